This is an optimization exercise on Yosys and OpenROAD, whose aim is small area and few clock cycles, not a production implementation. At most, simulation tests tie the RTL to the original design; equivalence was not proved. The runs stand in the order in which they began. Some may have run side by side, so a run need not build on the results above it, and the first need not be the original design. Not every run is shown, and edits may drop behaviour that the tests do not exercise. Function not checked in runs 1, 2, 4 and 6: the RTL went through the layout flow alone.

===== design/flow/design.v =====
module fat12_walker (
    input  wire        clk,
    input  wire        rst,            
    input  wire        cmd_valid,
    output wire        cmd_ready,
    input  wire [1:0]  cmd_op,         
    input  wire [15:0] cmd_arg,        
    input  wire        med_present,
    input  wire [20:0] med_size,
    output reg         med_re,
    output reg  [20:0] med_addr,
    input  wire [7:0]  med_rdata,      
    output reg         out_valid,
    input  wire        out_ready,
    output reg  [20:0] out_cluster,
    output reg  [20:0] out_offset,
    output reg         done,
    output reg         done_ok,
    output reg  [31:0] done_count,
    output reg  [31:0] done_total
);
    localparam OP_CHAIN = 2'd0, OP_ALLOC = 2'd1;    
    localparam S_IDLE    = 4'd0,
               S_BPB_RD  = 4'd1,
               S_BPB_CAP = 4'd2,
               S_GEOM    = 4'd3,
               S_DIV     = 4'd4,
               S_LOOP    = 4'd5,
               S_OFF     = 4'd6,
               S_EMIT    = 4'd7,
               S_ENT_LO  = 4'd8,
               S_ENT_HI  = 4'd9,
               S_ENT_CAP = 4'd10,
               S_DONE    = 4'd11;
    reg [3:0]  state;
    reg [1:0]  op;
    reg [15:0] arg;
    reg [5:0]  bpb_idx;            
    reg [15:0] bps, rsv, root_ent, ts16, spf;
    reg [7:0]  spc, nfat;
    reg [31:0] ts32;
    reg [3:0]  gstep;
    reg [32:0] ts;                 
    reg [21:0] rds;                
    reg [47:0] fat_start, fat_len, root_start, data_start;
    reg [23:0] bpc;                
    reg [31:0] tc;                 
    reg [21:0] clu;
    reg [32:0] steps;
    reg [31:0] count;
    reg [22:0] ent_idx;
    reg [7:0]  ent_lo;
    reg        result_ok;
    reg  [31:0] mul_a;
    reg  [23:0] mul_b;
    wire [55:0] mul_p = mul_a * mul_b;
    reg [33:0] div_q;              
    reg [16:0] div_r;
    reg [15:0] div_d;
    reg [5:0]  div_cnt;
    reg [3:0]  div_ret;            
    wire [16:0] div_r_sh = {div_r[15:0], div_q[33]};
    wire        div_ge   = div_r_sh >= {1'b0, div_d};
    assign cmd_ready = (state == S_IDLE);
    wire [22:0] idx_cur   = {1'b0, clu} + {2'b00, clu[21:1]};
    wire        idx_in_fat = ({25'd0, idx_cur} + 48'd1) < fat_len;
    wire [32:0] limit     = {1'b0, tc} + 33'd2;       
    wire        clu_valid = (clu >= 22'd2) && ({11'd0, clu} < limit);
    wire [15:0] ent_word  = {med_rdata, ent_lo};
    wire [11:0] ent_val   = clu[0] ? ent_word[15:4] : ent_word[11:0];
    always @(*) begin
        mul_a = 32'd0;
        mul_b = 24'd0;
        if (state == S_GEOM) begin
            case (gstep)
                4'd2: begin mul_a = {16'd0, rsv};      mul_b = {8'd0, bps}; end
                4'd3: begin mul_a = {16'd0, spf};      mul_b = {8'd0, bps}; end
                4'd4: begin mul_a = fat_len[31:0];     mul_b = {16'd0, nfat}; end
                4'd5: begin mul_a = {10'd0, rds};      mul_b = {8'd0, bps}; end
                4'd6: begin mul_a = {24'd0, spc};      mul_b = {8'd0, bps}; end
                4'd7: begin mul_a = {16'd0, spf};      mul_b = {16'd0, nfat}; end
                default: ;
            endcase
        end else if (state == S_OFF) begin
            mul_a = {10'd0, clu - 22'd2};
            mul_b = bpc;
        end
    end
    always @(*) begin
        med_re   = 1'b0;
        med_addr = 21'd0;
        case (state)
            S_BPB_RD: begin
                med_re   = 1'b1;
                med_addr = {15'd0, bpb_idx};
            end
            S_ENT_LO: begin
                med_re   = 1'b1;
                med_addr = fat_start[20:0] + {1'b0, ent_idx[19:0]};
            end
            S_ENT_HI: begin
                med_re   = 1'b1;
                med_addr = fat_start[20:0] + {1'b0, ent_idx[19:0]} + 21'd1;
            end
            default: ;
        endcase
    end
    task start_div(input [33:0] num, input [15:0] den, input [3:0] ret);
        begin
            div_q   <= num;
            div_r   <= 17'd0;
            div_d   <= den;
            div_cnt <= 6'd34;
            div_ret <= ret;
            state   <= S_DIV;
        end
    endtask
    task finish(input ok);
        begin
            result_ok <= ok;
            state     <= S_DONE;
        end
    endtask
    wire [34:0] ds_signed = {2'b00, ts} - ({19'd0, rsv} + {11'd0, mul_p[23:0]} + {13'd0, rds});
    always @(posedge clk) begin
        if (rst) begin
            state     <= S_IDLE;
            out_valid <= 1'b0;
            done      <= 1'b0;
        end else begin
            done <= 1'b0;
            case (state)
                S_IDLE: begin
                    if (cmd_valid) begin
                        op      <= cmd_op;
                        arg     <= cmd_arg;
                        count   <= 32'd0;
                        bpb_idx <= 6'h0B;
                        if (!med_present || med_size < 21'd512)
                            finish(1'b0);
                        else
                            state <= S_BPB_RD;
                    end
                end
                S_BPB_RD: state <= S_BPB_CAP;
                S_BPB_CAP: begin
                    case (bpb_idx)
                        6'h0B: bps[7:0]       <= med_rdata;
                        6'h0C: bps[15:8]      <= med_rdata;
                        6'h0D: spc            <= med_rdata;
                        6'h0E: rsv[7:0]       <= med_rdata;
                        6'h0F: rsv[15:8]      <= med_rdata;
                        6'h10: nfat           <= med_rdata;
                        6'h11: root_ent[7:0]  <= med_rdata;
                        6'h12: root_ent[15:8] <= med_rdata;
                        6'h13: ts16[7:0]      <= med_rdata;
                        6'h14: ts16[15:8]     <= med_rdata;
                        6'h16: spf[7:0]       <= med_rdata;
                        6'h17: spf[15:8]      <= med_rdata;
                        6'h20: ts32[7:0]      <= med_rdata;
                        6'h21: ts32[15:8]     <= med_rdata;
                        6'h22: ts32[23:16]    <= med_rdata;
                        6'h23: ts32[31:24]    <= med_rdata;
                        default: ;
                    endcase
                    if (bpb_idx == 6'h23) begin
                        gstep <= 4'd0;
                        state <= S_GEOM;
                    end else begin
                        bpb_idx <= bpb_idx + 6'd1;
                        state   <= S_BPB_RD;
                    end
                end
                S_GEOM: begin
                    gstep <= gstep + 4'd1;
                    case (gstep)
                        4'd0: begin
                            if (bps == 16'd0 || spc == 8'd0 || nfat == 8'd0 || spf == 16'd0)
                                finish(1'b0);
                            else if (ts16 != 16'd0)
                                ts <= {17'd0, ts16};
                            else if (ts32 != 32'd0)
                                ts <= {1'b0, ts32};
                            else
                                start_div({13'd0, med_size}, bps, 4'd1);
                        end
                        4'd1: start_div({12'd0, root_ent, 5'd0} + {18'd0, bps} - 34'd1, bps, 4'd2);
                        4'd2: fat_start  <= {16'd0, mul_p[31:0]};
                        4'd3: fat_len    <= {16'd0, mul_p[31:0]};
                        4'd4: root_start <= fat_start + mul_p[47:0];
                        4'd5: data_start <= root_start + mul_p[47:0];
                        4'd6: bpc        <= mul_p[23:0];
                        4'd7: begin
                            if (!ds_signed[34] && ds_signed != 35'd0)
                                start_div(ds_signed[33:0], {8'd0, spc}, 4'd8);
                            else
                                tc <= 32'd0;
                        end
                        4'd8: begin
                            if (fat_start + fat_len > {27'd0, med_size}) begin
                                finish(1'b0);
                            end else begin
                                clu   <= (op == OP_CHAIN) ? {6'd0, arg} : 22'd2;
                                steps <= 33'd0;
                                state <= S_LOOP;
                            end
                        end
                        default: ;
                    endcase
                end
                S_DIV: begin
                    div_q <= {div_q[32:0], div_ge};
                    div_r <= div_ge ? (div_r_sh - {1'b0, div_d}) : div_r_sh;
                    div_cnt <= div_cnt - 6'd1;
                    if (div_cnt == 6'd1) begin
                        state <= S_GEOM;
                        gstep <= div_ret;
                        case (div_ret)
                            4'd1: ts  <= {div_q[31:0], div_ge};
                            4'd2: rds <= {div_q[20:0], div_ge};
                            4'd8: tc  <= {div_q[30:0], div_ge};
                            default: ;
                        endcase
                    end
                end
                S_LOOP: begin
                    ent_idx <= idx_cur;
                    case (op)
                        OP_CHAIN: begin
                            if (steps >= limit || !clu_valid)
                                finish(1'b1);
                            else
                                state <= S_OFF;
                        end
                        OP_ALLOC: begin
                            if (count == {16'd0, arg})
                                finish(1'b1);
                            else if ({11'd0, clu} >= limit || !idx_in_fat)
                                finish(1'b0);
                            else
                                state <= S_ENT_LO;
                        end
                        default: begin  
                            if ({11'd0, clu} >= limit || !idx_in_fat)
                                finish(1'b1);
                            else
                                state <= S_ENT_LO;
                        end
                    endcase
                end
                S_OFF: begin
                    if (data_start + mul_p[47:0] + {24'd0, bpc} > {27'd0, med_size}) begin
                        finish(1'b0);
                    end else begin
                        out_valid   <= 1'b1;
                        out_cluster <= clu[20:0];
                        out_offset  <= data_start[20:0] + mul_p[20:0];
                        state       <= S_EMIT;
                    end
                end
                S_EMIT: begin
                    if (out_ready) begin
                        out_valid <= 1'b0;
                        count     <= count + 32'd1;
                        if (op == OP_CHAIN) begin
                            steps <= steps + 33'd1;
                            if (!idx_in_fat)
                                finish(1'b1);
                            else
                                state <= S_ENT_LO;
                        end else begin
                            clu   <= clu + 22'd1;
                            state <= S_LOOP;
                        end
                    end
                end
                S_ENT_LO: state <= S_ENT_HI;
                S_ENT_HI: begin
                    ent_lo <= med_rdata;
                    state  <= S_ENT_CAP;
                end
                S_ENT_CAP: begin
                    case (op)
                        OP_CHAIN: begin
                            if (ent_val >= 12'hFF8 || ent_val == 12'd0) begin
                                finish(1'b1);
                            end else begin
                                clu   <= {10'd0, ent_val};
                                state <= S_LOOP;
                            end
                        end
                        OP_ALLOC: begin
                            if (ent_val == 12'd0) begin
                                out_valid   <= 1'b1;
                                out_cluster <= clu[20:0];
                                out_offset  <= 21'd0;
                                state       <= S_EMIT;
                            end else begin
                                clu   <= clu + 22'd1;
                                state <= S_LOOP;
                            end
                        end
                        default: begin
                            if (ent_val == 12'd0) count <= count + 32'd1;
                            clu   <= clu + 22'd1;
                            state <= S_LOOP;
                        end
                    endcase
                end
                S_DONE: begin
                    done       <= 1'b1;
                    done_ok    <= result_ok;
                    done_count <= count;
                    done_total <= tc;
                    state      <= S_IDLE;
                end
                default: state <= S_IDLE;
            endcase
        end
    end
endmodule

===== design/flow/constraint.sdc =====
create_clock -name core_clock -period 20.0 [get_ports {clk}]
set_input_delay 4.0000 -clock core_clock [delete_from_list [all_inputs] [get_ports {clk}]]
set_output_delay 4.0000 -clock core_clock [all_outputs]
set_load 0.01 [all_outputs]

===== design/flow/config.mk =====
export PLATFORM = sky130hd
export DESIGN_NAME = fat12_walker
export DESIGN_NICKNAME = fat12_walker
export VERILOG_FILES = /design/flow/design.v
export SDC_FILE = /design/flow/constraint.sdc
export NUM_CORES = 4
export LEC_CHECK = 0
export CAP_MARGIN = 20
export CORE_MARGIN = 2
export CORE_UTILIZATION = 40
export SLEW_MARGIN = 20

===== design/flow/run.sh =====
#!/bin/bash
# synth_recipe.tcl (not shown) runs the flow's synth.tcl, then flattens the netlist and writes it again
# the make line also repeats each setting of config.mk as NAME=value (left out here)
make -C /OpenROAD-flow-scripts/flow DESIGN_CONFIG=/design/flow/config.mk WORK_HOME=/design/flow/orfs CLKGATE_MAP_FILE= SYNTH_SCRIPT=/design/flow/synth_recipe.tcl finish

==> metrics.md, run 1 <==
| Metric | Value |
|---|---|
| Largest cells by area after synthesis | edfxtp_1 30%, fa_1 19%, ha_1 11% |
| Cell taking the most area after synthesis | edfxtp_1 |
| Max stage delay on crit path | 0.86 ns |
| Core Region | around 180000 µm² |
| Clock root buffer | clkbuf_16 |
| Drt pass-1 iters | 6 |
| CP endpoint | out_cluster[11] |
| Die area | 187000 µm² |
| Syn_area_per_cell | roughly 9.6 µm² |
| CTS Buffer Depth | 3 |
| Core Rows | 157 |
| Post-synthesis cell count | between 7000 and 8000 |
| Initial core utilization | about 40% |
| Hold Vio Cnt, Final | 0 |
| Filler cells | about 18000 |
| Post-CTS setup buffer count | 0 |
| CTS buffer count | 85 |
| Top_reg_cell synth | edfxtp_1 |
| Die width | around 430 µm |
| Commonest cells post-synth | 1181 x inv_1, 742 x nor2_1, 731 x nand2_1 |
| TritonCTS clock tree | done |
| IO buf count | between 150 and 200 |
| Post-synthesis async set-or-reset flop share | 0% |
| Via density per instance | about 5.7 |
| Clk sinks | ~730 |
| CP Max Fanout | between 40 and 50 |
| Post-Syn Area | 73400 µm² |
| Global-route congestion overflow total | 0 |
| Storage element area | 21900 µm² |
| Vias | around 59000 |
| Final setup fails | 0 |
| Post-CTS Hold Buffers | 0 |
| Critical path buffers and inverters | 10 |
| Yosys Warn Count | 1 |
| CTS resizes | 0 |
| Arr. time, crit path | roughly 16 ns |
| Setup CP Type | reg -> reg |
| DP HPWL | about 210000 µm |
| Detailed-route DRC error count | 0 |
| Flop2flop setup slack | approximately 4.1 ns |
| Post-route ant nets | 0 |
| Post-synth cell types | approximately 110 |
| Worst hold margin | approximately 0.47 ns |
| Data required, critical path | 20.31 ns |
| Fin crit period | approximately 16 ns |
| Worst path depth | just under 50 |
| Worst setup startpoint | gstep[0] |
| R2R Path End | out_cluster[11] |
| Design Area, Final | roughly 80000 µm² |
| Most frequent cell after synthesis | inv_1 |
| Hold WC Path Type | reg -> reg |
| Slew Limit Fails | 0 |
| Ports | about 180 |
| Multi-input logic area | about 46000 µm² |
| First-pass GRT wire length | between 300000 and 400000 µm |
| R2R cell count | 49 |
| Slew HR | 17.9% |
| Max-cap violations | 0 |
| Dpl cell area | 78600 µm² |
| Worst-path clk slew | 0.06 ns |
| Status | timing/DRC/antenna clean |
| Worst path slowest cell | o22a_1 |
| Final Net Count | between 9000 and 10000 |
| Worst slew pin tran | about 1.2 ns |
| Synth top area share | between 20% and 30% |
| GRT Resource Usage Total | around 28% |
| EDFF count, synth | between 700 and 800 |
| Delay-heaviest family, CP | adder cells |
| DRT iter0 DRCs | between 6000 and 7000 |
| Share of cells above drive strength 1 | about 4.7% |
| Routed WL | 262000 µm |
| Critical path endpoint category | flip-flop |
| Largest net degree at the start of global routing | 68 |
| Seq/Total Area, Yosys | between 20 and 30% |
| Reg2Reg Launch Point | gstep[0] |
| Synth Register Bits | roughly 730 |
| Clk latency of the worst-skew pair | ~0.74 ns |
| Wire per inst | 25.4 µm |
| Area Growth Syn to Fin | 11.0% |
| Setup TNS | 0 ns |
| Fin crit share | between 70% and 80% |
| Worst clock skew | around 0.068 ns |
| Final RePlAce weighted congestion | just under 1 |
| Startpoint types | flip-flop |
| Die Y-Extent | ~430 µm |
| CTS H-tree depth | 3 |
| Fmax | approximately 63 MHz |
| Number of global-route vias before repair | 58068 |
| Initial antenna violation count | 16 |
| Unrepaired setup endpoints after global routing | no |
| Cell mode on critical path | fa_1 |
-- layer usage --
layer | share of wire [%] | up-vias | global-route usage (%)
li1 | - | 26344 | -
met1 | 43 | 29237 | 39.9
met2 | 42 | 2740 | 41.6
met3 | 10 | 395 | 6.27
met5 | 0.0050 | - | 0
met4 | 4.1 | 2 | 9.96
-- logic make-up after synthesis --
| group | Yosys count | share of synthesized area (%) |
|---|---|---|
| flip-flops | 731 | 29.8 |
| adder cells (fa/ha/maj) | 1327 | 29.8 |
| XOR/XNOR | 467 | 5.61 |
| AO/OA/AOI/OAI | 1364 | 12.3 |
| AND/OR/NAND/NOR | 2311 | 14.6 |
| other | 2 | 0.0102 |
| multiplexers | 37 | 0.510 |
| buffers and inverters | 1419 | 7.32 |
-- worst min-delay path by stage --
stage                     slack [ns]  depth (start not counted)       to       from
after global routing            0.48                          0  rds[19]  div_q[18]
final                           0.47                          0  rds[19]  div_q[18]
after global placement          0.45                          0  rds[19]  div_q[18]
after CTS                       0.47                          0  rds[19]  div_q[18]
after detailed placement        0.45                          0  rds[19]  div_q[18]
after floorplan                 0.40                          0  done_ok  result_ok
-- state kept, by name (all words and copies together), names as in the netlist, 22 cells and up --
register    cells
fat_len        32
rds            22
tc             32
div_q          34
data_start     48
bpc            24
done_total     32
ts             33
ts32           32
steps          33
fat_start      32
root_start     48
count          32
done_count     32
clu            22
-- final cells by class --
type | instances | share of cell area, %
clock buffer | 104 | 2.76
sequential | 731 | 26.9
multi-input combinational | 5550 | 57.1
inverter | 1183 | 5.46
clock inverter | 47 | 0.609
timing repair buffer | 318 | 3.50
tap | 2385 | 3.67
antenna | 4 | 0.0123
-- worst reg2reg max path, delay by kind of cell, from the launching register on --
| family | cells | cell delay, ns |
|---|---|---|
| XOR/XNOR | 2 | 0.23 |
| flip-flops | 1 | 0.45 |
| buffers and inverters | 10 | 1.94 |
| adder cells (fa/ha/maj) | 12 | 5.21 |
| AO/OA/AOI/OAI | 9 | 2.75 |
| AND/OR/NAND/NOR | 16 | 4.77 |
-- cell usage in the layout, fill, tap and decap left out, drive strengths merged, types with 16 or more instances in the layout --
master         Yosys  routed
ha               623     623
and2              66      66
xnor2            279     279
nand2            731     731
a2111oi           21      21
clkinv             2      32
nand2b            56      56
a31oi             34      34
a221oi            33      33
o31ai             16      16
fa               704     704
or2               19      19
clkbuf           213     104
xor2             187     187
conb               2      44
inv             1181    1187
nand4             80      80
clkdlybuf4s50      0     182
and3             105     105
o211ai            39      39
nor3              95      95
nor2             742     742
nor4              66      66
edfxtp           725     725
a21o             174     174
o21a              62      62
buf               23     136
mux2i             34      34
nor2b             52      52
a21oi            367     367
o22ai             33      33
a22oi             44      44
a211oi            75      75
o22a              18      18
and4              20      20
o21bai            56      56
o21ai            246     246
or3               37      37
nand3            167     167
-- stage by stage --
stage | utilization (%) | setup WS [ns] | instances
after detailed placement | 43.0 | 4.62 | 10167
after floorplan | - | 5.04 | 7700
after CTS | 44.5 | 4.49 | 10318
after global placement | 43.0 | 4.71 | 10165
after global routing | 44.5 | 3.48 | 10318
final | 44.6 | 4.15 | 10322
Power of run 1 is not shown: the default activity estimate is doubtful for this run.
==> inputs of run 2 (changes only) <==
==> design/flow/design.v (replaced) <==
module fat12_walker (
    input  wire        clk,
    input  wire        rst,            
    input  wire        cmd_valid,
    output wire        cmd_ready,
    input  wire [1:0]  cmd_op,         
    input  wire [15:0] cmd_arg,        
    input  wire        med_present,
    input  wire [20:0] med_size,
    output reg         med_re,
    output reg  [20:0] med_addr,
    input  wire [7:0]  med_rdata,      
    output reg         out_valid,
    input  wire        out_ready,
    output reg  [20:0] out_cluster,
    output reg  [20:0] out_offset,
    output reg         done,
    output reg         done_ok,
    output reg  [31:0] done_count,
    output reg  [31:0] done_total
);
    localparam OP_CHAIN = 2'd0, OP_ALLOC = 2'd1;    
    localparam S_IDLE = 4'd0,    
               S_G    = 4'd1,    
               S_RI   = 4'd2,    
               S_MAC  = 4'd3,    
               S_DIV  = 4'd4,    
               S_RD2  = 4'd5,    
               S_F    = 4'd6,    
               S_F2   = 4'd7,    
               S_CHS  = 4'd8,    
               S_CH1  = 4'd9,    
               S_CH0  = 4'd10,   
               S_CHH  = 4'd11,   
               S_SS   = 4'd12,   
               S_SCAN = 4'd13,   
               S_FIN  = 4'd14;   
    localparam MO_BPC = 3'd0,    
               MO_FS  = 3'd1,    
               MO_FE  = 3'd2,    
               MO_NF  = 3'd3,    
               MO_DS  = 3'd4,    
               MO_OFF = 3'd5,    
               MO_RSV = 3'd6,    
               MO_RDS = 3'd7;    
    reg [3:0]  st;
    reg [3:0]  gs;
    reg [1:0]  op;
    reg [2:0]  mop;
    reg [4:0]  mi;
    reg [1:0]  dop;              
    reg        bad;              
    reg        tsd;              
    reg        offr;             
    reg        tcd;              
    reg [15:0] bps;
    reg [7:0]  spc, nfat, lo;
    reg [15:0] fld;              
    reg [20:0] fs, fe;           
    reg        fs_big, fe_big;
    reg [20:0] bpc;              
    reg        bpc_big;
    reg [24:0] dst;              
    reg        dst_big;
    reg [31:0] tc;               
    reg        obig;             
    reg [20:0] clu;
    reg [32:0] count;
    reg [21:0] a;                
    reg [1:0]  ph;
    reg        okr;
    assign cmd_ready = (st == S_IDLE);
    wire bps_p2  = (bps != 16'd0) && ((bps & (bps - 16'd1)) == 16'd0);
    wire spc_p2  = (spc != 8'd0) && ((spc & (spc - 8'd1)) == 8'd0);
    wire nfat_p2 = (nfat != 8'd0) && ((nfat & (nfat - 8'd1)) == 8'd0);
    wire [3:0] k  = {|bps[15:8], |{bps[15:12], bps[7:4]},
                     |{bps[15:14], bps[11:10], bps[7:6], bps[3:2]},
                     |{bps[15], bps[13], bps[11], bps[9], bps[7], bps[5], bps[3], bps[1]}};
    wire [2:0] j  = {|spc[7:4], |{spc[7:6], spc[3:2]}, |{spc[7], spc[5], spc[3], spc[1]}};
    wire [2:0] ln = {|nfat[7:4], |{nfat[7:6], nfat[3:2]}, |{nfat[7], nfat[5], nfat[3], nfat[1]}};
    wire [4:0] s  = {1'b0, k} + {2'b00, j};
    wire bpc_p2   = bps_p2 && spc_p2;
    reg  [24:0] sx;
    reg  [4:0]  sb;
    reg         sr;
    function [24:0] rev25(input [24:0] v);
        integer q;
        begin
            for (q = 0; q < 25; q = q + 1) rev25[q] = v[24 - q];
        end
    endfunction
    wire [24:0] sxi = sr ? rev25(sx) : sx;
    wire [24:0] sh1 = sb[0] ? {sxi[23:0], 1'b0}  : sxi;
    wire [24:0] sh2 = sb[1] ? {sh1[22:0], 2'b0}  : sh1;
    wire [24:0] sh3 = sb[2] ? {sh2[20:0], 4'b0}  : sh2;
    wire [24:0] sh4 = sb[3] ? {sh3[16:0], 8'b0}  : sh3;
    wire [24:0] sh5 = sb[4] ? {sh4[8:0], 16'b0}  : sh4;
    wire        sovf = (sb[0] & sxi[24]) | (sb[1] & |sh1[24:23]) | (sb[2] & |sh2[24:21]) |
                       (sb[3] & |sh3[24:17]) | (sb[4] & |sh4[24:9]);
    wire [24:0] sy  = sr ? rev25(sh5) : sh5;
    reg  [1:0]  asel;            
    reg         ten, cin;
    wire [24:0] aa  = (asel == 2'd1) ? dst : (asel == 2'd2) ? {4'd0, out_offset} : 25'd0;
    wire [25:0] sum = {1'b0, aa} + {1'b0, ten ? sy : 25'd0} + {25'd0, cin};
    wire        abig = (asel == 2'd2 && obig) || (asel == 2'd1 && dst_big);
    wire        big21 = abig || (ten && sovf) || sum[25] || (|sum[24:21]);
    reg  [15:0] ac;
    wire [16:0] ai   = {1'b0, ac} + {2'b00, ac[15:1]};
    wire [21:0] aent = {1'b0, fs} + {5'd0, ai};
    wire [21:0] a1   = a + 22'd1;
    wire [20:0] cm2      = clu - 21'd2;
    wire        clu_ok   = (clu >= 21'd2) && ((tc[31:21] != 11'd0) || (cm2 < tc[20:0]));
    wire        steps_ok = {1'b0, count} < ({2'b00, tc} + 34'd2);
    wire [20:0] off      = offr ? out_offset : sum[20:0];
    wire        off_big  = offr ? obig : big21;
    wire [21:0] off_end  = {1'b0, off} + {1'b0, bpc};
    wire        off_bad  = off_big || bpc_big || (off_end > {1'b0, med_size});
    wire [11:0] ech  = clu[0] ? {med_rdata, lo[7:4]} : {med_rdata[3:0], lo};
    wire        ech_end = (ech >= 12'hFF8) || (ech == 12'd0);
    wire [20:0] cn     = clu + 21'd1;
    wire [20:0] cnm2   = clu - 21'd1;
    wire        cn_ok  = (tc[31:21] != 11'd0) || (cnm2 < tc[20:0]);
    wire [11:0] esc    = (ph == 2'd1) ? {med_rdata[3:0], lo} : {med_rdata, lo[7:4]};
    wire        s_cmp  = (ph != 2'd0);
    wire        s_in   = (a < {1'b0, fe}) && cn_ok;
    wire        is_alloc = (op == OP_ALLOC);
    wire        n_hit  = is_alloc && (count == {12'd0, bpc});
    wire        o_busy = out_valid && !out_ready;
    wire        s_stall = s_cmp && o_busy;
    wire [15:0] dd   = (dop == 2'd2) ? {8'd0, spc} : bps;
    wire [16:0] dr   = {fld, tc[31]};
    wire [17:0] dsub = {1'b0, dr} - {2'b00, dd};
    wire        dq   = !dsub[17];
    wire [32:0] dsec = {1'b0, tc} - {8'd0, dst};
    reg  [2:0]  cm;              
    reg         cfast;           
    always @(*) begin
        cm = mop;
        case (st)
            S_G: case (gs)
                4'd3:  cm = MO_BPC;
                4'd5:  cm = MO_RDS;
                4'd7:  cm = MO_FS;
                4'd8:  cm = MO_RSV;
                4'd10: cm = MO_FE;
                4'd11: cm = MO_NF;
                default: cm = mop;
            endcase
            S_F:   cm = MO_DS;
            S_CH1: cm = MO_OFF;
            default: cm = mop;
        endcase
        case (cm)
            MO_NF:  cfast = nfat_p2;
            MO_OFF: cfast = bpc_p2;
            MO_RSV, MO_RDS: cfast = 1'b1;
            default: cfast = bps_p2;
        endcase
    end
    reg mbit;
    always @(*) begin
        case (cm)
            MO_NF:  mbit = nfat[mi[2:0]];
            MO_OFF: mbit = bpc[mi];
            default: mbit = bps[mi[3:0]];
        endcase
    end
    wire first = (st != S_MAC) || (mi == 5'd0);
    wire [4:0] mlast = (cm == MO_NF) ? 5'd7 : (cm == MO_OFF) ? 5'd20 : 5'd15;
    always @(*) begin
        sx = 25'd0; sb = 5'd0; sr = 1'b0;
        asel = 2'd0; ten = 1'b1; cin = 1'b0;
        case (cm)
            MO_BPC: begin sx = {17'd0, fld[7:0]}; sb = cfast ? {1'b0, k} : mi; end
            MO_FS:  begin sx = {9'd0, fld};       sb = cfast ? {1'b0, k} : mi; end
            MO_FE:  begin sx = {9'd0, fld};       sb = cfast ? {1'b0, k} : mi; asel = 2'd2; end
            MO_NF:  begin sx = {9'd0, fld};       sb = cfast ? {2'b0, ln} : mi; asel = 2'd1; end
            MO_DS:  begin sx = dst;               sb = cfast ? {1'b0, k} : mi; end
            MO_OFF: begin sx = {4'd0, cm2};       sb = cfast ? s : mi; asel = first ? 2'd1 : 2'd2; end
            MO_RSV: begin sx = {9'd0, fld};       sb = 5'd0; asel = 2'd1; end
            default: begin  
                sx = {9'd0, fld};
                if (k > 4'd5) begin sr = 1'b1; sb = {1'b0, k - 4'd5}; cin = sovf; end
                else                  sb = {2'b0, 3'd5 - k[2:0]};
            end
        endcase
        if (st == S_MAC) begin
            ten = mbit;
            if (!first) asel = (cm == MO_NF) ? 2'd1 : 2'd2;
        end
        if (st == S_RD2) begin
            asel = 2'd1; ten = 1'b0; cin = (fld != 16'd0);
        end
    end
    reg [5:0] ia;
    always @(*) begin
        case (gs)
            4'd0:  ia = 6'h0C;
            4'd1:  ia = 6'h0D;
            4'd2:  ia = 6'h11;
            4'd3:  ia = 6'h12;
            4'd4:  ia = 6'h0E;
            4'd5:  ia = 6'h0F;
            4'd6:  ia = 6'h10;
            4'd7:  ia = 6'h16;
            4'd8:  ia = 6'h17;
            4'd9:  ia = 6'h13;
            4'd10: ia = 6'h14;
            4'd11: ia = 6'h20;
            4'd12: ia = 6'h21;
            4'd13: ia = 6'h22;
            4'd14: ia = 6'h23;
            default: ia = 6'h23;
        endcase
    end
    reg fin, fin_ok;
    always @(*) begin
        fin = 1'b0; fin_ok = 1'b1;
        case (st)
            S_CH1: begin
                if (!clu_ok || !steps_ok) fin = 1'b1;
                else if (off_bad) begin fin = 1'b1; fin_ok = 1'b0; end
            end
            S_CH0: if (ech_end) fin = 1'b1;
            S_SCAN: begin
                if (n_hit) fin = 1'b1;
                else if (s_cmp && !s_in) begin fin = 1'b1; fin_ok = !is_alloc; end
            end
            S_FIN: begin fin = 1'b1; fin_ok = okr; end
            default: ;
        endcase
    end
    wire drained = !o_busy;
    always @(*) begin
        done        = fin && drained;
        done_ok     = fin_ok;
        done_count  = count[31:0];
        done_total  = tc;
        out_cluster = clu;
        med_re      = 1'b1;
    end
    always @(*) begin
        ac = clu[15:0];
        if (st == S_CH0) ac = {4'd0, ech};
        else if (st == S_SS) ac = 16'd2;
        case (st)
            S_IDLE: med_addr = 21'h0B;
            S_G, S_RI: med_addr = {15'd0, ia};
            S_CHS, S_CH0, S_SS: med_addr = aent[20:0];
            S_CH1: med_addr = a1[20:0];
            S_SCAN: med_addr = (s_stall || n_hit) ? a[20:0] : a1[20:0];
            default: med_addr = a[20:0];
        endcase
    end
    always @(posedge clk) begin
        if (rst) begin
            st        <= S_IDLE;
            out_valid <= 1'b0;
        end else begin
            if (out_ready) out_valid <= 1'b0;
            if (fin) begin
                okr <= fin_ok;
                st  <= drained ? S_IDLE : S_FIN;
            end
            case (st)
                S_IDLE: if (cmd_valid) begin
                    op    <= cmd_op;
                    clu   <= {5'd0, cmd_arg};
                    bpc   <= {5'd0, cmd_arg};
                    count <= 33'd0;
                    gs    <= 4'd0;
                    bad   <= 1'b0;
                    tsd   <= 1'b0;
                    tcd   <= 1'b0;
                    offr  <= 1'b0;
                    if (!med_present || med_size < 21'd512) begin
                        okr <= 1'b0;
                        st  <= S_FIN;
                    end else
                        st <= S_G;
                end
                S_G: begin
                    gs <= gs + 4'd1;
                    case (gs)
                        4'd0: lo <= med_rdata;
                        4'd1: bps <= {med_rdata, lo};
                        4'd2: begin spc <= med_rdata; fld <= {8'd0, med_rdata}; end
                        4'd4: fld <= {med_rdata, lo};             
                        4'd6: fld <= {med_rdata, lo};             
                        4'd7: nfat <= med_rdata;
                        4'd9: fld <= {med_rdata, lo};             
                        4'd11: tc <= {16'd0, med_rdata, lo};      
                        4'd12, 4'd13, 4'd14, 4'd15: tc <= {med_rdata, tc[31:8]};
                        default: lo <= med_rdata;
                    endcase
                    case (gs)
                        4'd3: begin
                            if (bps == 16'd0 || spc == 8'd0) bad <= 1'b1;
                            if (cfast) begin
                                if (op == OP_CHAIN) begin bpc <= sum[20:0]; bpc_big <= big21; end
                            end else begin mop <= MO_BPC; mi <= 5'd0; st <= S_MAC; gs <= gs; end
                        end
                        4'd5: begin
                            if (bps_p2) dst <= sum[24:0];
                            else begin
                                tc  <= {11'd0, fld, 5'd0};
                                fld <= 16'd0;
                                dop <= 2'd0; mi <= 5'd0; st <= S_DIV; gs <= gs;
                            end
                        end
                        4'd7: begin
                            if (cfast) begin
                                fs <= sum[20:0]; fs_big <= big21;
                                out_offset <= sum[20:0]; obig <= big21;
                            end else begin mop <= MO_FS; mi <= 5'd0; st <= S_MAC; gs <= gs; end
                        end
                        4'd8: begin
                            if (nfat == 8'd0) bad <= 1'b1;
                            dst <= sum[24:0];
                        end
                        4'd10: begin
                            if (fld == 16'd0) bad <= 1'b1;
                            if (cfast) begin fe <= sum[20:0]; fe_big <= big21; end
                            else begin mop <= MO_FE; mi <= 5'd0; st <= S_MAC; gs <= gs; end
                        end
                        4'd11: begin
                            if (cfast) dst <= sum[24:0];
                            else begin mop <= MO_NF; mi <= 5'd0; st <= S_MAC; gs <= gs; end
                            if ({med_rdata, lo} != 16'd0) st <= cfast ? S_F : S_MAC;
                        end
                        4'd15: st <= S_F;
                        default: ;
                    endcase
                end
                S_RI: begin
                    gs <= gs + 4'd1;
                    st <= (gs == 4'd11 && tc[15:0] != 16'd0) ? S_F : S_G;
                end
                S_MAC: begin
                    mi <= mi + 5'd1;
                    case (cm)
                        MO_NF: dst <= sum[24:0];
                        default: begin out_offset <= sum[20:0]; obig <= big21 || (!first && obig); end
                    endcase
                    if (mi == mlast) begin
                        case (cm)
                            MO_BPC: begin
                                if (op == OP_CHAIN) begin bpc <= sum[20:0]; bpc_big <= big21 || (!first && obig); end
                                st <= S_RI;
                            end
                            MO_FS: begin fs <= sum[20:0]; fs_big <= big21 || (!first && obig); st <= S_RI; end
                            MO_FE: begin fe <= sum[20:0]; fe_big <= big21 || (!first && obig); st <= S_RI; end
                            MO_NF: st <= S_RI;
                            MO_DS: begin dst <= {4'd0, sum[20:0]}; dst_big <= big21 || (!first && obig); mi <= 5'd0; st <= S_F2; end
                            default: begin offr <= 1'b1; st <= S_CHS; end    
                        endcase
                    end
                end
                S_DIV: begin
                    mi  <= mi + 5'd1;
                    fld <= dq ? dsub[15:0] : dr[15:0];
                    tc  <= {tc[30:0], dq};
                    if (mi == 5'd31) begin
                        case (dop)
                            2'd0: st <= S_RD2;
                            2'd1: begin tsd <= 1'b1; st <= S_F; end
                            default: st <= S_F2;
                        endcase
                        if (dop == 2'd0) dst <= {tc[23:0], dq};
                        if (dop == 2'd2) tcd <= 1'b1;
                    end
                end
                S_RD2: begin
                    dst <= sum[24:0];
                    st  <= S_RI;
                end
                S_F: begin
                    if (tc == 32'd0 && !tsd) begin
                        tc  <= {11'd0, med_size};
                        fld <= 16'd0;
                        dop <= 2'd1; mi <= 5'd0; st <= S_DIV;
                    end else begin
                        tc <= (dsec[32] || dsec == 33'd0) ? 32'd0 : dsec[31:0];
                        if (bad || fs_big || fe_big || fe > med_size) begin
                            okr <= 1'b0;
                            st  <= S_FIN;
                        end else if (op != OP_CHAIN || cfast) begin
                            dst <= {4'd0, sum[20:0]}; dst_big <= big21;
                            mi  <= 5'd0;
                            st  <= S_F2;
                        end else begin
                            mop <= MO_DS; mi <= 5'd0; st <= S_MAC;
                        end
                    end
                end
                S_F2: begin
                    if (tcd || (spc_p2 && mi[2:0] == j)) begin
                        if (op == OP_CHAIN) st <= S_CHS;
                        else if (is_alloc && bpc == 21'd0) begin okr <= 1'b1; st <= S_FIN; end
                        else st <= S_SS;
                    end else if (spc_p2) begin
                        tc <= {1'b0, tc[31:1]};
                        mi <= mi + 5'd1;
                    end else begin
                        fld <= 16'd0;
                        dop <= 2'd2; mi <= 5'd0; st <= S_DIV;
                    end
                end
                S_CHS: begin
                    a <= aent;
                    if (!bpc_p2 && !offr && clu_ok && steps_ok && !bpc_big) begin
                        if (!o_busy) begin mop <= MO_OFF; mi <= 5'd0; st <= S_MAC; end
                    end else
                        st <= S_CH1;
                end
                S_CH1: begin
                    lo <= med_rdata;
                    if (!fin) begin
                        if (o_busy) st <= S_CHS;
                        else begin
                            out_valid <= 1'b1;
                            if (!offr) out_offset <= sum[20:0];
                            count <= count + 33'd1;
                            if (a1 >= {1'b0, fe}) begin okr <= 1'b1; st <= S_FIN; end
                            else begin a <= a1; st <= S_CH0; end
                        end
                    end
                end
                S_CH0: if (!fin) begin
                    if (o_busy) st <= S_CHH;
                    else begin
                        clu  <= {9'd0, ech};
                        offr <= 1'b0;
                        a    <= aent;
                        st   <= bpc_p2 ? S_CH1 : S_CHS;
                    end
                end
                S_CHH: st <= S_CH0;
                S_SS: begin
                    a   <= aent;
                    clu <= 21'd1;
                    ph  <= 2'd0;
                    out_offset <= 21'd0;
                    st  <= S_SCAN;
                end
                S_SCAN: if (!fin && !s_stall) begin
                    a  <= a1;
                    lo <= med_rdata;
                    ph <= (ph == 2'd1) ? 2'd2 : (ph == 2'd2) ? 2'd0 : 2'd1;
                    if (s_cmp) begin
                        clu <= cn;
                        if (esc == 12'd0) begin
                            count <= count + 33'd1;
                            if (is_alloc) out_valid <= 1'b1;
                        end
                    end
                end
                S_FIN: ;
                default: st <= S_IDLE;
            endcase
        end
    end
endmodule
==> run 2 against run 1 <==
Net effect:
- synthesized cell count shrank 50%
- clock skew shrank 0.033 ns
- first-iteration DRC count decreased by 27%
- cell area is 54% lower
- sequential share of layout area decreased by 2.0 points
- critical path type is now reg -> out
- global-route usage grew 8.0 points
==> metrics.md, run 2 <==
| Metric | Value |
|---|---|
| Status | timing/DRC/antenna clean |
| Hold WC Path Type | reg -> reg |
| EDFF count, synth | roughly 300 |
| Worst slack, placed | 2.48 ns |
| Max-cap violations | 0 |
| Post-Syn Area | ~33000 µm² |
| Hold Vio Cnt, Final | 0 |
| Post-synthesis cell count | 3854 |
| Setup CP Type | reg -> out |
| Die area | 84000 µm² |
| Worst hold margin | about 0.52 ns |
| Worst path slowest cell | o311ai_0 |
| Delay-heaviest family, CP | compound AO/OA/AOI/OAI gates |
| Max stage delay on crit path | 0.78 ns |
| Ports | 184 |
| CTS buffer count | between 40 and 50 |
| Syn_area_per_cell | 8.48 µm² |
| Cell mode on critical path | o21ai_0 |
| Die Y-Extent | 290 µm |
| Number of flip-flops in the largest register | 33 |
| IO buf count | around 180 |
| Flop2flop setup slack | around 5.5 ns |
| DP HPWL | 124000 µm |
| Slew HR | 26.4% |
| Worst slew pin tran | 1.08 ns |
| Setup TNS | 0 ns |
| CTS resizes | 0 |
| Commonest non-fill, non-tap cell in the layout | nand2_1 |
| Initial antenna violation count | 14 |
| Detailed-route DRC error count | 0 |
| Clock root buffer | clkbuf_16 |
| Commonest cells post-synth | 368 x nand2_1, 312 x nor2_1, 301 x edfxtp_1 |
| TritonCTS clock tree | done |
| Dpl cell area | between 30000 and 40000 µm² |
| Clk latency of the worst-skew pair | slightly above 0.6 ns |
| Post-synth cell types | approximately 110 |
| Worst-path clk slew | around 0.060 ns |
| Design Area, Final | approximately 37000 µm² |
| Largest net degree at the start of global routing | between 50 and 60 |
| Slew Limit Fails | 0 |
| CP Max Fanout | 25 |
| Clk sinks | ~310 |
| Unrepaired setup endpoints after global routing | no |
| First-pass GRT wire length | around 220000 µm |
| Final setup margin | 1.46 ns |
| Final RePlAce weighted congestion | roughly 1.0 |
| Biggest regs | count (33), tc (32), dst (25) |
| Die width | 290 µm |
| Met1 Use GR | about 48% |
| Fin crit period | 18.54 ns |
| Data required, critical path | ~16 ns |
| Initial core utilization | between 40% and 50% |
| Arr. time, crit path | about 15 ns |
| Fin crit share | just over 90% |
| Final Net Count | about 4300 |
| CTS Buffer Depth | 3 |
| Worst clock skew | ~0.035 ns |
| Seq/Total Area, Yosys | between 20% and 30% |
| Synth Register Bits | roughly 310 |
| Final setup fails | 0 |
| Post-CTS Hold Buffers | 0 |
| Routed WL | around 160000 µm |
| Drt pass-1 iters | 11 |
| Yosys Warn Count | 1 |
| Share of cells above drive strength 1 | 7.19% |
| Core Region | 80700 µm² |
| Wire per inst | a little over 30 µm |
| Via density per instance | approximately 6.5 |
| Highest-count cells in the layout ignoring fill and taps | 368 x nand2_1, 311 x nor2_1, 301 x edfxtp_1, 290 x ha_1, 248 x a21oi_1 |
| Most frequent cell after synthesis | nand2_1 |
| Cell taking the most area after synthesis | edfxtp_1 |
| Synth top area share | between 20 and 30% |
| Vias | between 30000 and 40000 |
| Core Rows | roughly 100 |
| CTS H-tree depth | 2 |
| Global-route congestion overflow total | 0 |
| Post-CTS setup buffer count | 0 |
| Startpoint types | flip-flop |
| Critical path buffers and inverters | 4 |
| Area Growth Syn to Fin | 13.5% |
| GRT Resource Usage Total | between 30% and 40% |
| Top reg by flops | count |
| Met3 Usage GRT | under 10% |
| Number of global-route vias before repair | just over 30000 |
| Top_reg_cell synth | edfxtp_1 |
| Largest cells by area after synthesis | edfxtp_1 28%, ha_1 11%, nand2_1 4.2% |
| Post-route ant nets | 0 |
| Met2 Use GR | 54.1% |
| Post-synthesis async set-or-reset flop share | 0% |
| DRT iter0 DRCs | about 4700 |
| Critical path endpoint category | output port |
| Fmax | 53.9 MHz |
| Busiest layer in global routing | met2 |
[run 2: final timing paths]
path                            startpoint    end  cells after the start
worst max-delay path                 st[1]   done                     55
worst min-delay path                 st[3]  st[3]                      2
worst max register to register       st[1]  lo[2]                     56
worst min register to register       st[3]  st[3]                      2
[run 2: layout make-up]
class / instances / area [µm²]
antenna: 3 / 7.51
clock buffer: 46 / 1040
clock inverter: 29 / 348
fill: 8062 / 43600
inverter: 219 / 823
multi-input combinational: 3072 / 21600
sequential: 312 / 9260
tap: 1060 / 1330
timing repair buffer: 297 / 2690
[run 2: stage by stage]
step           utilization [%]  cells
2_1_floorplan                -   3854
3_3_place_gp              44.2   4958
3_5_place_dp              44.2   4958
4_1_cts                   46.0   5033
5_1_grt                   46.0   5035
6_report                  46.0   5038
[run 2: worst reg2reg max path: cells and delay by family (launching register included)]
family / cells / cell delay (ns)
AO/OA/AOI/OAI: 31 / 7.06
multiplexers: 2 / 0.68
AND/OR/NAND/NOR: 13 / 3.22
XOR/XNOR: 2 / 0.64
flip-flops: 1 / 0.52
adder cells (fa/ha/maj): 4 / 1.16
buffers and inverters: 4 / 0.89
[run 2: cells by family after synthesis]
group	synth area share (%)
and+or+nand+nor	18.7
other	0.0115
DFF	28.3
AOI/OAI and AO/OA	24.0
buffers and inverters	5.95
adders and majority gates	12.5
xor gates and xnor gates	6.56
muxes	3.92
[run 2: metal layers]
| metal | share of wire [%] | routed length, µm |
|---|---|---|
| met1 | 40 | 62200 |
| met2 | 43 | 66700 |
| met3 | 12 | 18400 |
| met4 | 5.9 | 9220 |
| met5 | 0.073 | 115 |
Power of run 2 is not shown: the default activity estimate is doubtful for this run.
==> inputs of run 3 (changes only) <==
--- a/design/flow/design.v
+++ b/design/flow/design.v
@@ -58,5 +58,4 @@
     reg [15:0] fld;              
     reg [20:0] fs, fe;           
-    reg        fs_big, fe_big;
     reg [20:0] bpc;              
     reg        bpc_big;
@@ -71,7 +70,38 @@
     reg        okr;
     assign cmd_ready = (st == S_IDLE);
-    wire bps_p2  = (bps != 16'd0) && ((bps & (bps - 16'd1)) == 16'd0);
-    wire spc_p2  = (spc != 8'd0) && ((spc & (spc - 8'd1)) == 8'd0);
-    wire nfat_p2 = (nfat != 8'd0) && ((nfat & (nfat - 8'd1)) == 8'd0);
+    function [34:0] add34(input [33:0] x, input [33:0] y, input ci);
+        integer q;
+        reg c;
+        begin
+            c = ci;
+            for (q = 0; q < 34; q = q + 1) begin
+                add34[q] = x[q] ^ y[q] ^ c;
+                c = (x[q] & y[q]) | (c & (x[q] ^ y[q]));
+            end
+            add34[34] = c;
+        end
+    endfunction
+    function lt34(input [33:0] x, input [33:0] y);
+        reg [34:0] d;
+        begin
+            d = add34(x, ~y, 1'b1);
+            lt34 = !d[34];
+        end
+    endfunction
+    function one16(input [15:0] x);
+        integer q;
+        reg any, two;
+        begin
+            any = 1'b0; two = 1'b0;
+            for (q = 0; q < 16; q = q + 1) begin
+                two = two | (any & x[q]);
+                any = any | x[q];
+            end
+            one16 = any & !two;
+        end
+    endfunction
+    wire bps_p2  = one16(bps);
+    wire spc_p2  = one16({8'd0, spc});
+    wire nfat_p2 = one16({8'd0, nfat});
     wire [3:0] k  = {|bps[15:8], |{bps[15:12], bps[7:4]},
                      |{bps[15:14], bps[11:10], bps[7:6], bps[3:2]},
@@ -84,11 +114,11 @@
     reg  [4:0]  sb;
     reg         sr;
-    function [24:0] rev25(input [24:0] v);
+    function [15:0] rev16(input [15:0] v);
         integer q;
         begin
-            for (q = 0; q < 25; q = q + 1) rev25[q] = v[24 - q];
+            for (q = 0; q < 16; q = q + 1) rev16[q] = v[15 - q];
         end
     endfunction
-    wire [24:0] sxi = sr ? rev25(sx) : sx;
+    wire [24:0] sxi = sr ? {rev16(sx[15:0]), 9'd0} : sx;
     wire [24:0] sh1 = sb[0] ? {sxi[23:0], 1'b0}  : sxi;
     wire [24:0] sh2 = sb[1] ? {sh1[22:0], 2'b0}  : sh1;
@@ -98,39 +128,54 @@
     wire        sovf = (sb[0] & sxi[24]) | (sb[1] & |sh1[24:23]) | (sb[2] & |sh2[24:21]) |
                        (sb[3] & |sh3[24:17]) | (sb[4] & |sh4[24:9]);
-    wire [24:0] sy  = sr ? rev25(sh5) : sh5;
+    wire [24:0] sy  = sr ? {9'd0, rev16(sh5[24:9])} : sh5;
     reg  [1:0]  asel;            
     reg         ten, cin;
     wire [24:0] aa  = (asel == 2'd1) ? dst : (asel == 2'd2) ? {4'd0, out_offset} : 25'd0;
-    wire [25:0] sum = {1'b0, aa} + {1'b0, ten ? sy : 25'd0} + {25'd0, cin};
+    wire [34:0] sumw = add34({9'd0, aa}, {9'd0, ten ? sy : 25'd0}, cin);
+    wire [25:0] sum = sumw[25:0];
     wire        abig = (asel == 2'd2 && obig) || (asel == 2'd1 && dst_big);
     wire        big21 = abig || (ten && sovf) || sum[25] || (|sum[24:21]);
     reg  [15:0] ac;
-    wire [16:0] ai   = {1'b0, ac} + {2'b00, ac[15:1]};
-    wire [21:0] aent = {1'b0, fs} + {5'd0, ai};
-    wire [21:0] a1   = a + 22'd1;
-    wire [20:0] cm2      = clu - 21'd2;
-    wire        clu_ok   = (clu >= 21'd2) && ((tc[31:21] != 11'd0) || (cm2 < tc[20:0]));
-    wire        steps_ok = {1'b0, count} < ({2'b00, tc} + 34'd2);
+    wire [34:0] aiw  = add34({18'd0, ac}, {19'd0, ac[15:1]}, 1'b0);
+    wire [16:0] ai   = aiw[16:0];
+    wire [34:0] aentw = add34({13'd0, fs}, {17'd0, ai}, 1'b0);
+    wire [21:0] aent = aentw[21:0];
+    wire [34:0] a1w  = add34({12'd0, a}, 34'd0, 1'b1);
+    wire [21:0] a1   = a1w[21:0];
+    wire [34:0] cm2w     = add34({14'd0, clu[20:1]}, {34{1'b1}}, 1'b0);
+    wire [20:0] cm2      = {cm2w[19:0], clu[0]};
+    wire [34:0] tc1w     = add34({2'b00, tc}, 34'd0, 1'b1);       
+    wire [34:0] ccw      = add34({13'd0, clu}, ~tc1w[33:0], st == S_SCAN);
+    wire        clu_le   = !ccw[34];
+    wire        clu_ok   = (clu[20:1] != 20'd0) && clu_le;
+    wire [34:0] scw      = add34({1'b0, count}, ~tc1w[33:0], 1'b0);
+    wire        steps_ok = !scw[34];
     wire [20:0] off      = offr ? out_offset : sum[20:0];
     wire        off_big  = offr ? obig : big21;
-    wire [21:0] off_end  = {1'b0, off} + {1'b0, bpc};
-    wire        off_bad  = off_big || bpc_big || (off_end > {1'b0, med_size});
+    wire [34:0] offew    = add34({13'd0, off}, {13'd0, bpc}, 1'b0);
+    wire [21:0] off_end  = offew[21:0];
+    wire        off_bad  = off_big || bpc_big || lt34({13'd0, med_size}, {12'd0, off_end});
     wire [11:0] ech  = clu[0] ? {med_rdata, lo[7:4]} : {med_rdata[3:0], lo};
     wire        ech_end = (ech >= 12'hFF8) || (ech == 12'd0);
-    wire [20:0] cn     = clu + 21'd1;
-    wire [20:0] cnm2   = clu - 21'd1;
-    wire        cn_ok  = (tc[31:21] != 11'd0) || (cnm2 < tc[20:0]);
+    wire [34:0] cnw    = add34({13'd0, clu}, 34'd0, 1'b1);
+    wire [20:0] cn     = cnw[20:0];
+    wire        cn_ok  = clu_le;
     wire [11:0] esc    = (ph == 2'd1) ? {med_rdata[3:0], lo} : {med_rdata, lo[7:4]};
     wire        s_cmp  = (ph != 2'd0);
-    wire        s_in   = (a < {1'b0, fe}) && cn_ok;
+    wire        a_in   = lt34({12'd0, a}, {13'd0, fe});
+    wire        s_in   = a_in && cn_ok;
     wire        is_alloc = (op == OP_ALLOC);
     wire        n_hit  = is_alloc && (count == {12'd0, bpc});
     wire        o_busy = out_valid && !out_ready;
     wire        s_stall = s_cmp && o_busy;
+    wire [34:0] cnt1w  = add34({1'b0, count}, 34'd0, 1'b1);
+    wire [32:0] cnt1   = cnt1w[32:0];
     wire [15:0] dd   = (dop == 2'd2) ? {8'd0, spc} : bps;
     wire [16:0] dr   = {fld, tc[31]};
-    wire [17:0] dsub = {1'b0, dr} - {2'b00, dd};
+    wire [34:0] dsubw = add34({17'd0, dr}, ~{18'd0, dd}, 1'b1);
+    wire [17:0] dsub = {!dsubw[34], dsubw[16:0]};
     wire        dq   = !dsub[17];
-    wire [32:0] dsec = {1'b0, tc} - {8'd0, dst};
+    wire [34:0] dsecw = add34({2'b00, tc}, ~{9'd0, dst}, 1'b1);
+    wire [32:0] dsec = dsecw[32:0];
     reg  [2:0]  cm;              
     reg         cfast;           
@@ -218,9 +263,5 @@
         fin = 1'b0; fin_ok = 1'b1;
         case (st)
-            S_CH1: begin
-                if (!clu_ok || !steps_ok) fin = 1'b1;
-                else if (off_bad) begin fin = 1'b1; fin_ok = 1'b0; end
-            end
-            S_CH0: if (ech_end) fin = 1'b1;
+            S_CH0: if (!a_in || ech_end) fin = 1'b1;
             S_SCAN: begin
                 if (n_hit) fin = 1'b1;
@@ -311,5 +352,5 @@
                         4'd7: begin
                             if (cfast) begin
-                                fs <= sum[20:0]; fs_big <= big21;
+                                fs <= sum[20:0]; if (big21) bad <= 1'b1;
                                 out_offset <= sum[20:0]; obig <= big21;
                             end else begin mop <= MO_FS; mi <= 5'd0; st <= S_MAC; gs <= gs; end
@@ -321,5 +362,5 @@
                         4'd10: begin
                             if (fld == 16'd0) bad <= 1'b1;
-                            if (cfast) begin fe <= sum[20:0]; fe_big <= big21; end
+                            if (cfast) begin fe <= sum[20:0]; if (big21) bad <= 1'b1; end
                             else begin mop <= MO_FE; mi <= 5'd0; st <= S_MAC; gs <= gs; end
                         end
@@ -349,6 +390,6 @@
                                 st <= S_RI;
                             end
-                            MO_FS: begin fs <= sum[20:0]; fs_big <= big21 || (!first && obig); st <= S_RI; end
-                            MO_FE: begin fe <= sum[20:0]; fe_big <= big21 || (!first && obig); st <= S_RI; end
+                            MO_FS: begin fs <= sum[20:0]; if (big21 || (!first && obig)) bad <= 1'b1; st <= S_RI; end
+                            MO_FE: begin fe <= sum[20:0]; if (big21 || (!first && obig)) bad <= 1'b1; st <= S_RI; end
                             MO_NF: st <= S_RI;
                             MO_DS: begin dst <= {4'd0, sum[20:0]}; dst_big <= big21 || (!first && obig); mi <= 5'd0; st <= S_F2; end
@@ -382,5 +423,5 @@
                     end else begin
                         tc <= (dsec[32] || dsec == 33'd0) ? 32'd0 : dsec[31:0];
-                        if (bad || fs_big || fe_big || fe > med_size) begin
+                        if (bad || lt34({13'd0, med_size}, {13'd0, fe})) begin
                             okr <= 1'b0;
                             st  <= S_FIN;
@@ -416,12 +457,14 @@
                 S_CH1: begin
                     lo <= med_rdata;
-                    if (!fin) begin
+                    if (!clu_ok || !steps_ok) begin okr <= 1'b1; st <= S_FIN; end
+                    else if (off_bad) begin okr <= 1'b0; st <= S_FIN; end
+                    else begin
                         if (o_busy) st <= S_CHS;
                         else begin
                             out_valid <= 1'b1;
                             if (!offr) out_offset <= sum[20:0];
-                            count <= count + 33'd1;
-                            if (a1 >= {1'b0, fe}) begin okr <= 1'b1; st <= S_FIN; end
-                            else begin a <= a1; st <= S_CH0; end
+                            count <= cnt1[32:0];
+                            a  <= a1;
+                            st <= S_CH0;
                         end
                     end
@@ -451,5 +494,5 @@
                         clu <= cn;
                         if (esc == 12'd0) begin
-                            count <= count + 33'd1;
+                            count <= cnt1[32:0];
                             if (is_alloc) out_valid <= 1'b1;
                         end
==> run 3 against run 2 <==
Net effect:
- still clean
- core utilization up 1.1 points
- hold slack improved by 0.10 ns
- area after synthesis down 12%
- register-to-register slack lost 4.8 ns
- global-route usage is 0.34 points lower
- synthesized cell count down 21%
- non-clock buffer count grew 40
- sequential share of layout area is 2.5 points higher
- via count down 17%
- critical path depth rose by 16
- maximum frequency shrank 3.9%
- critical endpoint is now a[11]
- largest cell class unchanged
==> metrics.md, run 3 <==
| Metric | Value |
|---|---|
| Status | timing/DRC/antenna clean |
| Post-layout util | between 40% and 50% |
| Cell taking the most area after synthesis | edfxtp_1 |
| Seq/Total Area, Yosys | about a third |
| Worst path slowest cell | or4_4 |
| Unrepaired setup endpoints after global routing | no |
| Hold path depth | 2 |
| Hold Vio Cnt, Final | 0 |
| Die width | 272 µm |
| Worst-path clk slew | roughly 0.06 ns |
| Worst path depth | between 70 and 80 |
| Commonest non-fill, non-tap cell in the layout | nand2_1 |
| Routed WL | around 130000 µm |
| TritonCTS clock tree | done |
| Most frequent cell after synthesis | nand2_1 |
| Post-Syn Area | around 29000 µm² |
| Startpoint types | flip-flop |
| Post-synth cell types | 100 |
| Largest cells by area after synthesis | edfxtp_1 31%, ha_1 12%, fa_1 8.0% |
| Die Y-Extent | ~270 µm |
| Worst clock skew | 0.0207 ns |
| Cell mode on critical path | ha_1 |
| Critical path endpoint category | flip-flop |
| Fin crit share | a little over nine tenths |
| Max-cap violations | 0 |
| Data required, critical path | approximately 20 ns |
| Drt pass-1 iters | 8 |
| Storage element area | ~9000 µm² |
| Ports | between 150 and 200 |
| Global-route congestion overflow total | 0 |
| Final RePlAce weighted congestion | about 1.1 |
| Top_reg_cell synth | edfxtp_1 |
| R2R cell count | between 70 and 80 |
| Design Area, Final | about 34000 µm² |
| CTS Buffer Depth | 3 |
| Number of global-route vias before repair | 26501 |
| Share of cells above drive strength 1 | a little over a tenth |
| Die area | about 74000 µm² |
| Commonest cells post-synth | 300 x nand2_1, 299 x edfxtp_1, 272 x ha_1 |
| Core Region | 71200 µm² |
| Setup TNS | 0 ns |
| Setup CP Type | reg -> reg |
| Highest-count cells in the layout ignoring fill and taps | 300 x nand2_1, 299 x edfxtp_1, 272 x ha_1, 225 x inv_1, 190 x nor2_1 |
| Synth top area share | 31.3% |
| EDFF count, synth | 299 |
| Delay-heaviest family, CP | adder cells |
| Filler cells | roughly 6800 |
| Clock root buffer | clkbuf_16 |
| CTS H-tree depth | 2 |
| Worst slew pin tran | ~1.1 ns |
| Final Net Count | 3648 |
| Post-CTS Hold Buffers | 0 |
| Post-route ant nets | 0 |
| Critical path buffers and inverters | 9 |
| Clk sinks | 310 |
| Initial core utilization | around 40% |
| Syn_area_per_cell | approximately 9.5 µm² |
| CP Max Fanout | 11 |
| Core Rows | a little under 100 |
| Synth Register Bits | 310 |
| Top reg by flops | count |
| Biggest regs | count (33), tc (32), dst (25) |
| Multi-input logic area | ~18000 µm² |
| Fin crit period | 19.29 ns |
| Final setup fails | 0 |
| IO buf count | roughly 180 |
| GRT Resource Usage Total | between 30% and 40% |
| Area Growth Syn to Fin | 16.8% |
| Via density per instance | 6.54 |
| CTS buffer count | 39 |
| Detailed-route DRC error count | 0 |
| Hold WC Path Type | reg -> reg |
| Wire per inst | 32.0 µm |
| Arr. time, crit path | slightly below 20 ns |
| Vias | approximately 27000 |
| Largest net degree at the start of global routing | just under 50 |
| Slew Limit Fails | 0 |
| Yosys Warn Count | 1 |
| Fmax | just over 50 MHz |
| DP HPWL | 107000 µm |
| Dpl cell area | roughly 32000 µm² |
| Slew HR | 23.2% |
| Clk latency of the worst-skew pair | roughly 0.60 ns |
| DRT iter0 DRCs | between 3000 and 4000 |
| Number of flip-flops in the largest register | 33 |
| Post-synthesis async set-or-reset flop share | 0% |
| First-pass GRT wire length | 192000 µm |
| Post-synthesis cell count | ~3000 |
| Initial antenna violation count | 4 |
| Max stage delay on crit path | between 0.5 and 0.6 ns |
-- run 3: cell types whose count changed after synthesis, sizes merged, moves of 28 or more --
cell / change
a21o: -36
a21oi: -72
a22o: -32
clkbuf: -48
fa: +93
nand2: -68
nand3: -50
nor2: -117
nor3: -33
o21a: -33
o21ai: -77
o221ai: -28
xnor2: -105
xor2: -98
-- run 3: cell families after synthesis --
group	synth area share, %
flip-flops	32.1
buffers and inverters	6.25
adder cells (fa/ha/maj)	19.9
other	0.0131
AO/OA/AOI/OAI	20.9
multiplexers	4.53
AND/OR/NAND/NOR	15.1
XOR/XNOR	1.28
-- run 3: through the flow --
step | setup slack [ns] | hold slack, ns | cells
finish | 0.709 | 0.622 | 4191
global route | 0.00581 | 0.639 | 4189
CTS | 0.0123 | 0.612 | 4187
detailed placement | -0.105 | 0.602 | 4114
global placement | 0.129 | 0.602 | 4114
floorplan | 0.00368 | 0.497 | 3031
-- run 3: what timing repair did --
item | in CTS | in global routing
gates cloned | 1 | 0
gates resized for setup | 5 | 13
setup endpoints to repair | 76 | 77
setup buffers | 1 | 2
pin swaps | 2 | 2
-- run 3: layout make-up --
cell class              count  area share (%)
inverters                 228            2.55
multi-input cells        2293            53.4
well taps                 950            3.55
flip-flops and latches    310            27.4
diodes                      2          0.0149
clock inverters            24           0.918
repair buffers            337            9.13
clock buffers              47            3.00
-- run 3: metal layers --
layer / global-route usage [%] / share of wire (%) / wire [µm] / up-vias
li1: - / - / - / 11760
met1: 45.3 / 39 / 52000 / 13574
met2: 55.5 / 44 / 59000 / 1695
met3: 8.97 / 11 / 14100 / 385
met4: 19.6 / 6.9 / 9210 / 4
met5: 0 / 0.021 / 28 / -
-- run 3: final timing paths --
check | from | to | slack (ns)
worst max register to register | clu[1] | a[11] | 0.71
worst min register to register | dst[8] | dst[8] | 0.62
worst min-delay path | dst[8] | dst[8] | 0.62
worst max-delay path | clu[1] | a[11] | 0.71
-- run 3: worst reg2reg max path: cells and delay by family (launching register included) --
kind,cells,cell delay [ns]
adders and majority gates,43,14.02
buffers and inverters,9,1.29
muxes,1,0.23
DFF,1,0.34
and+or+nand+nor,5,1.15
AOI/OAI and AO/OA,12,1.87
xor gates and xnor gates,1,0.12
Testbench counts for the RTL of run 3, summed over its fixed seeds: cycles 72,271.
Power of run 3 is not shown: the default activity estimate is doubtful for this run.
==> inputs of run 4 (changes only) <==
--- a/design/flow/design.v
+++ b/design/flow/design.v
@@ -263,4 +263,8 @@
         fin = 1'b0; fin_ok = 1'b1;
         case (st)
+            S_CH1: begin
+                if (!clu_ok || !steps_ok) fin = 1'b1;
+                else if (off_bad) begin fin = 1'b1; fin_ok = 1'b0; end
+            end
             S_CH0: if (!a_in || ech_end) fin = 1'b1;
             S_SCAN: begin
@@ -457,7 +461,5 @@
                 S_CH1: begin
                     lo <= med_rdata;
-                    if (!clu_ok || !steps_ok) begin okr <= 1'b1; st <= S_FIN; end
-                    else if (off_bad) begin okr <= 1'b0; st <= S_FIN; end
-                    else begin
+                    if (!fin) begin
                         if (o_busy) st <= S_CHS;
                         else begin
==> run 4 against run 3 <==
Net effect:
- now fails the layout checks on setup timing
- die area is 2.3% lower
- flip-flop and latch count stayed put
- area after synthesis is 2.3% lower
- global-route usage is 0.95 points lower
- core utilization is 3.3 points higher
- synthesized cell count is 4.3% lower
- critical path depth is 2 higher
- non-clock buffer count is 229 higher
==> metrics.md, run 4 <==
| Metric | Value |
|---|---|
| Post-CTS Hold Buffers | 0 |
| Hold Path Origin | dst[8] |
| Final setup margin | -0.678 ns |
| Ports | 184 |
| Die Y-Extent | 269 µm |
| Vias | 26873 |
| Clk sinks | between 300 and 400 |
| Top_reg_cell synth | edfxtp_1 |
| Critical path buffers and inverters | 11 |
| Hold Vio Cnt, Final | 0 |
| Flop2flop setup slack | 2.39 ns |
| Synth Register Bits | between 300 and 400 |
| Worst-path clk slew | about 0.060 ns |
| Met2 Use GR | a little over half |
| Ant diodes | 0 |
| Setup CP Type | reg -> out |
| R2R Path End | clu[1] |
| Initial core utilization | between 40% and 50% |
| Fin crit period | around 21 ns |
| Filler cells | approximately 6400 |
| Drt pass-1 iters | 6 |
| Reg2Reg Launch Point | clu[2] |
| CTS H-tree depth | 2 |
| Syn_area_per_cell | 9.66 µm² |
| Post-synthesis async set-or-reset flop share | 0% |
| Max-cap violations | 0 |
| TritonCTS clock tree | done |
| Worst slew pin tran | around 1.3 ns |
| Number of global-route vias before repair | ~27000 |
| Routed WL | 126000 µm |
| Hold path depth | 2 |
| Clk latency of the worst-skew pair | ~0.6 ns |
| Clock root buffer | clkbuf_16 |
| Commonest cells post-synth | 300 x nand2_1, 299 x edfxtp_1, 272 x ha_1 |
| Final setup fails | 2 |
| Hold WC Path Type | reg -> reg |
| Via density per instance | between 6 and 7 |
| Max stage delay on crit path | between 0.4 and 0.5 ns |
| Unrepaired setup endpoints after global routing | yes |
| Post-route ant nets | 0 |
| Worst slack, placed | -1.57 ns |
| Cell mode on critical path | fa_2 |
| Met1 Use GR | between 40% and 50% |
| Synth top area share | between 30% and 40% |
| Wire per inst | roughly 29 µm |
| Storage element area | roughly 9200 µm² |
| Final Net Count | 3758 |
| Data required, critical path | about 16 ns |
| Final RePlAce weighted congestion | between 1 and 1.5 |
| Core Rows | between 90 and 100 |
| Detailed-route DRC error count | 0 |
| DRT iter0 DRCs | about 3100 |
| Top reg by flops | count |
| First-pass GRT wire length | 182000 µm |
| Initial antenna violation count | 3 |
| Fmax | approximately 48 MHz |
| Layout check failures | setup timing |
| Delay-heaviest family, CP | adder cells |
| Die width | between 200 and 300 µm |
| Busiest layer in global routing | met2 |
| Seq/Total Area, Yosys | between 30% and 40% |
| CTS Buffer Depth | 3 |
| Met3 Usage GRT | under 10% |
| Fin crit share | 103% |
| Core Region | around 70000 µm² |
| Global-route congestion overflow total | 0 |
| EDFF count, synth | 299 |
| Largest net degree at the start of global routing | 53 |
| Largest cells by area after synthesis | edfxtp_1 32%, ha_1 12%, fa_1 8.2% |
| Cell taking the most area after synthesis | edfxtp_1 |
| Yosys Warn Count | 1 |
| Most frequent cell after synthesis | nand2_1 |
| Biggest regs | count (33), tc (32), dst (25) |
| Post-synthesis cell count | about 2900 |
| Share of cells above drive strength 1 | 19.1% |
| Commonest non-fill, non-tap cell in the layout | buf_4 |
| Slew Limit Fails | 0 |
| Status | complete, but fails checks |
| Highest-count cells in the layout ignoring fill and taps | 378 x buf_4, 299 x nand2_1, 299 x edfxtp_1, 254 x ha_1, 207 x inv_1 |
| Post-Syn Area | roughly 28000 µm² |
| Post-synth cell types | between 100 and 150 |
| Hold Path End | dst[8] |
| GRT Resource Usage Total | a little over a third |
| Slew HR | between 10% and 20% |
| Die area | approximately 72000 µm² |
| IO buf count | roughly 180 |
| Worst path slowest cell | fa_2 |
| CP Max Fanout | 3 |
| R2R cell count | 75 |
| DP HPWL | 101000 µm |
| Worst clock skew | 0.0200 ns |
| Arr. time, crit path | about 17 ns |
| CTS buffer count | 41 |
| Area Growth Syn to Fin | 25.3% |
| Multi-input logic area | 17700 µm² |
| Critical path endpoint category | output port |
| Startpoint types | flip-flop |
| Number of flip-flops in the largest register | 33 |
[run 4: repair_timing]
item	in CTS	in global routing
resized for setup	82	7
setup buffers	8	3
pin swaps	48	28
setup endpoints to repair	2	2
[run 4: worst max path at each step]
stage | from | to | slack (ns) | cells after the start
after CTS | clu[2] | done | -0.87 | 73
final | clu[2] | done | -0.68 | 73
after detailed placement | clu[1] | done_ok | -1.57 | 64
after global placement | clu[1] | done | -1.37 | 73
after floorplan | clu[1] | done | 0.05 | 72
after global routing | clu[2] | done | -1.05 | 73
[run 4: metal layers]
layer | vias to the layer above | wire (µm)
met4 | 0 | 9580
li1 | 11700 | -
met5 | - | 0
met1 | 13209 | 49100
met3 | 383 | 12200
met2 | 1581 | 55300
[run 4: tightest hold or removal path: stages, from the launching register on]
cell	delay (ns)
edfxtp_1	0.39
nand2_1	0.06
o311ai_0	0.08
[run 4: per-stage QoR]
| step | hold WS [ns] | TNS (ns) | utilization [%] | cells | area, µm² |
|---|---|---|---|---|---|
| floorplan | 0.497 | 0 | - | 2901 | 28100 |
| global placement | 0.614 | -2.69 | 47.7 | 4207 | 33200 |
| detailed placement | 0.629 | -3.00 | 47.7 | 4207 | 33200 |
| CTS | 0.643 | -1.58 | 50.3 | 4290 | 35100 |
| global route | 0.691 | -1.98 | 50.4 | 4292 | 35100 |
| finish | 0.649 | -1.28 | 50.4 | 4292 | 35100 |
[run 4: layout make-up]
| cell class | instances | share of cell area (%) |
|---|---|---|
| inverter | 220 | 2.35 |
| clock inverter | 26 | 0.937 |
| sequential | 310 | 26.2 |
| clock buffer | 50 | 3.23 |
| multi-input combinational | 2180 | 50.3 |
| tap | 940 | 3.35 |
| timing repair buffer | 566 | 13.6 |
[run 4: cell families (layout without fill, tap and decap cells)]
family	Yosys count	in the layout	synth area share [%]
other cells	1	1	0.0134
compound gates	752	752	18.9
fa+ha+maj	390	390	20.5
xor+xnor	40	40	1.25
buf+inv	411	862	6.28
flops	310	310	32.8
mux	138	138	5.59
simple gates	859	859	14.7
Power of run 4 is not shown: the default activity estimate is doubtful for this run.
==> inputs of run 5 (changes only) <==
--- a/design/flow/design.v
+++ b/design/flow/design.v
@@ -35,5 +35,6 @@
                S_SS   = 4'd12,   
                S_SCAN = 4'd13,   
-               S_FIN  = 4'd14;   
+               S_FIN  = 4'd14,   
+               S_RL   = 4'd15;   
     localparam MO_BPC = 3'd0,    
                MO_FS  = 3'd1,    
@@ -48,5 +49,5 @@
     reg [1:0]  op;
     reg [2:0]  mop;
-    reg [4:0]  mi;
+    reg [5:0]  mi;
     reg [1:0]  dop;              
     reg        bad;              
@@ -54,4 +55,5 @@
     reg        offr;             
     reg        tcd;              
+    reg        sok;              
     reg [15:0] bps;
     reg [7:0]  spc, nfat, lo;
@@ -143,12 +145,11 @@
     wire [34:0] a1w  = add34({12'd0, a}, 34'd0, 1'b1);
     wire [21:0] a1   = a1w[21:0];
-    wire [34:0] cm2w     = add34({14'd0, clu[20:1]}, {34{1'b1}}, 1'b0);
-    wire [20:0] cm2      = {cm2w[19:0], clu[0]};
-    wire [34:0] tc1w     = add34({2'b00, tc}, 34'd0, 1'b1);       
-    wire [34:0] ccw      = add34({13'd0, clu}, ~tc1w[33:0], st == S_SCAN);
-    wire        clu_le   = !ccw[34];
-    wire        clu_ok   = (clu[20:1] != 20'd0) && clu_le;
-    wire [34:0] scw      = add34({1'b0, count}, ~tc1w[33:0], 1'b0);
-    wire        steps_ok = !scw[34];
+    wire [34:0] cm2w     = add34({13'd0, clu}, {13'd0, 21'h1FFFFE}, st == S_SCAN);
+    wire [20:0] cm2      = cm2w[20:0];
+    wire        clu_lt   = (tc[31:21] != 11'd0) || lt34({13'd0, cm2}, {13'd0, tc[20:0]});
+    wire        clu_le   = clu_lt;
+    wire        clu_ok   = (clu[20:1] != 20'd0) && clu_lt;
+    wire        cnt_le   = !lt34({2'b00, tc}, {1'b0, count});      
+    wire        steps_ok = sok;
     wire [20:0] off      = offr ? out_offset : sum[20:0];
     wire        off_big  = offr ? obig : big21;
@@ -207,20 +208,20 @@
         case (cm)
             MO_NF:  mbit = nfat[mi[2:0]];
-            MO_OFF: mbit = bpc[mi];
+            MO_OFF: mbit = bpc[mi[4:0]];
             default: mbit = bps[mi[3:0]];
         endcase
     end
-    wire first = (st != S_MAC) || (mi == 5'd0);
-    wire [4:0] mlast = (cm == MO_NF) ? 5'd7 : (cm == MO_OFF) ? 5'd20 : 5'd15;
+    wire first = (st != S_MAC) || (mi == 6'd0);
+    wire [5:0] mlast = (cm == MO_NF) ? 6'd7 : (cm == MO_OFF) ? 6'd20 : 6'd15;
     always @(*) begin
         sx = 25'd0; sb = 5'd0; sr = 1'b0;
         asel = 2'd0; ten = 1'b1; cin = 1'b0;
         case (cm)
-            MO_BPC: begin sx = {17'd0, fld[7:0]}; sb = cfast ? {1'b0, k} : mi; end
-            MO_FS:  begin sx = {9'd0, fld};       sb = cfast ? {1'b0, k} : mi; end
-            MO_FE:  begin sx = {9'd0, fld};       sb = cfast ? {1'b0, k} : mi; asel = 2'd2; end
-            MO_NF:  begin sx = {9'd0, fld};       sb = cfast ? {2'b0, ln} : mi; asel = 2'd1; end
-            MO_DS:  begin sx = dst;               sb = cfast ? {1'b0, k} : mi; end
-            MO_OFF: begin sx = {4'd0, cm2};       sb = cfast ? s : mi; asel = first ? 2'd1 : 2'd2; end
+            MO_BPC: begin sx = {17'd0, fld[7:0]}; sb = cfast ? {1'b0, k} : mi[4:0]; end
+            MO_FS:  begin sx = {9'd0, fld};       sb = cfast ? {1'b0, k} : mi[4:0]; end
+            MO_FE:  begin sx = {9'd0, fld};       sb = cfast ? {1'b0, k} : mi[4:0]; asel = 2'd2; end
+            MO_NF:  begin sx = {9'd0, fld};       sb = cfast ? {2'b0, ln} : mi[4:0]; asel = 2'd1; end
+            MO_DS:  begin sx = dst;               sb = cfast ? {1'b0, k} : mi[4:0]; end
+            MO_OFF: begin sx = {4'd0, cm2};       sb = cfast ? s : mi[4:0]; asel = first ? 2'd1 : 2'd2; end
             MO_RSV: begin sx = {9'd0, fld};       sb = 5'd0; asel = 2'd1; end
             default: begin  
@@ -250,10 +251,10 @@
             4'd7:  ia = 6'h16;
             4'd8:  ia = 6'h17;
-            4'd9:  ia = 6'h13;
-            4'd10: ia = 6'h14;
-            4'd11: ia = 6'h20;
-            4'd12: ia = 6'h21;
-            4'd13: ia = 6'h22;
-            4'd14: ia = 6'h23;
+            4'd9:  ia = 6'h14;
+            4'd10: ia = 6'h13;
+            4'd11: ia = 6'h23;
+            4'd12: ia = 6'h22;
+            4'd13: ia = 6'h21;
+            4'd14: ia = 6'h20;
             default: ia = 6'h23;
         endcase
@@ -263,8 +264,4 @@
         fin = 1'b0; fin_ok = 1'b1;
         case (st)
-            S_CH1: begin
-                if (!clu_ok || !steps_ok) fin = 1'b1;
-                else if (off_bad) begin fin = 1'b1; fin_ok = 1'b0; end
-            end
             S_CH0: if (!a_in || ech_end) fin = 1'b1;
             S_SCAN: begin
@@ -292,4 +289,5 @@
             S_IDLE: med_addr = 21'h0B;
             S_G, S_RI: med_addr = {15'd0, ia};
+            S_RL: med_addr = mi[0] ? 21'h11 : 21'h12;
             S_CHS, S_CH0, S_SS: med_addr = aent[20:0];
             S_CH1: med_addr = a1[20:0];
@@ -319,4 +317,5 @@
                     tcd   <= 1'b0;
                     offr  <= 1'b0;
+                    sok   <= 1'b1;
                     if (!med_present || med_size < 21'd512) begin
                         okr <= 1'b0;
@@ -334,7 +333,6 @@
                         4'd6: fld <= {med_rdata, lo};             
                         4'd7: nfat <= med_rdata;
-                        4'd9: fld <= {med_rdata, lo};             
-                        4'd11: tc <= {16'd0, med_rdata, lo};      
-                        4'd12, 4'd13, 4'd14, 4'd15: tc <= {med_rdata, tc[31:8]};
+                        4'd9: begin fld <= {med_rdata, lo}; tc <= 32'd0; end    
+                        4'd10, 4'd11, 4'd12, 4'd13, 4'd14, 4'd15: tc <= {tc[23:0], med_rdata};
                         default: lo <= med_rdata;
                     endcase
@@ -344,13 +342,9 @@
                             if (cfast) begin
                                 if (op == OP_CHAIN) begin bpc <= sum[20:0]; bpc_big <= big21; end
-                            end else begin mop <= MO_BPC; mi <= 5'd0; st <= S_MAC; gs <= gs; end
+                            end else begin mop <= MO_BPC; mi <= 6'd0; st <= S_MAC; gs <= gs; end
                         end
                         4'd5: begin
                             if (bps_p2) dst <= sum[24:0];
-                            else begin
-                                tc  <= {11'd0, fld, 5'd0};
-                                fld <= 16'd0;
-                                dop <= 2'd0; mi <= 5'd0; st <= S_DIV; gs <= gs;
-                            end
+                            else begin mi <= 6'd0; st <= S_RL; gs <= gs; end
                         end
                         4'd7: begin
@@ -358,5 +352,5 @@
                                 fs <= sum[20:0]; if (big21) bad <= 1'b1;
                                 out_offset <= sum[20:0]; obig <= big21;
-                            end else begin mop <= MO_FS; mi <= 5'd0; st <= S_MAC; gs <= gs; end
+                            end else begin mop <= MO_FS; mi <= 6'd0; st <= S_MAC; gs <= gs; end
                         end
                         4'd8: begin
@@ -367,10 +361,10 @@
                             if (fld == 16'd0) bad <= 1'b1;
                             if (cfast) begin fe <= sum[20:0]; if (big21) bad <= 1'b1; end
-                            else begin mop <= MO_FE; mi <= 5'd0; st <= S_MAC; gs <= gs; end
+                            else begin mop <= MO_FE; mi <= 6'd0; st <= S_MAC; gs <= gs; end
                         end
                         4'd11: begin
                             if (cfast) dst <= sum[24:0];
-                            else begin mop <= MO_NF; mi <= 5'd0; st <= S_MAC; gs <= gs; end
-                            if ({med_rdata, lo} != 16'd0) st <= cfast ? S_F : S_MAC;
+                            else begin mop <= MO_NF; mi <= 6'd0; st <= S_MAC; gs <= gs; end
+                            if ({tc[7:0], med_rdata} != 16'd0) st <= cfast ? S_F : S_MAC;
                         end
                         4'd15: st <= S_F;
@@ -383,5 +377,5 @@
                 end
                 S_MAC: begin
-                    mi <= mi + 5'd1;
+                    mi <= mi + 6'd1;
                     case (cm)
                         MO_NF: dst <= sum[24:0];
@@ -397,5 +391,5 @@
                             MO_FE: begin fe <= sum[20:0]; if (big21 || (!first && obig)) bad <= 1'b1; st <= S_RI; end
                             MO_NF: st <= S_RI;
-                            MO_DS: begin dst <= {4'd0, sum[20:0]}; dst_big <= big21 || (!first && obig); mi <= 5'd0; st <= S_F2; end
+                            MO_DS: begin dst <= {4'd0, sum[20:0]}; dst_big <= big21 || (!first && obig); mi <= 6'd0; st <= S_F2; end
                             default: begin offr <= 1'b1; st <= S_CHS; end    
                         endcase
@@ -403,8 +397,8 @@
                 end
                 S_DIV: begin
-                    mi  <= mi + 5'd1;
+                    mi  <= mi + 6'd1;
                     fld <= dq ? dsub[15:0] : dr[15:0];
                     tc  <= {tc[30:0], dq};
-                    if (mi == 5'd31) begin
+                    if (mi == ((dop == 2'd0) ? 6'd36 : 6'd31)) begin
                         case (dop)
                             2'd0: st <= S_RD2;
@@ -416,4 +410,12 @@
                     end
                 end
+                S_RL: begin
+                    mi <= mi + 6'd1;
+                    tc <= (mi == 6'd0) ? 32'd0 : {tc[23:0], med_rdata};
+                    if (mi == 6'd2) begin
+                        fld <= 16'd0;
+                        dop <= 2'd0; mi <= 6'd0; st <= S_DIV;
+                    end
+                end
                 S_RD2: begin
                     dst <= sum[24:0];
@@ -424,5 +426,5 @@
                         tc  <= {11'd0, med_size};
                         fld <= 16'd0;
-                        dop <= 2'd1; mi <= 5'd0; st <= S_DIV;
+                        dop <= 2'd1; mi <= 6'd0; st <= S_DIV;
                     end else begin
                         tc <= (dsec[32] || dsec == 33'd0) ? 32'd0 : dsec[31:0];
@@ -432,8 +434,8 @@
                         end else if (op != OP_CHAIN || cfast) begin
                             dst <= {4'd0, sum[20:0]}; dst_big <= big21;
-                            mi  <= 5'd0;
+                            mi  <= 6'd0;
                             st  <= S_F2;
                         end else begin
-                            mop <= MO_DS; mi <= 5'd0; st <= S_MAC;
+                            mop <= MO_DS; mi <= 6'd0; st <= S_MAC;
                         end
                     end
@@ -446,8 +448,8 @@
                     end else if (spc_p2) begin
                         tc <= {1'b0, tc[31:1]};
-                        mi <= mi + 5'd1;
+                        mi <= mi + 6'd1;
                     end else begin
                         fld <= 16'd0;
-                        dop <= 2'd2; mi <= 5'd0; st <= S_DIV;
+                        dop <= 2'd2; mi <= 6'd0; st <= S_DIV;
                     end
                 end
@@ -455,5 +457,5 @@
                     a <= aent;
                     if (!bpc_p2 && !offr && clu_ok && steps_ok && !bpc_big) begin
-                        if (!o_busy) begin mop <= MO_OFF; mi <= 5'd0; st <= S_MAC; end
+                        if (!o_busy) begin mop <= MO_OFF; mi <= 6'd0; st <= S_MAC; end
                     end else
                         st <= S_CH1;
@@ -461,5 +463,7 @@
                 S_CH1: begin
                     lo <= med_rdata;
-                    if (!fin) begin
+                    if (!clu_ok || !steps_ok) begin okr <= 1'b1; st <= S_FIN; end
+                    else if (off_bad) begin okr <= 1'b0; st <= S_FIN; end
+                    else begin
                         if (o_busy) st <= S_CHS;
                         else begin
@@ -467,4 +471,5 @@
                             if (!offr) out_offset <= sum[20:0];
                             count <= cnt1[32:0];
+                            sok   <= cnt_le;
                             a  <= a1;
                             st <= S_CH0;
==> run 5 against run 4 <==
Net effect:
- the run now finishes clean
- critical path type is now reg -> reg
- count of clock-buffer cells in the layout down 8
- clock skew grew 0.0086 ns
- routed wire length shrank 6.7%
- via count is 6.9% lower
- maximum frequency rose by 7.4%
- global-route usage fell by 2.0 points
- final cell count fell by 9.1%
- largest cell class unchanged
- area after synthesis fell by 2.3%
- synthesized cell count decreased by 2.2%
- sequential share of layout area up 2.7 points
==> metrics.md, run 5 <==
| Metric | Value |
|---|---|
| CTS Buffer Depth | 3 |
| Fmax | around 52 MHz |
| Startpoint types | flip-flop |
| Arr. time, crit path | around 20 ns |
| Yosys Warn Count | 1 |
| Critical path endpoint category | flip-flop |
| Setup CP Type | reg -> reg |
| Area Growth Syn to Fin | 17.0% |
| Post-Syn Area | ~27000 µm² |
| TritonCTS clock tree | done |
| Placed cells | ~3800 |
| Hold WC Path Type | reg -> reg |
| Highest-count cells in the layout ignoring fill and taps | 352 x nand2_1, 301 x edfxtp_1, 242 x inv_1, 237 x ha_1, 182 x clkdlybuf4s50_1 |
| Hold Path Origin | dst[20] |
| Initial antenna violation count | 2 |
| Top_reg_cell synth | edfxtp_1 |
| CP Max Fanout | 16 |
| Number of flip-flops in the largest register | 33 |
| Core Region | between 60000 and 70000 µm² |
| Core Rows | between 90 and 100 |
| Worst setup startpoint | st[0] |
| Seq/Total Area, Yosys | between 30 and 40% |
| Max stage delay on crit path | around 0.47 ns |
| Final RePlAce weighted congestion | around 1 |
| Ports | between 150 and 200 |
| Fin crit share | 96.2% |
| Share of cells above drive strength 1 | 10.1% |
| Final Net Count | 3399 |
| Filler cells | between 6000 and 7000 |
| Cell mode on critical path | ha_1 |
| GRT Resource Usage Total | approximately a third |
| Most frequent cell after synthesis | nand2_1 |
| Drt pass-1 iters | 7 |
| Worst clock skew | approximately 0.029 ns |
| Commonest non-fill, non-tap cell in the layout | nand2_1 |
| Slew HR | between 10% and 20% |
| Biggest regs | count (33), tc (32), dst (25) |
| Detailed-route DRC error count | 0 |
| Die Y-Extent | approximately 270 µm |
| First-pass GRT wire length | 169000 µm |
| Status | timing/DRC/antenna clean |
| Post-route ant nets | 0 |
| Post-synthesis cell count | around 2800 |
| Initial core utilization | between 40% and 50% |
| Post-synthesis async set-or-reset flop share | 0% |
| Number of global-route vias before repair | 23858 |
| DRT iter0 DRCs | between 3000 and 4000 |
| Worst slew pin tran | approximately 1.2 ns |
| Final setup fails | 0 |
| Syn_area_per_cell | 9.65 µm² |
| Synth Register Bits | around 310 |
| Max-cap violations | 0 |
| IO buf count | roughly 180 |
| Top reg by flops | count |
| Die area | around 71000 µm² |
| Worst path slowest cell | mux4_2 |
| CTS H-tree depth | 2 |
| Commonest cells post-synth | 353 x nand2_1, 301 x edfxtp_1, 244 x inv_1 |
| Critical path buffers and inverters | 9 |
| Worst-path clk slew | 0.06 ns |
| Clk latency of the worst-skew pair | approximately 0.60 ns |
| Slew Limit Fails | 0 |
| Fin crit period | ~19 ns |
| Post-synth cell types | a little over 100 |
| Hold Vio Cnt, Final | 0 |
| Post-layout util | a little under half |
| Wire per inst | ~30 µm |
| Delay-heaviest family, CP | adder cells |
| Cell taking the most area after synthesis | edfxtp_1 |
| Non-Filler Instances | around 4000 |
| Vias | approximately 25000 |
| Data required, critical path | between 20 and 25 ns |
| DP HPWL | ~90000 µm |
| Die width | roughly 270 µm |
| Reg2Reg Launch Point | st[0] |
| Routed WL | between 100000 and 150000 µm |
| CTS buffer count | 40 |
| Synth top area share | between 30% and 40% |
| EDFF count, synth | 301 |
| Largest cells by area after synthesis | edfxtp_1 33%, ha_1 11%, fa_1 8.4% |
| Clock root buffer | clkbuf_16 |
| Global-route congestion overflow total | 0 |
| Via density per instance | around 6.4 |
| Clk sinks | 312 |
| Largest net degree at the start of global routing | 61 |
==> run 5: changes by cell type after synthesis, sizes merged, moves of 15 or more <==
cell | before | now
nand2 | 300 | 356
and2 | 21 | 46
buf | 79 | 61
o2bb2ai | 23 | 3
inv | 220 | 247
o311ai | 15 | 0
nor3 | 65 | 48
nor2 | 192 | 158
o21ai | 124 | 153
and3 | 51 | 3
ha | 272 | 238
==> run 5: worst register-to-register path: cells and delay by family (launching register included) <==
family / cells / cell delay, ns
adders and majority gates: 45 / 13.80
DFF: 1 / 0.33
buffers and inverters: 9 / 0.87
xor gates and xnor gates: 1 / 0.18
muxes: 2 / 0.78
and+or+nand+nor: 7 / 1.28
AOI/OAI and AO/OA: 9 / 1.71
==> run 5: worst paths after layout <==
path              slack [ns]  cells after the start       end
setup / recovery        0.75                     73  count[8]
hold / removal          0.65                      2   dst[20]
setup reg to reg        0.75                     73  count[8]
hold reg to reg         0.65                      2   dst[20]
==> run 5: area by class of cell <==
cell class	count	area, µm²	area share (%)
Multi-Input combinational cell	2107	16700	52.0
Inverter	249	942	2.94
Clock inverter	32	428	1.34
Clock buffer	42	1010	3.15
Sequential cell	312	9260	28.9
Tap cell	873	1090	3.41
Timing Repair Buffer	284	2650	8.26
Antenna cell	1	2.50	0.00781
==> run 5: timing repair <==
item | in CTS | in global routing
resized for setup | 0 | 22
endpoints found under the hold margin | 0 | 0
setup endpoints to repair | 0 | 83
hold buffers | 0 | 0
setup buffers | 0 | 1
==> run 5: per-layer routing <==
metal	wire (µm)	vias up	global-route usage [%]
met1	48700	12410	45.1
met3	12300	285	7.44
met2	50800	1500	49.0
met4	5860	2	13.9
li1	-	10817	-
met5	14	-	0
==> run 5: logic make-up after synthesis <==
group	synth area share (%)
compound gates	18.9
other cells	0.0137
fa+ha+maj	19.4
simple gates	14.1
flops	33.8
buf+inv	6.42
xor+xnor	1.22
mux	6.05
==> run 5: through the flow <==
stage               setup slack (ns)  hold WS (ns)  cell area [µm²]  setup TNS, ns
finish                         0.750         0.649            32000              0
floorplan                     0.0150         0.473            27500              0
global placement               0.190         0.606            30400              0
CTS                           0.0349         0.634            31900              0
detailed placement             0.112         0.617            30500              0
global route                 -0.0224         0.684            32000         -0.312
Testbench counts for the RTL of run 5, summed over its fixed seeds: cycles 72,271.
Power of run 5 is not shown: the default activity estimate is doubtful for this run.
==> inputs of run 6 (changes only) <==
--- a/design/flow/design.v
+++ b/design/flow/design.v
@@ -56,7 +56,7 @@
     reg        tcd;              
     reg        sok;              
-    reg [15:0] bps;
-    reg [7:0]  spc, nfat, lo;
-    reg [15:0] fld;              
+    reg [7:0]  lo;
+    reg [4:0]  sreg;             
+    reg        p2reg;            
     reg [20:0] fs, fe;           
     reg [20:0] bpc;              
@@ -69,4 +69,8 @@
     reg [32:0] count;
     reg [21:0] a;                
+    wire [15:0] bps  = count[15:0];
+    wire [7:0]  spc  = count[23:16];
+    wire [7:0]  nfat = count[31:24];
+    wire [15:0] fld  = a[15:0];      
     reg [1:0]  ph;
     reg        okr;
@@ -111,6 +115,7 @@
     wire [2:0] j  = {|spc[7:4], |{spc[7:6], spc[3:2]}, |{spc[7], spc[5], spc[3], spc[1]}};
     wire [2:0] ln = {|nfat[7:4], |{nfat[7:6], nfat[3:2]}, |{nfat[7], nfat[5], nfat[3], nfat[1]}};
-    wire [4:0] s  = {1'b0, k} + {2'b00, j};
-    wire bpc_p2   = bps_p2 && spc_p2;
+    wire [4:0] s_g  = {1'b0, k} + {2'b00, j};
+    wire [4:0] s    = sreg;
+    wire bpc_p2     = p2reg;
     reg  [24:0] sx;
     reg  [4:0]  sb;
@@ -311,5 +316,4 @@
                     clu   <= {5'd0, cmd_arg};
                     bpc   <= {5'd0, cmd_arg};
-                    count <= 33'd0;
                     gs    <= 4'd0;
                     bad   <= 1'b0;
@@ -328,10 +332,10 @@
                     case (gs)
                         4'd0: lo <= med_rdata;
-                        4'd1: bps <= {med_rdata, lo};
-                        4'd2: begin spc <= med_rdata; fld <= {8'd0, med_rdata}; end
-                        4'd4: fld <= {med_rdata, lo};             
-                        4'd6: fld <= {med_rdata, lo};             
-                        4'd7: nfat <= med_rdata;
-                        4'd9: begin fld <= {med_rdata, lo}; tc <= 32'd0; end    
+                        4'd1: count[15:0] <= {med_rdata, lo};                        
+                        4'd2: begin count[23:16] <= med_rdata; a[15:0] <= {8'd0, med_rdata}; end   
+                        4'd4: a[15:0] <= {med_rdata, lo};                            
+                        4'd6: a[15:0] <= {med_rdata, lo};                            
+                        4'd7: count[31:24] <= med_rdata;                             
+                        4'd9: begin a[15:0] <= {med_rdata, lo}; tc <= 32'd0; end     
                         4'd10, 4'd11, 4'd12, 4'd13, 4'd14, 4'd15: tc <= {tc[23:0], med_rdata};
                         default: lo <= med_rdata;
@@ -398,5 +402,5 @@
                 S_DIV: begin
                     mi  <= mi + 6'd1;
-                    fld <= dq ? dsub[15:0] : dr[15:0];
+                    a[15:0] <= dq ? dsub[15:0] : dr[15:0];
                     tc  <= {tc[30:0], dq};
                     if (mi == ((dop == 2'd0) ? 6'd36 : 6'd31)) begin
@@ -414,5 +418,5 @@
                     tc <= (mi == 6'd0) ? 32'd0 : {tc[23:0], med_rdata};
                     if (mi == 6'd2) begin
-                        fld <= 16'd0;
+                        a[15:0] <= 16'd0;
                         dop <= 2'd0; mi <= 6'd0; st <= S_DIV;
                     end
@@ -425,5 +429,5 @@
                     if (tc == 32'd0 && !tsd) begin
                         tc  <= {11'd0, med_size};
-                        fld <= 16'd0;
+                        a[15:0] <= 16'd0;
                         dop <= 2'd1; mi <= 6'd0; st <= S_DIV;
                     end else begin
@@ -443,4 +447,7 @@
                 S_F2: begin
                     if (tcd || (spc_p2 && mi[2:0] == j)) begin
+                        count <= 33'd0;
+                        sreg  <= s_g;
+                        p2reg <= bps_p2 && spc_p2;
                         if (op == OP_CHAIN) st <= S_CHS;
                         else if (is_alloc && bpc == 21'd0) begin okr <= 1'b1; st <= S_FIN; end
@@ -450,5 +457,5 @@
                         mi <= mi + 6'd1;
                     end else begin
-                        fld <= 16'd0;
+                        a[15:0] <= 16'd0;
                         dop <= 2'd2; mi <= 6'd0; st <= S_DIV;
                     end
==> run 6 against run 5 <==
Net effect:
- still clean
- cell area shrank 2.5%
- count of clock-buffer cells in the layout is 5 higher
- routed wire length is 25% higher
- first-iteration DRC count is 25% higher
- clock skew rose by 0.025 ns
- register-to-register slack is essentially flat
- critical path depth shrank 8
- die area is 0.98% lower
- sequential share of layout area fell by 3.3 points
- synthesized cell count grew 5.2%
- global-route usage rose by 8.7 points
- final cell count increased by 2.7%
- critical endpoint is now count[19]
- largest cell class unchanged
==> metrics.md, run 6 <==
| Metric | Value |
|---|---|
| Commonest non-fill, non-tap cell in the layout | nand2_1 |
| Worst hold margin | ~0.66 ns |
| Top_reg_cell synth | edfxtp_1 |
| Commonest cells post-synth | 286 x nand2_1, 265 x inv_1, 259 x edfxtp_1 |
| Hold Vio Cnt, Final | 0 |
| First-pass GRT wire length | 204000 µm |
| DRT iter0 DRCs | ~4000 |
| Clock root buffer | clkbuf_16 |
| Worst-path clk slew | around 0.060 ns |
| Core Rows | 95 |
| Filler cells | roughly 6400 |
| Post-Syn Area | 27100 µm² |
| CP Max Fanout | 16 |
| Number of global-route vias before repair | about 26000 |
| Share of cells above drive strength 1 | about 8.9% |
| Setup TNS | 0 ns |
| Global-route congestion overflow total | 0 |
| Fmax | around 52 MHz |
| Data required, critical path | about 20 ns |
| Max stage delay on crit path | 0.81 ns |
| Unrepaired setup endpoints after global routing | no |
| Core Region | about 67000 µm² |
| Status | timing/DRC/antenna clean |
| Final Net Count | around 3500 |
| Initial core utilization | between 40 and 50% |
| Clk sinks | 270 |
| Post-CTS setup buffer count | 0 |
| Largest cells by area after synthesis | edfxtp_1 29%, ha_1 11%, fa_1 8.5% |
| Die Y-Extent | 264 µm |
| Cell taking the most area after synthesis | edfxtp_1 |
| Detailed-route DRC error count | 0 |
| Die width | approximately 260 µm |
| Top reg by flops | count |
| GRT Resource Usage Total | ~41% |
| Largest net degree at the start of global routing | 64 |
| EDFF count, synth | 259 |
| Startpoint types | flip-flop |
| Post-synthesis cell count | between 2000 and 3000 |
| Max-cap violations | 0 |
| Highest-count cells in the layout ignoring fill and taps | 286 x nand2_1, 265 x inv_1, 259 x edfxtp_1, 240 x ha_1, 193 x o21ai_0 |
| Initial antenna violation count | 5 |
| CTS H-tree depth | 2 |
| Die area | roughly 70000 µm² |
| Fin crit share | 96.2% |
| Hold WC Path Type | reg -> reg |
| Final setup fails | 0 |
| Vias | ~27000 |
| Arr. time, crit path | ~20 ns |
| Post-synthesis async set-or-reset flop share | 0% |
| Slew Limit Fails | 0 |
| Yosys Warn Count | 1 |
| Worst slack, placed | 1.18 ns |
| Fin crit period | roughly 19 ns |
| Cell mode on critical path | fa_1 |
| Post-CTS Hold Buffers | 0 |
| CTS buffer count | 37 |
| Setup CP Type | reg -> reg |
| Worst path slowest cell | edfxtp_1 |
| Synth top area share | around 29% |
| Final setup margin | between 0.7 and 0.8 ns |
| Syn_area_per_cell | 9.08 µm² |
| Slew HR | roughly a quarter |
| Biggest regs | count (33), tc (32), dst (25) |
| Via density per instance | roughly 6.8 |
| Number of flip-flops in the largest register | 33 |
| Area Growth Syn to Fin | 15.2% |
| TritonCTS clock tree | done |
| DP HPWL | between 100000 and 150000 µm |
| Synth Register Bits | 270 |
| Seq/Total Area, Yosys | between 20 and 30% |
| Post-route ant nets | 0 |
| Routed WL | 147000 µm |
| Post-synth cell types | around 110 |
| Worst clock skew | approximately 0.054 ns |
| Non-Filler Instances | approximately 4000 |
| Placed cells | just under 4000 |
| Clk latency of the worst-skew pair | 0.62 ns |
| IO buf count | ~180 |
| Worst slew pin tran | 1.10 ns |
| Critical path endpoint category | flip-flop |
| Most frequent cell after synthesis | nand2_1 |
| R2R cell count | 65 |
| Ports | approximately 180 |
| Drt pass-1 iters | 7 |
| Wire per inst | between 30 and 40 µm |
| Final RePlAce weighted congestion | 1.05 |
| Hold path depth | 1 |
| CTS Buffer Depth | 3 |
| CTS resizes | 0 |
==> run 6: cell types whose count changed after synthesis, moves of 30 or more <==
cell and change:
clkbuf_1 +39, and2_1 -31, a21oi_1 +36, nand3_1 +30, nand2_1 -67, a22o_1 +35
mux2i_1 -30, edfxtp_1 -42, o21ai_0 +46
==> run 6: worst paths after layout <==
kind / from / end / slack (ns)
worst max-delay path: clu[0] / count[19] / 0.75
worst min-delay path: obig / dst_big / 0.66
worst max register to register: clu[0] / count[19] / 0.75
worst min register to register: obig / dst_big / 0.66
==> run 6: worst max-delay path: cells and delay by family, from the launching register on <==
| family | cells | cell delay, ns |
|---|---|---|
| fa+ha+maj | 43 | 12.88 |
| compound gates | 13 | 3.43 |
| simple gates | 3 | 0.87 |
| flops | 1 | 0.81 |
| mux | 2 | 0.46 |
| buf+inv | 3 | 0.23 |
| xor+xnor | 1 | 0.18 |
==> run 6: per-stage QoR <==
stage	area [µm²]	utilization (%)
finish	31200	46.5
global placement	30000	44.6
CTS	31200	46.5
detailed placement	30000	44.7
global route	31200	46.5
floorplan	27100	-
==> run 6: final cells by class <==
class	instances	area, µm²	share of cell area [%]
clock buffers	47	963	3.08
inverters	269	1010	3.23
flip-flops and latches	270	8000	25.6
clock inverters	20	260	0.833
repair buffers	288	2610	8.36
multi-input cells	2235	17300	55.4
well taps	873	1090	3.50
diodes	3	7.51	0.0240
==> run 6: logic make-up after synthesis <==
logic type	after synthesis	share of synthesized area [%]
flip-flops	270	29.5
buffers and inverters	479	7.18
AO/OA/AOI/OAI	905	22.9
other	1	0.0138
multiplexers	101	4.72
XOR/XNOR	39	1.26
AND/OR/NAND/NOR	830	14.7
adder cells (fa/ha/maj)	359	19.7
==> run 6: per-layer routing <==
| layer | part of all wire (%) | global-route usage [%] |
|---|---|---|
| met4 | 6.2 | 21.2 |
| met3 | 11 | 11.3 |
| met5 | 0.0048 | 0 |
| met1 | 39 | 53.5 |
| met2 | 44 | 63.2 |
Power of run 6 is not shown: the default activity estimate is doubtful for this run.
==> inputs of run 7 (changes only) <==
--- a/design/flow/design.v
+++ b/design/flow/design.v
@@ -89,8 +89,10 @@
     endfunction
     function lt34(input [33:0] x, input [33:0] y);
-        reg [34:0] d;
+        integer q;
+        reg r;
         begin
-            d = add34(x, ~y, 1'b1);
-            lt34 = !d[34];
+            r = 1'b0;
+            for (q = 0; q < 34; q = q + 1) r = (x[q] ^ y[q]) ? y[q] : r;
+            lt34 = r;
         end
     endfunction
@@ -157,6 +159,6 @@
     wire        cnt_le   = !lt34({2'b00, tc}, {1'b0, count});      
     wire        steps_ok = sok;
-    wire [20:0] off      = offr ? out_offset : sum[20:0];
-    wire        off_big  = offr ? obig : big21;
+    wire [20:0] off      = out_offset;
+    wire        off_big  = obig;
     wire [34:0] offew    = add34({13'd0, off}, {13'd0, bpc}, 1'b0);
     wire [21:0] off_end  = offew[21:0];
@@ -199,5 +201,5 @@
             endcase
             S_F:   cm = MO_DS;
-            S_CH1: cm = MO_OFF;
+            S_CHS: cm = MO_OFF;
             default: cm = mop;
         endcase
@@ -288,12 +290,10 @@
     end
     always @(*) begin
-        ac = clu[15:0];
-        if (st == S_CH0) ac = {4'd0, ech};
-        else if (st == S_SS) ac = 16'd2;
+        ac = (st == S_SS) ? 16'd2 : clu[15:0];
         case (st)
             S_IDLE: med_addr = 21'h0B;
             S_G, S_RI: med_addr = {15'd0, ia};
             S_RL: med_addr = mi[0] ? 21'h11 : 21'h12;
-            S_CHS, S_CH0, S_SS: med_addr = aent[20:0];
+            S_CHS, S_SS: med_addr = aent[20:0];
             S_CH1: med_addr = a1[20:0];
             S_SCAN: med_addr = (s_stall || n_hit) ? a[20:0] : a1[20:0];
@@ -461,10 +461,12 @@
                     end
                 end
-                S_CHS: begin
+                S_CHS: if (!o_busy) begin
                     a <= aent;
                     if (!bpc_p2 && !offr && clu_ok && steps_ok && !bpc_big) begin
-                        if (!o_busy) begin mop <= MO_OFF; mi <= 6'd0; st <= S_MAC; end
-                    end else
+                        mop <= MO_OFF; mi <= 6'd0; st <= S_MAC;
+                    end else begin
+                        if (!offr) begin out_offset <= sum[20:0]; obig <= big21; end
                         st <= S_CH1;
+                    end
                 end
                 S_CH1: begin
@@ -476,5 +478,4 @@
                         else begin
                             out_valid <= 1'b1;
-                            if (!offr) out_offset <= sum[20:0];
                             count <= cnt1[32:0];
                             sok   <= cnt_le;
@@ -489,6 +490,5 @@
                         clu  <= {9'd0, ech};
                         offr <= 1'b0;
-                        a    <= aent;
-                        st   <= bpc_p2 ? S_CH1 : S_CHS;
+                        st   <= S_CHS;
                     end
                 end
==> run 7 against run 6 <==
Net effect:
- area after synthesis decreased by 7.2%
- global-route usage down 3.2 points
- count of clock-buffer cells in the layout shrank 7
- cell area shrank 6.9%
- sequential share of layout area is 1.9 points higher
- maximum frequency is 1.3% higher
- critical endpoint is now bad
==> metrics.md, run 7 <==
| Metric | Value |
|---|---|
| Global-route congestion overflow total | 0 |
| Clock root buffer | clkbuf_16 |
| First-pass GRT wire length | approximately 180000 µm |
| Most frequent cell after synthesis | nand2_1 |
| DP HPWL | a little under 100000 µm |
| Cell taking the most area after synthesis | edfxtp_1 |
| Worst-path clk slew | about 0.060 ns |
| Worst clock skew | between 0.02 and 0.025 ns |
| Share of cells above drive strength 1 | under 10% |
| Routed WL | ~120000 µm |
| Ports | 184 |
| Critical path endpoint category | flip-flop |
| Status | timing/DRC/antenna clean |
| Vias | approximately 25000 |
| Hold WC Path Type | reg -> reg |
| Largest net degree at the start of global routing | 70 |
| Via density per instance | 6.66 |
| Die Y-Extent | ~250 µm |
| Slew HR | between 10% and 20% |
| IO buf count | about 180 |
| Final setup fails | 0 |
| Syn_area_per_cell | about 9 µm² |
| Top_reg_cell synth | edfxtp_1 |
| Post-synth cell types | ~110 |
| CTS H-tree depth | 2 |
| CTS Buffer Depth | 3 |
| Post-synthesis async set-or-reset flop share | 0% |
| GRT Resource Usage Total | 38.1% |
| Worst slack, placed | a little under 0.9 ns |
| Unrepaired setup endpoints after global routing | no |
| Die width | 255 µm |
| Startpoint types | flip-flop |
| Hold Vio Cnt, Final | 0 |
| Arr. time, crit path | roughly 19 ns |
| Fin crit share | between 90% and 100% |
| Setup TNS | 0 ns |
| Final setup margin | a little under 1 ns |
| Core Rows | 91 |
| Detailed-route DRC error count | 0 |
| Largest cells by area after synthesis | edfxtp_1 31%, fa_1 9.2%, ha_1 6.4% |
| Post-synthesis cell count | about 2800 |
| Final RePlAce weighted congestion | roughly 1.0 |
| Commonest cells post-synth | 313 x nand2_1, 259 x edfxtp_1, 247 x inv_1 |
| Number of global-route vias before repair | around 24000 |
| Top reg by flops | count |
| Worst slew pin tran | approximately 1.3 ns |
| Number of flip-flops in the largest register | 33 |
| Synth top area share | 30.9% |
| Clk latency of the worst-skew pair | roughly 0.58 ns |
| Post-CTS Hold Buffers | 0 |
| Placed cells | around 3700 |
| Wire per inst | 33.3 µm |
| CP Max Fanout | 7 |
| Highest-count cells in the layout ignoring fill and taps | 313 x nand2_1, 259 x edfxtp_1, 247 x inv_1, 198 x nor2_1, 182 x clkdlybuf4s50_1 |
| Setup CP Type | reg -> reg |
| Drt pass-1 iters | 12 |
| Die area | 64900 µm² |
| Non-Filler Instances | between 3000 and 4000 |
| Slew Limit Fails | 0 |
| Biggest regs | count (33), tc (32), dst (25) |
| Clk sinks | 270 |
| Cell mode on critical path | fa_1 |
| Max-cap violations | 0 |
| Initial core utilization | approximately 41% |
| Area Growth Syn to Fin | 15.5% |
| Core Region | ~62000 µm² |
| CTS buffer count | 36 |
| TritonCTS clock tree | done |
| Yosys Warn Count | 1 |
| Synth Register Bits | 270 |
| Fin crit period | about 19 ns |
| Data required, critical path | around 20 ns |
| EDFF count, synth | 259 |
| Max stage delay on crit path | around 0.50 ns |
| Fmax | around 53 MHz |
| Seq/Total Area, Yosys | around a third |
| Commonest non-fill, non-tap cell in the layout | nand2_1 |
| DRT iter0 DRCs | roughly 3800 |
| Final Net Count | 3159 |
| Post-Syn Area | between 20000 and 30000 µm² |
| Initial antenna violation count | 4 |
| Worst path slowest cell | fa_1 |
| Post-route ant nets | 0 |
-- run 7: changes by cell type after synthesis, moves of 24 or more --
cell      delta
maj3_1      +33
o21ai_0     -52
a222oi_1    +32
nor2_1      +24
nand2_1     +27
a21oi_1     -51
ha_1       -111
a21o_1      -52
-- run 7: critical path, delay by kind of cell (launching register included) --
family | cells | cell delay [ns]
AO/OA/AOI/OAI | 9 | 1.35
XOR/XNOR | 1 | 0.15
multiplexers | 3 | 0.74
buffers and inverters | 10 | 0.83
AND/OR/NAND/NOR | 6 | 0.95
flip-flops | 1 | 0.34
adder cells (fa/ha/maj) | 45 | 14.34
-- run 7: cell type report --
class / count / area (µm²)
multi-input combinational: 2025 / 15400
sequential: 270 / 8000
clock buffer: 40 / 916
fill: 6039 / 32900
inverter: 250 / 938
antenna: 1 / 2.50
clock inverter: 22 / 234
tap: 837 / 1050
timing repair buffer: 280 / 2560
-- run 7: worst paths after layout --
kind         start  slack (ns)  endpoint  depth (start not counted)
max          st[0]        0.99       bad                         74
min          lo[2]        0.65  count[2]                          1
min reg2reg  lo[2]        0.65  count[2]                          1
max reg2reg  st[0]        0.99       bad                         74
-- run 7: logic make-up (layout without fill, tap and decap cells) --
kind of cell	Yosys count	in the layout	share of synthesized area, %
muxes	101	101	4.84
adders and majority gates	281	281	17.0
xor gates and xnor gates	41	41	1.43
DFF	270	270	31.8
buffers and inverters	468	592	7.76
other	1	2	0.0149
and+or+nand+nor	873	873	16.5
AOI/OAI and AO/OA	728	728	20.6
-- run 7: layer usage --
metal | wire length (µm) | vias up | global-route usage (%) | share of wire (%)
met5 | 21 | - | 0 | 0.017
li1 | - | 10370 | - | -
met4 | 8320 | 4 | 21.9 | 6.7
met1 | 47700 | 12270 | 49.2 | 38
met2 | 54700 | 1788 | 59.0 | 44
met3 | 13200 | 374 | 8.32 | 11
-- run 7: what timing repair did --
action,in CTS,in global routing
setup buffers,0,2
endpoints found under the setup margin,0,5
gates resized for setup,0,3
-- run 7: metrics by stage --
stage / hold slack, ns / cell area, µm² / util, %
after floorplan: 0.569 / 25200 / -
after global placement: 0.620 / 27900 / 45.0
after detailed placement: 0.621 / 27900 / 45.0
after CTS: 0.636 / 29000 / 46.8
after global routing: 0.669 / 29100 / 46.9
final: 0.646 / 29100 / 46.9
Testbench counts for the RTL of run 7, summed over its fixed seeds: cycles 73,816.
Power of run 7 is not shown: the default activity estimate is doubtful for this run.
==> inputs of run 8 (changes only) <==
--- a/design/flow/config.mk
+++ b/design/flow/config.mk
@@ -6,6 +6,8 @@
 export NUM_CORES = 4
 export LEC_CHECK = 0
-export CAP_MARGIN = 20
+export CAP_MARGIN = 0
 export CORE_MARGIN = 2
 export CORE_UTILIZATION = 40
-export SLEW_MARGIN = 20
+export CTS_BUF_LIST = sky130_fd_sc_hd__clkbuf_4
+export GPL_TIMING_DRIVEN = 0
+export SLEW_MARGIN = 0
==> run 8 against run 7 <==
Net effect:
- routed wire length up 9.0%
- maximum frequency decreased by 2.1%
- hold slack better by 0.031 ns
==> metrics.md, run 8 <==
| Metric | Value |
|---|---|
| DP HPWL | about 110000 µm |
| Setup TNS | 0 ns |
| Routed WL | about 140000 µm |
| Clock root buffer | clkbuf_4 |
| Biggest regs | count (33), tc (32), dst (25) |
| Slew HR | 4.28% |
| Die area | 64900 µm² |
| Synth Register Bits | 270 |
| Clk sinks | 270 |
| Non-Filler Instances | between 3000 and 4000 |
| CTS Buffer Depth | 3 |
| Data required, critical path | between 20 and 25 ns |
| Top reg by flops | count |
| Seq/Total Area, Yosys | between 30% and 40% |
| Post-CTS Hold Buffers | 0 |
| Slew Limit Fails | 0 |
| Clk latency of the worst-skew pair | just under 0.9 ns |
| CP Max Fanout | 12 |
| Via density per instance | 6.60 |
| EDFF count, synth | between 200 and 300 |
| Fin crit period | 19.41 ns |
| Wire per inst | between 30 and 40 µm |
| Cell mode on critical path | fa_1 |
| Most frequent cell after synthesis | nand2_1 |
| Arr. time, crit path | around 20 ns |
| CTS buffer count | 80 |
| Flop2flop setup slack | 0.59 ns |
| Detailed-route DRC error count | 0 |
| Status | timing/DRC/antenna clean |
| Largest cells by area after synthesis | edfxtp_1 31%, fa_1 9.2%, ha_1 6.4% |
| CP endpoint | bad |
| Fin crit share | 97.1% |
| Max stage delay on crit path | about 0.48 ns |
| Vias | approximately 26000 |
| Final Net Count | ~3300 |
| Worst slew pin tran | 1.43 ns |
| Post-synth cell types | around 110 |
| Final setup fails | 0 |
| IO buf count | 179 |
| R2R Path End | bad |
| DRT iter0 DRCs | between 3000 and 4000 |
| Synth top area share | between 30% and 40% |
| Fmax | 51.5 MHz |
| Max-cap violations | 0 |
| Post-synthesis cell count | ~2800 |
| Top_reg_cell synth | edfxtp_1 |
| Unrepaired setup endpoints after global routing | no |
| Worst setup startpoint | st[1] |
| CTS H-tree depth | 3 |
| R2R cell count | between 70 and 80 |
| Placed cells | 3788 |
| Hold Vio Cnt, Final | 0 |
| Critical path endpoint category | flip-flop |
| Cell taking the most area after synthesis | edfxtp_1 |
| Largest net degree at the start of global routing | 26 |
| Setup CP Type | reg -> reg |
| Syn_area_per_cell | around 9 µm² |
| Die width | 255 µm |
| Hold WC Path Type | reg -> reg |
| Post-synthesis async set-or-reset flop share | 0% |
| Reg2Reg Launch Point | st[1] |
| Post-route ant nets | 0 |
| Global-route congestion overflow total | 0 |
| Worst path slowest cell | fa_1 |
| Core Rows | between 90 and 100 |
| Commonest cells post-synth | 313 x nand2_1, 259 x edfxtp_1, 247 x inv_1 |
| Drt pass-1 iters | 13 |
| Worst clock skew | a little under 0.07 ns |
| Critical path buffers and inverters | 9 |
| Number of global-route vias before repair | 24566 |
| Initial antenna violation count | 4 |
| Worst path depth | 72 |
| Initial core utilization | approximately two fifths |
| GRT Resource Usage Total | around two fifths |
| Yosys Warn Count | 1 |
| Number of flip-flops in the largest register | 33 |
| First-pass GRT wire length | roughly 190000 µm |
| Final RePlAce weighted congestion | about 1.0 |
| Core Region | 61900 µm² |
| Area Growth Syn to Fin | 17.0% |
| Share of cells above drive strength 1 | roughly 10% |
| Ports | 184 |
| TritonCTS clock tree | done |
| Highest-count cells in the layout ignoring fill and taps | 313 x nand2_1, 259 x edfxtp_1, 247 x inv_1, 202 x nor2_1, 179 x clkdlybuf4s50_1 |
| Startpoint types | flip-flop |
| Delay-heaviest family, CP | adder cells |
| Post-Syn Area | ~25000 µm² |
| Commonest non-fill, non-tap cell in the layout | nand2_1 |
| Die Y-Extent | ~250 µm |
| Worst-path clk slew | roughly 0.070 ns |
run 8: cell counts after synthesis:
No cell type changed its count.
run 8: how the worst min path moves through the flow:
stage            from        to  slack, ns  depth (start not counted)
2_1_floorplan   lo[0]  count[0]       0.57                          2
3_3_place_gp   fs[20]     a[21]       0.65                          3
3_5_place_dp    lo[1]  count[1]       0.66                          1
4_1_cts         lo[1]  count[1]       0.68                          1
5_1_grt        fs[17]     a[17]       0.71                          3
6_report       fs[20]     a[21]       0.68                          3
run 8: kinds of logic (layout without fill, tap and decap cells):
kind of cell	count (synthesis)	count (layout)	synth area share (%)
buffers and inverters	468	808	7.76
multiplexers	101	101	4.84
XOR/XNOR	41	41	1.43
AND/OR/NAND/NOR	873	873	16.5
adder cells (fa/ha/maj)	281	281	17.0
flip-flops	270	270	31.8
other	1	4	0.0149
AO/OA/AOI/OAI	728	728	20.6
run 8: repair_timing:
action / 4_1_cts / 5_1_grt
endpoints found under the setup margin: 8 / 6
pin swaps: 0 / 9
setup buffers: 2 / 10
gates resized for setup: 16 / 20
run 8: cell type report:
cell class / count / area [µm²]
inverter: 250 / 951
sequential: 270 / 8000
antenna: 3 / 7.51
multi-input combinational: 2025 / 15400
tap: 837 / 1050
clock buffer: 113 / 848
buffer: 214 / 1000
clock inverter: 30 / 196
timing repair buffer: 201 / 2000
fill: 6160 / 32500
run 8: through the flow:
stage / hold slack, ns / utilization [%] / setup slack, ns / instance area [µm²]
4_1_cts: 0.678 / 47.3 / 0.00132 / 29300
6_report: 0.677 / 47.5 / 0.587 / 29400
5_1_grt: 0.712 / 47.5 / 0.00641 / 29400
3_5_place_dp: 0.656 / 45.5 / -1.87 / 28200
2_1_floorplan: 0.569 / - / 1.67 / 25200
3_3_place_gp: 0.647 / 45.2 / -1.75 / 28000
run 8: tightest hold or removal path: cells and delay by family (launching register included):
family | cells | cell delay (ns)
flops | 1 | 0.33
simple gates | 1 | 0.04
compound gates | 1 | 0.06
fa+ha+maj | 1 | 0.14
run 8: routing by layer:
metal  vias up  global-route usage, %  wire length [µm]
li1      10799                      -                 -
met1     12814                   54.7             52600
met2      1992                   60.1             56700
met3       407                   9.78             15900
met4         0                   25.7             10000
met5         -                      0                 0
Power of run 8 is not shown: the default activity estimate is doubtful for this run.
==> inputs of run 9 (changes only) <==
--- a/design/flow/design.v
+++ b/design/flow/design.v
@@ -33,5 +33,5 @@
                S_CH0  = 4'd10,   
                S_CHH  = 4'd11,   
-               S_SS   = 4'd12,   
+               S_UN   = 4'd12,   
                S_SCAN = 4'd13,   
                S_FIN  = 4'd14,   
@@ -56,4 +56,5 @@
     reg        tcd;              
     reg        sok;              
+    reg        pa;               
     reg [7:0]  lo;
     reg [4:0]  sreg;             
@@ -152,5 +153,5 @@
     wire [34:0] a1w  = add34({12'd0, a}, 34'd0, 1'b1);
     wire [21:0] a1   = a1w[21:0];
-    wire [34:0] cm2w     = add34({13'd0, clu}, {13'd0, 21'h1FFFFE}, st == S_SCAN);
+    wire [34:0] cm2w     = add34({13'd0, clu}, {13'd0, 21'h1FFFFE}, (st == S_SCAN) || pa);
     wire [20:0] cm2      = cm2w[20:0];
     wire        clu_lt   = (tc[31:21] != 11'd0) || lt34({13'd0, cm2}, {13'd0, tc[20:0]});
@@ -159,9 +160,7 @@
     wire        cnt_le   = !lt34({2'b00, tc}, {1'b0, count});      
     wire        steps_ok = sok;
-    wire [20:0] off      = out_offset;
-    wire        off_big  = obig;
-    wire [34:0] offew    = add34({13'd0, off}, {13'd0, bpc}, 1'b0);
-    wire [21:0] off_end  = offew[21:0];
-    wire        off_bad  = off_big || bpc_big || lt34({13'd0, med_size}, {12'd0, off_end});
+    wire        med_lt   = lt34({13'd0, med_size}, (st == S_F) ? {13'd0, fe} : {12'd0, sum[21:0]});
+    wire        off_bad  = bpc_p2 ? (big21 || med_lt) : (obig || bpc_big);
+    wire        pred     = bpc_p2 && (ech == cn[11:0]) && (cn[20:12] == 9'd0);
     wire [11:0] ech  = clu[0] ? {med_rdata, lo[7:4]} : {med_rdata[3:0], lo};
     wire        ech_end = (ech >= 12'hFF8) || (ech == 12'd0);
@@ -242,4 +241,8 @@
             if (!first) asel = (cm == MO_NF) ? 2'd1 : 2'd2;
         end
+        if (st == S_CH1 || st == S_CH0) begin
+            sx = 25'd1; sb = s; sr = 1'b0;
+            asel = 2'd2; ten = 1'b1; cin = 1'b0;
+        end
         if (st == S_RD2) begin
             asel = 2'd1; ten = 1'b0; cin = (fld != 16'd0);
@@ -290,15 +293,33 @@
     end
     always @(*) begin
-        ac = (st == S_SS) ? 16'd2 : clu[15:0];
+        ac = (st == S_CHS) ? clu[15:0] : 16'd2;
         case (st)
             S_IDLE: med_addr = 21'h0B;
             S_G, S_RI: med_addr = {15'd0, ia};
             S_RL: med_addr = mi[0] ? 21'h11 : 21'h12;
-            S_CHS, S_SS: med_addr = aent[20:0];
+            S_CHS, S_F, S_F2: med_addr = aent[20:0];
             S_CH1: med_addr = a1[20:0];
+            S_CH0: med_addr = clu[0] ? a1[20:0] : a[20:0];    
             S_SCAN: med_addr = (s_stall || n_hit) ? a[20:0] : a1[20:0];
             default: med_addr = a[20:0];
         endcase
     end
+    wire go = (st == S_F) ? (spc_p2 && j == 3'd0) : (tcd || (spc_p2 && mi[2:0] == j));
+    task dispatch;
+        begin
+            count <= 33'd0;
+            sreg  <= s_g;
+            p2reg <= bps_p2 && spc_p2;
+            if (op == OP_CHAIN) st <= S_CHS;
+            else if (is_alloc && bpc == 21'd0) begin okr <= 1'b1; st <= S_FIN; end
+            else begin
+                a   <= aent;
+                clu <= 21'd1;
+                ph  <= 2'd0;
+                out_offset <= 21'd0;
+                st  <= S_SCAN;
+            end
+        end
+    endtask
     always @(posedge clk) begin
         if (rst) begin
@@ -322,4 +343,5 @@
                     offr  <= 1'b0;
                     sok   <= 1'b1;
+                    pa    <= 1'b0;
                     if (!med_present || med_size < 21'd512) begin
                         okr <= 1'b0;
@@ -384,5 +406,8 @@
                     case (cm)
                         MO_NF: dst <= sum[24:0];
-                        default: begin out_offset <= sum[20:0]; obig <= big21 || (!first && obig); end
+                        default: begin
+                            out_offset <= sum[20:0];
+                            if (cm != MO_OFF || pa) obig <= big21 || (!first && obig);
+                        end
                     endcase
                     if (mi == mlast) begin
@@ -396,5 +421,14 @@
                             MO_NF: st <= S_RI;
                             MO_DS: begin dst <= {4'd0, sum[20:0]}; dst_big <= big21 || (!first && obig); mi <= 6'd0; st <= S_F2; end
-                            default: begin offr <= 1'b1; st <= S_CHS; end    
+                            default: begin    
+                                if (pa) begin
+                                    obig <= big21 || obig || med_lt;
+                                    pa   <= 1'b0;
+                                    mi   <= 6'd0;
+                                end else begin
+                                    offr <= 1'b1;
+                                    st   <= S_CHS;
+                                end
+                            end
                         endcase
                     end
@@ -432,6 +466,6 @@
                         dop <= 2'd1; mi <= 6'd0; st <= S_DIV;
                     end else begin
-                        tc <= (dsec[32] || dsec == 33'd0) ? 32'd0 : dsec[31:0];
-                        if (bad || lt34({13'd0, med_size}, {13'd0, fe})) begin
+                        tc <= dsec[32] ? 32'd0 : dsec[31:0];
+                        if (bad || med_lt) begin
                             okr <= 1'b0;
                             st  <= S_FIN;
@@ -440,4 +474,5 @@
                             mi  <= 6'd0;
                             st  <= S_F2;
+                            if (go) dispatch;
                         end else begin
                             mop <= MO_DS; mi <= 6'd0; st <= S_MAC;
@@ -446,12 +481,6 @@
                 end
                 S_F2: begin
-                    if (tcd || (spc_p2 && mi[2:0] == j)) begin
-                        count <= 33'd0;
-                        sreg  <= s_g;
-                        p2reg <= bps_p2 && spc_p2;
-                        if (op == OP_CHAIN) st <= S_CHS;
-                        else if (is_alloc && bpc == 21'd0) begin okr <= 1'b1; st <= S_FIN; end
-                        else st <= S_SS;
-                    end else if (spc_p2) begin
+                    if (go) dispatch;
+                    else if (spc_p2) begin
                         tc <= {1'b0, tc[31:1]};
                         mi <= mi + 6'd1;
@@ -464,5 +493,5 @@
                     a <= aent;
                     if (!bpc_p2 && !offr && clu_ok && steps_ok && !bpc_big) begin
-                        mop <= MO_OFF; mi <= 6'd0; st <= S_MAC;
+                        mop <= MO_OFF; mi <= 6'd0; pa <= 1'b1; st <= S_MAC;
                     end else begin
                         if (!offr) begin out_offset <= sum[20:0]; obig <= big21; end
@@ -490,15 +519,14 @@
                         clu  <= {9'd0, ech};
                         offr <= 1'b0;
-                        st   <= S_CHS;
+                        if (pred) begin
+                            a          <= clu[0] ? a1 : a;
+                            out_offset <= sum[20:0];
+                            obig       <= big21;
+                            st         <= S_CH1;
+                        end else
+                            st <= S_CHS;
                     end
                 end
                 S_CHH: st <= S_CH0;
-                S_SS: begin
-                    a   <= aent;
-                    clu <= 21'd1;
-                    ph  <= 2'd0;
-                    out_offset <= 21'd0;
-                    st  <= S_SCAN;
-                end
                 S_SCAN: if (!fin && !s_stall) begin
                     a  <= a1;
==> design/flow/config.mk (replaced) <==
export PLATFORM = sky130hd
export DESIGN_NAME = fat12_walker
export DESIGN_NICKNAME = fat12_walker
export VERILOG_FILES = /design/flow/design.v
export SDC_FILE = /design/flow/constraint.sdc
export NUM_CORES = 4
export LEC_CHECK = 0
export CAP_MARGIN = 20
export CORE_MARGIN = 2
export CORE_UTILIZATION = 40
export SLEW_MARGIN = 20
==> run 9 against run 8 <==
Net effect:
- flip-flop and latch count increased by 1
- largest cell class unchanged
- synthesized cell count rose by 4.4%
- non-clock buffer count down 57
- count of clock-buffer cells in the layout is 73 lower
- routed wire length is 0.51% lower
- cell area rose by 3.7%
- final cell count fell by 0.28%
- maximum frequency grew 1.0%
- area after synthesis up 2.8%
- core utilization hardly changed
- first-iteration DRC count is 2.5% higher
==> metrics.md, run 9 <==
| Metric | Value |
|---|---|
| Commonest non-fill, non-tap cell in the layout | nand2_1 |
| Hold Vio Cnt, Final | 0 |
| Post-route ant nets | 0 |
| Slew HR | around a fifth |
| Die area | ~67000 µm² |
| Top reg by flops | count |
| Status | timing/DRC/antenna clean |
| Top_reg_cell synth | edfxtp_1 |
| Syn_area_per_cell | ~9.0 µm² |
| Cell mode on critical path | ha_1 |
| Clk sinks | approximately 270 |
| Vias | around 26000 |
| Synth top area share | between 30% and 40% |
| Biggest regs | count (33), tc (32), dst (25) |
| Initial antenna violation count | 5 |
| CP Max Fanout | 8 |
| Critical path endpoint category | flip-flop |
| Worst-path clk slew | around 0.06 ns |
| Multi-input logic area | approximately 16000 µm² |
| Storage element area | roughly 8000 µm² |
| Die width | roughly 260 µm |
| Cell taking the most area after synthesis | edfxtp_1 |
| CTS H-tree depth | 2 |
| Post-CTS Hold Buffers | 0 |
| TritonCTS clock tree | done |
| Fin crit period | 19.21 ns |
| Critical path buffers and inverters | 7 |
| Slew Limit Fails | 0 |
| Core Rows | 93 |
| Reg2Reg Launch Point | st[0] |
| Arr. time, crit path | just under 20 ns |
| Max stage delay on crit path | roughly 0.47 ns |
| Worst path slowest cell | fa_1 |
| DRT iter0 DRCs | 3980 |
| Hold WC Path Type | reg -> reg |
| Post-Syn Area | 25900 µm² |
| Final setup fails | 0 |
| Share of cells above drive strength 1 | 12.0% |
| Most frequent cell after synthesis | nand2_1 |
| Post-synthesis async set-or-reset flop share | 0% |
| EDFF count, synth | 260 |
| Worst slew pin tran | ~1.2 ns |
| Final Net Count | 3322 |
| Worst hold margin | between 0.5 and 0.6 ns |
| Delay-heaviest family, CP | adder cells |
| Worst clock skew | roughly 0.036 ns |
| Final RePlAce weighted congestion | 1.05 |
| Dpl cell area | a little under 30000 µm² |
| Setup CP Type | reg -> reg |
| Max-cap violations | 0 |
| Detailed-route DRC error count | 0 |
| Commonest cells post-synth | 304 x nand2_1, 269 x nor2_1, 260 x edfxtp_1 |
| IO buf count | around 180 |
| Ports | between 150 and 200 |
| Clk latency of the worst-skew pair | a little under 0.6 ns |
| Clock root buffer | clkbuf_16 |
| Synth Register Bits | 271 |
| First-pass GRT wire length | ~190000 µm |
| Area Growth Syn to Fin | 18.0% |
| Drt pass-1 iters | 10 |
| Yosys Warn Count | 1 |
| Highest-count cells in the layout ignoring fill and taps | 304 x nand2_1, 263 x nor2_1, 260 x edfxtp_1, 206 x inv_1, 182 x clkdlybuf4s50_1 |
| CTS buffer count | 37 |
| Post-synthesis cell count | ~2900 |
| Global-route congestion overflow total | 0 |
| Fin crit share | 96.1% |
| GRT Resource Usage Total | approximately two fifths |
| Unrepaired setup endpoints after global routing | no |
| Largest cells by area after synthesis | edfxtp_1 30%, fa_1 7.4%, ha_1 6.1% |
| Hold Path Origin | dst[10] |
| Fmax | 52.0 MHz |
| Largest net degree at the start of global routing | 59 |
| Final setup margin | 0.785 ns |
| Wire per inst | between 30 and 40 µm |
| Routed WL | 134000 µm |
| Worst setup startpoint | st[0] |
| Setup TNS | 0 ns |
| Data required, critical path | between 20 and 25 ns |
| Post-synth cell types | between 100 and 150 |
| Die Y-Extent | about 260 µm |
| CTS Buffer Depth | 3 |
| DP HPWL | between 100000 and 150000 µm |
| Initial core utilization | between 40% and 50% |
| Via density per instance | 6.68 |
| Number of global-route vias before repair | 25303 |
| Filler cells | 6212 |
| Design Area, Final | a little over 30000 µm² |
| Flop2flop setup slack | around 0.79 ns |
| Core Region | around 64000 µm² |
| Startpoint types | flip-flop |
| Worst slack, placed | -0.208 ns |
| Number of flip-flops in the largest register | 33 |
| Seq/Total Area, Yosys | just over 30% |
==> run 9: through the flow <==
step | utilization [%] | std cells
after floorplan | - | 2884
after global placement | 45.3 | 3859
after detailed placement | 45.3 | 3859
after CTS | 47.4 | 3930
after global routing | 47.5 | 3931
final | 47.5 | 3932
==> run 9: logic make-up (layout without fill, tap and decap cells) <==
group                    count (synthesis)  after routing  synth area share (%)
AO/OA/AOI/OAI                          789            789                  22.1
XOR/XNOR                                51             51                  1.73
adder cells (fa/ha/maj)                238            238                  14.1
buffers and inverters                  443            635                  7.26
flip-flops                             271            271                  31.0
multiplexers                           147            147                  6.45
other                                    1              2                0.0145
AND/OR/NAND/NOR                        944            944                  17.3
==> run 9: routing by layer <==
layer / wire, µm / up-vias / GRT usage [%]
li1: - / 11093 / -
met1: 53000 / 13027 / 52.5
met2: 59200 / 1799 / 61.5
met3: 14300 / 328 / 8.34
met4: 7970 / 8 / 19.7
met5: 57 / - / 0
==> run 9: final timing paths <==
check / endpoint / depth (start not counted)
min reg2reg: dst[10] / 2
max: count[11] / 75
max reg2reg: count[11] / 75
min: dst[10] / 2
==> run 9: layout make-up <==
type                       instances  share of cell area (%)
antenna                            1                 0.00820
timing repair buffer             358                    10.5
sequential                       271                    26.3
clock buffer                      40                    3.07
tap                              855                    3.51
clock inverter                    26                    1.01
multi-input combinational       2170                    53.0
inverter                         211                    2.60
==> run 9: what timing repair did <==
| action | CTS | global route |
|---|---|---|
| setup buffers | 4 | 1 |
| setup endpoints to repair | 55 | 107 |
| pin swaps | 6 | 9 |
| gates cloned | 1 | 0 |
| gates resized for setup | 15 | 17 |
==> run 9: worst reg2reg max path, delay by kind of cell (launching register included) <==
family	cells	cell delay (ns)
flops	1	0.33
buf+inv	7	0.77
compound gates	10	1.96
simple gates	7	0.97
fa+ha+maj	45	13.68
mux	5	1.06
xor+xnor	1	0.14
Testbench counts for the RTL of run 9, summed over its fixed seeds: cycles 72,137.
Power of run 9 is not shown: the default activity estimate is doubtful for this run.
==> inputs of run 10 (changes only) <==
--- a/design/flow/design.v
+++ b/design/flow/design.v
@@ -56,5 +56,4 @@
     reg        tcd;              
     reg        sok;              
-    reg        pa;               
     reg [7:0]  lo;
     reg [4:0]  sreg;             
@@ -153,5 +152,5 @@
     wire [34:0] a1w  = add34({12'd0, a}, 34'd0, 1'b1);
     wire [21:0] a1   = a1w[21:0];
-    wire [34:0] cm2w     = add34({13'd0, clu}, {13'd0, 21'h1FFFFE}, (st == S_SCAN) || pa);
+    wire [34:0] cm2w     = add34({13'd0, clu}, {13'd0, 21'h1FFFFE}, st == S_SCAN);
     wire [20:0] cm2      = cm2w[20:0];
     wire        clu_lt   = (tc[31:21] != 11'd0) || lt34({13'd0, cm2}, {13'd0, tc[20:0]});
@@ -160,7 +159,10 @@
     wire        cnt_le   = !lt34({2'b00, tc}, {1'b0, count});      
     wire        steps_ok = sok;
-    wire        med_lt   = lt34({13'd0, med_size}, (st == S_F) ? {13'd0, fe} : {12'd0, sum[21:0]});
-    wire        off_bad  = bpc_p2 ? (big21 || med_lt) : (obig || bpc_big);
-    wire        pred     = bpc_p2 && (ech == cn[11:0]) && (cn[20:12] == 9'd0);
+    wire [20:0] off      = out_offset;
+    wire        off_big  = obig;
+    wire [34:0] offew    = add34({13'd0, off}, {13'd0, bpc}, 1'b0);
+    wire [21:0] off_end  = offew[21:0];
+    wire        med_lt   = lt34({13'd0, med_size}, (st == S_F) ? {13'd0, fe} : {12'd0, off_end});
+    wire        off_bad  = off_big || bpc_big || med_lt;
     wire [11:0] ech  = clu[0] ? {med_rdata, lo[7:4]} : {med_rdata[3:0], lo};
     wire        ech_end = (ech >= 12'hFF8) || (ech == 12'd0);
@@ -241,8 +243,4 @@
             if (!first) asel = (cm == MO_NF) ? 2'd1 : 2'd2;
         end
-        if (st == S_CH1 || st == S_CH0) begin
-            sx = 25'd1; sb = s; sr = 1'b0;
-            asel = 2'd2; ten = 1'b1; cin = 1'b0;
-        end
         if (st == S_RD2) begin
             asel = 2'd1; ten = 1'b0; cin = (fld != 16'd0);
@@ -300,5 +298,4 @@
             S_CHS, S_F, S_F2: med_addr = aent[20:0];
             S_CH1: med_addr = a1[20:0];
-            S_CH0: med_addr = clu[0] ? a1[20:0] : a[20:0];    
             S_SCAN: med_addr = (s_stall || n_hit) ? a[20:0] : a1[20:0];
             default: med_addr = a[20:0];
@@ -343,5 +340,4 @@
                     offr  <= 1'b0;
                     sok   <= 1'b1;
-                    pa    <= 1'b0;
                     if (!med_present || med_size < 21'd512) begin
                         okr <= 1'b0;
@@ -406,8 +402,5 @@
                     case (cm)
                         MO_NF: dst <= sum[24:0];
-                        default: begin
-                            out_offset <= sum[20:0];
-                            if (cm != MO_OFF || pa) obig <= big21 || (!first && obig);
-                        end
+                        default: begin out_offset <= sum[20:0]; obig <= big21 || (!first && obig); end
                     endcase
                     if (mi == mlast) begin
@@ -421,14 +414,5 @@
                             MO_NF: st <= S_RI;
                             MO_DS: begin dst <= {4'd0, sum[20:0]}; dst_big <= big21 || (!first && obig); mi <= 6'd0; st <= S_F2; end
-                            default: begin    
-                                if (pa) begin
-                                    obig <= big21 || obig || med_lt;
-                                    pa   <= 1'b0;
-                                    mi   <= 6'd0;
-                                end else begin
-                                    offr <= 1'b1;
-                                    st   <= S_CHS;
-                                end
-                            end
+                            default: begin offr <= 1'b1; st <= S_CHS; end    
                         endcase
                     end
@@ -493,5 +477,5 @@
                     a <= aent;
                     if (!bpc_p2 && !offr && clu_ok && steps_ok && !bpc_big) begin
-                        mop <= MO_OFF; mi <= 6'd0; pa <= 1'b1; st <= S_MAC;
+                        mop <= MO_OFF; mi <= 6'd0; st <= S_MAC;
                     end else begin
                         if (!offr) begin out_offset <= sum[20:0]; obig <= big21; end
@@ -519,11 +503,5 @@
                         clu  <= {9'd0, ech};
                         offr <= 1'b0;
-                        if (pred) begin
-                            a          <= clu[0] ? a1 : a;
-                            out_offset <= sum[20:0];
-                            obig       <= big21;
-                            st         <= S_CH1;
-                        end else
-                            st <= S_CHS;
+                        st   <= S_CHS;
                     end
                 end
==> run 10 against run 9 <==
Net effect:
- register-to-register slack gained 0.06 ns
- critical path depth shrank 2
- worst setup slack better by 0.056 ns
- global-route usage fell by 0.56 points
- still clean on timing, DRC and antenna
- hold slack better by 0.016 ns
- largest cell class unchanged
- count of clock-buffer cells in the layout is 4 higher
- cell area shrank 2.6%
==> metrics.md, run 10 <==
| Metric | Value |
|---|---|
| Fmax | ~52 MHz |
| CTS resizes | 0 |
| Slew Limit Fails | 0 |
| Final RePlAce weighted congestion | 1.01 |
| Global-route congestion overflow total | 0 |
| Die area | approximately 66000 µm² |
| Fin crit share | a little over nine tenths |
| Setup TNS | 0 ns |
| Die Y-Extent | 257 µm |
| Cell mode on critical path | fa_1 |
| Post-synth cell types | a little under 100 |
| GRT Resource Usage Total | 39.1% |
| Highest-count cells in the layout ignoring fill and taps | 307 x nand2_1, 259 x edfxtp_1, 241 x inv_1, 224 x nor2_1, 199 x a21oi_1 |
| Hold Vio Cnt, Final | 0 |
| Yosys Warn Count | 1 |
| Via density per instance | about 6.8 |
| Initial antenna violation count | 4 |
| Cell taking the most area after synthesis | edfxtp_1 |
| Post-synthesis cell count | about 2900 |
| Final setup fails | 0 |
| Fin crit period | between 15 and 20 ns |
| Synth Register Bits | 270 |
| IO buf count | ~180 |
| Die width | 257 µm |
| Clock root buffer | clkbuf_16 |
| Final Net Count | roughly 3300 |
| Post-CTS Hold Buffers | 0 |
| Max-cap violations | 0 |
| CTS buffer count | 36 |
| Critical path endpoint category | flip-flop |
| Synth top area share | a little under a third |
| Detailed-route DRC error count | 0 |
| Top reg by flops | count |
| Worst-path clk slew | around 0.07 ns |
| EDFF count, synth | ~260 |
| Max stage delay on crit path | approximately 0.53 ns |
| Largest cells by area after synthesis | edfxtp_1 30%, fa_1 9.0%, ha_1 6.2% |
| Hold WC Path Type | reg -> reg |
| Ports | roughly 180 |
| DRT iter0 DRCs | 4281 |
| Multi-input logic area | 15900 µm² |
| Unrepaired setup endpoints after global routing | no |
| Vias | approximately 26000 |
| Post-CTS setup buffer count | 0 |
| CTS Buffer Depth | 3 |
| Worst slew pin tran | between 1 and 1.5 ns |
| Clk latency of the worst-skew pair | 0.61 ns |
| Number of flip-flops in the largest register | 33 |
| Wire per inst | about 34 µm |
| Top_reg_cell synth | edfxtp_1 |
| Data required, critical path | roughly 20 ns |
| Seq/Total Area, Yosys | a little under a third |
| CTS H-tree depth | 2 |
| Biggest regs | count (33), tc (32), dst (25) |
| Syn_area_per_cell | between 8 and 9 µm² |
| Initial core utilization | 40.6% |
| CP Max Fanout | 7 |
| Worst path slowest cell | fa_1 |
| Setup CP Type | reg -> reg |
| Area Growth Syn to Fin | 15.6% |
| Filler cells | between 6000 and 7000 |
| Routed WL | ~130000 µm |
| Arr. time, crit path | ~20 ns |
| Number of global-route vias before repair | between 20000 and 30000 |
| Clk sinks | 270 |
| Post-Syn Area | 25700 µm² |
| Storage element area | 8000 µm² |
| TritonCTS clock tree | done |
| Drt pass-1 iters | 7 |
| Slew HR | between 10% and 20% |
| Status | timing/DRC/antenna clean |
| Core Rows | 92 |
| Most frequent cell after synthesis | nand2_1 |
| Commonest non-fill, non-tap cell in the layout | nand2_1 |
| Worst clock skew | around 0.055 ns |
| First-pass GRT wire length | ~190000 µm |
| Share of cells above drive strength 1 | under 10% |
| Startpoint types | flip-flop |
| Largest net degree at the start of global routing | 57 |
| Post-route ant nets | 0 |
| DP HPWL | 102000 µm |
| Post-synthesis async set-or-reset flop share | 0% |
| Commonest cells post-synth | 307 x nand2_1, 259 x edfxtp_1, 242 x inv_1 |
| Core Region | ~63000 µm² |
run 10: cell types whose count changed after synthesis, moves of 14 or more:
cell / previous run / this run
a21oi_1: 113 / 202
mux2i_1: 115 / 54
nor2_1: 269 / 228
inv_1: 207 / 242
o21ai_0: 164 / 189
a31oi_1: 46 / 26
fa_1: 95 / 115
clkbuf_1: 147 / 165
a221oi_1: 34 / 50
a222oi_1: 45 / 29
buf_2: 25 / 11
run 10: kinds of logic (layout without fill, tap and decap cells):
group	after synthesis	after routing	synth area share [%]
other cells	1	2	0.0146
fa+ha+maj	263	263	16.0
compound gates	904	904	24.0
simple gates	876	876	15.9
xor+xnor	41	41	1.40
buf+inv	479	596	7.64
flops	270	270	31.1
mux	81	81	3.90
run 10: final timing paths:
kind | slack (ns) | start | end | cells past startpoint
worst min-delay path | 0.60 | dst[24] | dst[24] | 2
worst max register to register | 0.84 | st[0] | bad | 73
worst max-delay path | 0.84 | st[0] | bad | 73
worst min register to register | 0.60 | dst[24] | dst[24] | 2
run 10: per-layer routing:
| metal | share of wire, % | track usage (%) | routed length [µm] |
|---|---|---|---|
| met3 | 12 | 8.73 | 15300 |
| met1 | 39 | 51.9 | 51100 |
| met2 | 44 | 59.8 | 57900 |
| met4 | 6.0 | 19.6 | 7940 |
| met5 | 0.025 | 0 | 33 |
run 10: per-stage QoR:
step,utilization [%],instance area [µm²],setup slack [ns],std cells,hold slack [ns]
2_1_floorplan,-,25700,1.07,2915,0.547
3_3_place_gp,44.9,28400,0.833,3812,0.563
3_5_place_dp,44.9,28400,0.760,3812,0.567
4_1_cts,46.9,29700,0.699,3878,0.582
5_1_grt,46.9,29700,0.0534,3878,0.614
6_report,46.9,29700,0.841,3879,0.601
run 10: critical path, delay by kind of cell (launching register included):
kind,cells,cell delay (ns)
AO/OA/AOI/OAI,9,1.80
XOR/XNOR,1,0.16
adder cells (fa/ha/maj),45,14.64
AND/OR/NAND/NOR,9,1.21
flip-flops,1,0.33
buffers and inverters,9,0.78
run 10: layout make-up:
| type | count | share of cell area, % |
|---|---|---|
| well taps | 846 | 3.56 |
| multi-input cells | 2166 | 53.5 |
| clock buffers | 44 | 3.20 |
| inverters | 245 | 3.10 |
| clock inverters | 22 | 0.973 |
| diodes | 1 | 0.00842 |
| repair buffers | 285 | 8.73 |
| flip-flops and latches | 270 | 26.9 |
Testbench counts for the RTL of run 10, summed over its fixed seeds: cycles 73,514.
Power of run 10 is not shown: the default activity estimate is doubtful for this run.
==> inputs of run 11 (changes only) <==
==> design/flow/design.v: back to that of run 7 <==
--- a/design/flow/config.mk
+++ b/design/flow/config.mk
@@ -9,3 +9,5 @@
 export CORE_MARGIN = 2
 export CORE_UTILIZATION = 40
+export CTS_CLUSTER_DIAMETER = 100
+export CTS_CLUSTER_SIZE = 24
 export SLEW_MARGIN = 20
==> run 11 against run 10 <==
Net effect:
- flip-flop and latch count stayed put
- still clean on timing, DRC and antenna
- count of clock-buffer cells in the layout is 25 lower
- first-iteration DRC count is 13% lower
- critical endpoint unchanged
==> metrics.md, run 11 <==
| Metric | Value |
|---|---|
| Compound-gate portion of the synthesized area | about a fifth |
| Cell mode on critical path | fa_1 |
| Post-synthesis cell count | roughly 2800 |
| Number of flip-flops in the largest register | 33 |
| Commonest cells post-synth | 313 x nand2_1, 259 x edfxtp_1, 247 x inv_1 |
| Startpoint types | flip-flop |
| Max stage delay on crit path | about 0.50 ns |
| Final setup fails | 0 |
| Slew Limit Fails | 0 |
| Seq/Total Area, Yosys | about a third |
| Via density per instance | around 6.7 |
| EDFF count, synth | 259 |
| Clk latency of the worst-skew pair | a little under 0.6 ns |
| Share of cells above drive strength 1 | roughly 8% |
| Ports | roughly 180 |
| Fin crit period | around 19 ns |
| GRT Resource Usage Total | 37.9% |
| Top_reg_cell synth | edfxtp_1 |
| Post-synth cell types | 109 |
| Worst slew pin tran | ~1.2 ns |
| Hold Path Origin | lo[2] |
| CP Max Fanout | 7 |
| Post-CTS Hold Buffers | 0 |
| Post-Syn Area | between 20000 and 30000 µm² |
| Detailed-route DRC error count | 0 |
| Clock root buffer | clkbuf_16 |
| Hold Vio Cnt, Final | 0 |
| Unrepaired setup endpoints after global routing | no |
| Hold WC Path Type | reg -> reg |
| Top reg by flops | count |
| Hold path depth | 1 |
| R2R cell count | between 70 and 80 |
| Fmax | 52.7 MHz |
| Adder-Cell Fraction of Synth Area | between 15 and 20% |
| CTS buffer count | 19 |
| Cell taking the most area after synthesis | edfxtp_1 |
| First-pass GRT wire length | ~180000 µm |
| Setup TNS | 0 ns |
| Data required, critical path | 20.33 ns |
| Status | timing/DRC/antenna clean |
| Critical path endpoint category | flip-flop |
| Xor-xnor portion of the synthesized cell area | under 10% |
| CTS Buffer Depth | 3 |
| Core Region | between 60000 and 70000 µm² |
| Max-cap violations | 0 |
| Routed WL | between 100000 and 150000 µm |
| Multiplexer area fraction after synthesis | 4.84% |
| Simple-Gate Fraction of Synth Area | about 17% |
| Die Y-Extent | 255 µm |
| Synth top area share | a little under a third |
| Wire per inst | 33.5 µm |
| Drt pass-1 iters | 11 |
| DRT iter0 DRCs | between 3000 and 4000 |
| Synth Register Bits | 270 |
| Area Growth Syn to Fin | 13.5% |
| Initial antenna violation count | 2 |
| IO buf count | between 150 and 200 |
| Highest-count cells in the layout ignoring fill and taps | 313 x nand2_1, 259 x edfxtp_1, 247 x inv_1, 198 x nor2_1, 182 x clkdlybuf4s50_1 |
| Global-route congestion overflow total | 0 |
| Hold Path End | count[2] |
| Commonest non-fill, non-tap cell in the layout | nand2_1 |
| Post-route ant nets | 0 |
| Final Net Count | approximately 3100 |
| Most frequent cell after synthesis | nand2_1 |
| Die area | 64900 µm² |
| CTS H-tree depth | 1 |
| Clk sinks | 270 |
| Number of global-route vias before repair | 24000 |
| Biggest regs | count (33), tc (32), dst (25) |
| Worst slack, placed | just under 0.9 ns |
| Setup CP Type | reg -> reg |
| Largest cells by area after synthesis | edfxtp_1 31%, fa_1 9.2%, ha_1 6.4% |
| Die width | approximately 250 µm |
| Vias | ~25000 |
| DP HPWL | between 90000 and 100000 µm |
| Flop2flop setup slack | around 1.0 ns |
| Yosys Warn Count | 1 |
| Fin crit share | 95.0% |
| Final RePlAce weighted congestion | 1.01 |
| Arr. time, crit path | slightly below 20 ns |
| Post-synthesis async set-or-reset flop share | 0% |
| Worst-path clk slew | roughly 0.10 ns |
| Initial core utilization | 40.6% |
| Worst path slowest cell | fa_1 |
| Syn_area_per_cell | approximately 9.1 µm² |
| TritonCTS clock tree | done |
| R2R Path End | bad |
| Largest net degree at the start of global routing | 70 |
| Reg2Reg Launch Point | st[0] |
| Slew HR | roughly 18% |
| Worst clock skew | between 0.03 and 0.04 ns |
| Ant diodes | 0 |
| Core Rows | 91 |
| Final setup margin | around 1.0 ns |
| Largest family of logic cells by synthesized area | compound AO/OA/AOI/OAI gates |
## run 11: area by class of cell
type	instances	area, µm²
Fill cell	6065	33400
Multi-Input combinational cell	2025	15400
Sequential cell	270	8000
Timing Repair Buffer	280	2560
Tap cell	837	1050
Inverter	250	938
Clock buffer	19	475
Clock inverter	12	169
## run 11: how the worst max path moves through the flow
stage                     startpoint  endpoint  slack, ns  cells after the start
after CTS                      st[0]       bad       0.79                     74
after global placement         st[0]       bad       1.10                     74
after floorplan                st[0]       bad       1.67                     75
final                          st[0]       bad       1.01                     74
after global routing           st[0]       bad       0.03                     74
after detailed placement       st[0]       bad       0.87                     74
## run 11: layer usage
metal	share of wire (%)	GRT usage (%)	vias to the layer above
met5	0.012	0.226	-
met4	6.8	21.1	2
met3	11	7.77	371
met2	44	58.9	1781
met1	38	49.1	12211
li1	-	-	10330
## run 11: kinds of logic after synthesis
group	after synthesis
flip-flops	270
multiplexers	101
buffers and inverters	468
AO/OA/AOI/OAI	728
adder cells (fa/ha/maj)	281
AND/OR/NAND/NOR	873
other	1
XOR/XNOR	41
## run 11: what timing repair did
item | 4_1_cts | 5_1_grt
setup endpoints to repair | 0 | 5
setup buffers | 0 | 2
gates resized for setup | 0 | 3
hold endpoints to repair | 0 | 0
## run 11: critical path: cells and delay by family (launching register included)
family          cells  cell delay [ns]
fa+ha+maj          45            14.36
simple gates        6             0.95
buf+inv            10             0.82
compound gates      9             1.35
flops               1             0.35
mux                 3             0.74
xor+xnor            1             0.15
## run 11: through the flow
step / area, µm² / hold WS [ns] / instances / utilization [%]
2_1_floorplan: 25200 / 0.569 / 2763 / -
5_1_grt: 28600 / 0.681 / 3693 / 46.1
6_report: 28600 / 0.652 / 3693 / 46.1
4_1_cts: 28500 / 0.651 / 3691 / 46.0
3_3_place_gp: 27900 / 0.620 / 3659 / 45.0
3_5_place_dp: 27900 / 0.621 / 3660 / 45.0
Testbench counts for the RTL of run 11, summed over its fixed seeds: cycles 73,816.
Power of run 11 is not shown: the default activity estimate is doubtful for this run.
==> inputs of run 12 (changes only) <==
--- a/design/flow/config.mk
+++ b/design/flow/config.mk
@@ -10,4 +10,5 @@
 export CORE_UTILIZATION = 40
 export CTS_CLUSTER_DIAMETER = 100
-export CTS_CLUSTER_SIZE = 24
+export CTS_CLUSTER_SIZE = 20
+export GPL_TIMING_DRIVEN = 0
 export SLEW_MARGIN = 20
==> run 12 against run 11 <==
Net effect:
- synthesized cell count unchanged
- first-iteration DRC count increased by 17%
- largest cell class unchanged
- core utilization increased by 0.99 points
- cell area increased by 2.2%
- hold slack improved by 0.033 ns
- clock skew increased by 0.0071 ns
- worst setup slack got worse by 0.31 ns
==> metrics.md, run 12 <==
| Metric | Value |
|---|---|
| Largest net degree at the start of global routing | 25 |
| Fin crit share | a little over nine tenths |
| Cell mode on critical path | fa_1 |
| Initial antenna violation count | 3 |
| EDFF count, synth | roughly 260 |
| Arr. time, crit path | 19.62 ns |
| Die width | ~250 µm |
| Ports | 184 |
| Multiplexer area fraction after synthesis | 4.84% |
| Yosys Warn Count | 1 |
| Fmax | roughly 52 MHz |
| Most frequent cell after synthesis | nand2_1 |
| Cell taking the most area after synthesis | edfxtp_1 |
| Worst clock skew | slightly below 0.04 ns |
| Core Rows | 91 |
| Vias | 25569 |
| Multi-input logic area | approximately 15000 µm² |
| Met3 Routed Length | about 16000 µm |
| CTS buffer count | 22 |
| Number of flip-flops in the largest register | 33 |
| Synth Register Bits | 270 |
| Global-route congestion overflow total | 0 |
| Adder-Cell Fraction of Synth Area | roughly 17% |
| DP HPWL | ~110000 µm |
| Commonest non-fill, non-tap cell in the layout | nand2_1 |
| Worst path slowest cell | fa_1 |
| Share of cells above drive strength 1 | under 10% |
| R2R cell count | 73 |
| Slew Limit Fails | 0 |
| Post-synth cell types | 109 |
| Wire per inst | about 35 µm |
| Via density per instance | roughly 6.7 |
| Die Y-Extent | approximately 250 µm |
| Max-cap violations | 0 |
| Syn_area_per_cell | between 9 and 10 µm² |
| Biggest regs | count (33), tc (32), dst (25) |
| TritonCTS clock tree | done |
| Dpl cell area | roughly 28000 µm² |
| CTS H-tree depth | 1 |
| Core Region | 61900 µm² |
| Flop2flop setup slack | slightly above 0.7 ns |
| Synth top area share | 30.9% |
| Hold Path End | a[21] |
| Fin crit period | slightly below 20 ns |
| M1 WL | approximately 53000 µm |
| Worst-path clk slew | about 0.09 ns |
| Top_reg_cell synth | edfxtp_1 |
| Simple-Gate Fraction of Synth Area | 16.5% |
| Post-synthesis async set-or-reset flop share | 0% |
| Design Area, Final | about 30000 µm² |
| Wire length on met2 | between 50000 and 60000 µm |
| Worst slew pin tran | 1.25 ns |
| Placed cells | about 3800 |
| Routed WL | around 140000 µm |
| Seq/Total Area, Yosys | between 30% and 40% |
| CTS Buffer Depth | 3 |
| Critical path endpoint category | flip-flop |
| Area Growth Syn to Fin | 15.9% |
| Detailed-route DRC error count | 0 |
| Top reg by flops | count |
| Data required, critical path | approximately 20 ns |
| IO buf count | around 180 |
| Number of global-route vias before repair | 23953 |
| Final setup margin | between 0.7 and 0.8 ns |
| Final RePlAce weighted congestion | roughly 1.0 |
| CP Max Fanout | 12 |
| Status | timing/DRC/antenna clean |
| Max stage delay on crit path | about 0.47 ns |
| Initial core utilization | approximately two fifths |
| Hold Vio Cnt, Final | 0 |
| Die area | ~65000 µm² |
| Largest cells by area after synthesis | edfxtp_1 31%, fa_1 9.2%, ha_1 6.4% |
| Largest family of logic cells by synthesized area | compound AO/OA/AOI/OAI gates |
| Compound-gate portion of the synthesized area | 20.6% |
| Hold path depth | 3 |
| Clock root buffer | clkbuf_16 |
| Final Net Count | 3281 |
| Drt pass-1 iters | 12 |
| Storage element area | 8000 µm² |
| Clk sinks | 270 |
| Highest-count cells in the layout ignoring fill and taps | 313 x nand2_1, 259 x edfxtp_1, 247 x inv_1, 201 x nor2_1, 179 x clkdlybuf4s50_1 |
| Top layer in use | met4 |
| Reg2Reg Launch Point | st[0] |
| Slew HR | 16.9% |
| Xor-xnor portion of the synthesized cell area | roughly 1.4% |
| GRT Resource Usage Total | 40.9% |
| R2R Path End | bad |
| Post-route ant nets | 0 |
| Clk latency of the worst-skew pair | roughly 0.6 ns |
| Non-Filler Instances | 3837 |
| Final setup fails | 0 |
| Hold WC Path Type | reg -> reg |
| Worst setup startpoint | st[0] |
| DRT iter0 DRCs | 4331 |
| Unrepaired setup endpoints after global routing | no |
| Hold Path Origin | fs[20] |
| First-pass GRT wire length | ~180000 µm |
| Post-Syn Area | around 25000 µm² |
| Worst slack, placed | -1.80 ns |
| Startpoint types | flip-flop |
| Setup TNS | 0 ns |
| Filler cells | around 6100 |
| Commonest cells post-synth | 313 x nand2_1, 259 x edfxtp_1, 247 x inv_1 |
| Setup CP Type | reg -> reg |
| Post-synthesis cell count | 2763 |
## run 12: area by class of cell
type	instances	area share (%)
multi-input cells	2025	52.8
clock buffers	27	2.02
diodes	2	0.0172
repair buffers	202	6.92
plain buffers	214	3.44
flip-flops and latches	270	27.4
clock inverters	10	0.480
well taps	837	3.59
inverters	250	3.26
## run 12: how the worst max path moves through the flow
stage                      to  slack (ns)
after floorplan           bad        1.67
after global placement    bad       -1.75
after detailed placement  bad       -1.80
after CTS                 bad       0.002
after global routing      bad        0.06
final                     bad        0.70
## run 12: layer usage
layer / up-vias / GRT usage, %
met5: - / 0
met4: 0 / 22.0
met3: 363 / 9.56
met2: 1908 / 60.8
met1: 12692 / 55.1
li1: 10606 / -
## run 12: critical path, delay by kind of cell, from the launching register on
kind	cells	cell delay, ns
buffers and inverters	9	0.72
adders and majority gates	45	14.21
muxes	3	0.66
and+or+nand+nor	6	1.16
DFF	1	0.42
AOI/OAI and AO/OA	9	1.59
xor gates and xnor gates	1	0.23
## run 12: what timing repair did
action / 4_1_cts / 5_1_grt
resized for setup: 14 / 23
pin swaps: 0 / 6
hold endpoints to repair: 0 / 0
gates cloned: 0 / 0
setup buffers: 1 / 8
hold buffers: 0 / 0
setup endpoints to repair: 8 / 6
## run 12: cell families (layout without fill, tap and decap cells)
family	after synthesis	in the layout
simple gates	873	873
other cells	1	3
mux	101	101
compound gates	728	728
xor+xnor	41	41
flops	270	270
buf+inv	468	703
fa+ha+maj	281	281
## run 12: metrics by stage
step           utilization, %  hold WS (ns)
3_3_place_gp             45.2         0.647
3_5_place_dp             45.6         0.654
2_1_floorplan               -         0.569
4_1_cts                  46.9         0.677
5_1_grt                  47.1         0.715
6_report                 47.1         0.685
Power of run 12 is not shown: the default activity estimate is doubtful for this run.
==> inputs of run 13 (changes only) <==
--- a/design/flow/config.mk
+++ b/design/flow/config.mk
@@ -11,4 +11,3 @@
 export CTS_CLUSTER_DIAMETER = 100
 export CTS_CLUSTER_SIZE = 20
-export GPL_TIMING_DRIVEN = 0
 export SLEW_MARGIN = 20
==> run 13 against run 12 <==
Net effect:
- flip-flop and latch count stayed put
- sequential share of layout area rose by 0.62 points
- area after synthesis stayed put
- routed wire length is 8.5% lower
- cell area down 2.2%
- worst setup slack improved by 0.29 ns
- critical path depth increased by 1
- maximum frequency is 1.5% higher
- critical endpoint unchanged
- count of clock-buffer cells in the layout is 6 lower
- clock skew fell by 0.0025 ns
- hold slack got worse by 0.031 ns
- global-route usage decreased by 3.0 points
==> metrics.md, run 13 <==
| Metric | Value |
|---|---|
| Initial antenna violation count | 3 |
| Top_reg_cell synth | edfxtp_1 |
| Cell mode on critical path | fa_1 |
| Final setup fails | 0 |
| Unrepaired setup endpoints after global routing | no |
| Cell taking the most area after synthesis | edfxtp_1 |
| Global-route congestion overflow total | 0 |
| CP Max Fanout | 7 |
| GRT Resource Usage Total | a little under two fifths |
| Share of cells above drive strength 1 | between 7 and 8% |
| Number of global-route vias before repair | around 24000 |
| DP HPWL | 97000 µm |
| Top reg by flops | count |
| Synth top area share | 30.9% |
| Hold WC Path Type | reg -> reg |
| Seq/Total Area, Yosys | about a third |
| Vias | approximately 25000 |
| First-pass GRT wire length | 175000 µm |
| Most frequent cell after synthesis | nand2_1 |
| Clock root buffer | clkbuf_16 |
| Fin crit share | 95.0% |
| Die area | between 60000 and 70000 µm² |
| Largest cells by area after synthesis | edfxtp_1 31%, fa_1 9.2%, ha_1 6.4% |
| Initial core utilization | about two fifths |
| Worst hold margin | 0.653 ns |
| Flop2flop setup slack | approximately 1.0 ns |
| Drt pass-1 iters | 11 |
| Setup CP Type | reg -> reg |
| Post-route ant nets | 0 |
| Highest-count cells in the layout ignoring fill and taps | 313 x nand2_1, 259 x edfxtp_1, 247 x inv_1, 198 x nor2_1, 182 x clkdlybuf4s50_1 |
| CTS buffer count | 20 |
| TritonCTS clock tree | done |
| Slew HR | between 10% and 20% |
| Startpoint types | flip-flop |
| Ant diodes | 0 |
| Reg2Reg Launch Point | st[0] |
| CTS H-tree depth | 1 |
| Post-synth cell types | ~110 |
| Number of flip-flops in the largest register | 33 |
| Non-Filler Instances | around 3700 |
| Status | timing/DRC/antenna clean |
| Post-synthesis async set-or-reset flop share | 0% |
| Wire per inst | between 30 and 40 µm |
| Worst path slowest cell | fa_1 |
| Clk latency of the worst-skew pair | ~0.60 ns |
| R2R cell count | 74 |
| Via density per instance | roughly 6.7 |
| Die Y-Extent | ~250 µm |
| Biggest regs | count (33), tc (32), dst (25) |
| Worst slack, placed | between 0.8 and 0.9 ns |
| Worst slew pin tran | 1.23 ns |
| Fin crit period | between 15 and 20 ns |
| Fmax | ~53 MHz |
| Post-Syn Area | approximately 25000 µm² |
| Critical path endpoint category | flip-flop |
| DRT iter0 DRCs | about 3500 |
| Ports | ~180 |
| Arr. time, crit path | between 15 and 20 ns |
| Max-cap violations | 0 |
| Placed cells | 3660 |
| Worst clock skew | between 0.03 and 0.04 ns |
| Max stage delay on crit path | about 0.50 ns |
| Yosys Warn Count | 1 |
| Syn_area_per_cell | around 9.1 µm² |
| IO buf count | between 150 and 200 |
| Core Region | 61900 µm² |
| Area Growth Syn to Fin | 13.3% |
| Largest net degree at the start of global routing | 70 |
| Detailed-route DRC error count | 0 |
| Setup TNS | 0 ns |
| Worst setup startpoint | st[0] |
| Final RePlAce weighted congestion | between 1 and 1.5 |
| Slew Limit Fails | 0 |
| Core Rows | just over 90 |
| Final Net Count | between 3000 and 4000 |
| Die width | approximately 250 µm |
| Post-CTS Hold Buffers | 0 |
| Commonest cells post-synth | 313 x nand2_1, 259 x edfxtp_1, 247 x inv_1 |
| Worst-path clk slew | roughly 0.10 ns |
| R2R Path End | bad |
| EDFF count, synth | ~260 |
| CTS Buffer Depth | 3 |
| Routed WL | 124000 µm |
| Synth Register Bits | 270 |
| Post-synthesis cell count | 2763 |
| Hold Vio Cnt, Final | 0 |
| Clk sinks | 270 |
| Commonest non-fill, non-tap cell in the layout | nand2_1 |
| Final setup margin | approximately 1.0 ns |
| CP endpoint | bad |
| Data required, critical path | 20.33 ns |
## run 13: worst min path at each step
stage | depth (start not counted) | start | slack, ns | endpoint
2_1_floorplan | 2 | lo[0] | 0.57 | count[0]
3_3_place_gp | 2 | lo[0] | 0.62 | count[0]
3_5_place_dp | 2 | dst[23] | 0.62 | dst[23]
4_1_cts | 1 | lo[2] | 0.64 | count[2]
5_1_grt | 2 | lo[0] | 0.68 | count[0]
6_report | 1 | lo[2] | 0.65 | count[2]
## run 13: critical path, delay by kind of cell (launching register included)
| family | cells | cell delay [ns] |
|---|---|---|
| simple gates | 6 | 0.96 |
| xor+xnor | 1 | 0.15 |
| buf+inv | 10 | 0.83 |
| flops | 1 | 0.34 |
| mux | 3 | 0.74 |
| compound gates | 9 | 1.35 |
| fa+ha+maj | 45 | 14.37 |
## run 13: timing repair
action | CTS | global route
resized for setup | 0 | 3
setup endpoints to repair | 0 | 5
setup buffers | 0 | 2
## run 13: cells by family after synthesis
family	count (synthesis)	share of synthesized area, %
adder cells (fa/ha/maj)	281	17.0
other	1	0.0149
AO/OA/AOI/OAI	728	20.6
buffers and inverters	468	7.76
AND/OR/NAND/NOR	873	16.5
XOR/XNOR	41	1.43
multiplexers	101	4.84
flip-flops	270	31.8
## run 13: per-stage QoR
| stage | utilization (%) | cell area [µm²] |
|---|---|---|
| after floorplan | - | 25200 |
| after global placement | 45.0 | 27900 |
| after detailed placement | 45.0 | 27900 |
| after CTS | 46.0 | 28500 |
| after global routing | 46.0 | 28500 |
| final | 46.0 | 28500 |
## run 13: final cells by class
class                      instances  area, µm²
timing repair buffer             280       2560
fill                            6067      33400
clock inverter                    10        110
inverter                         250        938
sequential                       270       8000
multi-input combinational       2025      15400
tap                              837       1050
clock buffer                      21        504
## run 13: metal layers
layer	track usage, %	vias to the layer above	part of all wire (%)	routed length (µm)
met2	59.3	1749	44	54500
met4	20.8	2	6.8	8380
met3	7.87	389	10	12900
met5	0	-	0.012	15
met1	49.0	12127	39	47800
li1	-	10322	-	-
Power of run 13 is not shown: the default activity estimate is doubtful for this run.
==> inputs of run 14 (changes only) <==
--- a/design/flow/design.v
+++ b/design/flow/design.v
@@ -56,4 +56,5 @@
     reg        tcd;              
     reg        sok;              
+    reg        pa;               
     reg [7:0]  lo;
     reg [4:0]  sreg;             
@@ -152,5 +153,5 @@
     wire [34:0] a1w  = add34({12'd0, a}, 34'd0, 1'b1);
     wire [21:0] a1   = a1w[21:0];
-    wire [34:0] cm2w     = add34({13'd0, clu}, {13'd0, 21'h1FFFFE}, st == S_SCAN);
+    wire [34:0] cm2w     = add34({13'd0, clu}, {13'd0, 21'h1FFFFE}, (st == S_SCAN) || pa);
     wire [20:0] cm2      = cm2w[20:0];
     wire        clu_lt   = (tc[31:21] != 11'd0) || lt34({13'd0, cm2}, {13'd0, tc[20:0]});
@@ -159,9 +160,7 @@
     wire        cnt_le   = !lt34({2'b00, tc}, {1'b0, count});      
     wire        steps_ok = sok;
-    wire [20:0] off      = out_offset;
-    wire        off_big  = obig;
-    wire [34:0] offew    = add34({13'd0, off}, {13'd0, bpc}, 1'b0);
-    wire [21:0] off_end  = offew[21:0];
-    wire        off_bad  = off_big || bpc_big || lt34({13'd0, med_size}, {12'd0, off_end});
+    wire        med_lt   = lt34({13'd0, med_size}, {12'd0, sum[21:0]});
+    wire        off_bad  = bpc_p2 ? (big21 || med_lt) : (obig || bpc_big);
+    wire        pred     = bpc_p2 && (ech == cn[11:0]) && (cn[20:12] == 9'd0);
     wire [11:0] ech  = clu[0] ? {med_rdata, lo[7:4]} : {med_rdata[3:0], lo};
     wire        ech_end = (ech >= 12'hFF8) || (ech == 12'd0);
@@ -242,4 +241,8 @@
             if (!first) asel = (cm == MO_NF) ? 2'd1 : 2'd2;
         end
+        if (st == S_CH1 || st == S_CH0) begin
+            sx = 25'd1; sb = s; sr = 1'b0;
+            asel = 2'd2; ten = 1'b1; cin = 1'b0;
+        end
         if (st == S_RD2) begin
             asel = 2'd1; ten = 1'b0; cin = (fld != 16'd0);
@@ -297,4 +300,5 @@
             S_CHS, S_SS: med_addr = aent[20:0];
             S_CH1: med_addr = a1[20:0];
+            S_CH0: med_addr = clu[0] ? a1[20:0] : a[20:0];    
             S_SCAN: med_addr = (s_stall || n_hit) ? a[20:0] : a1[20:0];
             default: med_addr = a[20:0];
@@ -322,4 +326,5 @@
                     offr  <= 1'b0;
                     sok   <= 1'b1;
+                    pa    <= 1'b0;
                     if (!med_present || med_size < 21'd512) begin
                         okr <= 1'b0;
@@ -384,5 +389,8 @@
                     case (cm)
                         MO_NF: dst <= sum[24:0];
-                        default: begin out_offset <= sum[20:0]; obig <= big21 || (!first && obig); end
+                        default: begin
+                            out_offset <= sum[20:0];
+                            if (cm != MO_OFF || pa) obig <= big21 || (!first && obig);
+                        end
                     endcase
                     if (mi == mlast) begin
@@ -396,5 +404,14 @@
                             MO_NF: st <= S_RI;
                             MO_DS: begin dst <= {4'd0, sum[20:0]}; dst_big <= big21 || (!first && obig); mi <= 6'd0; st <= S_F2; end
-                            default: begin offr <= 1'b1; st <= S_CHS; end    
+                            default: begin    
+                                if (pa) begin
+                                    obig <= big21 || obig || med_lt;
+                                    pa   <= 1'b0;
+                                    mi   <= 6'd0;
+                                end else begin
+                                    offr <= 1'b1;
+                                    st   <= S_CHS;
+                                end
+                            end
                         endcase
                     end
@@ -464,5 +481,5 @@
                     a <= aent;
                     if (!bpc_p2 && !offr && clu_ok && steps_ok && !bpc_big) begin
-                        mop <= MO_OFF; mi <= 6'd0; st <= S_MAC;
+                        mop <= MO_OFF; mi <= 6'd0; pa <= 1'b1; st <= S_MAC;
                     end else begin
                         if (!offr) begin out_offset <= sum[20:0]; obig <= big21; end
@@ -490,5 +507,11 @@
                         clu  <= {9'd0, ech};
                         offr <= 1'b0;
-                        st   <= S_CHS;
+                        if (pred) begin
+                            a          <= clu[0] ? a1 : a;
+                            out_offset <= sum[20:0];
+                            obig       <= big21;
+                            st         <= S_CH1;
+                        end else
+                            st <= S_CHS;
                     end
                 end
==> run 14 against run 13 <==
Net effect:
- still clean on timing, DRC and antenna
- critical path depth is 6 lower
- worst setup slack worse by 0.19 ns
- cell area is 0.21% higher
- first-iteration DRC count is 3.0% higher
- register-to-register slack worse by 0.19 ns
- count of clock-buffer cells in the layout is 6 higher
- non-clock buffer count is 9 higher
- global-route usage is 1.2 points lower
- via count is 1.2% higher
- flip-flop and latch count is 1 higher
- sequential share of layout area hardly changed
- largest cell class unchanged
- highest routed layer unchanged
==> metrics.md, run 14 <==
| Metric | Value |
|---|---|
| Slew HR | between 10% and 20% |
| Fin crit period | between 15 and 20 ns |
| Reg2Reg Launch Point | st[1] |
| Worst slack, placed | 0.197 ns |
| Data required, critical path | roughly 20 ns |
| Seq/Total Area, Yosys | roughly a third |
| Slew Limit Fails | 0 |
| GRT Resource Usage Total | between 30 and 40% |
| Clk latency of the worst-skew pair | 0.59 ns |
| CTS Buffer Depth | 3 |
| Simple-Gate Fraction of Synth Area | about 16% |
| Arr. time, crit path | roughly 19 ns |
| Worst-path clk slew | 0.09 ns |
| Core Region | a little over 60000 µm² |
| Most frequent cell after synthesis | nand2_1 |
| Number of global-route vias before repair | 23937 |
| Final Net Count | 3100 |
| Post-synth cell types | between 100 and 150 |
| R2R cell count | between 60 and 70 |
| Critical path endpoint category | flip-flop |
| Post-Syn Area | between 20000 and 30000 µm² |
| First-pass GRT wire length | 172000 µm |
| Largest family of logic cells by synthesized area | compound AO/OA/AOI/OAI gates |
| DRT iter0 DRCs | between 3000 and 4000 |
| Multiplexer area fraction after synthesis | between 5 and 6% |
| Cell taking the most area after synthesis | edfxtp_1 |
| Biggest regs | count (33), tc (32), dst (25) |
| Final setup margin | between 0.8 and 0.9 ns |
| CP Max Fanout | 8 |
| Final setup fails | 0 |
| Synth top area share | 31.2% |
| Worst clock skew | 0.0360 ns |
| CTS buffer count | 20 |
| Hold WC Path Type | reg -> reg |
| Startpoint types | flip-flop |
| Hold Path Origin | lo[0] |
| Wire per inst | approximately 33 µm |
| Max stage delay on crit path | around 0.49 ns |
| Status | timing/DRC/antenna clean |
| Clk sinks | about 270 |
| Initial antenna violation count | 2 |
| Final RePlAce weighted congestion | 1.07 |
| Compound-gate portion of the synthesized area | approximately 22% |
| CTS H-tree depth | 1 |
| Fmax | 52.1 MHz |
| Via density per instance | 6.76 |
| Top_reg_cell synth | edfxtp_1 |
| Highest-count cells in the layout ignoring fill and taps | 266 x nand2_1, 260 x edfxtp_1, 216 x nor2_1, 211 x inv_1, 182 x clkdlybuf4s50_1 |
| EDFF count, synth | 260 |
| R2R Path End | count[3] |
| Ports | 184 |
| Largest cells by area after synthesis | edfxtp_1 31%, fa_1 7.6%, ha_1 6.3% |
| Post-synthesis async set-or-reset flop share | 0% |
| Post-synthesis cell count | 2722 |
| Commonest cells post-synth | 266 x nand2_1, 260 x edfxtp_1, 220 x nor2_1 |
| Post-CTS Hold Buffers | 0 |
| Fin crit share | a little over nine tenths |
| Cell mode on critical path | ha_1 |
| Global-route congestion overflow total | 0 |
| Xor-xnor portion of the synthesized cell area | 1.89% |
| Share of cells above drive strength 1 | 8.67% |
| Die width | roughly 250 µm |
| Routed WL | 120000 µm |
| Setup CP Type | reg -> reg |
| Setup TNS | 0 ns |
| Initial core utilization | 40.5% |
| Commonest non-fill, non-tap cell in the layout | nand2_1 |
| Synth Register Bits | around 270 |
| Flop2flop setup slack | about 0.80 ns |
| Yosys Warn Count | 1 |
| Largest net degree at the start of global routing | between 50 and 60 |
| Hold Path End | count[0] |
| Hold path depth | 2 |
| TritonCTS clock tree | done |
| Core Rows | between 90 and 100 |
| Drt pass-1 iters | 10 |
| Hold Vio Cnt, Final | 0 |
| Die Y-Extent | 254 µm |
| Syn_area_per_cell | a little over 9 µm² |
| DP HPWL | 93900 µm |
| Vias | about 25000 |
| Detailed-route DRC error count | 0 |
| Unrepaired setup endpoints after global routing | no |
| IO buf count | about 180 |
| Worst slew pin tran | between 1 and 1.5 ns |
| Clock root buffer | clkbuf_16 |
| Top reg by flops | count |
| Max-cap violations | 0 |
| Die area | around 65000 µm² |
| Post-route ant nets | 0 |
| Number of flip-flops in the largest register | 33 |
| Worst path slowest cell | or4_4 |
| Adder-Cell Fraction of Synth Area | ~16% |
| Area Growth Syn to Fin | 14.1% |
run 14: cell types whose count changed after synthesis, moves of 20 or more:
cell	before	now
inv_1	247	211
o22ai_1	21	46
fa_1	115	95
mux2i_1	63	94
o21ai_0	142	171
nand2_1	313	266
run 14: worst max-delay path by stage:
| stage | slack (ns) | start | to | depth (start not counted) |
|---|---|---|---|---|
| after detailed placement | 0.20 | st[1] | a[14] | 71 |
| after global routing | 0.007 | st[1] | count[3] | 71 |
| after global placement | 0.34 | st[1] | a[13] | 71 |
| after CTS | 0.08 | st[1] | a[0] | 71 |
| final | 0.80 | st[1] | count[3] | 68 |
| after floorplan | 0.30 | st[2] | count[0] | 73 |
run 14: critical path: cells and delay by family, from the launching register on:
family | cells | cell delay (ns)
flops | 1 | 0.32
buf+inv | 5 | 0.48
compound gates | 12 | 2.46
mux | 2 | 0.56
simple gates | 6 | 1.29
fa+ha+maj | 43 | 13.76
run 14: cell families after synthesis:
family                     Yosys count
AOI/OAI and AO/OA                  763
xor gates and xnor gates            54
adders and majority gates          264
buffers and inverters              421
DFF                                271
muxes                              126
other                                1
and+or+nand+nor                    822
run 14: final cells by class:
type | instances | area, µm²
multi-input combinational | 2030 | 15400
sequential | 271 | 8030
clock inverter | 8 | 95.1
timing repair buffer | 289 | 2650
antenna | 3 | 7.51
tap | 837 | 1050
inverter | 214 | 803
clock buffer | 27 | 537
fill | 6038 | 33200
run 14: routing by layer:
layer	track usage, %	share of wire, %	routed length, µm
met2	55.9	44	52500
met5	0.677	0.060	72
met1	48.6	38	45800
met4	20.4	6.5	7850
met3	7.36	12	14000
run 14: per-stage QoR:
step / utilization [%] / cells / cell area, µm² / hold slack [ns]
global placement: 45.0 / 3638 / 27800 / 0.652
floorplan: - / 2722 / 25100 / 0.561
CTS: 46.0 / 3673 / 28400 / 0.669
detailed placement: 45.0 / 3638 / 27800 / 0.654
finish: 46.2 / 3679 / 28600 / 0.671
global route: 46.2 / 3676 / 28600 / 0.706
run 14: timing repair:
item	4_1_cts	5_1_grt
gates resized for setup	0	23
setup buffers	0	2
endpoints found under the setup margin	0	60
Testbench counts for the RTL of run 14, summed over its fixed seeds: cycles 72,439.
Power of run 14 is not shown: default switching activity piles up to over one toggle a cycle in this logic, so the estimate is an artifact.
==> inputs of run 15 (changes only) <==
--- a/design/flow/config.mk
+++ b/design/flow/config.mk
@@ -6,8 +6,8 @@
 export NUM_CORES = 4
 export LEC_CHECK = 0
-export CAP_MARGIN = 20
+export CAP_MARGIN = 0
 export CORE_MARGIN = 2
 export CORE_UTILIZATION = 40
 export CTS_CLUSTER_DIAMETER = 100
 export CTS_CLUSTER_SIZE = 20
-export SLEW_MARGIN = 20
+export SLEW_MARGIN = 0
==> run 15 against run 14 <==
Net effect:
- highest routed layer unchanged
- non-clock buffer count shrank 1
- count of clock-buffer cells in the layout unchanged
- critical path type unchanged
- routed wire length hardly changed
==> metrics.md, run 15 <==
| Metric | Value |
|---|---|
| Syn_area_per_cell | around 9 µm² |
| Post-route ant nets | 0 |
| Simple-Gate Fraction of Synth Area | around 16% |
| Worst path slowest cell | or4_4 |
| Critical path buffers and inverters | 5 |
| Non-Filler Instances | ~3700 |
| Highest-count cells in the layout ignoring fill and taps | 266 x nand2_1, 260 x edfxtp_1, 216 x nor2_1, 211 x inv_1, 182 x clkdlybuf4s50_1 |
| Core Rows | slightly above 90 |
| Number of flip-flops in the largest register | 33 |
| Worst slew pin tran | 1.31 ns |
| Slew HR | 12.7% |
| Commonest non-fill, non-tap cell in the layout | nand2_1 |
| Biggest regs | count (33), tc (32), dst (25) |
| Top layer in use | met5 |
| Ports | roughly 180 |
| Drt pass-1 iters | 10 |
| Die area | 64700 µm² |
| TritonCTS clock tree | done |
| Compound-gate portion of the synthesized area | about 22% |
| Routed WL | around 120000 µm |
| Post-synthesis async set-or-reset flop share | 0% |
| GRT Resource Usage Total | around 37% |
| Most frequent cell after synthesis | nand2_1 |
| Status | timing/DRC/antenna clean |
| Arr. time, crit path | 19.55 ns |
| Adder-Cell Fraction of Synth Area | 15.6% |
| Fin crit period | 19.25 ns |
| Top_reg_cell synth | edfxtp_1 |
| Post-synth cell types | roughly 110 |
| Delay-heaviest family, CP | adder cells |
| Initial core utilization | 40.5% |
| Final setup fails | 0 |
| Clk latency of the worst-skew pair | 0.59 ns |
| Max stage delay on crit path | between 0.4 and 0.5 ns |
| Multiplexer area fraction after synthesis | under 10% |
| Wire length on met2 | 52400 µm |
| Startpoint types | flip-flop |
| Synth top area share | 31.2% |
| Clk sinks | roughly 270 |
| Vias | ~25000 |
| Largest net degree at the start of global routing | a little under 60 |
| Clock root buffer | clkbuf_16 |
| DP HPWL | roughly 94000 µm |
| M1 WL | around 46000 µm |
| Die Y-Extent | 254 µm |
| Top reg by flops | count |
| Yosys Warn Count | 1 |
| Number of global-route vias before repair | ~24000 |
| Data required, critical path | between 20 and 25 ns |
| Global-route congestion overflow total | 0 |
| Fin crit share | 96.3% |
| Setup CP Type | reg -> reg |
| Wire per inst | 32.7 µm |
| Post-layout util | around 46% |
| Multi-input logic area | about 15000 µm² |
| Cell taking the most area after synthesis | edfxtp_1 |
| Filler cells | 6038 |
| EDFF count, synth | 260 |
| Die width | 254 µm |
| DRT iter0 DRCs | about 4000 |
| Final Net Count | just over 3000 |
| Core Region | 61800 µm² |
| Max-cap violations | 0 |
| Dpl cell area | 27800 µm² |
| Initial antenna violation count | 4 |
| Detailed-route DRC error count | 0 |
| Area Growth Syn to Fin | 14.0% |
| Design Area, Final | about 29000 µm² |
| Largest cells by area after synthesis | edfxtp_1 31%, fa_1 7.6%, ha_1 6.3% |
| Placed cells | about 3600 |
| Largest family of logic cells by synthesized area | compound AO/OA/AOI/OAI gates |
| Hold WC Path Type | reg -> reg |
| CTS H-tree depth | 1 |
| Hold Vio Cnt, Final | 0 |
| Worst clock skew | roughly 0.042 ns |
| Seq/Total Area, Yosys | between 30% and 40% |
| Cell mode on critical path | ha_1 |
| Share of cells above drive strength 1 | 8.60% |
| Worst-path clk slew | ~0.090 ns |
| Via density per instance | between 6 and 7 |
| Post-Syn Area | between 20000 and 30000 µm² |
| Final RePlAce weighted congestion | between 1 and 1.5 |
| CP Max Fanout | 8 |
| First-pass GRT wire length | 172000 µm |
| Commonest cells post-synth | 266 x nand2_1, 260 x edfxtp_1, 220 x nor2_1 |
| Critical path endpoint category | flip-flop |
| Xor-xnor portion of the synthesized cell area | between 1.5 and 2% |
| Post-synthesis cell count | between 2000 and 3000 |
| Slew Limit Fails | 0 |
| Fmax | 51.9 MHz |
| CTS Buffer Depth | 3 |
| Storage element area | 8030 µm² |
| Synth Register Bits | ~270 |
| CTS buffer count | 20 |
| Met3 Routed Length | 14000 µm |
| IO buf count | about 180 |
-- run 15: changes by cell type in the layout (fill, tap and decap cells not counted) --
cell / delta
a2111oi_0: +1
a2111oi_1: -1
buf_4: -1
inv_12: +1
inv_16: -1
nor4_1: +1
nor4_2: -1
-- run 15: kinds of logic after synthesis --
group,count (synthesis)
compound gates,763
xor+xnor,54
fa+ha+maj,264
buf+inv,421
flops,271
mux,126
other cells,1
simple gates,822
-- run 15: cell type report --
| type | count | area share, % |
|---|---|---|
| Inverter | 214 | 2.81 |
| Timing Repair Buffer | 288 | 9.24 |
| Antenna cell | 3 | 0.0263 |
| Clock buffer | 27 | 1.88 |
| Sequential cell | 271 | 28.1 |
| Tap cell | 837 | 3.67 |
| Multi-Input combinational cell | 2030 | 53.9 |
| Clock inverter | 8 | 0.320 |
-- run 15: worst paths after layout --
| check | depth (start not counted) | slack, ns | from | endpoint |
|---|---|---|---|---|
| max | 71 | 0.75 | st[1] | count[2] |
| min | 2 | 0.68 | lo[0] | count[0] |
| max reg2reg | 71 | 0.75 | st[1] | count[2] |
| min reg2reg | 2 | 0.68 | lo[0] | count[0] |
-- run 15: per-layer routing --
metal,GRT usage (%),vias to the layer above
met5,0,-
met4,20.0,2
met3,7.96,356
met2,55.8,1844
met1,48.4,12137
li1,-,10403
-- run 15: worst reg2reg max path, delay by kind of cell, from the launching register on --
| kind | cells | cell delay, ns |
|---|---|---|
| adders and majority gates | 45 | 14.01 |
| DFF | 1 | 0.32 |
| xor gates and xnor gates | 1 | 0.14 |
| buffers and inverters | 5 | 0.49 |
| and+or+nand+nor | 6 | 1.27 |
| muxes | 3 | 0.52 |
| AOI/OAI and AO/OA | 11 | 2.19 |
-- run 15: what timing repair did --
item                                    in CTS  in global routing
setup buffers                                0                  1
resized for setup                            0                 23
hold buffers                                 0                  0
endpoints found under the setup margin       0                 60
endpoints found under the hold margin        0                  0
-- run 15: per-stage QoR --
stage / TNS (ns) / hold slack (ns) / worst slack, ns
global placement: 0 / 0.652 / 0.345
global route: -0.0958 / 0.714 / -0.0145
CTS: 0 / 0.678 / 0.0484
detailed placement: 0 / 0.657 / 0.190
finish: 0 / 0.678 / 0.747
floorplan: 0 / 0.561 / 0.303
Power of run 15 is left out for the same reason.
==> inputs of run 16 (changes only) <==
--- a/design/flow/design.v
+++ b/design/flow/design.v
@@ -54,5 +54,4 @@
     reg        tsd;              
     reg        offr;             
-    reg        tcd;              
     reg        sok;              
     reg        pa;               
@@ -323,5 +322,4 @@
                     bad   <= 1'b0;
                     tsd   <= 1'b0;
-                    tcd   <= 1'b0;
                     offr  <= 1'b0;
                     sok   <= 1'b1;
@@ -428,5 +426,5 @@
                         endcase
                         if (dop == 2'd0) dst <= {tc[23:0], dq};
-                        if (dop == 2'd2) tcd <= 1'b1;
+                        if (dop == 2'd2) tsd <= 1'b1;
                     end
                 end
@@ -450,4 +448,5 @@
                     end else begin
                         tc <= (dsec[32] || dsec == 33'd0) ? 32'd0 : dsec[31:0];
+                        tsd <= 1'b0;
                         if (bad || lt34({13'd0, med_size}, {13'd0, fe})) begin
                             okr <= 1'b0;
@@ -463,5 +462,5 @@
                 end
                 S_F2: begin
-                    if (tcd || (spc_p2 && mi[2:0] == j)) begin
+                    if (tsd || (spc_p2 && mi[2:0] == j)) begin
                         count <= 33'd0;
                         sreg  <= s_g;
--- a/design/flow/config.mk
+++ b/design/flow/config.mk
@@ -6,8 +6,8 @@
 export NUM_CORES = 4
 export LEC_CHECK = 0
-export CAP_MARGIN = 0
+export CAP_MARGIN = 20
 export CORE_MARGIN = 2
-export CORE_UTILIZATION = 40
+export CORE_UTILIZATION = 60
 export CTS_CLUSTER_DIAMETER = 100
 export CTS_CLUSTER_SIZE = 20
-export SLEW_MARGIN = 0
+export SLEW_MARGIN = 20
==> run 16 against run 15 <==
Net effect:
- routed wire length is 2.1% lower
- first-iteration DRC count is 39% higher
- synthesized cell count is 3.5% higher
- clock skew is 0.0088 ns lower
- final cell count is 6.4% lower
- non-clock buffer count is 1 higher
- die area is 32% lower
- hold slack better by 0.022 ns
- critical path type unchanged
==> metrics.md, run 16 <==
| Metric | Value |
|---|---|
| Clk latency of the worst-skew pair | between 0.5 and 0.6 ns |
| Clk sinks | 270 |
| Arr. time, crit path | around 20 ns |
| TritonCTS clock tree | done |
| Top_reg_cell synth | edfxtp_1 |
| Initial core utilization | around 60% |
| Global-route congestion overflow total | 0 |
| Post-layout util | 68.0% |
| Critical path endpoint category | flip-flop |
| Initial antenna violation count | 4 |
| Core Rows | 75 |
| Cell taking the most area after synthesis | edfxtp_1 |
| Largest net degree at the start of global routing | 58 |
| Highest-count cells in the layout ignoring fill and taps | 259 x edfxtp_1, 257 x nand2_1, 214 x nor2_1, 213 x inv_1, 182 x clkdlybuf4s50_1 |
| Die Y-Extent | roughly 210 µm |
| Max stage delay on crit path | roughly 0.47 ns |
| Clock root buffer | clkbuf_16 |
| Hold Vio Cnt, Final | 0 |
| DRT iter0 DRCs | between 5000 and 6000 |
| Slew HR | between 10% and 20% |
| CTS buffer count | 18 |
| Final setup fails | 0 |
| Filler cells | between 3000 and 4000 |
| Routed WL | ~120000 µm |
| Die area | between 40000 and 50000 µm² |
| Number of flip-flops in the largest register | 33 |
| CTS Buffer Depth | 3 |
| Post-synth cell types | 105 |
| Worst path slowest cell | fa_1 |
| Hold WC Path Type | reg -> reg |
| Data required, critical path | 20.26 ns |
| Core Region | 42000 µm² |
| CTS H-tree depth | 1 |
| Final RePlAce weighted congestion | 1.13 |
| First-pass GRT wire length | 167000 µm |
| Worst slew pin tran | around 1.3 ns |
| DP HPWL | around 87000 µm |
| Most frequent cell after synthesis | edfxtp_1 |
| Commonest non-fill, non-tap cell in the layout | edfxtp_1 |
| IO buf count | around 180 |
| Delay-heaviest family, CP | adder cells |
| Post-Syn Area | between 20000 and 30000 µm² |
| Biggest regs | count (33), tc (32), dst (25) |
| Startpoint types | flip-flop |
| GRT Resource Usage Total | 51.8% |
| Worst clock skew | ~0.033 ns |
| Slew Limit Fails | 0 |
| Storage element area | around 8000 µm² |
| Status | timing/DRC/antenna clean |
| Number of global-route vias before repair | approximately 25000 |
| CP Max Fanout | 8 |
| Multi-input logic area | approximately 16000 µm² |
| Fin crit period | 19.44 ns |
| Vias | 26827 |
| Die width | 210 µm |
| Via density per instance | slightly below 8 |
| Wire per inst | 34.2 µm |
| Ports | 184 |
| Area Growth Syn to Fin | 11.8% |
| Top reg by flops | count |
| EDFF count, synth | 259 |
| Yosys Warn Count | 1 |
| Seq/Total Area, Yosys | a little under a third |
| Critical path buffers and inverters | 8 |
| Final Net Count | 3167 |
| Share of cells above drive strength 1 | under 10% |
| Worst-path clk slew | ~0.09 ns |
| Setup CP Type | reg -> reg |
| Post-synthesis cell count | 2818 |
| Cell mode on critical path | ha_1 |
| Max-cap violations | 0 |
| Drt pass-1 iters | 11 |
| Fmax | between 50 and 60 MHz |
| Largest cells by area after synthesis | edfxtp_1 30%, fa_1 7.4%, ha_1 6.2% |
| Post-synthesis async set-or-reset flop share | 0% |
| Commonest cells post-synth | 259 x edfxtp_1, 257 x nand2_1, 221 x nor2_1 |
| Post-CTS Hold Buffers | 0 |
| Post-route ant nets | 0 |
| Detailed-route DRC error count | 0 |
| Syn_area_per_cell | between 9 and 10 µm² |
| Synth Register Bits | 270 |
| Fin crit share | a little over nine tenths |
| Synth top area share | 30.4% |
-- run 16: cell types whose count changed in the layout (fill, tap and decap cells not counted), sizes merged, moves of 8 or more --
cell	change
a21oi	+58
mux2i	-38
a221o	+24
o22ai	-16
o31ai	+13
nor4	+12
a221oi	+11
a31oi	+10
nand2	-9
o21ai	-9
o22a	+8
-- run 16: repair_timing --
action                     in CTS  in global routing
gates resized for setup         0                 30
setup endpoints to repair       0                 62
setup buffers                   0                  4
-- run 16: logic make-up (layout without fill, tap and decap cells) --
kind of cell | after synthesis | in the layout | synth area share [%]
other cells | 1 | 4 | 0.0147
flops | 270 | 270 | 31.3
compound gates | 866 | 866 | 24.4
fa+ha+maj | 266 | 266 | 15.4
mux | 93 | 93 | 4.46
buf+inv | 450 | 532 | 7.31
simple gates | 820 | 820 | 15.3
xor+xnor | 52 | 52 | 1.78
-- run 16: metrics by stage --
step,setup slack (ns),hold slack [ns],setup TNS (ns),cell area [µm²],instances
2_1_floorplan,0.360,0.570,0,25600,2818
3_3_place_gp,0.395,0.651,0,27800,3404
3_5_place_dp,0.176,0.677,0,27800,3404
4_1_cts,0.0797,0.694,0,28400,3431
5_1_grt,-0.0459,0.707,-0.422,28600,3439
6_report,0.561,0.700,0,28600,3442
-- run 16: area by class of cell --
| type | instances | area share, % |
|---|---|---|
| Sequential cell | 270 | 28.0 |
| Clock buffer | 22 | 1.66 |
| Clock inverter | 5 | 0.188 |
| Inverter | 216 | 2.84 |
| Antenna cell | 3 | 0.0263 |
| Tap cell | 539 | 2.36 |
| Multi-Input combinational cell | 2098 | 55.6 |
| Timing Repair Buffer | 289 | 9.32 |
-- run 16: metal layers --
metal	track usage, %	part of all wire (%)	up-vias
li1	-	-	10727
met1	65.0	33	12546
met2	71.9	40	2800
met3	22.6	18	748
met4	34.8	9.2	6
met5	0.334	0.048	-
-- run 16: worst paths after layout --
path | start | slack [ns] | to | cells past startpoint
setup / recovery | st[0] | 0.56 | a[3] | 76
hold / removal | gs[0] | 0.70 | gs[0] | 1
setup reg to reg | st[0] | 0.56 | a[3] | 76
hold reg to reg | gs[0] | 0.70 | gs[0] | 1
Testbench counts for the RTL of run 16, summed over its fixed seeds: cycles 72,439.
Power of run 16 is not shown: the default activity estimate is doubtful for this run.
==> inputs of run 17 (changes only) <==
--- a/design/flow/design.v
+++ b/design/flow/design.v
@@ -54,4 +54,5 @@
     reg        tsd;              
     reg        offr;             
+    reg        tcd;              
     reg        sok;              
     reg        pa;               
@@ -322,4 +323,5 @@
                     bad   <= 1'b0;
                     tsd   <= 1'b0;
+                    tcd   <= 1'b0;
                     offr  <= 1'b0;
                     sok   <= 1'b1;
@@ -426,5 +428,5 @@
                         endcase
                         if (dop == 2'd0) dst <= {tc[23:0], dq};
-                        if (dop == 2'd2) tsd <= 1'b1;
+                        if (dop == 2'd2) tcd <= 1'b1;
                     end
                 end
@@ -448,5 +450,4 @@
                     end else begin
                         tc <= (dsec[32] || dsec == 33'd0) ? 32'd0 : dsec[31:0];
-                        tsd <= 1'b0;
                         if (bad || lt34({13'd0, med_size}, {13'd0, fe})) begin
                             okr <= 1'b0;
@@ -462,5 +463,5 @@
                 end
                 S_F2: begin
-                    if (tsd || (spc_p2 && mi[2:0] == j)) begin
+                    if (tcd || (spc_p2 && mi[2:0] == j)) begin
                         count <= 33'd0;
                         sreg  <= s_g;
--- a/design/flow/config.mk
+++ b/design/flow/config.mk
@@ -8,5 +8,5 @@
 export CAP_MARGIN = 20
 export CORE_MARGIN = 2
-export CORE_UTILIZATION = 60
+export CORE_UTILIZATION = 55
 export CTS_CLUSTER_DIAMETER = 100
 export CTS_CLUSTER_SIZE = 20
==> run 17 against run 16 <==
Net effect:
- cell area shrank 1.8%
- non-clock buffer count shrank 4
- synthesized cell count shrank 3.4%
- still clean
==> metrics.md, run 17 <==
| Metric | Value |
|---|---|
| Via density per instance | 7.40 |
| Die area | 47300 µm² |
| Arr. time, crit path | about 20 ns |
| Slew HR | about 14% |
| Die Y-Extent | around 220 µm |
| Fmax | 51.9 MHz |
| Fin crit share | a little over nine tenths |
| Final Net Count | around 3100 |
| Delay-heaviest family, CP | adder cells |
| IO buf count | roughly 180 |
| R2R cell count | 71 |
| Biggest regs | count (33), tc (32), dst (25) |
| Top reg by flops | count |
| Worst path depth | 71 |
| Fin crit period | roughly 19 ns |
| Post-synthesis async set-or-reset flop share | 0% |
| Clock root buffer | clkbuf_16 |
| Die width | between 200 and 250 µm |
| Max stage delay on crit path | between 0.4 and 0.5 ns |
| Final RePlAce weighted congestion | 1.18 |
| Status | timing/DRC/antenna clean |
| Yosys Warn Count | 1 |
| DRT iter0 DRCs | 4622 |
| CTS buffer count | 17 |
| Post-synthesis cell count | 2722 |
| Max-cap violations | 0 |
| Wire per inst | approximately 33 µm |
| Post-Syn Area | 25100 µm² |
| Data required, critical path | 20.25 ns |
| Cell mode on critical path | ha_1 |
| Worst clock skew | 0.0452 ns |
| DP HPWL | a little under 90000 µm |
| Core Region | approximately 45000 µm² |
| Commonest cells post-synth | 266 x nand2_1, 260 x edfxtp_1, 220 x nor2_1 |
| Setup TNS | 0 ns |
| Core Rows | 78 |
| Largest net degree at the start of global routing | 58 |
| Initial antenna violation count | 2 |
| CP Max Fanout | 6 |
| Number of global-route vias before repair | between 20000 and 25000 |
| Routed WL | 114000 µm |
| Critical path buffers and inverters | 5 |
| Post-synth cell types | 112 |
| Hold WC Path Type | reg -> reg |
| Startpoint types | flip-flop |
| Syn_area_per_cell | ~9.2 µm² |
| Hold path depth | 2 |
| Ports | between 150 and 200 |
| Highest-count cells in the layout ignoring fill and taps | 266 x nand2_1, 260 x edfxtp_1, 216 x nor2_1, 210 x inv_1, 182 x clkdlybuf4s50_1 |
| Clk sinks | 271 |
| Post-route ant nets | 0 |
| Setup CP Type | reg -> reg |
| CTS Buffer Depth | 3 |
| Worst slew pin tran | about 1.3 ns |
| Most frequent cell after synthesis | nand2_1 |
| Worst-path clk slew | approximately 0.10 ns |
| First-pass GRT wire length | about 170000 µm |
| Share of cells above drive strength 1 | slightly above 8% |
| Area Growth Syn to Fin | 12.0% |
| Global-route congestion overflow total | 0 |
| GRT Resource Usage Total | between 40% and 50% |
| Seq/Total Area, Yosys | approximately 32% |
| EDFF count, synth | between 200 and 300 |
| Top_reg_cell synth | edfxtp_1 |
| Final setup fails | 0 |
| Slew Limit Fails | 0 |
| Detailed-route DRC error count | 0 |
| Largest cells by area after synthesis | edfxtp_1 31%, fa_1 7.6%, ha_1 6.3% |
| Vias | around 25000 |
| Critical path endpoint category | flip-flop |
| Clk latency of the worst-skew pair | approximately 0.57 ns |
| Commonest non-fill, non-tap cell in the layout | nand2_1 |
| Cell taking the most area after synthesis | edfxtp_1 |
| Hold Vio Cnt, Final | 0 |
| TritonCTS clock tree | done |
| Synth Register Bits | roughly 270 |
| Initial core utilization | roughly 55% |
| Number of flip-flops in the largest register | 33 |
| CTS H-tree depth | 1 |
| Worst path slowest cell | or4_4 |
| Drt pass-1 iters | 7 |
| Synth top area share | 31.2% |
[run 17: metal layers]
metal  up-vias  routed length, µm  part of all wire, %  global-route usage [%]
met3       583              17100                   15                    15.4
met1     12064              39000                   34                    59.8
li1      10371                  -                    -                       -
met4         4              10500                  9.2                    33.8
met5         -                 76                0.066                       0
met2      2347              47600                   42                    70.1
[run 17: per-stage QoR]
step	setup slack (ns)	cell area (µm²)	util (%)	hold WS, ns	std cells
after global placement	0.394	27500	60.8	0.637	3395
after detailed placement	0.184	27500	60.8	0.632	3397
final	0.721	28100	62.1	0.671	3427
after CTS	0.0400	28000	61.9	0.667	3422
after global routing	-0.0391	28100	62.1	0.697	3425
after floorplan	0.303	25100	-	0.561	2722
[run 17: worst paths after layout]
kind,from,endpoint,slack [ns]
min,lo[0],count[0],0.67
max reg2reg,st[1],a[19],0.72
min reg2reg,lo[0],count[0],0.67
max,st[1],a[19],0.72
[run 17: cell families after synthesis]
| family | after synthesis | share of synthesized area, % |
|---|---|---|
| AND/OR/NAND/NOR | 822 | 15.6 |
| other | 1 | 0.0150 |
| XOR/XNOR | 54 | 1.89 |
| buffers and inverters | 421 | 7.17 |
| adder cells (fa/ha/maj) | 264 | 15.6 |
| flip-flops | 271 | 32.0 |
| AO/OA/AOI/OAI | 763 | 21.8 |
| multiplexers | 126 | 5.87 |
[run 17: layout make-up]
type,instances,area (µm²)
Fill cell,3856,17100
Multi-Input combinational cell,2030,15400
Sequential cell,271,8030
Timing Repair Buffer,285,2620
Inverter,214,803
Tap cell,600,751
Clock buffer,24,462
Clock inverter,1,6.26
Antenna cell,2,5.00
[run 17: what timing repair did]
action | 4_1_cts | 5_1_grt
pin swaps | 0 | 6
gates resized for setup | 1 | 20
setup buffers | 0 | 2
endpoints found under the setup margin | 10 | 60
hold buffers | 0 | 0
gates cloned | 0 | 1
[run 17: worst reg2reg max path: cells and delay by family (launching register included)]
family                   cells  cell delay [ns]
buffers and inverters        5             0.56
AO/OA/AOI/OAI               10             1.85
flip-flops                   1             0.32
XOR/XNOR                     1             0.14
adder cells (fa/ha/maj)     45            14.08
AND/OR/NAND/NOR              7             1.55
multiplexers                 3             0.47
Testbench counts for the RTL of run 17, summed over its fixed seeds: cycles 72,439.
Power of run 17 is left out: the tool's default activity adds up to more than one toggle a clock period on the data nets, which glitch-free logic cannot reach.
==> inputs of run 18 (changes only) <==
--- a/design/flow/config.mk
+++ b/design/flow/config.mk
@@ -8,5 +8,5 @@
 export CAP_MARGIN = 20
 export CORE_MARGIN = 2
-export CORE_UTILIZATION = 55
+export CORE_UTILIZATION = 50
 export CTS_CLUSTER_DIAMETER = 100
 export CTS_CLUSTER_SIZE = 20
==> run 18 against run 17 <==
Net effect:
- still clean on timing, DRC and antenna
- synthesized cell count unchanged
- flip-flop and latch count unchanged
- register-to-register slack got worse by 0.20 ns
- critical path type unchanged
- largest cell class unchanged
==> metrics.md, run 18 <==
| Metric | Value |
|---|---|
| Initial core utilization | 50.3% |
| Worst hold margin | around 0.7 ns |
| Post-route ant nets | 0 |
| Via density per instance | roughly 7.1 |
| Core Rows | between 80 and 90 |
| Area Growth Syn to Fin | 12.8% |
| Share of cells above drive strength 1 | 8.61% |
| Wire per inst | about 33 µm |
| TritonCTS clock tree | done |
| Delay-heaviest family, CP | adder cells |
| CTS H-tree depth | 1 |
| Fmax | between 50 and 60 MHz |
| Global-route congestion overflow total | 0 |
| CTS Buffer Depth | 3 |
| DP HPWL | about 90000 µm |
| Worst path slowest cell | or4_4 |
| Status | timing/DRC/antenna clean |
| Cell mode on critical path | ha_1 |
| Fin crit period | ~19 ns |
| First-pass GRT wire length | between 150000 and 200000 µm |
| Hold Vio Cnt, Final | 0 |
| Worst-path clk slew | approximately 0.090 ns |
| Worst clock skew | about 0.021 ns |
| CTS buffer count | 19 |
| Ports | about 180 |
| Number of global-route vias before repair | 23876 |
| Detailed-route DRC error count | 0 |
| Top_reg_cell synth | edfxtp_1 |
| Setup CP Type | reg -> reg |
| Slew HR | about 28% |
| Critical path endpoint category | flip-flop |
| Die width | 228 µm |
| Synth Register Bits | around 270 |
| Vias | about 25000 |
| Die Y-Extent | about 230 µm |
| Die area | 51900 µm² |
| Setup TNS | 0 ns |
| Arr. time, crit path | between 15 and 20 ns |
| Drt pass-1 iters | 10 |
| Slew Limit Fails | 0 |
| Final setup fails | 0 |
| IO buf count | ~180 |
| Critical path buffers and inverters | 6 |
| Max stage delay on crit path | between 0.5 and 0.6 ns |
| Initial antenna violation count | 4 |
| Hold Path Origin | lo[2] |
| Clk sinks | approximately 270 |
| Post-CTS Hold Buffers | 0 |
| Worst slew pin tran | 1.05 ns |
| Routed WL | ~120000 µm |
| Highest-count cells in the layout ignoring fill and taps | 266 x nand2_1, 260 x edfxtp_1, 216 x nor2_1, 211 x inv_1, 182 x clkdlybuf4s50_1 |
| Seq/Total Area, Yosys | 32.0% |
| Synth top area share | a little under a third |
| CP Max Fanout | 8 |
| Reg2Reg Launch Point | st[1] |
| Largest net degree at the start of global routing | 54 |
| Cell taking the most area after synthesis | edfxtp_1 |
| Top reg by flops | count |
| Core Region | about 50000 µm² |
| Fin crit share | between 90 and 100% |
| Final setup margin | 0.520 ns |
| Post-Syn Area | about 25000 µm² |
| Clk latency of the worst-skew pair | ~0.57 ns |
| Yosys Warn Count | 1 |
| Number of flip-flops in the largest register | 33 |
| Final Net Count | 3099 |
| Max-cap violations | 0 |
| Commonest cells post-synth | 266 x nand2_1, 260 x edfxtp_1, 220 x nor2_1 |
| Biggest regs | count (33), tc (32), dst (25) |
| Hold WC Path Type | reg -> reg |
| Post-synthesis cell count | between 2000 and 3000 |
| Most frequent cell after synthesis | nand2_1 |
| GRT Resource Usage Total | between 40% and 50% |
| Worst setup startpoint | st[1] |
| Largest cells by area after synthesis | edfxtp_1 31%, fa_1 7.6%, ha_1 6.3% |
| Post-synth cell types | ~110 |
| EDFF count, synth | 260 |
| Clock root buffer | clkbuf_16 |
| Data required, critical path | approximately 20 ns |
| Startpoint types | flip-flop |
| Worst slack, placed | 0.219 ns |
| Final RePlAce weighted congestion | 1.09 |
| Placed cells | 3471 |
| Non-Filler Instances | 3509 |
| Commonest non-fill, non-tap cell in the layout | nand2_1 |
| Post-synthesis async set-or-reset flop share | 0% |
| DRT iter0 DRCs | around 4300 |
| Syn_area_per_cell | 9.21 µm² |
run 18: cell counts after synthesis:
No cell type changed its count.
run 18: per-stage QoR:
step | cell area [µm²] | utilization (%)
after global routing | 28300 | 56.7
after global placement | 27600 | 55.3
final | 28300 | 56.7
after detailed placement | 27600 | 55.3
after CTS | 28100 | 56.4
after floorplan | 25100 | -
run 18: final cells by class:
class	instances	area [µm²]
Fill cell	4553	21600
Multi-Input combinational cell	2030	15400
Sequential cell	271	8030
Timing Repair Buffer	289	2630
Tap cell	672	841
Inverter	214	803
Clock buffer	23	490
Clock inverter	8	67.6
Antenna cell	2	5.00
run 18: timing repair:
action,CTS,global route
endpoints found under the setup margin,0,57
setup buffers,0,4
gates resized for setup,0,20
run 18: metal layers:
layer / part of all wire [%] / global-route usage [%] / vias up
met5: 0.069 / 0 / -
met4: 7.5 / 26.2 / 6
met3: 13 / 11.6 / 464
met2: 42 / 64.0 / 2090
met1: 37 / 57.0 / 12100
li1: - / - / 10381
run 18: logic make-up (layout without fill, tap and decap cells):
| family | count (synthesis) | count (layout) | synth area share [%] |
|---|---|---|---|
| simple gates | 822 | 822 | 15.6 |
| xor+xnor | 54 | 54 | 1.89 |
| flops | 271 | 271 | 32.0 |
| other cells | 1 | 3 | 0.0150 |
| mux | 126 | 126 | 5.87 |
| compound gates | 763 | 763 | 21.8 |
| buf+inv | 421 | 534 | 7.17 |
| fa+ha+maj | 264 | 264 | 15.6 |
run 18: final timing paths:
kind | to | slack (ns) | cells past startpoint
hold / removal | count[2] | 0.69 | 1
hold reg to reg | count[2] | 0.69 | 1
setup / recovery | a[8] | 0.52 | 70
setup reg to reg | a[8] | 0.52 | 70
Power of run 18 is left out for the same reason.
==> inputs of run 19 (changes only) <==
--- a/design/flow/config.mk
+++ b/design/flow/config.mk
@@ -8,5 +8,5 @@
 export CAP_MARGIN = 20
 export CORE_MARGIN = 2
-export CORE_UTILIZATION = 50
+export CORE_UTILIZATION = 60
 export CTS_CLUSTER_DIAMETER = 100
 export CTS_CLUSTER_SIZE = 20
==> run 19 against run 18 <==
Net effect:
- count of clock-buffer cells in the layout increased by 1
- still clean on timing, DRC and antenna
- final cell count decreased by 4.2%
- area after synthesis unchanged
- synthesized cell count unchanged
==> metrics.md, run 19 <==
| Metric | Value |
|---|---|
| Commonest non-fill, non-tap cell in the layout | nand2_1 |
| Critical path endpoint category | flip-flop |
| IO buf count | ~180 |
| Fin crit share | between 90% and 100% |
| Non-Filler Instances | between 3000 and 4000 |
| Startpoint types | flip-flop |
| Die width | between 200 and 250 µm |
| Hold Vio Cnt, Final | 0 |
| Ports | approximately 180 |
| Clk sinks | around 270 |
| Global-route congestion overflow total | 0 |
| Number of global-route vias before repair | approximately 25000 |
| Initial antenna violation count | 3 |
| Post-CTS Hold Buffers | 0 |
| Synth top area share | 31.2% |
| Slew Limit Fails | 0 |
| Post-CTS setup buffer count | 0 |
| Wire per inst | approximately 34 µm |
| Setup CP Type | reg -> reg |
| Commonest cells post-synth | 266 x nand2_1, 260 x edfxtp_1, 220 x nor2_1 |
| Most frequent cell after synthesis | nand2_1 |
| DRT iter0 DRCs | roughly 5200 |
| Post-route ant nets | 0 |
| Post-synth cell types | ~110 |
| Post-Syn Area | around 25000 µm² |
| Worst hold margin | 0.674 ns |
| Die Y-Extent | between 200 and 250 µm |
| Drt pass-1 iters | 9 |
| Biggest regs | count (33), tc (32), dst (25) |
| Via density per instance | 7.75 |
| Status | timing/DRC/antenna clean |
| Final setup margin | between 0.5 and 0.6 ns |
| Syn_area_per_cell | 9.21 µm² |
| EDFF count, synth | 260 |
| Largest net degree at the start of global routing | 58 |
| Seq/Total Area, Yosys | between 30% and 40% |
| First-pass GRT wire length | around 160000 µm |
| Max stage delay on crit path | around 0.55 ns |
| Slew HR | 9.80% |
| Routed WL | ~110000 µm |
| CTS buffer count | 18 |
| Initial core utilization | 61.1% |
| Worst path slowest cell | or4_4 |
| DP HPWL | ~86000 µm |
| Die area | about 43000 µm² |
| Arr. time, crit path | between 15 and 20 ns |
| CTS resizes | 0 |
| Final Net Count | approximately 3100 |
| CTS H-tree depth | 1 |
| Placed cells | roughly 3300 |
| Final RePlAce weighted congestion | between 1 and 1.5 |
| TritonCTS clock tree | done |
| Clk latency of the worst-skew pair | between 0.5 and 0.6 ns |
| Top_reg_cell synth | edfxtp_1 |
| Highest-count cells in the layout ignoring fill and taps | 265 x nand2_1, 260 x edfxtp_1, 216 x nor2_1, 211 x inv_1, 182 x clkdlybuf4s50_1 |
| Detailed-route DRC error count | 0 |
| Max-cap violations | 0 |
| Share of cells above drive strength 1 | under 10% |
| Worst slack, placed | about 0.12 ns |
| Hold path depth | 2 |
| Core Region | roughly 41000 µm² |
| Worst slew pin tran | roughly 1.3 ns |
| Post-synthesis async set-or-reset flop share | 0% |
| Yosys Warn Count | 1 |
| Area Growth Syn to Fin | 11.9% |
| Hold WC Path Type | reg -> reg |
| CP Max Fanout | 6 |
| Worst-path clk slew | 0.09 ns |
| Clock root buffer | clkbuf_16 |
| Fmax | slightly above 50 MHz |
| Post-synthesis cell count | ~2700 |
| Largest cells by area after synthesis | edfxtp_1 31%, fa_1 7.6%, ha_1 6.3% |
| Dpl cell area | 27400 µm² |
| Design Area, Final | 28100 µm² |
| GRT Resource Usage Total | 51.2% |
| Cell mode on critical path | ha_1 |
| Worst clock skew | 0.0205 ns |
| Final setup fails | 0 |
| Vias | 26031 |
| Cell taking the most area after synthesis | edfxtp_1 |
| Core Rows | 74 |
| Fin crit period | ~19 ns |
| Number of flip-flops in the largest register | 33 |
| Top reg by flops | count |
| Data required, critical path | 20.25 ns |
| CTS Buffer Depth | 3 |
| Synth Register Bits | 271 |
| R2R cell count | 71 |
==> run 19: changes by cell type in the layout (fill, tap and decap cells not counted), sizes merged <==
cell,delta
clkinv,-1
clkinvlp,-1
diode,+2
bufinv,+1
inv,-4
clkbuf,+1
buf,-7
==> run 19: path summary, 6_finish.rpt <==
kind / startpoint / end / slack, ns
worst min register to register: lo[0] / count[0] / 0.67
worst max-delay path: st[1] / a[19] / 0.59
worst min-delay path: lo[0] / count[0] / 0.67
worst max register to register: st[1] / a[19] / 0.59
==> run 19: worst max-delay path, delay by kind of cell, from the launching register on <==
kind / cells / cell delay [ns]
mux: 3 / 0.49
simple gates: 7 / 1.60
fa+ha+maj: 45 / 14.09
xor+xnor: 1 / 0.14
buf+inv: 5 / 0.56
compound gates: 10 / 1.88
flops: 1 / 0.32
==> run 19: through the flow <==
stage               utilization, %  setup TNS [ns]
global placement              66.7               0
global route                  68.4         -0.0308
floorplan                        -               0
CTS                           68.1               0
detailed placement            66.7               0
finish                        68.4               0
==> run 19: area by class of cell <==
| cell class | count | area [µm²] |
|---|---|---|
| fill | 3155 | 13000 |
| inverter | 214 | 803 |
| timing repair buffer | 282 | 2580 |
| clock buffer | 24 | 494 |
| antenna | 4 | 10.0 |
| multi-input combinational | 2030 | 15400 |
| clock inverter | 3 | 57.6 |
| sequential | 271 | 8030 |
| tap | 532 | 666 |
==> run 19: cells by family after synthesis <==
group	Yosys count	share of synthesized area, %
adders and majority gates	264	15.6
buffers and inverters	421	7.17
AOI/OAI and AO/OA	763	21.8
other	1	0.0150
and+or+nand+nor	822	15.6
xor gates and xnor gates	54	1.89
muxes	126	5.87
DFF	271	32.0
==> run 19: routing by layer <==
| layer | vias up | track usage (%) | part of all wire, % |
|---|---|---|---|
| met5 | - | 0 | 0.034 |
| met4 | 2 | 40.5 | 10 |
| met3 | 769 | 18.2 | 16 |
| met2 | 2784 | 73.7 | 41 |
| met1 | 12101 | 62.4 | 32 |
| li1 | 10375 | - | - |
Power of run 19 is left out for the same reason.

static timing again, ports no longer ideal:
In the flow no input, the clock included, has a driving cell. The finished layouts below were timed again as built, in two steps. Step 1, drivers: a clkbuf_16 drives clk and a buf_2 each remaining input, both assumed. Step 2 also shifts input and output timing later by t, the mid clock arrival at the registers, as if the neighbouring blocks saw the same clock. Slacks: ideal ports / drivers / drivers and shift; pairs: ideal ports / drivers.
| run | t, ns | slack for setup (ns) | hold WS [ns] | pins driven straight from the clock port |
|---|---|---|---|---|
| run 1 | 0.787 | 4.145 / 4.145 / 4.145 | 0.472 / 0.472 / 0.472 | 1 |
| run 2 | 0.661 | 1.463 / 1.396 / 2.057 | 0.519 / 0.519 / 0.519 | 1 |
| run 3 | 0.657 | 0.709 / 0.709 / 0.709 | 0.622 / 0.622 / 0.622 | 1 |
| run 4 | 0.652 | -0.678 / -0.744 / -0.092 | 0.649 / 0.649 / 0.649 | 1 |
| run 5 | 0.653 | 0.750 / 0.750 / 0.750 | 0.649 / 0.649 / 0.649 | 1 |
| run 6 | 0.663 | 0.751 / 0.751 / 0.751 | 0.663 / 0.663 / 0.663 | 1 |
| run 7 | 0.631 | 0.991 / 0.991 / 0.991 | 0.646 / 0.646 / 0.646 | 1 |
| run 8 | 0.913 | 0.587 / 0.587 / 0.587 | 0.677 / 0.677 / 0.677 | 1 |
| run 9 | 0.641 | 0.785 / 0.785 / 0.785 | 0.585 / 0.585 / 0.585 | 1 |
| run 10 | 0.653 | 0.841 / 0.841 / 0.841 | 0.601 / 0.601 / 0.601 | 1 |
| run 11 | 0.636 | 1.010 / 1.010 / 1.010 | 0.652 / 0.652 / 0.652 | 1 |
| run 12 | 0.643 | 0.705 / 0.705 / 0.705 | 0.685 / 0.685 / 0.685 | 1 |
| run 13 | 0.638 | 0.995 / 0.995 / 0.995 | 0.653 / 0.653 / 0.653 | 1 |
| run 14 | 0.632 | 0.804 / 0.804 / 0.804 | 0.671 / 0.671 / 0.671 | 1 |
| run 15 | 0.628 | 0.747 / 0.747 / 0.747 | 0.678 / 0.678 / 0.678 | 1 |
| run 16 | 0.613 | 0.561 / 0.561 / 0.561 | 0.700 / 0.700 / 0.700 | 1 |
| run 17 | 0.598 | 0.721 / 0.721 / 0.721 | 0.671 / 0.671 / 0.671 | 1 |
| run 18 | 0.619 | 0.520 / 0.520 / 0.520 | 0.694 / 0.694 / 0.694 | 1 |
| run 19 | 0.605 | 0.586 / 0.586 / 0.586 | 0.674 / 0.674 / 0.674 | 1 |
